This design comes from an exercise in tuning for small area and a short achievable clock period on the open sky130 flow, not from production work. RTL that was checked went through simulation tests only; none was proved equivalent to the original. Order is by start time. A run may have started before the one above it ended, and the first run may already hold edits. The series may have gaps, and a smaller design here may also do less where the tests do not look. Function not checked in runs 5 to 8, 11 and 12: the RTL went through the layout flow alone. Power is estimated from default activity; no workload was simulated.

File: constraint.sdc
create_clock -name core_clock -period 10.0 [get_ports {clk}]
set_input_delay 2.0000 -clock core_clock [delete_from_list [all_inputs] [get_ports {clk}]]
set_output_delay 2.0000 -clock core_clock [all_outputs]
set_load 0.01 [all_outputs]
File: run.sh
#!/bin/bash
# synth_recipe.tcl (not shown) runs the flow's synth.tcl, then flattens the netlist and writes it again
# the make line also repeats each setting of config.mk as NAME=value (left out here)
make -C /OpenROAD-flow-scripts/flow DESIGN_CONFIG=/design/flow/config.mk WORK_HOME=/design/flow/orfs CLKGATE_MAP_FILE= SYNTH_SCRIPT=/design/flow/synth_recipe.tcl finish
File: config.mk
export PLATFORM = sky130hd
export DESIGN_NAME = vm5f_core
export DESIGN_NICKNAME = vm5f_core
export VERILOG_FILES = /design/flow/design.v
export SDC_FILE = /design/flow/constraint.sdc
export NUM_CORES = 4
export LEC_CHECK = 0
export CAP_MARGIN = 20
export CORE_MARGIN = 2
export CORE_UTILIZATION = 40
export SLEW_MARGIN = 20
File: design.v
module vm5f_core (
    input  wire         clk,
    input  wire         rst,             
    input  wire         rx_valid,
    input  wire [7:0]   rx_data,
    input  wire         rx_last,
    output wire         rx_ready,
    output reg          rsp_valid,
    output reg  [2:0]   rsp_err,
    output reg  [7:0]   rsp_addr,
    output reg  [7:0]   rsp_cmd,
    output reg  [7:0]   rsp_len,
    output reg  [7:0]   rsp_chk,
    output reg  [7:0]   rsp_chk_calc,
    output reg          rsp_chk_ok,
    output reg          rsp_tag,
    output reg  [2:0]   last_err,
    input  wire         enc_valid,
    output wire         enc_ready,
    input  wire [7:0]   enc_cmd,
    input  wire [7:0]   enc_addr,
    input  wire [4:0]   enc_n,
    input  wire [207:0] enc_payload,     
    output wire         tx_valid,
    output reg  [7:0]   tx_data,
    output wire         tx_last,
    input  wire         tx_ready,
    output reg          refused,
    input  wire         tick,            
    input  wire         ovr_n,           
    output reg          act,             
    output reg  [1:0]   ls,
    output wire [3:0]   fifo_count,
    output reg  [7:0]   cur_ant,
    output reg  [15:0]  cur_pc,
    output reg  [95:0]  cur_epc
);
    localparam [7:0] HEAD        = 8'hA0;
    localparam       FIFO_DEPTH  = 10;
    localparam [6:0] POLL_MS     = 7'd100;
    localparam [11:0] RELOCK_MS  = 12'd4000;
    localparam [1:0] LS_IDLE    = 2'd0;
    localparam [1:0] LS_ENGAGED = 2'd1;
    localparam [1:0] LS_WAIT    = 2'd2;
    localparam [1:0] LS_RELOCK  = 2'd3;
    localparam [2:0] E_OK        = 3'd0;
    localparam [2:0] E_TOOSHORT  = 3'd1;
    localparam [2:0] E_BADHEADER = 3'd2;
    localparam [2:0] E_LENGTH    = 3'd3;
    reg  [5:0]   d_cnt;         
    reg          d_hdr_ok;
    reg  [7:0]   d_len;
    reg  [7:0]   d_addr;
    reg  [7:0]   d_cmd;
    reg  [7:0]   d_sum;         
    reg  [7:0]   d_chk;         
    reg  [7:0]   stage [0:14];  
    reg          pend;          
    wire         rx_acc = rx_valid && rx_ready;
    wire [5:0]   p      = d_cnt;
    wire         in_sum = (p <= 6'd1) || ({2'b00, p} <= d_len);
    wire         is_chk = (p >= 6'd2) && ({3'b000, p} == ({1'b0, d_len} + 9'd1));
    wire [5:0]   n_cnt    = (p == 6'd63) ? 6'd63 : p + 6'd1;
    wire         n_hdr_ok = (p == 6'd0) ? (rx_data == HEAD) : d_hdr_ok;
    wire [7:0]   n_len    = (p == 6'd1) ? rx_data : d_len;
    wire [7:0]   n_addr   = (p == 6'd2) ? rx_data : d_addr;
    wire [7:0]   n_cmd    = (p == 6'd3) ? rx_data : d_cmd;
    wire [7:0]   n_sum    = ((p == 6'd0) ? 8'd0 : d_sum) + (in_sum ? rx_data : 8'd0);
    wire [7:0]   n_chk    = is_chk ? rx_data : d_chk;
    reg  [2:0]   n_err;
    always @(*) begin
        if (n_cnt < 6'd5)
            n_err = E_TOOSHORT;
        else if (!n_hdr_ok)
            n_err = E_BADHEADER;
        else if (n_len < 8'd3 || n_len > 8'd30 || {2'b00, n_cnt} < n_len + 8'd2)
            n_err = E_LENGTH;
        else
            n_err = E_OK;
    end
    wire [7:0]   n_chk_calc = 8'd0 - n_sum;
    wire         n_tag      = (n_err == E_OK) && (n_len >= 8'd18);
    wire         chunk_end  = rx_acc && rx_last;
    integer i;
    always @(posedge clk) begin
        if (rst) begin
            d_cnt <= 6'd0;
        end else if (rx_acc) begin
            d_cnt <= rx_last ? 6'd0 : n_cnt;
        end
        if (rx_acc) begin
            d_hdr_ok <= n_hdr_ok;
            d_len    <= n_len;
            d_addr   <= n_addr;
            d_cmd    <= n_cmd;
            d_sum    <= n_sum;
            d_chk    <= n_chk;
            for (i = 0; i < 15; i = i + 1)
                if (p == i + 4)
                    stage[i] <= rx_data;
        end
    end
    always @(posedge clk) begin
        if (rst) begin
            rsp_valid <= 1'b0;
            last_err  <= E_OK;
        end else begin
            rsp_valid <= chunk_end;
            if (chunk_end)
                last_err <= n_err;
        end
        if (chunk_end) begin
            rsp_err      <= n_err;
            rsp_addr     <= n_addr;
            rsp_cmd      <= n_cmd;
            rsp_len      <= n_len;
            rsp_chk      <= n_chk;
            rsp_chk_calc <= n_chk_calc;
            rsp_chk_ok   <= (n_chk_calc == n_chk);
            rsp_tag      <= n_tag;
        end
    end
    assign rx_ready = !pend;
    reg  [119:0] fifo_mem [0:FIFO_DEPTH-1];
    reg  [3:0]   wr_ptr;
    reg  [3:0]   rd_ptr;
    reg  [3:0]   count;
    wire [119:0] stage_event;
    genvar g;
    generate
        for (g = 0; g < 15; g = g + 1) begin : g_stage
            assign stage_event[119 - 8*g -: 8] = stage[g];
        end
    endgenerate
    wire new_tag  = chunk_end && n_tag;
    wire want_push = new_tag || pend;
    wire do_push  = want_push && (count != FIFO_DEPTH);
    wire do_pop   = (ls == LS_IDLE) && (count != 4'd0);
    always @(posedge clk) begin
        if (rst) begin
            pend <= 1'b0;
        end else if (new_tag && count == FIFO_DEPTH) begin
            pend <= 1'b1;
        end else if (pend && count != FIFO_DEPTH) begin
            pend <= 1'b0;
        end
    end
    always @(posedge clk) begin
        if (rst) begin
            wr_ptr <= 4'd0;
            rd_ptr <= 4'd0;
            count  <= 4'd0;
        end else begin
            if (do_push)
                wr_ptr <= (wr_ptr == FIFO_DEPTH - 1) ? 4'd0 : wr_ptr + 4'd1;
            if (do_pop)
                rd_ptr <= (rd_ptr == FIFO_DEPTH - 1) ? 4'd0 : rd_ptr + 4'd1;
            count <= count + {3'b000, do_push} - {3'b000, do_pop};
        end
        if (do_push)
            fifo_mem[wr_ptr] <= stage_event;
    end
    assign fifo_count = count;
    reg  [6:0]   poll_cnt;
    reg  [11:0]  relock_cnt;
    always @(posedge clk) begin
        if (rst) begin
            ls         <= LS_IDLE;
            act        <= 1'b0;
            poll_cnt   <= 7'd0;
            relock_cnt <= 12'd0;
        end else begin
            case (ls)
                LS_IDLE: begin
                    if (do_pop) begin
                        act <= 1'b1;
                        ls  <= LS_ENGAGED;
                    end
                end
                LS_ENGAGED: begin
                    ls       <= LS_WAIT;
                    poll_cnt <= 7'd0;
                end
                LS_WAIT: begin
                    if (poll_cnt == 7'd0) begin
                        if (!ovr_n) begin
                            ls         <= LS_RELOCK;
                            relock_cnt <= RELOCK_MS;
                        end else begin
                            poll_cnt <= POLL_MS;
                        end
                    end else if (tick) begin
                        poll_cnt <= poll_cnt - 7'd1;
                    end
                end
                LS_RELOCK: begin
                    if (relock_cnt == 12'd0) begin
                        act <= 1'b0;
                        ls  <= LS_IDLE;
                    end else if (tick) begin
                        relock_cnt <= relock_cnt - 12'd1;
                    end
                end
            endcase
        end
    end
    always @(posedge clk) begin
        if (do_pop) begin
            cur_ant <= fifo_mem[rd_ptr][119:112];
            cur_pc  <= fifo_mem[rd_ptr][111:96];
            cur_epc <= fifo_mem[rd_ptr][95:0];
        end
    end
    reg          e_busy;
    reg  [4:0]   e_idx;         
    reg  [7:0]   e_sum;
    wire [7:0]   e_payload [0:25];
    generate
        for (g = 0; g < 26; g = g + 1) begin : g_pl
            assign e_payload[g] = enc_payload[8*g +: 8];
        end
    endgenerate
    wire [4:0]   e_last_idx = enc_n + 5'd4;
    wire [4:0]   e_pl_idx   = e_idx - 5'd4;
    assign enc_ready = !e_busy && !pend;
    assign tx_valid  = e_busy;
    assign tx_last   = (e_idx == e_last_idx);
    always @(*) begin
        if (e_idx == 5'd0)
            tx_data = HEAD;
        else if (e_idx == 5'd1)
            tx_data = {3'b000, enc_n} + 8'd3;
        else if (e_idx == 5'd2)
            tx_data = enc_addr;
        else if (e_idx == 5'd3)
            tx_data = enc_cmd;
        else if (tx_last)
            tx_data = 8'd0 - e_sum;
        else
            tx_data = e_payload[e_pl_idx];
    end
    always @(posedge clk) begin
        if (rst) begin
            e_busy  <= 1'b0;
            e_idx   <= 5'd0;
            e_sum   <= 8'd0;
            refused <= 1'b0;
        end else if (!e_busy) begin
            if (enc_valid && enc_ready) begin
                if (enc_n > 5'd26) begin
                    refused <= 1'b1;
                end else begin
                    e_busy <= 1'b1;
                    e_idx  <= 5'd0;
                    e_sum  <= 8'd0;
                end
            end
        end else if (tx_ready) begin
            e_sum <= e_sum + tx_data;
            e_idx <= e_idx + 5'd1;
            if (tx_last)
                e_busy <= 1'b0;
        end
    end
endmodule
==> results of run 1 <==
==> how the worst min path moves through the flow <==
stage	from	cells after the start	slack [ps]	end
2_1_floorplan	poll_cnt[2]	2	460	poll_cnt[2]
3_3_place_gp	refused	2	450	refused
3_5_place_dp	refused	2	470	refused
4_1_cts	refused	2	490	refused
5_1_grt	last_err[1]	2	520	last_err[1]
6_report	refused	2	490	refused
==> final cells by class <==
type / count / area (sq um) / share of cell area [%]
repair buffers: 500 / 4970 / 6.63
diodes: 1 / 2.50 / 0.00334
clock inverters: 93 / 846 / 1.13
flip-flops and latches: 1584 / 47000 / 62.7
clock buffers: 192 / 4150 / 5.53
multi-input cells: 1600 / 15200 / 20.3
well taps: 2058 / 2570 / 3.43
inverters: 54 / 203 / 0.270
==> power breakdown <==
group          total, uW  switching, uW  internal, uW
sequential          7930            257          7670
clock               5740           2470          3270
combinational       3080           1500          1580
total              16700           4230         12500
==> stage by stage <==
stage | power (uW) | cell area (sq um) | setup TNS, ps | setup slack [ps]
after global placement | 11200 | 70000 | 0 | 2600
after CTS | 17000 | 75000 | 0 | 2530
after global routing | 17500 | 75000 | 0 | 2310
after floorplan | 9920 | 63100 | -1338920 | -2090
final | 16700 | 75000 | 0 | 2570
after detailed placement | 11200 | 70000 | 0 | 2610
==> logic make-up (layout without fill, tap and decap cells) <==
logic type                 after synthesis  count (layout)  share of synthesized area (%)
muxes                                  425             425                           11.6
xor gates and xnor gates                60              60                          0.834
AOI/OAI and AO/OA                      552             552                           5.97
other                                    1               3                        0.00595
adders and majority gates               58              58                           1.19
DFF                                   1584            1584                           74.6
and+or+nand+nor                        503             503                           4.36
buffers and inverters                  241             839                           1.48
==> critical path: stages (launching register included) <==
cell	delay, ps
dfxtp_1	480
ha_1	760
buf_4	340
nor2b_1	330
buf_4	230
o21ai_0	80
a21oi_1	330
nor2_1	290
nor4_1	760
o311ai_0	220
o211ai_1	140
a21oi_1	150
clkdlybuf4s50_1	530
==> placed cells by master, fill, tap and decap left out, types with 71 or more instances in the layout <==
master	count
a21oi_1	174
nor2_1	100
mux2i_1	142
clkdlybuf4s50_1	423
edfxtp_1	1525
mux4_2	240
clkbuf_16	161
a211oi_1	136
nor2b_1	136
nand2_1	71
==> per-layer routing <==
layer  global-route usage, %  routed length (um)  up-vias
li1                        -                   -    14900
met1                    25.2               64900    17400
met2                    34.3               81800     1170
met3                    3.55               10000      257
met4                    8.25                6390        0
met5                       0                   0        -
==> state kept, by name, indices dropped and copies added (netlist names), 5 cells and up <==
signal,cells
cur_ant,8
cur_epc,96
cur_pc,16
d_addr,8
d_chk,8
d_cmd,8
d_cnt,6
d_len,8
d_sum,8
e_idx,5
e_sum,8
fifo_mem,1200
poll_cnt,7
relock_cnt,12
rsp_addr,8
rsp_chk,8
rsp_chk_calc,8
rsp_cmd,8
rsp_len,8
stage,120
==> impl_metrics.py, run 1 <==
metrics = {
    "critical_path": {
        "cp-end-kind": "primary output",
        "critPathKind": "flip-flop to primary output",
        "crit_start": "e_idx[0]",
        "rr_worst_depth": 16,
        "path_max_fanout": 14,
        "r2r-start": "d_cnt[2]",
        "required_ps": 8000,
        "endpoint": "tx_data[2]",
        "worstPathArrival_ps": 5430,
        "ff2ff_setup_slack_ps": 4070,
        "worst_setup_path_start_kind": "flip-flop",
        "r2r_end": "fifo_mem[9][102]",
    },
    "routing": {
        "via_per_inst": 5.53,
        "drtIter0Drc": 2958,
        "drc": 0,
        "wl_mm": 163,
        "firstDrtPassIters": 6,
        "wire_per_inst_um": 26.8,
        "ant_nets": 0,
        "vias": 33600,
    },
    "floorplanning": {
        "fp.dieArea_sq_um": 161000,
        "dieHeight_um": 401,
        "rows": 145,
        "core_area_sq_um": 156000,
        "pin_count": 434,
        "chipWidth_um": 401,
        "initial_core_util_pct": 40.3,
    },
    "yosys": {
        "yosysTopAreaCell": "edfxtp_1",
        "synth.avg_cell_area_sq_um": 18.4,
        "ys_seq_area_share_pct": 74.6,
        "synth_common_cells": "edfxtp_1 (1525), mux4_2 (240), a21oi_1 (174), mux2i_1 (142), nor2b_1 (137)",
        "yosys_warnings": 2,
        "yosysTopAreaCellShare_pct": 72.7,
        "netlist_area_sq_um": 63000,
        "yosysUniqueCellTypes": 91,
        "synth.most_common_cell": "edfxtp_1",
        "async_flop_share_pct": 0,
        "synth.area.top_cells": "edfxtp_1 (73%), mux4_2 (8.6%), mux2i_1 (2.3%), dfxtp_1 (1.9%), a211oi_1 (1.6%)",
        "synth_seq_cells": 1584,
        "synth_ff_type": "edfxtp_1",
        "syn_inst": 3424,
        "synth_edf_count": 1525,
    },
    "pwr": {
        "ir_drop_mv": 0.185,
        "p_leak_uw": 0.0236,
        "p_per_area_nw_per_um2": 223,
    },
    "clock_network": {
        "htreeDepth": 4,
        "cts_tree": "built",
        "cts_hold_buf": 0,
        "post_cts_buffers": 0,
        "clk_pin_slew_ps": 60,
        "cts_buffers": 157,
        "ctsResizeCount": 0,
        "clock-sinks": 1584,
        "clockRootBuffer": "clkbuf_16",
        "clock_path_buffers": 3,
        "clk_latency_ps": 790,
    },
    "flow_run": {
        "cap_violations": 0,
    },
    "cells_and_area": {
        "fill_cells": 13100,
        "layout-drive-gt1-share_pct": 15.2,
        "fin_cells": 6082,
        "post-route-util_pct": 47.9,
        "areaGrowthSynthToFinish_pct": 19.0,
        "fin_nets": 4200,
    },
    "grt": {
        "antenna_found_initial": 10,
        "grt_pass1_wl_mm": 236,
        "grt_use_total_pct": 20.0,
        "globalRouteOverflowTotal": 0,
        "grt_max_degree": 173,
        "grt_pass1_vias": 34400,
    },
    "timing": {
        "rsz0062_at_grt": "false",
        "fmax_mhz": 135,
        "slew_viol_final": 0,
        "worst_pin_slew_ps": 1090,
        "min_period_ps": 7430,
        "final_hold_viol_count": 0,
        "maxSlewHeadroom_pct": 27.3,
        "worst_hold_slack_ps": 486,
        "fin_crit_sh_pct": 74.3,
        "clock_skew_ps": 32.8,
        "setup_viol_count_final": 0,
    },
    "placement": {
        "io_buffers": 431,
        "gp_congestion": 0.904,
        "dp_cells": 5796,
        "dp_hpwl_mm": 93.2,
    },
    "status": {
        "outcome": "finished clean",
    },
    "min_path": {
        "hold_path.class": "flip-flop to flip-flop",
    },
}
==> run 2, diff against run 1 <==
==> design.v (replaced) <==
module vm5f_core (
    input  wire         clk,
    input  wire         rst,             
    input  wire         rx_valid,
    input  wire [7:0]   rx_data,
    input  wire         rx_last,
    output wire         rx_ready,
    output reg          rsp_valid,
    output wire [2:0]   rsp_err,
    output wire [7:0]   rsp_addr,
    output wire [7:0]   rsp_cmd,
    output wire [7:0]   rsp_len,
    output wire [7:0]   rsp_chk,
    output wire [7:0]   rsp_chk_calc,
    output reg          rsp_chk_ok,
    output reg          rsp_tag,
    output reg  [2:0]   last_err,
    input  wire         enc_valid,
    output reg          enc_ready,
    input  wire [7:0]   enc_cmd,
    input  wire [7:0]   enc_addr,
    input  wire [4:0]   enc_n,
    input  wire [207:0] enc_payload,     
    output reg          tx_valid,
    output reg  [7:0]   tx_data,
    output reg          tx_last,
    input  wire         tx_ready,
    output reg          refused,
    input  wire         tick,            
    input  wire         ovr_n,           
    output reg          act,             
    output reg  [1:0]   ls,
    output reg  [3:0]   fifo_count,
    output reg  [7:0]   cur_ant,
    output reg  [15:0]  cur_pc,
    output reg  [95:0]  cur_epc
);
    localparam [7:0] HEAD        = 8'hA0;
    localparam       NSLOT       = 11;
    localparam [6:0] POLL_MS     = 7'd100;
    localparam [11:0] RELOCK_MS  = 12'd4000;
    localparam [1:0] LS_IDLE    = 2'd0;
    localparam [1:0] LS_ENGAGED = 2'd1;
    localparam [1:0] LS_WAIT    = 2'd2;
    localparam [1:0] LS_RELOCK  = 2'd3;
    localparam [2:0] E_OK        = 3'd0;
    localparam [2:0] E_TOOSHORT  = 3'd1;
    localparam [2:0] E_BADHEADER = 3'd2;
    localparam [2:0] E_LENGTH    = 3'd3;
    reg  [4:0]   p;             
    reg          hdr_ok;        
    reg          len_bad;       
    reg  [4:0]   len;           
    reg  [7:0]   addr;
    reg  [7:0]   cmd;
    reg  [7:0]   nsum;          
    reg  [7:0]   chk;           
    reg          got_chk;       
    reg          rdy;           
    wire         pend = !rdy;
    wire         rx_acc    = rx_valid && !pend;
    wire         chunk_end = rx_acc && rx_last;
    wire         p0     = (p == 5'd0);
    wire         p_ge2  = (p[4:1] != 4'd0);
    wire         is_chk = p_ge2 && !got_chk && ({1'b0, p} == {1'b0, len} + 6'd1);
    wire         in_sum = !p_ge2 || !(got_chk || is_chk);
    reg  [2:0]   n_err;
    always @(*) begin
        if (p < 5'd4)
            n_err = E_TOOSHORT;
        else if (!hdr_ok)
            n_err = E_BADHEADER;
        else if (len_bad || !(got_chk || is_chk))
            n_err = E_LENGTH;
        else
            n_err = E_OK;
    end
    wire         n_tag   = (n_err == E_OK) && (len >= 5'd18);
    wire         new_tag = chunk_end && n_tag;
    always @(posedge clk) begin
        if (rst) begin
            p <= 5'd0;
        end else if (rx_acc) begin
            p <= rx_last ? 5'd0 : (p == 5'd31) ? p : p + 5'd1;
        end
        if (rx_acc) begin
            if (p0) begin
                hdr_ok  <= (rx_data == HEAD);
                got_chk <= 1'b0;
            end
            if (p == 5'd1) begin
                len     <= rx_data[4:0];
                len_bad <= (rx_data < 8'd3) || (rx_data > 8'd30);
            end
            if (p == 5'd2) addr <= rx_data;
            if (p == 5'd3) cmd  <= rx_data;
            nsum <= (p0 ? 8'd0 : nsum) - (in_sum ? rx_data : 8'd0);
            if (is_chk) begin
                chk     <= rx_data;
                got_chk <= 1'b1;
            end
        end
    end
    always @(posedge clk) begin
        if (rst) begin
            rsp_valid <= 1'b0;
            last_err  <= E_OK;
        end else begin
            rsp_valid <= chunk_end;
            if (chunk_end)
                last_err <= n_err;
        end
        if (chunk_end) begin
            rsp_chk_ok <= is_chk ? (rx_data == nsum) : (chk == nsum);
            rsp_tag    <= n_tag;
        end
    end
    assign rsp_err      = last_err;
    assign rsp_addr     = addr;
    assign rsp_cmd      = cmd;
    assign rsp_len      = {3'b000, len};
    assign rsp_chk      = chk;
    assign rsp_chk_calc = nsum;
    assign rx_ready     = rdy;
    reg  [NSLOT*120-1:0] mem;   
    reg  [3:0]   wr;
    reg  [3:0]   rd;
    wire want_push = new_tag || pend;
    wire do_push   = want_push && (fifo_count != 4'd10);
    wire do_pop    = (ls == LS_IDLE) && (fifo_count != 4'd0);
    wire pend_next = want_push && (fifo_count == 4'd10);
    integer s, b;
    always @(posedge clk) begin
        for (s = 0; s < NSLOT; s = s + 1)
            for (b = 0; b < 15; b = b + 1)
                if (wr == s && p == b + 4)
                    mem[120*s + 8*b +: 8] <= rx_data;
    end
    always @(posedge clk) begin
        if (rst)
            rdy <= 1'b1;
        else
            rdy <= !pend_next;
    end
    always @(posedge clk) begin
        if (rst) begin
            wr         <= 4'd0;
            rd         <= 4'd0;
            fifo_count <= 4'd0;
        end else begin
            if (do_push)
                wr <= (wr == NSLOT - 1) ? 4'd0 : wr + 4'd1;
            if (do_pop)
                rd <= (rd == NSLOT - 1) ? 4'd0 : rd + 4'd1;
            fifo_count <= fifo_count + {3'b000, do_push} - {3'b000, do_pop};
        end
    end
    reg  [119:0] head;
    always @(*) begin
        head = 120'd0;
        for (s = 0; s < NSLOT; s = s + 1)
            if (rd == s)
                for (b = 0; b < 15; b = b + 1)
                    head[119 - 8*b -: 8] = mem[120*s + 8*b +: 8];
    end
    always @(posedge clk) begin
        if (ls == LS_IDLE) begin
            cur_ant <= head[119:112];
            cur_pc  <= head[111:96];
            cur_epc <= head[95:0];
        end
    end
    reg  [11:0]  cnt;
    wire         cnt_zero = (cnt == 12'd0);
    always @(posedge clk) begin
        if (rst) begin
            ls  <= LS_IDLE;
            act <= 1'b0;
        end else begin
            case (ls)
                LS_IDLE: begin
                    if (do_pop) begin
                        act <= 1'b1;
                        ls  <= LS_ENGAGED;
                    end
                end
                LS_ENGAGED: begin
                    ls <= LS_WAIT;
                end
                LS_WAIT: begin
                    if (cnt_zero && !ovr_n)
                        ls <= LS_RELOCK;
                end
                LS_RELOCK: begin
                    if (cnt_zero) begin
                        act <= 1'b0;
                        ls  <= LS_IDLE;
                    end
                end
            endcase
        end
        case (ls)
            LS_ENGAGED: cnt <= 12'd0;
            LS_WAIT: begin
                if (cnt_zero)
                    cnt <= ovr_n ? {5'd0, POLL_MS} : RELOCK_MS;
                else if (tick)
                    cnt <= cnt - 12'd1;
            end
            LS_RELOCK: begin
                if (!cnt_zero && tick)
                    cnt <= cnt - 12'd1;
            end
            default: ;
        endcase
    end
    reg  [4:0]   e_idx;         
    reg  [7:0]   e_nsum;        
    wire [4:0]   nx_idx = e_idx + 5'd1;
    wire [4:0]   pl_idx = e_idx - 5'd3;    
    wire [7:0]   nx_nsum = e_nsum - tx_data;
    wire         nx_last = (e_idx == enc_n + 5'd3);
    reg  [7:0]   pl_byte;
    integer k;
    always @(*) begin
        pl_byte = 8'd0;
        for (k = 0; k < 26; k = k + 1)
            if (pl_idx == k)
                pl_byte = enc_payload[8*k +: 8];
    end
    reg  [7:0]   nx_data;
    always @(*) begin
        if (nx_last)
            nx_data = nx_nsum;
        else if (nx_idx == 5'd1)
            nx_data = {3'b000, enc_n} + 8'd3;
        else if (nx_idx == 5'd2)
            nx_data = enc_addr;
        else if (nx_idx == 5'd3)
            nx_data = enc_cmd;
        else
            nx_data = pl_byte;
    end
    wire take_req  = enc_ready && enc_valid;
    wire busy_next = tx_valid ? !(tx_ready && tx_last) : (take_req && enc_n <= 5'd26);
    always @(posedge clk) begin
        if (rst) begin
            tx_valid  <= 1'b0;
            enc_ready <= 1'b1;
            refused   <= 1'b0;
        end else begin
            tx_valid  <= busy_next;
            enc_ready <= !busy_next && !pend_next;
            if (take_req && enc_n > 5'd26)
                refused <= 1'b1;
        end
        if (!tx_valid) begin
            tx_data <= HEAD;
            tx_last <= 1'b0;
            e_idx   <= 5'd0;
            e_nsum  <= 8'd0;
        end else if (tx_ready) begin
            tx_data <= nx_data;
            tx_last <= nx_last;
            e_idx   <= nx_idx;
            e_nsum  <= nx_nsum;
        end
    end
endmodule
==> run 2 against run 1 <==
Register-to-register slack better by 1500 ps. Via count is 9.4% higher. Hold slack worse by 12 ps. Flip-flop and latch count is 41 lower. Critical path depth is 3 higher. Sequential share of layout area is 1.7 points higher. Design area is 5.1% lower. Global-route usage is 2.0 points higher. Clock skew is 1.8 ps higher. Critical path type is now input port to flip-flop. Largest cell class unchanged. Largest power group unchanged.
==> impl_metrics.py, run 2 <==
metrics = {
    "routing": {
        "ant_nets": 0,
        "wire_per_inst_um": 27.3,
        "via_per_inst": 5.85,
        "firstDrtPassIters": 7,
        "drtIter0Drc": 4151,
        "wl_mm": 172,
        "drc": 0,
        "vias": 36800,
    },
    "floorplanning": {
        "fp.dieArea_sq_um": 153000,
        "chipWidth_um": 391,
        "dieHeight_um": 391,
        "initial_core_util_pct": 40.1,
        "rows": 142,
        "core_area_sq_um": 149000,
        "pin_count": 434,
    },
    "cells_and_area": {
        "mostFrequentLayoutCells": "edfxtp_1 (1494), clkdlybuf4s50_1 (420), nor2_1 (315)",
        "layout-drive-gt1-share_pct": 7.87,
        "fill_cells": 12700,
        "final_common_cell": "edfxtp_1",
        "largest_register_ffs": 1320,
        "largestRegisters": "mem: 1320 flops, cur_epc: 96 flops, cur_pc: 16 flops",
        "largest-register": "mem",
        "areaGrowthSynthToFinish_pct": 18.8,
        "fin_nets": 4507,
    },
    "timing": {
        "rsz0062_at_grt": "false",
        "clock_skew_ps": 34.7,
        "fin_crit_sh_pct": 48.0,
        "final_hold_viol_count": 0,
        "tns_ps": 0,
        "worst_pin_slew_ps": 1130,
        "slew_viol_final": 0,
        "min_period_ps": 4800,
        "maxSlewHeadroom_pct": 24.2,
        "fmax_mhz": 208,
        "worst_hold_slack_ps": 474,
        "setup_viol_count_final": 0,
        "timing.final.ws_setup_ps": 5200,
    },
    "yosys": {
        "yosysTopAreaCell": "edfxtp_1",
        "synth_common_cells": "edfxtp_1 (1494), nor2_1 (315), a22oi_1 (237), clkbuf_1 (213), nand2_1 (209)",
        "yosysTopAreaCellShare_pct": 74.9,
        "synth_seq_cells": 1543,
        "synth.avg_cell_area_sq_um": 15.7,
        "synth.area.top_cells": "edfxtp_1 (75%), a22oi_1 (3.0%), a222oi_1 (2.2%), nor2_1 (2.0%), a221oi_1 (1.7%)",
        "synth.most_common_cell": "edfxtp_1",
        "ys_seq_area_share_pct": 76.5,
        "syn_inst": 3820,
        "netlist_area_sq_um": 59900,
        "async_flop_share_pct": 0,
        "synth_ff_type": "edfxtp_1",
        "synth_edf_count": 1494,
        "yosys_warnings": 1,
        "yosysUniqueCellTypes": 95,
    },
    "clock_network": {
        "clock-sinks": 1543,
        "clk_latency_ps": 790,
        "cts_tree": "built",
        "clock_path_buffers": 3,
        "cts_buffers": 153,
        "htreeDepth": 4,
        "clockRootBuffer": "clkbuf_16",
        "post_cts_buffers": 0,
        "clk_pin_slew_ps": 60,
        "cts_hold_buf": 0,
        "ctsResizeCount": 0,
    },
    "critical_path": {
        "path_max_fanout": 10,
        "worstPathArrival_ps": 5450,
        "path_cells": "clkdlybuf4s50_1 > nand2_1 > inv_1 > nand2_1 > inv_1 > nand4_1 > a2111oi_0 > o21ai_1 > ha_1 > inv_1 > ha_1 > inv_1 > fa_1 > xor2_1 > nor2_1",
        "worst_setup_path_start_kind": "input port",
        "required_ps": 10650,
        "cp_common_cell": "inv_1",
        "critical_path.max_stage_delay_ps": 460,
        "cp-end-kind": "flip-flop",
        "critPathKind": "input port to flip-flop",
        "cp_slowest_cell": "clkdlybuf4s50_1",
    },
    "pwr": {
        "p_leak_uw": 0.0228,
        "p_total_uw": 16300,
        "p_per_area_nw_per_um2": 229,
        "clkPwrFrac_pct": 34.6,
        "pwr-share-comb_pct": 17.6,
        "ir_drop_mv": 0.171,
        "p_seq_share_pct": 47.8,
        "internal-power_uw": 12000,
        "p_sw_uw": 4340,
        "netSwitchingFraction_pct": 26.6,
    },
    "grt": {
        "grt_max_degree": 143,
        "grt_use_total_pct": 22.1,
        "globalRouteOverflowTotal": 0,
        "antenna_found_initial": 13,
        "grt_pass1_wl_mm": 248,
        "grt_pass1_vias": 35600,
    },
    "placement": {
        "dp_hpwl_mm": 105,
        "post-place-ws_ps": 4440,
        "gp_congestion": 0.941,
        "io_buffers": 428,
    },
    "status": {
        "outcome": "finished clean",
    },
    "flow_run": {
        "cap_violations": 0,
    },
    "min_path": {
        "hold_path.class": "flip-flop to flip-flop",
    },
}
## run 2: cell types whose count changed in the layout (fill, tap and decap cells not counted), sizes merged, moves of 118 or more
cell and change:
mux4 -240, nor2 +212, a22oi +196, nand2 +137, a222oi +125, mux2i -124, nor2b -118
## run 2: final timing paths
check / slack (ps) / depth (start not counted) / from / to
worst max-delay path: 5200 / 15 / rx_valid / fifo_count[2]
worst min-delay path: 470 / 2 / e_nsum[6] / e_nsum[6]
worst max register to register: 5570 / 9 / rd[0] / cur_epc[22]
worst min register to register: 470 / 2 / e_nsum[6] / e_nsum[6]
## run 2: critical path: cells and delay by family
kind	cells	cell delay, ps
fa+ha+maj	3	930
simple gates	4	510
compound gates	2	740
xor+xnor	1	140
buf+inv	5	1110
## run 2: layer usage
metal / share of wire [%] / track usage [%]
met1: 42 / 30.8
met3: 7.8 / 3.95
met4: 2.6 / 6.69
met5: 0.0076 / 0
met2: 48 / 35.3
## run 2: logic make-up (layout without fill, tap and decap cells)
family,Yosys count,in the layout,synth area share (%)
xor gates and xnor gates,51,51,0.746
AOI/OAI and AO/OA,989,989,12.7
DFF,1543,1543,76.5
and+or+nand+nor,853,853,6.73
buffers and inverters,323,842,2.13
muxes,18,18,0.301
other,1,12,0.00626
adders and majority gates,42,42,0.915
## run 2: final cells by class
| type | instances | area, sq um | share of cell area, % |
|---|---|---|---|
| timing repair buffer | 494 | 4800 | 6.75 |
| sequential | 1543 | 45800 | 64.4 |
| multi-input combinational | 1958 | 12900 | 18.1 |
| inverter | 70 | 263 | 0.369 |
| clock inverter | 93 | 881 | 1.24 |
| clock buffer | 185 | 4020 | 5.65 |
| antenna | 7 | 17.5 | 0.0246 |
| tap | 1944 | 2430 | 3.42 |
## run 2: power by group through the flow
stage                     sequential, uW  combinational (uW)  clock, uW
final                               7790                2880       5640
after global routing                7830                3120       5990
after CTS                           7810                2930       5720
after detailed placement            7930                2910          0
after global placement              7950                2900          0
after floorplan                     8010                1270          0
## run 2: stage by stage
step / cell area (sq um) / util (%) / instances
floorplan: 59900 / - / 3824
global placement: 66200 / 44.4 / 6009
detailed placement: 66200 / 44.4 / 6009
CTS: 71100 / 47.7 / 6287
global route: 71200 / 47.7 / 6294
finish: 71200 / 47.7 / 6294
==> run 3, diff against run 2 <==
==> flow/run.sh (new file) <==
#!/bin/bash
# Standard ORFS layout, with repair_timing aiming further below the clock period.
set -euo pipefail
bash standard.sh SETUP_SLACK_MARGIN=6.5 finish > standard_flow.log 2>&1
==> standard.sh (new file) <==
#!/bin/bash
# synth_recipe.tcl (not shown) runs the flow's synth.tcl, then flattens the netlist and writes it again
# the make line also repeats each setting of config.mk as NAME=value (left out here)
make -C /OpenROAD-flow-scripts/flow DESIGN_CONFIG=/design/flow/config.mk WORK_HOME=/design/flow/orfs CLKGATE_MAP_FILE= SYNTH_SCRIPT=/design/flow/synth_recipe.tcl "${@:-finish}"
removed: run.sh
==> run 3 against run 2 <==
Total power fell by 0.30%. Non-clock buffer count up 22. Die area is the same. Area after synthesis unchanged. Hold slack worse by 1.9 ps. Sequential power is essentially flat.
==> impl_metrics.py, run 3 <==
metrics = {
    "routing": {
        "firstDrtPassIters": 8,
        "drtIter0Drc": 3977,
        "wl_mm": 174,
        "vias": 36800,
        "ant_nets": 0,
        "wire_per_inst_um": 27.4,
        "drc": 0,
        "via_per_inst": 5.82,
    },
    "critical_path": {
        "path_max_fanout": 18,
        "worstPathArrival_ps": 4160,
        "worst_setup_path_start_kind": "input port",
        "cp-end-kind": "flip-flop",
        "critPathKind": "input port to flip-flop",
        "required_ps": 10650,
    },
    "grt": {
        "grt_pass1_vias": 35500,
        "grt_pass1_wl_mm": 249,
        "globalRouteOverflowTotal": 0,
        "grt_use_total_pct": 22.2,
        "antenna_found_initial": 14,
        "grt_max_degree": 121,
    },
    "pwr": {
        "clkPwrFrac_pct": 35.2,
        "pwr-share-comb_pct": 16.9,
        "p_sw_uw": 4340,
        "p_seq_share_pct": 47.8,
        "p_leak_uw": 0.0232,
        "internal-power_uw": 11900,
        "p_per_area_nw_per_um2": 227,
        "ir_drop_mv": 0.223,
        "netSwitchingFraction_pct": 26.7,
    },
    "timing": {
        "rsz0062_at_grt": "true",
        "timing.final.ws_setup_ps": 6500,
        "slew_viol_final": 0,
        "fin_crit_sh_pct": 35.0,
        "final_hold_viol_count": 0,
        "clock_skew_ps": 30.7,
        "fmax_mhz": 285,
        "tns_ps": 0,
        "maxSlewHeadroom_pct": 24.3,
        "setup_viol_count_final": 0,
        "worst_pin_slew_ps": 1130,
        "min_period_ps": 3500,
    },
    "cells_and_area": {
        "largest-register": "mem",
        "layout-drive-gt1-share_pct": 11.7,
        "fin_nets": 4534,
        "areaGrowthSynthToFinish_pct": 19.4,
        "mostFrequentLayoutCells": "edfxtp_1 (1494), nor2_1 (312), a22oi_1 (237)",
        "final_common_cell": "edfxtp_1",
        "largestRegisters": "mem: 1320 flops, cur_epc: 96 flops, cur_pc: 16 flops",
        "largest_register_ffs": 1320,
    },
    "clock_network": {
        "clockRootBuffer": "clkbuf_16",
        "clock-sinks": 1543,
        "cts_tree": "built",
        "cts_buffers": 153,
        "clk_pin_slew_ps": 60,
        "clk_latency_ps": 790,
        "cts_hold_buf": 0,
        "clock_path_buffers": 3,
        "htreeDepth": 4,
    },
    "yosys": {
        "yosysUniqueCellTypes": 95,
        "synth_ff_type": "edfxtp_1",
        "netlist_area_sq_um": 59900,
        "synth.most_common_cell": "edfxtp_1",
        "synth_common_cells": "edfxtp_1 (1494), nor2_1 (315), a22oi_1 (237), clkbuf_1 (213), nand2_1 (209)",
        "yosysTopAreaCell": "edfxtp_1",
        "synth.area.top_cells": "edfxtp_1 (75%), a22oi_1 (3.0%), a222oi_1 (2.2%), nor2_1 (2.0%), a221oi_1 (1.7%)",
        "ys_seq_area_share_pct": 76.5,
        "synth.avg_cell_area_sq_um": 15.7,
        "syn_inst": 3820,
        "yosysTopAreaCellShare_pct": 74.9,
        "async_flop_share_pct": 0,
        "yosys_warnings": 1,
        "synth_seq_cells": 1543,
        "synth_edf_count": 1494,
    },
    "placement": {
        "post-place-ws_ps": 5170,
        "gp_congestion": 0.952,
        "io_buffers": 428,
        "dp_hpwl_mm": 103,
    },
    "status": {
        "outcome": "finished clean",
    },
    "floorplanning": {
        "rows": 142,
        "pin_count": 434,
        "core_area_sq_um": 149000,
        "fp.dieArea_sq_um": 153000,
        "dieHeight_um": 391,
        "initial_core_util_pct": 40.1,
        "chipWidth_um": 391,
    },
    "flow_run": {
        "cap_violations": 0,
    },
    "min_path": {
        "hold_path.class": "flip-flop to flip-flop",
    },
}
## run 3: cell counts after synthesis
No cell type changed its count.
## run 3: layout make-up
type / count / area (sq um)
tap: 1944 / 2430
fill: 12600 / 77700
antenna: 11 / 27.5
inverter: 70 / 300
clock buffer: 188 / 4040
multi-input combinational: 1961 / 13200
timing repair inverter: 2 / 12.5
sequential: 1543 / 45900
timing repair buffer: 516 / 4740
clock inverter: 90 / 955
## run 3: worst paths after layout
| kind | startpoint | to | slack, ps | cells past startpoint |
|---|---|---|---|---|
| worst min register to register | refused | refused | 470 | 2 |
| worst min-delay path | refused | refused | 470 | 2 |
| worst max-delay path | enc_n[2] | tx_data[2] | 6500 | 9 |
| worst max register to register | e_idx[0] | tx_data[6] | 6560 | 9 |
## run 3: what timing repair did
action                                  in CTS  in global routing
pin swaps                                    6                  7
gates cloned                                 4                  1
endpoints found under the setup margin     223                110
setup buffers                               19                  8
hold endpoints to repair                     0                  0
gates resized for setup                    464                 62
## run 3: routing by layer
layer | global-route usage, % | share of wire [%]
met5 | 0.287 | 0.047
met3 | 4.45 | 7.5
met1 | 30.7 | 42
met2 | 35.2 | 47
met4 | 7.11 | 2.8
## run 3: power by group through the flow
stage	clock, uW	combinational (uW)	sequential, uW
floorplan	0	1280	7990
global placement	0	2930	7940
detailed placement	0	2920	7930
CTS	5800	2790	7790
global route	6050	2980	7820
finish	5730	2750	7780
## run 3: cell families after synthesis
| group | count (synthesis) | synth area share [%] |
|---|---|---|
| flip-flops | 1543 | 76.5 |
| AO/OA/AOI/OAI | 989 | 12.7 |
| AND/OR/NAND/NOR | 853 | 6.73 |
| buffers and inverters | 323 | 2.13 |
| XOR/XNOR | 51 | 0.746 |
| adder cells (fa/ha/maj) | 42 | 0.915 |
| multiplexers | 18 | 0.301 |
| other | 1 | 0.00626 |
## run 3: stage by stage
step | total power, uW | hold slack [ps] | instance area, sq um | cells | utilization (%)
2_1_floorplan | 9280 | 449 | 60100 | 3824 | -
3_3_place_gp | 10900 | 456 | 66300 | 6003 | 44.4
3_5_place_dp | 10800 | 466 | 66300 | 6004 | 44.5
4_1_cts | 16400 | 476 | 71400 | 6305 | 47.8
5_1_grt | 16900 | 510 | 71500 | 6325 | 47.9
6_report | 16300 | 472 | 71500 | 6325 | 47.9
## run 3: worst max-delay path: stages
cell,delay [ps]
clkdlybuf4s50_1,560
o21ai_0,160
xor2_1,310
xor2_1,110
and3_4,280
a221o_1,310
a311o_1,280
o2111ai_1,80
a21oi_1,60
==> run 4, diff against run 3 <==
==> flow/run.sh (replaced) <==
#!/bin/bash
# Standard ORFS layout, with plain buffers on the ports and repair_timing aiming
# further below the clock period.
set -euo pipefail
bash standard.sh "BUFFER_PORTS_ARGS=-buffer_cell sky130_fd_sc_hd__buf_2" SETUP_SLACK_MARGIN=6.5 finish > standard_flow.log 2>&1
==> run 4 against run 3 <==
Critical path depth fell by 5. Register-to-register slack got worse by 96 ps. Fmax fell by 0.93%. Synthesized cell count did not move. Design area fell by 2.9%. Via count rose by 1.4%. Core utilization fell by 1.4 points. Clock-buffer cell count rose by 13. Combinational power fell by 4%. Still clean. First-iteration DRC count rose by 11%. Flip-flop and latch count did not move. Die area did not move.
==> impl_metrics.py, run 4 <==
metrics = {
    "floorplanning": {
        "initial_core_util_pct": 40.1,
        "chipWidth_um": 391,
        "dieHeight_um": 391,
        "fp.dieArea_sq_um": 153000,
        "rows": 142,
        "pin_count": 434,
        "core_area_sq_um": 149000,
    },
    "pwr": {
        "ir_drop_mv": 0.177,
        "p_leak_uw": 0.0230,
        "p_sw_uw": 4350,
        "clkPwrFrac_pct": 35.0,
        "internal-power_uw": 11700,
        "p_seq_share_pct": 48.6,
        "p_per_area_nw_per_um2": 231,
        "pwr-share-comb_pct": 16.4,
        "netSwitchingFraction_pct": 27.2,
    },
    "routing": {
        "drc": 0,
        "ant_nets": 0,
        "wire_per_inst_um": 27.5,
        "drtIter0Drc": 4404,
        "firstDrtPassIters": 9,
        "vias": 37400,
        "via_per_inst": 5.91,
        "wl_mm": 174,
    },
    "grt": {
        "grt_pass1_wl_mm": 250,
        "grt_pass1_vias": 35700,
        "grt_use_total_pct": 22.3,
        "antenna_found_initial": 11,
        "globalRouteOverflowTotal": 0,
        "grt_max_degree": 154,
    },
    "yosys": {
        "synth.area.top_cells": "edfxtp_1 (75%), a22oi_1 (3.0%), a222oi_1 (2.2%), nor2_1 (2.0%), a221oi_1 (1.7%)",
        "async_flop_share_pct": 0,
        "synth_ff_type": "edfxtp_1",
        "syn_inst": 3820,
        "synth.most_common_cell": "edfxtp_1",
        "synth_seq_cells": 1543,
        "synth.avg_cell_area_sq_um": 15.7,
        "synth_edf_count": 1494,
        "yosysTopAreaCellShare_pct": 74.9,
        "synth_common_cells": "edfxtp_1 (1494), nor2_1 (315), a22oi_1 (237), clkbuf_1 (213), nand2_1 (209)",
        "yosys_warnings": 1,
        "netlist_area_sq_um": 59900,
        "yosysUniqueCellTypes": 95,
        "ys_seq_area_share_pct": 76.5,
        "yosysTopAreaCell": "edfxtp_1",
    },
    "critical_path": {
        "ff2ff_setup_slack_ps": 6460,
        "critical_path.max_stage_delay_ps": 890,
        "critPathKind": "flip-flop to flip-flop",
        "r2r-start": "wr[0]",
        "crit_start": "wr[0]",
        "critPathTopFamily": "simple AND/OR/NAND/NOR gates",
        "required_ps": 10380,
        "path_max_fanout": 12,
        "cp.depth": 4,
        "cp-end-kind": "flip-flop",
        "r2r_end": "mem[942]",
        "endpoint": "mem[942]",
        "path_cells": "nor2b_1 > nand3_1 > buf_4 > nor2_1",
        "worst_setup_path_start_kind": "flip-flop",
        "worstPathArrival_ps": 3920,
        "rr_worst_depth": 4,
        "cp_slowest_cell": "nor2_1",
        "path_buf_inv": 1,
    },
    "clock_network": {
        "cts_tree": "built",
        "htreeDepth": 4,
        "cts_buffers": 156,
        "clock-sinks": 1543,
        "clk_latency_ps": 790,
        "clock_path_buffers": 3,
        "clockRootBuffer": "clkbuf_16",
        "clk_pin_slew_ps": 60,
        "cts_hold_buf": 0,
    },
    "cells_and_area": {
        "final_common_cell": "edfxtp_1",
        "largest_register_ffs": 1320,
        "mostFrequentLayoutCells": "edfxtp_1 (1494), buf_2 (419), nor2_1 (314)",
        "largest-register": "mem",
        "fin_nets": 4526,
        "fill_cells": 13000,
        "largestRegisters": "mem: 1320 flops, cur_epc: 96 flops, cur_pc: 16 flops",
        "layout-drive-gt1-share_pct": 18.7,
        "post-route-util_pct": 46.6,
        "areaGrowthSynthToFinish_pct": 16.0,
    },
    "timing": {
        "worst_pin_slew_ps": 1150,
        "slew_viol_final": 0,
        "min_period_ps": 3540,
        "fmax_mhz": 283,
        "setup_viol_count_final": 0,
        "clock_skew_ps": 28.1,
        "final_hold_viol_count": 0,
        "fin_crit_sh_pct": 35.4,
        "worst_hold_slack_ps": 473,
        "tns_ps": 0,
        "rsz0062_at_grt": "true",
        "maxSlewHeadroom_pct": 23.0,
    },
    "placement": {
        "io_buffers": 428,
        "gp_congestion": 0.930,
        "dp_hpwl_mm": 103,
    },
    "status": {
        "outcome": "finished clean",
    },
    "flow_run": {
        "cap_violations": 0,
    },
    "min_path": {
        "hold_path.class": "flip-flop to flip-flop",
    },
}
-- run 4: worst register-to-register path: cells and delay by family, from the launching register on --
family | cells | cell delay (ps)
buffers and inverters | 1 | 540
flip-flops | 1 | 490
AND/OR/NAND/NOR | 3 | 2100
-- run 4: metrics by stage --
| step | std cells | total power, uW | setup WS [ps] | instance area, sq um |
|---|---|---|---|---|
| floorplan | 3824 | 9280 | 6090 | 60100 |
| global placement | 5998 | 10500 | 5600 | 64200 |
| detailed placement | 5998 | 10600 | 5550 | 64200 |
| CTS | 6297 | 16200 | 6410 | 69300 |
| global route | 6318 | 16600 | 6400 | 69500 |
| finish | 6323 | 16000 | 6460 | 69500 |
-- run 4: power by group through the flow --
| stage | clock, uW | sequential, uW | combinational (uW) |
|---|---|---|---|
| 2_1_floorplan | 0 | 7990 | 1280 |
| 3_3_place_gp | 0 | 7930 | 2620 |
| 3_5_place_dp | 0 | 7930 | 2630 |
| 4_1_cts | 5690 | 7800 | 2670 |
| 5_1_grt | 5950 | 7820 | 2850 |
| 6_report | 5610 | 7790 | 2630 |
-- run 4: worst min-delay path by stage --
stage	start	end	cells past startpoint	slack, ps
floorplan	e_nsum[6]	e_nsum[6]	2	450
global placement	refused	refused	2	450
detailed placement	e_nsum[6]	e_nsum[6]	2	470
CTS	e_nsum[6]	e_nsum[6]	2	480
global route	e_nsum[6]	e_nsum[6]	2	500
finish	e_nsum[6]	e_nsum[6]	2	470
-- run 4: cell families after synthesis --
kind of cell / synth area share (%)
buffers and inverters: 2.13
AOI/OAI and AO/OA: 12.7
muxes: 0.301
adders and majority gates: 0.915
other: 0.00626
DFF: 76.5
and+or+nand+nor: 6.73
xor gates and xnor gates: 0.746
-- run 4: area by class of cell --
type / instances / area (sq um) / share of cell area, %
flip-flops and latches: 1543 / 45900 / 66.0
well taps: 1944 / 2430 / 3.50
clock inverters: 85 / 716 / 1.03
diodes: 12 / 30.0 / 0.0432
multi-input cells: 1959 / 13100 / 18.8
clock buffers: 201 / 4170 / 6.00
repair inverters: 1 / 5.00 / 0.00720
inverters: 70 / 302 / 0.434
repair buffers: 508 / 2900 / 4.17
-- run 4: per-layer routing --
metal  GRT usage (%)  vias up  routed length [um]
li1                -    16300                   -
met3            3.81      262               13800
met2            35.7     1751               82800
met4            6.88        0                4760
met1            31.0    19100               72700
met5               0        -                   0
-- run 4: timing repair --
action,CTS,global route
pin swaps,0,7
gates resized for setup,26,27
setup endpoints to repair,67,60
hold endpoints to repair,0,0
cloned,2,0
setup buffers,11,14
==> run 5, diff against run 4 <==
--- a/design.v
+++ b/design.v
@@ -54,11 +54,13 @@
     reg  [7:0]   addr;
     reg  [7:0]   cmd;
     reg  [7:0]   nsum;          
+    reg  [7:0]   bq;            
+    reg          aq;            
     reg  [7:0]   chk;           
     reg          got_chk;       
     reg          rdy;           
     wire         pend = !rdy;
-    wire         rx_acc    = rx_valid && !pend;
+    wire         rx_acc    = rx_valid && rdy;
     wire         chunk_end = rx_acc && rx_last;
     wire         p0     = (p == 5'd0);
     wire         p_ge2  = (p[4:1] != 4'd0);
@@ -77,6 +79,7 @@
     end
     wire         n_tag   = (n_err == E_OK) && (len >= 5'd18);
     wire         new_tag = chunk_end && n_tag;
+    wire [7:0]   nsum_all = nsum - (aq ? bq : 8'd0);
     always @(posedge clk) begin
         if (rst) begin
             p <= 5'd0;
@@ -94,12 +97,14 @@
             end
             if (p == 5'd2) addr <= rx_data;
             if (p == 5'd3) cmd  <= rx_data;
-            nsum <= (p0 ? 8'd0 : nsum) - (in_sum ? rx_data : 8'd0);
             if (is_chk) begin
                 chk     <= rx_data;
                 got_chk <= 1'b1;
             end
         end
+        bq   <= rx_data;
+        aq   <= rx_acc && in_sum;
+        nsum <= (rx_acc && p0) ? 8'd0 : nsum_all;
     end
     always @(posedge clk) begin
         if (rst) begin
@@ -111,7 +116,7 @@
                 last_err <= n_err;
         end
         if (chunk_end) begin
-            rsp_chk_ok <= is_chk ? (rx_data == nsum) : (chk == nsum);
+            rsp_chk_ok <= (is_chk ? rx_data : chk) == nsum_all;
             rsp_tag    <= n_tag;
         end
     end
@@ -129,6 +134,8 @@
     wire do_push   = want_push && (fifo_count != 4'd10);
     wire do_pop    = (ls == LS_IDLE) && (fifo_count != 4'd0);
     wire pend_next = want_push && (fifo_count == 4'd10);
+    wire [3:0] cnt_k = do_pop ? fifo_count - 4'd1 : fifo_count;    
+    wire [3:0] cnt_p = do_pop ? fifo_count : fifo_count + 4'd1;    
     integer s, b;
     always @(posedge clk) begin
         for (s = 0; s < NSLOT; s = s + 1)
@@ -152,7 +159,7 @@
                 wr <= (wr == NSLOT - 1) ? 4'd0 : wr + 4'd1;
             if (do_pop)
                 rd <= (rd == NSLOT - 1) ? 4'd0 : rd + 4'd1;
-            fifo_count <= fifo_count + {3'b000, do_push} - {3'b000, do_pop};
+            fifo_count <= do_push ? cnt_p : cnt_k;
         end
     end
     reg  [119:0] head;
@@ -216,31 +223,25 @@
     end
     reg  [4:0]   e_idx;         
     reg  [7:0]   e_nsum;        
-    wire [4:0]   nx_idx = e_idx + 5'd1;
-    wire [4:0]   pl_idx = e_idx - 5'd3;    
+    wire [4:0]   nx_idx  = e_idx + 5'd1;
+    wire [4:0]   pl_idx  = e_idx - 5'd3;    
     wire [7:0]   nx_nsum = e_nsum - tx_data;
-    wire         nx_last = (e_idx == enc_n + 5'd3);
-    reg  [7:0]   pl_byte;
+    wire         nx_last = (pl_idx == enc_n);
+    reg  [7:0]   nx_body;       
     integer k;
     always @(*) begin
-        pl_byte = 8'd0;
+        nx_body = 8'd0;
+        if (nx_idx == 5'd1)
+            nx_body = {3'b000, enc_n} + 8'd3;
+        if (nx_idx == 5'd2)
+            nx_body = enc_addr;
+        if (nx_idx == 5'd3)
+            nx_body = enc_cmd;
         for (k = 0; k < 26; k = k + 1)
             if (pl_idx == k)
-                pl_byte = enc_payload[8*k +: 8];
-    end
-    reg  [7:0]   nx_data;
-    always @(*) begin
-        if (nx_last)
-            nx_data = nx_nsum;
-        else if (nx_idx == 5'd1)
-            nx_data = {3'b000, enc_n} + 8'd3;
-        else if (nx_idx == 5'd2)
-            nx_data = enc_addr;
-        else if (nx_idx == 5'd3)
-            nx_data = enc_cmd;
-        else
-            nx_data = pl_byte;
-    end
+                nx_body = enc_payload[8*k +: 8];
+    end
+    wire [7:0]   nx_data = nx_last ? nx_nsum : nx_body;
     wire take_req  = enc_ready && enc_valid;
     wire busy_next = tx_valid ? !(tx_ready && tx_last) : (take_req && enc_n <= 5'd26);
     always @(posedge clk) begin
==> run 5 against run 4 <==
Still clean. Global-route usage shrank 0.11 points. Setup slack better by 40 ps. Die area down 0.31%. Sequential share of layout area rose by 0.38 points. Combinational power fell by 11%. Non-clock buffer count down 13. Design area decreased by 0.35%. Critical path depth is 3 lower. Clock power increased by 2%. Largest power group unchanged.
==> impl_metrics.py, run 5 <==
metrics = {
    "timing": {
        "slew_viol_final": 0,
        "min_period_ps": 3500,
        "final_hold_viol_count": 0,
        "fmax_mhz": 286,
        "worst_pin_slew_ps": 1110,
        "rsz0062_at_grt": "true",
        "maxSlewHeadroom_pct": 26.2,
        "timing.final.ws_setup_ps": 6500,
        "clock_skew_ps": 30.8,
        "worst_hold_slack_ps": 482,
        "fin_crit_sh_pct": 35.0,
        "setup_viol_count_final": 0,
        "tns_ps": 0,
    },
    "pwr": {
        "p_leak_uw": 0.0227,
        "p_per_area_nw_per_um2": 228,
        "ir_drop_mv": 0.187,
        "p_total_uw": 15800,
    },
    "cells_and_area": {
        "largest_register_ffs": 1320,
        "fill_cells": 12700,
        "largestRegisters": "mem: 1320 flops, cur_epc: 96 flops, cur_pc: 16 flops",
        "areaGrowthSynthToFinish_pct": 16.0,
        "fin_nets": 4477,
        "post-route-util_pct": 46.8,
        "final_common_cell": "edfxtp_1",
        "largest-register": "mem",
        "multi_input_area_sq_um": 12900,
        "mostFrequentLayoutCells": "edfxtp_1 (1486), buf_2 (418), a22oi_1 (330)",
        "layout-drive-gt1-share_pct": 18.4,
        "seqCellArea_sq_um": 46000,
    },
    "critical_path": {
        "critPathTopFamily": "flip-flops",
        "path_max_fanout": 1,
        "ff2ff_setup_slack_ps": 6590,
        "cp-end-kind": "primary output",
        "critPathKind": "flip-flop to primary output",
        "r2r-start": "rd[1]",
        "worstPathArrival_ps": 1500,
        "r2r_end": "cur_epc[55]",
        "path_cells": "buf_6",
        "path_buf_inv": 1,
        "cp_slowest_cell": "edfxtp_1",
        "critical_path.max_stage_delay_ps": 520,
        "worst_setup_path_start_kind": "flip-flop",
        "rr_worst_depth": 6,
        "required_ps": 8000,
        "crit_start": "cur_epc[78]",
    },
    "yosys": {
        "netlist_area_sq_um": 59700,
        "ys_seq_area_share_pct": 76.9,
        "synth.most_common_cell": "edfxtp_1",
        "synth_seq_cells": 1552,
        "synth_edf_count": 1486,
        "async_flop_share_pct": 0,
        "yosys_warnings": 1,
        "synth.area.top_cells": "edfxtp_1 (75%), a22oi_1 (4.1%), a222oi_1 (2.8%), dfxtp_1 (2.2%), nor2_1 (1.9%)",
        "synth_ff_type": "edfxtp_1",
        "syn_inst": 3785,
        "yosysTopAreaCellShare_pct": 74.7,
        "yosysUniqueCellTypes": 95,
        "yosysTopAreaCell": "edfxtp_1",
        "synth_common_cells": "edfxtp_1 (1486), a22oi_1 (330), nor2_1 (295), nand3_1 (200), clkbuf_1 (196)",
        "synth.avg_cell_area_sq_um": 15.8,
    },
    "grt": {
        "grt_pass1_wl_mm": 250,
        "grt_use_total_pct": 22.1,
        "globalRouteOverflowTotal": 0,
        "grt_pass1_vias": 36100,
        "grt_max_degree": 121,
        "antenna_found_initial": 3,
    },
    "routing": {
        "wire_per_inst_um": 27.6,
        "wl_mm": 173,
        "drc": 0,
        "firstDrtPassIters": 6,
        "via_per_inst": 5.91,
        "drtIter0Drc": 4393,
        "ant_nets": 0,
        "vias": 36900,
    },
    "clock_network": {
        "clk_latency_ps": 800,
        "clk_pin_slew_ps": 60,
        "clock-sinks": 1552,
        "cts_tree": "built",
        "clockRootBuffer": "clkbuf_16",
        "cts_buffers": 156,
        "htreeDepth": 4,
        "cts_hold_buf": 0,
        "clock_path_buffers": 3,
    },
    "floorplanning": {
        "dieHeight_um": 390,
        "chipWidth_um": 390,
        "initial_core_util_pct": 40.3,
        "fp.dieArea_sq_um": 152000,
        "core_area_sq_um": 148000,
        "rows": 141,
        "pin_count": 434,
    },
    "placement": {
        "io_buffers": 428,
        "gp_congestion": 0.942,
        "dp_hpwl_mm": 105,
        "post-place-ws_ps": 5560,
    },
    "min_path": {
        "worstHoldStart": "e_nsum[0]",
        "hold_depth": 2,
        "hold_path.class": "flip-flop to flip-flop",
        "hold_end": "e_nsum[0]",
    },
    "flow_run": {
        "cap_violations": 0,
    },
    "status": {
        "outcome": "finished clean",
    },
}
[run 5: kinds of logic after synthesis]
| group | Yosys count | synth area share [%] |
|---|---|---|
| AND/OR/NAND/NOR | 837 | 6.61 |
| other | 1 | 0.00628 |
| flip-flops | 1552 | 76.9 |
| adder cells (fa/ha/maj) | 38 | 0.834 |
| XOR/XNOR | 53 | 0.800 |
| multiplexers | 15 | 0.262 |
| AO/OA/AOI/OAI | 989 | 12.6 |
| buffers and inverters | 300 | 1.98 |
[run 5: metal layers]
| layer | track usage (%) | wire length [um] |
|---|---|---|
| met5 | 0 | 13 |
| met4 | 7.13 | 5220 |
| met3 | 3.25 | 12200 |
| met2 | 36.0 | 83200 |
| met1 | 30.7 | 72000 |
[run 5: cell type report]
cell class / count / share of cell area, %
clock inverters: 104 / 1.41
inverters: 52 / 0.307
diodes: 1 / 0.00361
flip-flops and latches: 1552 / 66.4
well taps: 1930 / 3.49
repair buffers: 495 / 4.04
multi-input cells: 1937 / 18.6
clock buffers: 181 / 5.83
[run 5: power by group]
group	switching [uW]	internal, uW
Clock	2500	3210
Combinational	1530	798
Sequential	161	7580
[run 5: timing repair]
item	4_1_cts	5_1_grt
setup buffers	2	4
endpoints found under the setup margin	111	30
gates resized for setup	34	30
pin swaps	0	2
[run 5: per-stage QoR]
stage | instances | area [sq um]
finish | 6252 | 69300
global route | 6251 | 69300
CTS | 6247 | 69100
detailed placement | 5960 | 64000
global placement | 5960 | 64000
floorplan | 3789 | 59800
[run 5: worst max path at each step]
stage	to	slack (ps)	depth (start not counted)
detailed placement	rsp_chk_ok	5560	7
finish	cur_epc[78]	6500	1
global placement	rsp_chk_ok	5670	7
global route	cur_epc[55]	6440	6
CTS	cur_epc[78]	6460	1
floorplan	fifo_count[3]	6340	14
==> run 6, diff against run 5 <==
==> flow/run.sh (replaced) <==
#!/bin/bash
# Standard ORFS layout, with plain buffers on the ports and repair_timing aiming
# further below the clock period.
set -euo pipefail
bash standard.sh "BUFFER_PORTS_ARGS=-buffer_cell sky130_fd_sc_hd__buf_2" SETUP_SLACK_MARGIN=7 finish > standard_flow.log 2>&1
--- a/config.mk
+++ b/config.mk
@@ -7,5 +7,6 @@
 export LEC_CHECK = 0
 export CAP_MARGIN = 20
 export CORE_MARGIN = 2
-export CORE_UTILIZATION = 40
+export CORE_UTILIZATION = 60
+export CTS_BUF_LIST = sky130_fd_sc_hd__clkbuf_8
 export SLEW_MARGIN = 20
==> run 6 against run 5 <==
Final cell count is 7.3% lower. Highest routed layer is now met4. Clock-buffer cell count increased by 51. Via count up 5.2%. Non-clock buffer count grew 57. Clock power shrank 19%. Core utilization up 23 points. Area after synthesis did not move. Global-route usage grew 12 points. Design area down 0.49%. Total power is 6.0% lower. Clock skew increased by 21 ps.
==> impl_metrics.py, run 6 <==
metrics = {
    "yosys": {
        "synth.most_common_cell": "edfxtp_1",
        "async_flop_share_pct": 0,
        "yosysUniqueCellTypes": 95,
        "synth_ff_type": "edfxtp_1",
        "netlist_area_sq_um": 59700,
        "synth_common_cells": "edfxtp_1 (1486), a22oi_1 (330), nor2_1 (295), nand3_1 (200), clkbuf_1 (196)",
        "synth_seq_cells": 1552,
        "ys_seq_area_share_pct": 76.9,
        "synth.avg_cell_area_sq_um": 15.8,
        "yosysTopAreaCellShare_pct": 74.7,
        "yosysTopAreaCell": "edfxtp_1",
        "synth.area.top_cells": "edfxtp_1 (75%), a22oi_1 (4.1%), a222oi_1 (2.8%), dfxtp_1 (2.2%), nor2_1 (1.9%)",
        "yosys_warnings": 1,
        "synth_edf_count": 1486,
        "syn_inst": 3785,
    },
    "floorplanning": {
        "core_area_sq_um": 98600,
        "pin_count": 434,
        "rows": 115,
        "initial_core_util_pct": 60.6,
        "fp.dieArea_sq_um": 102000,
        "dieHeight_um": 319,
        "chipWidth_um": 319,
    },
    "cells_and_area": {
        "fin_cells": 5797,
        "largestRegisters": "mem: 1320 flops, cur_epc: 96 flops, cur_pc: 16 flops",
        "fin_nets": 4606,
        "fill_cells": 6556,
        "areaGrowthSynthToFinish_pct": 15.4,
        "largest-register": "mem",
        "layout-drive-gt1-share_pct": 22.6,
        "multi_input_area_sq_um": 13200,
        "final_common_cell": "edfxtp_1",
        "mostFrequentLayoutCells": "edfxtp_1 (1486), buf_2 (372), a22oi_1 (330)",
        "largest_register_ffs": 1320,
        "seqCellArea_sq_um": 46000,
    },
    "critical_path": {
        "critical_path.max_stage_delay_ps": 530,
        "critPathTopFamily": "flip-flops",
        "worst_setup_path_start_kind": "flip-flop",
        "worstPathArrival_ps": 1600,
        "critPathKind": "flip-flop to primary output",
        "path_cells": "buf_2",
        "cp-end-kind": "primary output",
        "path_buf_inv": 1,
        "path_max_fanout": 1,
        "cp_slowest_cell": "edfxtp_1",
        "required_ps": 8000,
    },
    "clock_network": {
        "htreeDepth": 4,
        "clk_latency_ps": 920,
        "cts_buffers": 228,
        "clk_pin_slew_ps": 60,
        "clock_path_buffers": 3,
        "clockRootBuffer": "clkbuf_8",
        "cts_tree": "built",
        "clock-sinks": 1552,
    },
    "pwr": {
        "ir_drop_mv": 0.230,
        "p_per_area_nw_per_um2": 215,
        "p_leak_uw": 0.0231,
    },
    "timing": {
        "fin_crit_sh_pct": 36.0,
        "fmax_mhz": 278,
        "maxSlewHeadroom_pct": 27.5,
        "final_hold_viol_count": 0,
        "worst_pin_slew_ps": 1090,
        "clock_skew_ps": 52.3,
        "slew_viol_final": 0,
        "setup_viol_count_final": 0,
        "min_period_ps": 3600,
        "rsz0062_at_grt": "true",
        "tns_ps": 0,
    },
    "grt": {
        "grt-busiest-layer": "met2",
        "met1_usage_pct": 48.0,
        "grt_pass1_vias": 38000,
        "grt_pass1_wl_mm": 253,
        "grtUsageMet3_pct": 6.34,
        "antenna_found_initial": 5,
        "grt_max_degree": 121,
        "grt_util_met2_pct": 52.3,
        "grt_use_total_pct": 33.7,
        "globalRouteOverflowTotal": 0,
    },
    "flow_run": {
        "cap_violations": 0,
    },
    "placement": {
        "io_buffers": 428,
        "gp_congestion": 0.995,
        "dp_cells": 5314,
        "dp_hpwl_mm": 104,
    },
    "routing": {
        "firstDrtPassIters": 7,
        "ant_nets": 0,
        "via_per_inst": 6.70,
        "vias": 38800,
        "wire_per_inst_um": 30.0,
        "drc": 0,
        "wl_mm": 174,
        "drtIter0Drc": 5738,
    },
    "status": {
        "outcome": "finished clean",
    },
    "min_path": {
        "hold_path.class": "flip-flop to flip-flop",
    },
}
-- run 6: cell counts after synthesis --
Identical to the previous run, type by type.
-- run 6: cell type report --
class / count / share of cell area [%]
flip-flops and latches: 1552 / 66.8
multi-input cells: 1937 / 19.2
repair buffers: 552 / 5.38
clock buffers: 232 / 4.63
well taps: 1287 / 2.34
clock inverters: 183 / 1.31
inverters: 52 / 0.316
diodes: 2 / 0.00726
-- run 6: report_power, final --
group / internal, uW / leakage, uW / switching, uW
Combinational: 899 / 0.00665 / 1560
Sequential: 7590 / 0.0141 / 185
Clock: 2240 / 0.00239 / 2360
-- run 6: cells by family after synthesis --
family	share of synthesized area, %
other	0.00628
xor gates and xnor gates	0.800
adders and majority gates	0.834
muxes	0.262
and+or+nand+nor	6.61
buffers and inverters	1.98
DFF	76.9
AOI/OAI and AO/OA	12.6
-- run 6: path summary, 6_finish.rpt --
check | startpoint | end | slack [ps] | cells past startpoint
setup / recovery | cur_epc[15] | cur_epc[15] | 6400 | 1
setup reg to reg | len[0] | fifo_count[3] | 6660 | 18
hold / removal | last_err[1] | last_err[1] | 480 | 2
hold reg to reg | last_err[1] | last_err[1] | 480 | 2
-- run 6: timing repair --
| action | CTS | global route |
|---|---|---|
| pin swaps | 15 | 30 |
| setup endpoints to repair | 684 | 504 |
| hold buffers | 0 | 0 |
| gates cloned | 0 | 2 |
| setup buffers | 42 | 22 |
| gates resized for setup | 188 | 89 |
-- run 6: worst reg2reg max path, cell delays in order, from the launching register on --
cell and delay, ps:
edfxtp_1 430, buf_6 140, buf_6 120, inv_2 50, ha_1 230, xnor2_1 130, nor4_1 340, o2111ai_1 160
buf_4 180, a211oi_4 200, a21o_2 210, inv_4 60, ha_4 200, a21o_1 160, a21oi_2 140, nor2_1 50
mux2i_1 190, xor2_1 170, nor2_1 50
-- run 6: stage by stage --
stage | hold WS (ps) | power [uW] | utilization (%) | setup slack (ps) | instance area [sq um]
4_1_cts | 476 | 14800 | 69.3 | 6370 | 68300
2_1_floorplan | 456 | 9080 | - | 6340 | 59900
6_report | 476 | 14800 | 69.9 | 6400 | 68900
5_1_grt | 501 | 15300 | 69.9 | 6350 | 68900
3_3_place_gp | 458 | 10100 | 64.2 | 5790 | 63200
3_5_place_dp | 456 | 10200 | 64.2 | 5760 | 63200
-- run 6: routing by layer --
layer | up-vias | share of wire, %
met3 | 368 | 10
met1 | 19400 | 39
li1 | 16500 | -
met5 | - | 0
met2 | 2593 | 47
met4 | 0 | 3.7
==> run 7, diff against run 6 <==
--- a/design.v
+++ b/design.v
@@ -162,20 +162,26 @@
             fifo_count <= do_push ? cnt_p : cnt_k;
         end
     end
-    reg  [119:0] head;
+    wire [NSLOT-1:0] rd_oh;
+    genvar gs;
+    generate
+        for (gs = 0; gs < NSLOT; gs = gs + 1) begin : g_rd
+            assign rd_oh[gs] = (rd == gs);
+        end
+    endgenerate
+    wire         idle = (ls == LS_IDLE);
+    wire [119:0] cur  = {cur_ant, cur_pc, cur_epc};
+    reg  [119:0] cur_d;
     always @(*) begin
-        head = 120'd0;
+        cur_d = cur & {120{!idle}};
         for (s = 0; s < NSLOT; s = s + 1)
-            if (rd == s)
-                for (b = 0; b < 15; b = b + 1)
-                    head[119 - 8*b -: 8] = mem[120*s + 8*b +: 8];
-    end
-    always @(posedge clk) begin
-        if (ls == LS_IDLE) begin
-            cur_ant <= head[119:112];
-            cur_pc  <= head[111:96];
-            cur_epc <= head[95:0];
-        end
+            for (b = 0; b < 15; b = b + 1)
+                cur_d[119 - 8*b -: 8] = cur_d[119 - 8*b -: 8] | (mem[120*s + 8*b +: 8] & {8{rd_oh[s] && idle}});
+    end
+    always @(posedge clk) begin
+        cur_ant <= cur_d[119:112];
+        cur_pc  <= cur_d[111:96];
+        cur_epc <= cur_d[95:0];
     end
     reg  [11:0]  cnt;
     wire         cnt_zero = (cnt == 12'd0);
==> flow/run.sh (replaced) <==
#!/bin/bash
# Standard ORFS layout, with plain buffers on the ports and repair_timing aiming
# further below the clock period.
set -euo pipefail
bash standard.sh "BUFFER_PORTS_ARGS=-buffer_cell sky130_fd_sc_hd__buf_2" SETUP_SLACK_MARGIN=6.5 finish > standard_flow.log 2>&1
--- a/config.mk
+++ b/config.mk
@@ -7,6 +7,7 @@
 export LEC_CHECK = 0
 export CAP_MARGIN = 20
 export CORE_MARGIN = 2
-export CORE_UTILIZATION = 60
-export CTS_BUF_LIST = sky130_fd_sc_hd__clkbuf_8
+export CORE_UTILIZATION = 40
+export CTS_CLUSTER_DIAMETER = 80
+export CTS_CLUSTER_SIZE = 25
 export SLEW_MARGIN = 20
==> run 7 against run 6 <==
Flip-flop and latch count unchanged. Sequential power down 0.8%. First-iteration DRC count down 30%. Critical endpoint is now cur_epc[31]. Sequential share of layout area up 1.1 points.
==> impl_metrics.py, run 7 <==
metrics = {
    "placement": {
        "dp_hpwl_mm": 105,
        "dp_cells": 5910,
        "io_buffers": 428,
        "gp_congestion": 0.936,
    },
    "min_path": {
        "worstHoldStart": "mem[581]",
        "hold_path.class": "flip-flop to flip-flop",
    },
    "cells_and_area": {
        "areaGrowthSynthToFinish_pct": 11.6,
        "fin_cells": 6052,
        "largestRegisters": "mem: 1320 flops, cur_epc: 96 flops, cur_pc: 16 flops",
        "fin_nets": 4350,
        "fill_cells": 12900,
        "largest-register": "mem",
        "largest_register_ffs": 1320,
        "final_common_cell": "edfxtp_1",
        "layout-drive-gt1-share_pct": 16.2,
        "mostFrequentLayoutCells": "edfxtp_1 (1366), buf_2 (420), a221oi_1 (375)",
    },
    "critical_path": {
        "ff2ff_setup_slack_ps": 6610,
        "critPathTopFamily": "flip-flops",
        "critPathKind": "flip-flop to primary output",
        "path_cells": "buf_2",
        "cp_slowest_cell": "dfxtp_1",
        "path_buf_inv": 1,
        "worstPathArrival_ps": 1480,
        "cp-end-kind": "primary output",
        "critical_path.max_stage_delay_ps": 570,
        "worst_setup_path_start_kind": "flip-flop",
        "crit_start": "cur_epc[31]",
        "required_ps": 8000,
        "r2r-start": "ls[1]",
        "path_max_fanout": 2,
    },
    "timing": {
        "fin_crit_sh_pct": 34.8,
        "setup_viol_count_final": 0,
        "rsz0062_at_grt": "true",
        "clock_skew_ps": 60.3,
        "fmax_mhz": 287,
        "maxSlewHeadroom_pct": 21.7,
        "tns_ps": 0,
        "slew_viol_final": 0,
        "min_period_ps": 3480,
        "worst_pin_slew_ps": 1170,
        "final_hold_viol_count": 0,
    },
    "grt": {
        "grt_pass1_vias": 35400,
        "grt_use_total_pct": 23.0,
        "globalRouteOverflowTotal": 0,
        "grt_pass1_wl_mm": 255,
        "antenna_found_initial": 5,
        "grt_max_degree": 127,
    },
    "yosys": {
        "ys_seq_area_share_pct": 75.7,
        "yosysTopAreaCell": "edfxtp_1",
        "yosysUniqueCellTypes": 88,
        "synth.area.top_cells": "edfxtp_1 (69%), dfxtp_1 (6.3%), a221oi_1 (5.6%), a22o_1 (5.4%), nor2_1 (1.7%)",
        "synth_common_cells": "edfxtp_1 (1366), a221oi_1 (375), a22o_1 (365), nor2_1 (272), clkbuf_1 (207)",
        "synth.avg_cell_area_sq_um": 15.8,
        "yosys_warnings": 1,
        "synth.most_common_cell": "edfxtp_1",
        "synth_ff_type": "edfxtp_1",
        "async_flop_share_pct": 0,
        "syn_inst": 3737,
        "netlist_area_sq_um": 59100,
        "yosysTopAreaCellShare_pct": 69.4,
        "synth_edf_count": 1366,
        "synth_seq_cells": 1552,
    },
    "flow_run": {
        "cap_violations": 0,
    },
    "pwr": {
        "p_per_area_nw_per_um2": 206,
        "ir_drop_mv": 0.218,
        "p_seq_share_pct": 56.6,
        "p_sw_uw": 3870,
        "p_leak_uw": 0.0215,
        "pwr-share-comb_pct": 17.1,
        "netSwitchingFraction_pct": 28.4,
        "clkPwrFrac_pct": 26.2,
        "internal-power_uw": 9740,
    },
    "clock_network": {
        "cts_hold_buf": 0,
        "clock-sinks": 1552,
        "clockRootBuffer": "clkbuf_16",
        "clock_path_buffers": 3,
        "cts_buffers": 76,
        "clk_latency_ps": 720,
        "clk_pin_slew_ps": 100,
        "cts_tree": "built",
        "htreeDepth": 3,
    },
    "routing": {
        "drc": 0,
        "drtIter0Drc": 4018,
        "firstDrtPassIters": 5,
        "ant_nets": 0,
        "wl_mm": 179,
        "via_per_inst": 6.04,
        "vias": 36600,
        "wire_per_inst_um": 29.5,
    },
    "floorplanning": {
        "pin_count": 434,
        "rows": 141,
        "fp.dieArea_sq_um": 151000,
        "chipWidth_um": 388,
        "initial_core_util_pct": 40.2,
        "dieHeight_um": 388,
        "core_area_sq_um": 147000,
    },
    "status": {
        "outcome": "finished clean",
    },
}
==> run 7: changes by cell type after synthesis, sizes merged, moves of 24 or more <==
cell,before,now
a221oi,41,375
a222oi,170,0
a22o,17,365
a22oi,330,17
and3,47,16
dfxtp,66,186
edfxtp,1486,1366
nand3,200,149
nor2,296,272
o21ai,155,60
==> run 7: worst paths after layout <==
path	depth (start not counted)	endpoint
hold / removal	2	cur_epc[21]
setup / recovery	1	cur_epc[31]
hold reg to reg	2	cur_epc[21]
setup reg to reg	10	cur_epc[19]
==> run 7: through the flow <==
step	area (sq um)	worst slack [ps]	power [uW]	hold slack, ps	utilization [%]
after floorplan	59200	6210	8980	441	-
after global placement	63400	5500	10200	444	43.1
after detailed placement	63400	5470	10200	455	43.1
after CTS	65800	6510	13700	469	44.7
after global routing	65900	6460	14100	495	44.8
final	66000	6520	13600	464	44.8
==> run 7: cell families after synthesis <==
| family | synth area share, % |
|---|---|
| multiplexers | 0.258 |
| AND/OR/NAND/NOR | 5.70 |
| AO/OA/AOI/OAI | 14.7 |
| buffers and inverters | 2.02 |
| XOR/XNOR | 0.726 |
| other | 0.00635 |
| adder cells (fa/ha/maj) | 0.864 |
| flip-flops | 75.7 |
==> run 7: layout make-up <==
cell class	count	area, sq um	area share (%)
Timing Repair Buffer	499	2850	4.32
Tap cell	1930	2410	3.66
Antenna cell	2	5.00	0.00759
Sequential cell	1552	44800	67.9
Clock buffer	114	2040	3.10
Clock inverter	18	288	0.436
Multi-Input combinational cell	1889	13400	20.3
Inverter	48	211	0.321
==> run 7: routing by layer <==
metal	GRT usage, %	share of wire [%]
met1	31.1	41
met5	0	0
met3	3.55	7.5
met2	38.4	49
met4	6.76	2.8
==> run 7: repair_timing <==
item,in CTS,in global routing
endpoints found under the setup margin,126,57
setup buffers,1,6
resized for setup,32,18
pin swaps,0,1
==> run 7: power groups by stage <==
stage | combinational, uW | sequential [uW] | clock [uW]
2_1_floorplan | 1170 | 7810 | 0
3_3_place_gp | 2330 | 7860 | 0
3_5_place_dp | 2350 | 7860 | 0
4_1_cts | 2360 | 7720 | 3630
5_1_grt | 2530 | 7750 | 3840
6_report | 2330 | 7710 | 3570
==> run 8, diff against run 7 <==
--- a/config.mk
+++ b/config.mk
@@ -8,6 +8,6 @@
 export CAP_MARGIN = 20
 export CORE_MARGIN = 2
 export CORE_UTILIZATION = 40
-export CTS_CLUSTER_DIAMETER = 80
-export CTS_CLUSTER_SIZE = 25
+export CTS_CLUSTER_DIAMETER = 100
+export CTS_CLUSTER_SIZE = 30
 export SLEW_MARGIN = 20
==> run 8 against run 7 <==
Still clean. Die area unchanged. Synthesized cell count is the same. Critical path depth unchanged. Wire length shrank 0.38%. Sequential power about the same. Area after synthesis stayed put. Largest power group unchanged.
==> impl_metrics.py, run 8 <==
metrics = {
    "timing": {
        "fin_crit_sh_pct": 34.8,
        "min_period_ps": 3480,
        "clock_skew_ps": 45.8,
        "tns_ps": 0,
        "slew_viol_final": 0,
        "rsz0062_at_grt": "true",
        "setup_viol_count_final": 0,
        "worst_pin_slew_ps": 1160,
        "fmax_mhz": 288,
        "final_hold_viol_count": 0,
        "maxSlewHeadroom_pct": 22.3,
    },
    "yosys": {
        "syn_inst": 3737,
        "synth_common_cells": "edfxtp_1 (1366), a221oi_1 (375), a22o_1 (365), nor2_1 (272), clkbuf_1 (207)",
        "synth.avg_cell_area_sq_um": 15.8,
        "async_flop_share_pct": 0,
        "synth_edf_count": 1366,
        "netlist_area_sq_um": 59100,
        "ys_seq_area_share_pct": 75.7,
        "yosysTopAreaCell": "edfxtp_1",
        "synth_ff_type": "edfxtp_1",
        "synth_seq_cells": 1552,
        "synth.most_common_cell": "edfxtp_1",
        "yosysUniqueCellTypes": 88,
        "yosys_warnings": 1,
        "yosysTopAreaCellShare_pct": 69.4,
        "synth.area.top_cells": "edfxtp_1 (69%), dfxtp_1 (6.3%), a221oi_1 (5.6%), a22o_1 (5.4%), nor2_1 (1.7%)",
    },
    "critical_path": {
        "cp_slowest_cell": "dfxtp_1",
        "critPathKind": "flip-flop to primary output",
        "critPathTopFamily": "flip-flops",
        "required_ps": 8000,
        "path_max_fanout": 2,
        "r2r-start": "e_idx[0]",
        "r2r_end": "tx_data[2]",
        "critical_path.max_stage_delay_ps": 530,
        "path_cells": "buf_2",
        "rr_worst_depth": 10,
        "worst_setup_path_start_kind": "flip-flop",
        "cp-end-kind": "primary output",
        "worstPathArrival_ps": 1480,
        "path_buf_inv": 1,
        "ff2ff_setup_slack_ps": 6600,
    },
    "floorplanning": {
        "pin_count": 434,
        "chipWidth_um": 388,
        "core_area_sq_um": 147000,
        "fp.dieArea_sq_um": 151000,
        "rows": 141,
        "initial_core_util_pct": 40.2,
        "dieHeight_um": 388,
    },
    "clock_network": {
        "cts_tree": "built",
        "clock_path_buffers": 3,
        "clock-sinks": 1552,
        "cts_hold_buf": 0,
        "clk_pin_slew_ps": 120,
        "clk_latency_ps": 750,
        "htreeDepth": 2,
        "cts_buffers": 58,
        "clockRootBuffer": "clkbuf_16",
    },
    "flow_run": {
        "cap_violations": 0,
    },
    "grt": {
        "grt_pass1_vias": 35100,
        "antenna_found_initial": 5,
        "grt_use_total_pct": 22.9,
        "globalRouteOverflowTotal": 0,
        "grt_max_degree": 127,
        "grt_pass1_wl_mm": 255,
    },
    "placement": {
        "dp_hpwl_mm": 105,
        "io_buffers": 428,
        "gp_congestion": 0.936,
    },
    "routing": {
        "vias": 36500,
        "ant_nets": 0,
        "routed.top_layer": "met4",
        "via_per_inst": 6.06,
        "wire_per_inst_um": 29.5,
        "wl_met3_mm": 13.6,
        "drtIter0Drc": 4265,
        "drc": 0,
        "met2_length_mm": 86.5,
        "wl_mm": 178,
        "wl_met1_mm": 72.9,
        "firstDrtPassIters": 5,
    },
    "pwr": {
        "ir_drop_mv": 0.218,
        "p_leak_uw": 0.0212,
        "clkPwrFrac_pct": 23.5,
        "pwr-share-comb_pct": 17.8,
        "p_per_area_nw_per_um2": 201,
        "p_sw_uw": 3730,
        "p_seq_share_pct": 58.7,
        "internal-power_uw": 9390,
        "netSwitchingFraction_pct": 28.5,
    },
    "cells_and_area": {
        "mostFrequentLayoutCells": "edfxtp_1 (1366), buf_2 (420), a221oi_1 (375)",
        "largest-register": "mem",
        "largest_register_ffs": 1320,
        "post-route-util_pct": 44.4,
        "fill_cells": 13000,
        "largestRegisters": "mem: 1320 flops, cur_epc: 96 flops, cur_pc: 16 flops",
        "fin_nets": 4329,
        "final_common_cell": "edfxtp_1",
        "areaGrowthSynthToFinish_pct": 10.6,
        "multi_input_area_sq_um": 13400,
        "layout-drive-gt1-share_pct": 15.6,
        "seqCellArea_sq_um": 44800,
    },
    "min_path": {
        "hold_path.class": "flip-flop to flip-flop",
        "worstHoldStart": "mem[236]",
        "hold_depth": 2,
        "hold_end": "cur_epc[4]",
    },
    "status": {
        "outcome": "finished clean",
    },
}
-- run 8: cell types whose count changed in the layout (fill, tap and decap cells not counted), moves of 3 or more --
cell,delta
clkbuf_16,-17
buf_4,-3
clkbuf_1,+6
dfxtp_2,+5
dfxtp_1,-5
inv_6,-4
clkinv_8,-4
-- run 8: area by class of cell --
cell class | instances | area share (%)
diodes | 2 | 0.00766
clock buffers | 103 | 2.51
clock inverters | 6 | 0.144
inverters | 48 | 0.324
multi-input cells | 1889 | 20.5
flip-flops and latches | 1552 | 68.5
well taps | 1930 | 3.70
repair buffers | 496 | 4.32
-- run 8: how the worst max path moves through the flow --
stage | from | end | slack (ps) | cells after the start
after floorplan | rx_valid | fifo_count[3] | 6210 | 15
after global placement | rx_valid | fifo_count[3] | 5500 | 15
after detailed placement | enc_n[3] | tx_data[5] | 5470 | 9
after CTS | cur_epc[94] | cur_epc[94] | 6500 | 1
after global routing | rx_valid | fifo_count[3] | 6450 | 15
final | cur_epc[94] | cur_epc[94] | 6520 | 1
-- run 8: power by group through the flow --
| stage | registers (uW) | clock network, uW | logic [uW] |
|---|---|---|---|
| 2_1_floorplan | 7810 | 0 | 1170 |
| 3_3_place_gp | 7860 | 0 | 2330 |
| 3_5_place_dp | 7860 | 0 | 2350 |
| 4_1_cts | 7720 | 3130 | 2360 |
| 5_1_grt | 7750 | 3340 | 2530 |
| 6_report | 7710 | 3090 | 2330 |
-- run 8: cell families after synthesis --
family          Yosys count  synth area share (%)
xor+xnor                 49                 0.726
mux                      15                 0.258
simple gates            722                  5.70
buf+inv                 300                  2.02
other cells               1               0.00635
flops                  1552                  75.7
fa+ha+maj                39                 0.864
compound gates         1059                  14.7
-- run 8: routing by layer --
| layer | GRT usage, % | up-vias |
|---|---|---|
| met5 | 0 | - |
| met4 | 6.15 | 0 |
| met3 | 3.08 | 233 |
| met2 | 38.5 | 1661 |
| met1 | 31.3 | 18900 |
| li1 | - | 15800 |
-- run 8: stage by stage --
stage | std cells | hold slack, ps | cell area, sq um | setup WS (ps) | total power [uW]
floorplan | 3741 | 441 | 59200 | 6210 | 8980
global placement | 5909 | 444 | 63400 | 5500 | 10200
detailed placement | 5910 | 455 | 63400 | 5470 | 10200
CTS | 6020 | 453 | 65200 | 6500 | 13200
global route | 6024 | 492 | 65300 | 6450 | 13600
finish | 6026 | 449 | 65300 | 6520 | 13100
-- run 8: what timing repair did --
| item | CTS | global route |
|---|---|---|
| setup endpoints to repair | 132 | 62 |
| pin swaps | 0 | 1 |
| gates resized for setup | 36 | 18 |
| setup buffers | 1 | 3 |
==> run 9, diff against run 8 <==
--- a/design.v
+++ b/design.v
@@ -233,19 +233,21 @@
     wire [4:0]   pl_idx  = e_idx - 5'd3;    
     wire [7:0]   nx_nsum = e_nsum - tx_data;
     wire         nx_last = (pl_idx == enc_n);
-    reg  [7:0]   nx_body;       
+    wire [28:0]  e_oh;
+    genvar ge;
+    generate
+        for (ge = 0; ge < 29; ge = ge + 1) begin : g_eoh
+            assign e_oh[ge] = (e_idx == ge);
+        end
+    endgenerate
+    reg  [7:0]   nx_body;
     integer k;
     always @(*) begin
-        nx_body = 8'd0;
-        if (nx_idx == 5'd1)
-            nx_body = {3'b000, enc_n} + 8'd3;
-        if (nx_idx == 5'd2)
-            nx_body = enc_addr;
-        if (nx_idx == 5'd3)
-            nx_body = enc_cmd;
+        nx_body = (({3'b000, enc_n} + 8'd3) & {8{e_oh[0]}})
+                | (enc_addr & {8{e_oh[1]}})
+                | (enc_cmd  & {8{e_oh[2]}});
         for (k = 0; k < 26; k = k + 1)
-            if (pl_idx == k)
-                nx_body = enc_payload[8*k +: 8];
+            nx_body = nx_body | (enc_payload[8*k +: 8] & {8{e_oh[k+3]}});
     end
     wire [7:0]   nx_data = nx_last ? nx_nsum : nx_body;
     wire take_req  = enc_ready && enc_valid;
--- a/config.mk
+++ b/config.mk
@@ -8,6 +8,6 @@
 export CAP_MARGIN = 20
 export CORE_MARGIN = 2
 export CORE_UTILIZATION = 40
-export CTS_CLUSTER_DIAMETER = 100
-export CTS_CLUSTER_SIZE = 30
+export CTS_CLUSTER_DIAMETER = 80
+export CTS_CLUSTER_SIZE = 25
 export SLEW_MARGIN = 20
==> run 9 against run 8 <==
Core utilization is 0.84 points higher. Area after synthesis decreased by 2.1%. Highest routed layer is now met5. Total power grew 4.3%. Wire length is 0.84% higher. Combinational power grew 2%. Clock-buffer cell count increased by 12. Flip-flop and latch count is the same. Sequential share of layout area grew 0.43 points. Largest cell class unchanged. Global-route usage grew 0.85 points.
==> impl_metrics.py, run 9 <==
metrics = {
    "pwr": {
        "ir_drop_mv": 0.211,
        "p_total_uw": 13700,
        "p_per_area_nw_per_um2": 211,
        "p_leak_uw": 0.0213,
        "p_sw_uw": 3870,
        "pwr-share-comb_pct": 17.4,
        "internal-power_uw": 9820,
        "p_seq_share_pct": 56.3,
        "clkPwrFrac_pct": 26.3,
        "netSwitchingFraction_pct": 28.3,
    },
    "clock_network": {
        "clock-sinks": 1552,
        "htreeDepth": 3,
        "cts_buffers": 75,
        "clk_latency_ps": 710,
        "clk_pin_slew_ps": 100,
        "clock_path_buffers": 3,
        "clockRootBuffer": "clkbuf_16",
        "cts_tree": "built",
    },
    "min_path": {
        "hold_path.class": "flip-flop to flip-flop",
        "hold_depth": 2,
    },
    "yosys": {
        "synth.most_common_cell": "edfxtp_1",
        "yosysUniqueCellTypes": 68,
        "synth_seq_cells": 1552,
        "yosys_warnings": 1,
        "synth_ff_type": "edfxtp_1",
        "syn_inst": 3479,
        "yosysTopAreaCell": "edfxtp_1",
        "synth.area.top_cells": "edfxtp_1 (71%), dfxtp_1 (6.4%), a221oi_1 (6.0%), a22o_1 (5.9%), nor2_1 (1.6%)",
        "yosysTopAreaCellShare_pct": 70.9,
        "synth_edf_count": 1366,
        "synth_common_cells": "edfxtp_1 (1366), a221oi_1 (394), a22o_1 (389), nor2_1 (248), clkbuf_1 (213)",
        "ys_seq_area_share_pct": 77.4,
        "netlist_area_sq_um": 57800,
        "async_flop_share_pct": 0,
        "synth.avg_cell_area_sq_um": 16.6,
    },
    "timing": {
        "tns_ps": 0,
        "worst_pin_slew_ps": 1170,
        "timing.final.ws_setup_ps": 6530,
        "fin_crit_sh_pct": 34.7,
        "worst_hold_slack_ps": 465,
        "final_hold_viol_count": 0,
        "maxSlewHeadroom_pct": 21.8,
        "rsz0062_at_grt": "true",
        "min_period_ps": 3470,
        "fmax_mhz": 288,
        "slew_viol_final": 0,
        "clock_skew_ps": 34.7,
        "setup_viol_count_final": 0,
    },
    "critical_path": {
        "path_buf_inv": 1,
        "path_cells": "buf_2",
        "critPathKind": "flip-flop to primary output",
        "cp.depth": 1,
        "rr_worst_depth": 3,
        "cp_slowest_cell": "dfxtp_1",
        "worstPathArrival_ps": 1470,
        "critPathTopFamily": "flip-flops",
        "required_ps": 8000,
        "cp-end-kind": "primary output",
        "worst_setup_path_start_kind": "flip-flop",
        "path_max_fanout": 2,
        "critical_path.max_stage_delay_ps": 540,
    },
    "routing": {
        "ant_nets": 0,
        "wire_per_inst_um": 30.9,
        "drtIter0Drc": 4078,
        "via_per_inst": 5.99,
        "vias": 34700,
        "wl_mm": 179,
        "firstDrtPassIters": 6,
        "drc": 0,
    },
    "cells_and_area": {
        "largest_register_ffs": 1320,
        "final_common_cell": "edfxtp_1",
        "mostFrequentLayoutCells": "edfxtp_1 (1366), buf_2 (419), a221oi_1 (393)",
        "fin_area_sq_um": 64900,
        "layout-drive-gt1-share_pct": 17.3,
        "areaGrowthSynthToFinish_pct": 12.3,
        "largestRegisters": "mem: 1320 flops, cur_epc: 96 flops, cur_pc: 16 flops",
        "fin_nets": 4119,
        "largest-register": "mem",
    },
    "grt": {
        "grt_pass1_vias": 33300,
        "grt_max_degree": 164,
        "grt_use_total_pct": 23.8,
        "antenna_found_initial": 8,
        "grt_pass1_wl_mm": 252,
        "globalRouteOverflowTotal": 0,
    },
    "floorplanning": {
        "fp.dieArea_sq_um": 148000,
        "initial_core_util_pct": 40.3,
        "core_area_sq_um": 143000,
        "dieHeight_um": 384,
        "chipWidth_um": 384,
        "pin_count": 434,
        "rows": 139,
    },
    "status": {
        "outcome": "finished clean",
    },
    "placement": {
        "dpl_cell_area_sq_um": 62100,
        "dp_hpwl_mm": 105,
        "gp_congestion": 0.979,
        "post-place-ws_ps": 5640,
        "io_buffers": 428,
    },
    "flow_run": {
        "cap_violations": 0,
    },
}
run 9: changes by cell type after synthesis, sizes merged, moves of 24 or more:
cell and delta:
nor2 -24, a22o +24, nand2 -67, a22oi +26, o21ai -26, a21oi -43
run 9: power by group through the flow:
| stage | logic (uW) | clock network (uW) | registers, uW |
|---|---|---|---|
| 4_1_cts | 2400 | 3650 | 7720 |
| 6_report | 2380 | 3600 | 7710 |
| 2_1_floorplan | 1200 | 0 | 7810 |
| 3_5_place_dp | 2350 | 0 | 7860 |
| 3_3_place_gp | 2330 | 0 | 7860 |
| 5_1_grt | 2590 | 3860 | 7750 |
run 9: layout make-up:
class / count / area [sq um]
timing repair buffer: 515 / 2990
fill: 12500 / 78600
multi-input combinational: 1648 / 12200
antenna: 7 / 17.5
tap: 1903 / 2380
clock inverter: 18 / 289
sequential: 1552 / 44700
inverter: 43 / 193
clock buffer: 115 / 2070
run 9: metal layers:
| metal | vias up | global-route usage, % | wire length, um |
|---|---|---|---|
| met3 | 234 | 3.97 | 13400 |
| met1 | 18100 | 33.8 | 76900 |
| met2 | 1411 | 37.4 | 83900 |
| met4 | 2 | 7.22 | 5170 |
| li1 | 14900 | - | - |
| met5 | - | 0.390 | 83 |
run 9: stage by stage:
| stage | cells | utilization, % |
|---|---|---|
| detailed placement | 5631 | 43.3 |
| global route | 5799 | 45.2 |
| floorplan | 3483 | - |
| global placement | 5631 | 43.3 |
| finish | 5801 | 45.2 |
| CTS | 5778 | 45.1 |
run 9: path summary, 6_finish.rpt:
| check | startpoint | end | slack (ps) |
|---|---|---|---|
| hold / removal | mem[692] | cur_epc[28] | 460 |
| hold reg to reg | mem[692] | cur_epc[28] | 460 |
| setup reg to reg | wr[0] | mem[955] | 6630 |
| setup / recovery | cur_ant[0] | cur_ant[0] | 6530 |
run 9: repair_timing:
action / 4_1_cts / 5_1_grt
endpoints found under the setup margin: 126 / 68
resized for setup: 21 / 21
hold buffers: 0 / 0
hold endpoints to repair: 0 / 0
cloned: 5 / 0
pin swaps: 7 / 7
setup buffers: 9 / 14
run 9: kinds of logic after synthesis:
kind of cell | Yosys count | share of synthesized area (%)
flip-flops | 1552 | 77.4
AO/OA/AOI/OAI | 943 | 13.7
AND/OR/NAND/NOR | 584 | 4.85
buffers and inverters | 287 | 1.95
XOR/XNOR | 49 | 0.742
adder cells (fa/ha/maj) | 39 | 0.883
multiplexers | 24 | 0.437
other | 1 | 0.00649
==> run 10, diff against run 9 <==
==> flow/run.sh (replaced) <==
#!/bin/bash
# Standard ORFS layout, with plain buffers on the ports, a clock tree with
# larger sink clusters and no dummy loads, and repair_timing aiming further
# below the clock period.
set -euo pipefail
bash standard.sh "BUFFER_PORTS_ARGS=-buffer_cell sky130_fd_sc_hd__buf_2" \
  "CTS_ARGS=-sink_clustering_enable -repair_clock_nets -sink_clustering_size 25 -sink_clustering_max_diameter 80 -buf_list sky130_fd_sc_hd__clkbuf_16 -dont_use_dummy_load" \
  SETUP_SLACK_MARGIN=6.5 finish > standard_flow.log 2>&1
--- a/config.mk
+++ b/config.mk
@@ -8,6 +8,4 @@
 export CAP_MARGIN = 20
 export CORE_MARGIN = 2
 export CORE_UTILIZATION = 40
-export CTS_CLUSTER_DIAMETER = 80
-export CTS_CLUSTER_SIZE = 25
 export SLEW_MARGIN = 20
==> run 10 against run 9 <==
Wire length shrank 0.64%. Largest power group unchanged. Register-to-register slack is essentially flat. Critical path type unchanged. Final cell count shrank 1.1%. First-iteration DRC count grew 4.8%. Still clean. Area after synthesis is the same. Combinational power is essentially flat. Clock-buffer cell count shrank 40. Hold slack lost 38 ps.
==> impl_metrics.py, run 10 <==
metrics = {
    "timing": {
        "fin_crit_sh_pct": 34.6,
        "timing.final.ws_setup_ps": 6540,
        "worst_pin_slew_ps": 1190,
        "tns_ps": 0,
        "setup_viol_count_final": 0,
        "min_period_ps": 3460,
        "maxSlewHeadroom_pct": 20.7,
        "rsz0062_at_grt": "true",
        "final_hold_viol_count": 0,
        "slew_viol_final": 0,
        "fmax_mhz": 289,
        "clock_skew_ps": 90.2,
    },
    "routing": {
        "drtIter0Drc": 4272,
        "ant_nets": 0,
        "wire_per_inst_um": 31.1,
        "vias": 34500,
        "drc": 0,
        "firstDrtPassIters": 7,
        "via_per_inst": 6.02,
        "wl_mm": 178,
    },
    "placement": {
        "post-place-ws_ps": 5640,
        "io_buffers": 428,
        "dp_hpwl_mm": 105,
        "dpl_cell_area_sq_um": 62100,
        "gp_congestion": 0.979,
    },
    "critical_path": {
        "ff2ff_setup_slack_ps": 6640,
        "path_max_fanout": 2,
        "cp.depth": 1,
        "worst_setup_path_start_kind": "flip-flop",
        "cp_slowest_cell": "dfxtp_1",
        "worstPathArrival_ps": 1460,
        "cp-end-kind": "primary output",
        "critPathTopFamily": "flip-flops",
        "path_buf_inv": 1,
        "critical_path.max_stage_delay_ps": 540,
        "required_ps": 8000,
        "rr_worst_depth": 10,
        "critPathKind": "flip-flop to primary output",
        "path_cells": "buf_2",
    },
    "yosys": {
        "synth.avg_cell_area_sq_um": 16.6,
        "yosysTopAreaCellShare_pct": 70.9,
        "yosysTopAreaCell": "edfxtp_1",
        "ys_seq_area_share_pct": 77.4,
        "synth.most_common_cell": "edfxtp_1",
        "synth_seq_cells": 1552,
        "synth.area.top_cells": "edfxtp_1 (71%), dfxtp_1 (6.4%), a221oi_1 (6.0%), a22o_1 (5.9%), nor2_1 (1.6%)",
        "synth_common_cells": "edfxtp_1 (1366), a221oi_1 (394), a22o_1 (389), nor2_1 (248), clkbuf_1 (213)",
        "synth_edf_count": 1366,
        "yosys_warnings": 1,
        "netlist_area_sq_um": 57800,
        "syn_inst": 3479,
        "synth_ff_type": "edfxtp_1",
        "async_flop_share_pct": 0,
        "yosysUniqueCellTypes": 68,
    },
    "grt": {
        "grt_max_degree": 164,
        "antenna_found_initial": 9,
        "grt_pass1_wl_mm": 250,
        "grt_use_total_pct": 23.6,
        "grt_pass1_vias": 33100,
        "globalRouteOverflowTotal": 0,
    },
    "clock_network": {
        "clock-sinks": 1552,
        "clk_pin_slew_ps": 100,
        "clk_latency_ps": 720,
        "htreeDepth": 3,
        "clock_path_buffers": 3,
        "cts_tree": "built",
        "cts_buffers": 75,
        "cts_hold_buf": 0,
        "clockRootBuffer": "clkbuf_16",
    },
    "pwr": {
        "p_leak_uw": 0.0210,
        "ir_drop_mv": 0.250,
        "p_per_area_nw_per_um2": 207,
        "p_total_uw": 13300,
    },
    "floorplanning": {
        "core_area_sq_um": 143000,
        "fp.dieArea_sq_um": 148000,
        "initial_core_util_pct": 40.3,
        "dieHeight_um": 384,
        "rows": 139,
        "pin_count": 434,
        "chipWidth_um": 384,
    },
    "status": {
        "outcome": "finished clean",
    },
    "min_path": {
        "hold_depth": 2,
        "hold_path.class": "flip-flop to flip-flop",
    },
    "flow_run": {
        "cap_violations": 0,
    },
    "cells_and_area": {
        "areaGrowthSynthToFinish_pct": 11.2,
        "fin_area_sq_um": 64300,
        "fin_nets": 4113,
        "mostFrequentLayoutCells": "edfxtp_1 (1366), buf_2 (419), a221oi_1 (393)",
        "final_common_cell": "edfxtp_1",
        "layout-drive-gt1-share_pct": 16.9,
        "largest_register_ffs": 1320,
        "largest-register": "mem",
        "post-route-util_pct": 44.8,
        "largestRegisters": "mem: 1320 flops, cur_epc: 96 flops, cur_pc: 16 flops",
    },
}
[run 10: cell counts after synthesis]
Identical to the previous run, type by type.
[run 10: where the power goes]
group          switching [uW]  internal (uW)  total (uW)
combinational            1470            905        2370
clock                    1910           1350        3260
sequential                334           7370        7710
total                    3710           9620       13300
[run 10: timing repair]
item | CTS | global route
gates cloned | 4 | 0
pin swaps | 8 | 5
resized for setup | 21 | 15
setup endpoints to repair | 124 | 15
setup buffers | 10 | 8
hold endpoints to repair | 0 | 0
[run 10: stage by stage]
stage / cells / hold WS (ps)
final: 5738 / 427
after global routing: 5736 / 436
after CTS: 5720 / 426
after global placement: 5631 / 444
after floorplan: 3483 / 441
after detailed placement: 5631 / 453
[run 10: cells by family after synthesis]
group / Yosys count / share of synthesized area, %
DFF: 1552 / 77.4
muxes: 24 / 0.437
other: 1 / 0.00649
adders and majority gates: 39 / 0.883
buffers and inverters: 287 / 1.95
xor gates and xnor gates: 49 / 0.742
and+or+nand+nor: 584 / 4.85
AOI/OAI and AO/OA: 943 / 13.7
[run 10: cell type report]
cell class,instances,area (sq um)
antenna,8,20.0
clock buffer,75,1880
fill,12500,79200
inverter,43,190
multi-input combinational,1648,12200
sequential,1552,44700
tap,1903,2380
timing repair buffer,509,2900
[run 10: metal layers]
layer / up-vias / wire, um / part of all wire (%) / global-route usage (%)
met1: 18000 / 75900 / 43 / 33.6
met2: 1465 / 83900 / 47 / 37.5
met5: - / 114 / 0.064 / 0.552
met4: 2 / 4860 / 2.7 / 6.72
met3: 231 / 13500 / 7.6 / 3.77
li1: 14900 / - / - / -
[run 10: final timing paths]
path	startpoint	end
min reg2reg	mem[1206]	cur_ant[6]
max reg2reg	ls[1]	cur_epc[87]
min	mem[1206]	cur_ant[6]
max	cur_ant[0]	cur_ant[0]
==> run 11, diff against run 10 <==
--- a/design.v
+++ b/design.v
@@ -58,6 +58,7 @@
     reg          aq;            
     reg  [7:0]   chk;           
     reg          got_chk;       
+    reg  [1:0]   ls_n;          
     reg          rdy;           
     wire         pend = !rdy;
     wire         rx_acc    = rx_valid && rdy;
@@ -134,6 +135,7 @@
     wire do_push   = want_push && (fifo_count != 4'd10);
     wire do_pop    = (ls == LS_IDLE) && (fifo_count != 4'd0);
     wire pend_next = want_push && (fifo_count == 4'd10);
+    wire [3:0] rd_n = !do_pop ? rd : (rd == NSLOT - 1) ? 4'd0 : rd + 4'd1;
     wire [3:0] cnt_k = do_pop ? fifo_count - 4'd1 : fifo_count;    
     wire [3:0] cnt_p = do_pop ? fifo_count : fifo_count + 4'd1;    
     integer s, b;
@@ -157,26 +159,25 @@
         end else begin
             if (do_push)
                 wr <= (wr == NSLOT - 1) ? 4'd0 : wr + 4'd1;
-            if (do_pop)
-                rd <= (rd == NSLOT - 1) ? 4'd0 : rd + 4'd1;
+            rd <= rd_n;
             fifo_count <= do_push ? cnt_p : cnt_k;
         end
     end
-    wire [NSLOT-1:0] rd_oh;
-    genvar gs;
-    generate
-        for (gs = 0; gs < NSLOT; gs = gs + 1) begin : g_rd
-            assign rd_oh[gs] = (rd == gs);
-        end
-    endgenerate
-    wire         idle = (ls == LS_IDLE);
+    reg  [NSLOT-1:0] rsel;
+    reg              rhold;
+    wire             idle_n = rst || (ls_n == LS_IDLE);
+    always @(posedge clk) begin
+        for (s = 0; s < NSLOT; s = s + 1)
+            rsel[s] <= idle_n && ((rst ? 4'd0 : rd_n) == s);
+        rhold <= !idle_n;
+    end
     wire [119:0] cur  = {cur_ant, cur_pc, cur_epc};
     reg  [119:0] cur_d;
     always @(*) begin
-        cur_d = cur & {120{!idle}};
+        cur_d = cur & {120{rhold}};
         for (s = 0; s < NSLOT; s = s + 1)
             for (b = 0; b < 15; b = b + 1)
-                cur_d[119 - 8*b -: 8] = cur_d[119 - 8*b -: 8] | (mem[120*s + 8*b +: 8] & {8{rd_oh[s] && idle}});
+                cur_d[119 - 8*b -: 8] = cur_d[119 - 8*b -: 8] | (mem[120*s + 8*b +: 8] & {8{rsel[s]}});
     end
     always @(posedge clk) begin
         cur_ant <= cur_d[119:112];
@@ -185,32 +186,22 @@
     end
     reg  [11:0]  cnt;
     wire         cnt_zero = (cnt == 12'd0);
+    always @(*) begin
+        ls_n = ls;
+        case (ls)
+            LS_IDLE:    if (do_pop) ls_n = LS_ENGAGED;
+            LS_ENGAGED: ls_n = LS_WAIT;
+            LS_WAIT:    if (cnt_zero && !ovr_n) ls_n = LS_RELOCK;
+            LS_RELOCK:  if (cnt_zero) ls_n = LS_IDLE;
+        endcase
+    end
     always @(posedge clk) begin
         if (rst) begin
             ls  <= LS_IDLE;
             act <= 1'b0;
         end else begin
-            case (ls)
-                LS_IDLE: begin
-                    if (do_pop) begin
-                        act <= 1'b1;
-                        ls  <= LS_ENGAGED;
-                    end
-                end
-                LS_ENGAGED: begin
-                    ls <= LS_WAIT;
-                end
-                LS_WAIT: begin
-                    if (cnt_zero && !ovr_n)
-                        ls <= LS_RELOCK;
-                end
-                LS_RELOCK: begin
-                    if (cnt_zero) begin
-                        act <= 1'b0;
-                        ls  <= LS_IDLE;
-                    end
-                end
-            endcase
+            ls  <= ls_n;
+            act <= (ls_n != LS_IDLE);
         end
         case (ls)
             LS_ENGAGED: cnt <= 12'd0;
@@ -232,7 +223,8 @@
     wire [4:0]   nx_idx  = e_idx + 5'd1;
     wire [4:0]   pl_idx  = e_idx - 5'd3;    
     wire [7:0]   nx_nsum = e_nsum - tx_data;
-    wire         nx_last = (pl_idx == enc_n);
+    reg  [4:0]   n_q;           
+    wire         nx_last = (pl_idx == n_q);
     wire [28:0]  e_oh;
     genvar ge;
     generate
@@ -243,7 +235,7 @@
     reg  [7:0]   nx_body;
     integer k;
     always @(*) begin
-        nx_body = (({3'b000, enc_n} + 8'd3) & {8{e_oh[0]}})
+        nx_body = (({3'b000, n_q} + 8'd3) & {8{e_oh[0]}})
                 | (enc_addr & {8{e_oh[1]}})
                 | (enc_cmd  & {8{e_oh[2]}});
         for (k = 0; k < 26; k = k + 1)
@@ -264,6 +256,7 @@
                 refused <= 1'b1;
         end
         if (!tx_valid) begin
+            n_q     <= enc_n;
             tx_data <= HEAD;
             tx_last <= 1'b0;
             e_idx   <= 5'd0;
--- a/flow/run.sh
+++ b/flow/run.sh
@@ -5,4 +5,4 @@
 set -euo pipefail
 bash standard.sh "BUFFER_PORTS_ARGS=-buffer_cell sky130_fd_sc_hd__buf_2" \
   "CTS_ARGS=-sink_clustering_enable -repair_clock_nets -sink_clustering_size 25 -sink_clustering_max_diameter 80 -buf_list sky130_fd_sc_hd__clkbuf_16 -dont_use_dummy_load" \
-  SETUP_SLACK_MARGIN=6.5 finish > standard_flow.log 2>&1
+  SETUP_SLACK_MARGIN=7.0 finish > standard_flow.log 2>&1
==> run 11 against run 10 <==
Wire length is 0.47% lower. Core utilization increased by 1.3 points. Flip-flop and latch count is 17 higher. Global-route usage shrank 0.20 points. Final cell count rose by 1.3%. Sequential power grew 4.7%. Die area rose by 0.70%. Non-clock buffer count increased by 33. Critical path depth unchanged. Area after synthesis is 0.71% higher.
==> impl_metrics.py, run 11 <==
metrics = {
    "placement": {
        "dp_hpwl_mm": 103,
        "dp_cells": 5668,
        "io_buffers": 428,
        "gp_congestion": 0.968,
        "post-place-ws_ps": 5410,
    },
    "yosys": {
        "synth.avg_cell_area_sq_um": 16.7,
        "yosysTopAreaCell": "edfxtp_1",
        "synthMuxAreaShare_pct": 0.357,
        "syn_inst": 3493,
        "ys_seq_area_share_pct": 77.5,
        "synthSimpleGateAreaFrac_pct": 5.13,
        "synth_seq_cells": 1569,
        "synth_common_cells": "edfxtp_1 (1371), a221oi_1 (383), a22o_1 (379), nor2_1 (256), dfxtp_1 (198)",
        "yosysTopAreaCellShare_pct": 70.7,
        "yosysUniqueCellTypes": 84,
        "synthXorXnorAreaFrac_pct": 0.795,
        "synth_ff_type": "edfxtp_1",
        "synth.most_common_cell": "edfxtp_1",
        "async_flop_share_pct": 0,
        "netlist_area_sq_um": 58200,
        "synth.area.top_cells": "edfxtp_1 (71%), dfxtp_1 (6.8%), a221oi_1 (5.8%), a22o_1 (5.7%), nor2_1 (1.7%)",
        "synth_comb_area_leader": "compound AO/OA/AOI/OAI gates",
        "synth_edf_count": 1371,
        "synthAdderAreaFrac_pct": 0.769,
        "yosys_warnings": 1,
        "synth-compound-area-share_pct": 13.5,
    },
    "clock_network": {
        "clockRootBuffer": "clkbuf_16",
        "clock-sinks": 1569,
        "cts_buffers": 82,
        "cts_hold_buf": 0,
        "cts_tree": "built",
        "clk_latency_ps": 720,
        "htreeDepth": 3,
        "clock_path_buffers": 3,
        "clk_pin_slew_ps": 90,
    },
    "timing": {
        "rsz0062_at_grt": "true",
        "min_period_ps": 3330,
        "setup_viol_count_final": 0,
        "clock_skew_ps": 101,
        "tns_ps": 0,
        "fmax_mhz": 300,
        "worst_hold_slack_ps": 404,
        "final_hold_viol_count": 0,
        "worst_pin_slew_ps": 1160,
        "slew_viol_final": 0,
        "fin_crit_sh_pct": 33.3,
        "maxSlewHeadroom_pct": 22.6,
        "timing.final.ws_setup_ps": 6670,
    },
    "cells_and_area": {
        "fin_cells": 5812,
        "mostFrequentLayoutCells": "edfxtp_1 (1371), a22o_1 (379), a221oi_1 (377)",
        "fin_nets": 4173,
        "largestRegisters": "mem: 1320 flops, cur_epc: 96 flops, cur_pc: 16 flops",
        "fill_cells": 12500,
        "layout-drive-gt1-share_pct": 24.5,
        "areaGrowthSynthToFinish_pct": 14.8,
        "final_common_cell": "edfxtp_1",
        "largest_register_ffs": 1320,
        "largest-register": "mem",
    },
    "floorplanning": {
        "initial_core_util_pct": 40.2,
        "dieHeight_um": 386,
        "core_area_sq_um": 145000,
        "pin_count": 434,
        "rows": 140,
        "chipWidth_um": 386,
        "fp.dieArea_sq_um": 149000,
    },
    "critical_path": {
        "critPathKind": "flip-flop to primary output",
        "worstPathArrival_ps": 1330,
        "worst_setup_path_start_kind": "flip-flop",
        "critical_path.max_stage_delay_ps": 470,
        "required_ps": 8000,
        "cp_slowest_cell": "edfxtp_1",
        "cp-end-kind": "primary output",
        "path_cells": "buf_2",
        "critPathTopFamily": "flip-flops",
        "path_buf_inv": 1,
        "path_max_fanout": 1,
    },
    "grt": {
        "grt_use_total_pct": 23.4,
        "grt_max_degree": 118,
        "grt_pass1_vias": 34200,
        "antenna_found_initial": 7,
        "globalRouteOverflowTotal": 0,
        "grt_pass1_wl_mm": 250,
    },
    "routing": {
        "via_per_inst": 6.05,
        "wl_mm": 177,
        "wire_per_inst_um": 30.5,
        "firstDrtPassIters": 6,
        "vias": 35100,
        "drc": 0,
        "ant_nets": 0,
        "drtIter0Drc": 3972,
    },
    "flow_run": {
        "cap_violations": 0,
    },
    "pwr": {
        "p_per_area_nw_per_um2": 207,
        "clkPwrFrac_pct": 24.8,
        "p_seq_share_pct": 58.2,
        "p_leak_uw": 0.0216,
        "ir_drop_mv": 0.158,
        "p_sw_uw": 3650,
        "netSwitchingFraction_pct": 26.3,
        "internal-power_uw": 10200,
        "pwr-share-comb_pct": 17.0,
    },
    "min_path": {
        "hold_path.class": "flip-flop to flip-flop",
    },
    "status": {
        "outcome": "finished clean",
    },
}
-- run 11: cell types whose count changed after synthesis, sizes merged, moves of 10 or more --
cell / delta
o21ai: -12
buf: +12
nand2: +29
dfxtp: +12
a221oi: -11
clkbuf: -27
a22o: -10
-- run 11: area by class of cell --
cell class / instances / area [sq um] / share of cell area, %
Sequential cell: 1569 / 45600 / 68.1
Multi-Input combinational cell: 1660 / 12600 / 18.8
Timing Repair Buffer: 542 / 4100 / 6.13
Tap cell: 1917 / 2400 / 3.59
Clock buffer: 82 / 2050 / 3.07
Inverter: 39 / 163 / 0.243
Antenna cell: 3 / 7.51 / 0.0112
-- run 11: path summary, 6_finish.rpt --
check        startpoint       endpoint  slack [ps]  cells past startpoint
max          rsp_chk_ok     rsp_chk_ok        6670                      1
min           mem[1065]     cur_epc[9]         400                      2
max reg2reg      len[0]  fifo_count[3]        6850                     16
min reg2reg   mem[1065]     cur_epc[9]         400                      2
-- run 11: metal layers --
layer | track usage [%] | share of wire (%) | wire (um) | up-vias
met3 | 4.75 | 8.5 | 15000 | 235
met4 | 6.14 | 2.3 | 4130 | 0
li1 | - | - | - | 15000
met1 | 33.6 | 43 | 76700 | 18300
met2 | 36.3 | 46 | 81600 | 1561
met5 | 0 | 0 | 0 | -
-- run 11: metrics by stage --
stage / instance area [sq um] / total power [uW] / util [%]
floorplan: 58400 / 8930 / -
global placement: 62400 / 9990 / 43.0
detailed placement: 62400 / 10000 / 43.1
CTS: 66400 / 13900 / 45.8
global route: 66900 / 14300 / 46.1
finish: 66900 / 13800 / 46.1
-- run 11: repair_timing --
item / in CTS / in global routing
gates cloned: 0 / 0
pin swaps: 5 / 15
endpoints found under the setup margin: 1151 / 670
setup buffers: 46 / 13
gates resized for setup: 485 / 93
-- run 11: power groups by stage --
stage	registers [uW]	logic [uW]	clock network (uW)
2_1_floorplan	7880	1050	0
3_3_place_gp	8050	1930	0
3_5_place_dp	8060	1950	0
4_1_cts	8070	2350	3490
5_1_grt	8100	2560	3690
6_report	8070	2350	3430
-- run 11: cells by family after synthesis --
| logic type | Yosys count |
|---|---|
| multiplexers | 19 |
| XOR/XNOR | 52 |
| adder cells (fa/ha/maj) | 34 |
| buffers and inverters | 268 |
| AND/OR/NAND/NOR | 620 |
| other | 1 |
| AO/OA/AOI/OAI | 930 |
| flip-flops | 1569 |
==> run 12, diff against run 11 <==
--- a/flow/run.sh
+++ b/flow/run.sh
@@ -5,4 +5,4 @@
 set -euo pipefail
 bash standard.sh "BUFFER_PORTS_ARGS=-buffer_cell sky130_fd_sc_hd__buf_2" \
   "CTS_ARGS=-sink_clustering_enable -repair_clock_nets -sink_clustering_size 25 -sink_clustering_max_diameter 80 -buf_list sky130_fd_sc_hd__clkbuf_16 -dont_use_dummy_load" \
-  SETUP_SLACK_MARGIN=7.0 finish > standard_flow.log 2>&1
+  SETUP_SLACK_MARGIN=6.5 finish > standard_flow.log 2>&1
==> run 12 against run 11 <==
Setup slack worse by 90 ps. Combinational power down 17%. Wire length down 1.7%. Via count down 1.4%. Hold slack better by 28 ps.
==> impl_metrics.py, run 12 <==
metrics = {
    "yosys": {
        "synthMuxAreaShare_pct": 0.357,
        "yosysTopAreaCellShare_pct": 70.7,
        "syn_inst": 3493,
        "yosys_warnings": 1,
        "async_flop_share_pct": 0,
        "synthXorXnorAreaFrac_pct": 0.795,
        "synth_comb_area_leader": "compound AO/OA/AOI/OAI gates",
        "yosysTopAreaCell": "edfxtp_1",
        "netlist_area_sq_um": 58200,
        "synth_ff_type": "edfxtp_1",
        "synth.most_common_cell": "edfxtp_1",
        "yosysUniqueCellTypes": 84,
        "synth_seq_cells": 1569,
        "synthSimpleGateAreaFrac_pct": 5.13,
        "synth_edf_count": 1371,
        "synthAdderAreaFrac_pct": 0.769,
        "synth_common_cells": "edfxtp_1 (1371), a221oi_1 (383), a22o_1 (379), nor2_1 (256), dfxtp_1 (198)",
        "synth.area.top_cells": "edfxtp_1 (71%), dfxtp_1 (6.8%), a221oi_1 (5.8%), a22o_1 (5.7%), nor2_1 (1.7%)",
        "synth.avg_cell_area_sq_um": 16.7,
        "synth-compound-area-share_pct": 13.5,
        "ys_seq_area_share_pct": 77.5,
    },
    "clock_network": {
        "clock-sinks": 1569,
        "cts_tree": "built",
        "clk_pin_slew_ps": 90,
        "clock_path_buffers": 3,
        "cts_buffers": 76,
        "htreeDepth": 3,
        "clk_latency_ps": 710,
        "clockRootBuffer": "clkbuf_16",
    },
    "routing": {
        "via_per_inst": 6.03,
        "ant_nets": 0,
        "vias": 34700,
        "drc": 0,
        "drtIter0Drc": 3746,
        "firstDrtPassIters": 5,
        "wl_mm": 174,
        "wire_per_inst_um": 30.3,
    },
    "timing": {
        "setup_viol_count_final": 0,
        "worst_pin_slew_ps": 1170,
        "fmax_mhz": 292,
        "rsz0062_at_grt": "true",
        "slew_viol_final": 0,
        "min_period_ps": 3420,
        "maxSlewHeadroom_pct": 21.6,
        "fin_crit_sh_pct": 34.2,
        "final_hold_viol_count": 0,
        "tns_ps": 0,
        "clock_skew_ps": 67.2,
    },
    "floorplanning": {
        "rows": 140,
        "chipWidth_um": 386,
        "fp.dieArea_sq_um": 149000,
        "initial_core_util_pct": 40.2,
        "dieHeight_um": 386,
        "core_area_sq_um": 145000,
        "pin_count": 434,
    },
    "pwr": {
        "p_leak_uw": 0.0208,
        "ir_drop_mv": 0.175,
        "p_per_area_nw_per_um2": 204,
    },
    "cells_and_area": {
        "largestRegisters": "mem: 1320 flops, cur_epc: 96 flops, cur_pc: 16 flops",
        "layout-drive-gt1-share_pct": 16.6,
        "fin_nets": 4112,
        "largest_register_ffs": 1320,
        "fill_cells": 12700,
        "post-route-util_pct": 44.4,
        "multi_input_area_sq_um": 12100,
        "seqCellArea_sq_um": 45200,
        "mostFrequentLayoutCells": "edfxtp_1 (1371), buf_2 (420), a221oi_1 (383)",
        "final_common_cell": "edfxtp_1",
        "areaGrowthSynthToFinish_pct": 10.6,
        "largest-register": "mem",
    },
    "min_path": {
        "hold_path.class": "flip-flop to flip-flop",
    },
    "flow_run": {
        "cap_violations": 0,
    },
    "grt": {
        "grt_use_total_pct": 23.1,
        "grt_max_degree": 130,
        "grt_pass1_vias": 33900,
        "globalRouteOverflowTotal": 0,
        "antenna_found_initial": 2,
        "grt_pass1_wl_mm": 248,
    },
    "critical_path": {
        "cp-end-kind": "flip-flop",
        "worst_setup_path_start_kind": "input port",
        "critical_path.max_stage_delay_ps": 220,
        "required_ps": 10520,
        "path_max_fanout": 8,
        "cp_slowest_cell": "nor3_1",
        "worstPathArrival_ps": 3940,
        "critPathKind": "input port to flip-flop",
        "path_cells": "buf_2 > nand2_8 > clkinvlp_4 > nand2_4 > nor3_1 > a21oi_2 > nor2b_4 > inv_6 > ha_4 > a21o_1 > a21oi_2 > nor2_1 > mux2i_1 > xor2_1 > nor2_1",
    },
    "placement": {
        "io_buffers": 428,
        "gp_congestion": 0.940,
        "dp_hpwl_mm": 102,
    },
    "status": {
        "outcome": "finished clean",
    },
}
run 12: cell counts after synthesis:
No cell type changed its count.
run 12: layer usage:
layer  track usage, %  vias to the layer above  part of all wire (%)
li1                 -                    14900                     -
met1             33.4                    18100                    43
met2             36.1                     1507                    47
met3             4.49                      199                   8.1
met4             5.00                        2                   2.0
met5                0                        -                0.0075
run 12: timing repair:
action | in CTS | in global routing
gates resized for setup | 10 | 13
hold buffers | 0 | 0
setup buffers | 1 | 3
setup endpoints to repair | 10 | 11
endpoints found under the hold margin | 0 | 0
pin swaps | 0 | 2
run 12: cell type report:
| class | count | share of cell area [%] |
|---|---|---|
| sequential | 1569 | 70.2 |
| tap | 1917 | 3.72 |
| inverter | 39 | 0.249 |
| multi-input combinational | 1660 | 18.8 |
| antenna | 1 | 0.00389 |
| timing repair buffer | 487 | 4.14 |
| clock buffer | 76 | 2.95 |
run 12: final timing paths:
| path | from | to | slack, ps | cells past startpoint |
|---|---|---|---|---|
| setup / recovery | rx_valid | fifo_count[3] | 6580 | 15 |
| hold / removal | mem[626] | cur_epc[90] | 430 | 2 |
| setup reg to reg | wr[1] | mem[1238] | 6590 | 4 |
| hold reg to reg | mem[626] | cur_epc[90] | 430 | 2 |
run 12: power by group:
part           switching (uW)  internal, uW
Sequential                468          7440
Clock                    1940          1360
Combinational            1130           810
Total                    3540          9610
run 12: cell families after synthesis:
kind of cell / after synthesis
DFF: 1569
AOI/OAI and AO/OA: 930
and+or+nand+nor: 620
buffers and inverters: 268
xor gates and xnor gates: 52
adders and majority gates: 34
muxes: 19
other: 1
run 12: worst max-delay path: cells and delay by family:
| kind | cells | cell delay [ps] |
|---|---|---|
| AOI/OAI and AO/OA | 3 | 400 |
| and+or+nand+nor | 6 | 670 |
| buffers and inverters | 3 | 320 |
| adders and majority gates | 1 | 210 |
| xor gates and xnor gates | 1 | 160 |
| muxes | 1 | 180 |
run 12: stage by stage:
step	setup WS, ps	total power (uW)	instances	area, sq um	hold slack (ps)
3_5_place_dp	5430	10000	5667	62400	453
3_3_place_gp	5410	10000	5667	62400	448
6_report	6580	13200	5749	64400	432
4_1_cts	6370	13300	5744	64300	429
5_1_grt	6430	13700	5748	64400	458
2_1_floorplan	6070	8930	3497	58300	441
==> run 13, diff against run 12 <==
--- a/design.v
+++ b/design.v
@@ -93,15 +93,10 @@
                 got_chk <= 1'b0;
             end
             if (p == 5'd1) begin
-                len     <= rx_data[4:0];
                 len_bad <= (rx_data < 8'd3) || (rx_data > 8'd30);
             end
-            if (p == 5'd2) addr <= rx_data;
-            if (p == 5'd3) cmd  <= rx_data;
-            if (is_chk) begin
-                chk     <= rx_data;
+            if (is_chk)
                 got_chk <= 1'b1;
-            end
         end
         bq   <= rx_data;
         aq   <= rx_acc && in_sum;
@@ -116,10 +111,27 @@
             if (chunk_end)
                 last_err <= n_err;
         end
-        if (chunk_end) begin
-            rsp_chk_ok <= (is_chk ? rx_data : chk) == nsum_all;
-            rsp_tag    <= n_tag;
-        end
+    end
+    wire [4:0]   len_d;
+    wire [7:0]   addr_d, cmd_d, chk_d;
+    wire [1:0]   rsp_d;
+    wire         ld_len  = rx_acc && (p == 5'd1);
+    wire         ld_addr = rx_acc && (p == 5'd2);
+    wire         ld_cmd  = rx_acc && (p == 5'd3);
+    wire         ld_chk  = rx_acc && is_chk;
+    vm5f_hold #(.W(5)) u_len  (.d(rx_data[4:0]), .q(len),  .en(ld_len),  .en_n(!ld_len),  .y(len_d));
+    vm5f_hold #(.W(8)) u_addr (.d(rx_data),      .q(addr), .en(ld_addr), .en_n(!ld_addr), .y(addr_d));
+    vm5f_hold #(.W(8)) u_cmd  (.d(rx_data),      .q(cmd),  .en(ld_cmd),  .en_n(!ld_cmd),  .y(cmd_d));
+    vm5f_hold #(.W(8)) u_chk  (.d(rx_data),      .q(chk),  .en(ld_chk),  .en_n(!ld_chk),  .y(chk_d));
+    vm5f_hold #(.W(2)) u_rsp  (.d({(is_chk ? rx_data : chk) == nsum_all, n_tag}),
+                               .q({rsp_chk_ok, rsp_tag}),
+                               .en(chunk_end), .en_n(!chunk_end), .y(rsp_d));
+    always @(posedge clk) begin
+        len  <= len_d;
+        addr <= addr_d;
+        cmd  <= cmd_d;
+        chk  <= chk_d;
+        {rsp_chk_ok, rsp_tag} <= rsp_d;
     end
     assign rsp_err      = last_err;
     assign rsp_addr     = addr;
@@ -129,6 +141,7 @@
     assign rsp_chk_calc = nsum;
     assign rx_ready     = rdy;
     reg  [NSLOT*120-1:0] mem;   
+    integer s, b;   
     reg  [3:0]   wr;
     reg  [3:0]   rd;
     wire want_push = new_tag || pend;
@@ -138,13 +151,24 @@
     wire [3:0] rd_n = !do_pop ? rd : (rd == NSLOT - 1) ? 4'd0 : rd + 4'd1;
     wire [3:0] cnt_k = do_pop ? fifo_count - 4'd1 : fifo_count;    
     wire [3:0] cnt_p = do_pop ? fifo_count : fifo_count + 4'd1;    
-    integer s, b;
-    always @(posedge clk) begin
-        for (s = 0; s < NSLOT; s = s + 1)
-            for (b = 0; b < 15; b = b + 1)
-                if (wr == s && p == b + 4)
-                    mem[120*s + 8*b +: 8] <= rx_data;
-    end
+    wire [NSLOT*15-1:0]  we;
+    wire [NSLOT*120-1:0] mem_d;
+    genvar gw, gb, gk;
+    generate
+        for (gw = 0; gw < NSLOT; gw = gw + 1) begin : g_ws
+            for (gb = 0; gb < 15; gb = gb + 1) begin : g_wb
+                assign we[15*gw + gb] = (wr == gw) && (p == gb + 4);
+                for (gk = 0; gk < 8; gk = gk + 1) begin : g_wk
+                    vm5f_hold #(.W(1)) u_hold (
+                        .d(rx_data[gk]), .q(mem[120*gw + 8*gb + gk]),
+                        .en(we[15*gw + gb]), .en_n(!we[15*gw + gb]),
+                        .y(mem_d[120*gw + 8*gb + gk]));
+                end
+            end
+        end
+    endgenerate
+    always @(posedge clk)
+        mem <= mem_d;
     always @(posedge clk) begin
         if (rst)
             rdy <= 1'b1;
@@ -269,3 +293,12 @@
         end
     end
 endmodule
+module vm5f_hold #(parameter W = 8) (
+    input  wire [W-1:0] d,
+    input  wire [W-1:0] q,
+    input  wire         en,
+    input  wire         en_n,
+    output wire [W-1:0] y
+);
+    assign y = (d & {W{en}}) | (q & {W{en_n}});
+endmodule
--- a/flow/run.sh
+++ b/flow/run.sh
@@ -5,4 +5,4 @@
 set -euo pipefail
 bash standard.sh "BUFFER_PORTS_ARGS=-buffer_cell sky130_fd_sc_hd__buf_2" \
   "CTS_ARGS=-sink_clustering_enable -repair_clock_nets -sink_clustering_size 25 -sink_clustering_max_diameter 80 -buf_list sky130_fd_sc_hd__clkbuf_16 -dont_use_dummy_load" \
-  SETUP_SLACK_MARGIN=6.5 finish > standard_flow.log 2>&1
+  SETUP_SLACK_MARGIN=7.0 finish > standard_flow.log 2>&1
--- a/config.mk
+++ b/config.mk
@@ -9,3 +9,5 @@
 export CORE_MARGIN = 2
 export CORE_UTILIZATION = 40
 export SLEW_MARGIN = 20
+export SYNTH_HIERARCHICAL = 1
+export SYNTH_MINIMUM_KEEP_SIZE = 0
==> run 13 against run 12 <==
Still clean on timing, DRC and antenna. Via count grew 37%. Combinational power fell by 39%. Sequential share of layout area down 22 points. First-iteration DRC count up 30%. Synthesized cell count grew 45%. Core utilization grew 2.2 points. Total power down 15%. Global-route usage is 5.1 points higher. Setup slack worse by 51 ps. Largest cell class unchanged.
==> impl_metrics.py, run 13 <==
metrics = {
    "status": {
        "outcome": "finished clean",
    },
    "critical_path": {
        "path_cells": "xor2_1 > xnor2_1 > o41a_1 > o41ai_4 > nand2_2 > ha_4 > a21o_1 > a21o_1 > nand3_1 > nor4_2 > nor3_1 > xor2_1 > nor2_1",
        "path_max_fanout": 10,
        "worst_setup_path_start_kind": "flip-flop",
        "cp-end-kind": "flip-flop",
        "ff2ff_setup_slack_ps": 6530,
        "worstPathArrival_ps": 4020,
        "critPathTopFamily": "compound AO/OA/AOI/OAI gates",
        "critical_path.max_stage_delay_ps": 650,
        "rr_worst_depth": 13,
        "path_buf_inv": 0,
        "r2r-start": "p[3]",
        "required_ps": 10550,
        "r2r_end": "fifo_count[3]",
        "critPathKind": "flip-flop to flip-flop",
        "cp_slowest_cell": "dfxtp_1",
    },
    "cells_and_area": {
        "mostFrequentLayoutCells": "a22o_1 (1727), dfxtp_1 (1354), a221oi_1 (373)",
        "largest_register_ffs": 1320,
        "areaGrowthSynthToFinish_pct": 15.3,
        "largestRegisters": "mem: 1320 flops, cur_epc: 96 flops, cur_pc: 16 flops",
        "final_common_cell": "a22o_1",
        "largest-register": "mem",
        "fin_cells": 7364,
        "fin_nets": 5747,
        "layout-drive-gt1-share_pct": 16.8,
        "post-route-util_pct": 46.6,
    },
    "yosys": {
        "yosysTopAreaCellShare_pct": 54.1,
        "yosys_warnings": 7,
        "syn_inst": 5055,
        "yosysUniqueCellTypes": 72,
        "synth.avg_cell_area_sq_um": 11.3,
        "yosysTopAreaCell": "dfxtp_1",
        "synth.area.top_cells": "dfxtp_1 (54%), a22o_1 (26%), a221oi_1 (5.8%), nand2_1 (1.5%), inv_1 (1.4%)",
        "ys_seq_area_share_pct": 55.1,
        "synth_seq_cells": 1569,
        "netlist_area_sq_um": 57300,
        "synth_ff_type": "dfxtp_1",
        "synth.most_common_cell": "a22o_1",
        "synth_common_cells": "a22o_1 (1727), dfxtp_1 (1549), a221oi_1 (379), nand2_1 (227), inv_1 (207)",
        "synth_edf_count": 20,
        "async_flop_share_pct": 0,
    },
    "placement": {
        "dp_cells": 7193,
        "post-place-ws_ps": 5530,
        "gp_congestion": 0.987,
        "dp_hpwl_mm": 131,
        "io_buffers": 428,
    },
    "clock_network": {
        "clock_path_buffers": 3,
        "cts_buffers": 79,
        "clk_pin_slew_ps": 100,
        "clk_latency_ps": 730,
        "htreeDepth": 3,
        "clock-sinks": 1569,
        "cts_hold_buf": 0,
        "clockRootBuffer": "clkbuf_16",
        "cts_tree": "built",
    },
    "floorplanning": {
        "rows": 138,
        "chipWidth_um": 383,
        "dieHeight_um": 383,
        "core_area_sq_um": 142000,
        "pin_count": 434,
        "fp.dieArea_sq_um": 146000,
        "initial_core_util_pct": 40.4,
    },
    "grt": {
        "grt_pass1_vias": 46500,
        "grt_use_total_pct": 28.2,
        "grt_pass1_wl_mm": 317,
        "antenna_found_initial": 9,
        "grt_max_degree": 85,
        "globalRouteOverflowTotal": 0,
    },
    "pwr": {
        "p_per_area_nw_per_um2": 169,
        "ir_drop_mv": 0.152,
        "p_total_uw": 11200,
        "p_leak_uw": 0.0268,
    },
    "routing": {
        "drc": 0,
        "via_per_inst": 6.47,
        "drtIter0Drc": 4879,
        "wire_per_inst_um": 29.4,
        "firstDrtPassIters": 5,
        "wl_mm": 216,
        "vias": 47700,
        "ant_nets": 0,
    },
    "flow_run": {
        "cap_violations": 0,
    },
    "min_path": {
        "hold_end": "cur_epc[50]",
        "worstHoldStart": "mem[426]",
        "hold_path.class": "flip-flop to flip-flop",
        "hold_depth": 2,
    },
    "timing": {
        "tns_ps": 0,
        "slew_viol_final": 0,
        "worst_pin_slew_ps": 1180,
        "timing.final.ws_setup_ps": 6530,
        "fin_crit_sh_pct": 34.7,
        "min_period_ps": 3470,
        "rsz0062_at_grt": "true",
        "final_hold_viol_count": 0,
        "clock_skew_ps": 66.4,
        "maxSlewHeadroom_pct": 21.1,
        "fmax_mhz": 288,
        "setup_viol_count_final": 0,
    },
}
==> run 13: changes by cell type in the layout (fill, tap and decap cells not counted), moves of 74 or more <==
cell and change:
inv_1 +173, dfxtp_2 +118, dfxtp_1 +1175, edfxtp_1 -1351, buf_2 -183, nand2_1 +135
buf_4 +74, nor2_1 -155, a22o_1 +1348, buf_6 +185
==> run 13: worst min-delay path: stages, from the launching register on <==
cell and delay, ps:
dfxtp_1 350, a221oi_1 80, nand3_1 60
==> run 13: final cells by class <==
cell class / count / area, sq um
repair buffers: 577 / 4700
well taps: 1890 / 2360
clock buffers: 79 / 1980
flip-flops and latches: 1569 / 32000
diodes: 8 / 20.0
fillers: 13100 / 75800
inverters: 208 / 781
multi-input cells: 3033 / 24200
==> run 13: layer usage <==
| layer | GRT usage, % | wire length (um) | vias to the layer above |
|---|---|---|---|
| met3 | 3.98 | 16800 | 334 |
| met2 | 44.3 | 97600 | 2180 |
| li1 | - | - | 21100 |
| met4 | 8.99 | 7090 | 0 |
| met5 | 0 | 0 | - |
| met1 | 39.8 | 94900 | 24100 |
==> run 13: cell families (layout without fill, tap and decap cells) <==
| kind of cell | after synthesis | after routing | synth area share, % |
|---|---|---|---|
| compound gates | 2281 | 2281 | 34.3 |
| xor+xnor | 49 | 49 | 0.749 |
| fa+ha+maj | 34 | 34 | 0.781 |
| buf+inv | 457 | 864 | 3.15 |
| flops | 1569 | 1569 | 55.1 |
| mux | 36 | 36 | 0.637 |
| other cells | 1 | 13 | 0.00654 |
| simple gates | 628 | 628 | 5.21 |
==> run 13: per-stage QoR <==
stage | instance area (sq um) | hold WS, ps
global placement | 61600 | 456
global route | 66100 | 490
CTS | 65700 | 476
finish | 66100 | 470
detailed placement | 61600 | 452
floorplan | 57400 | 442
==> run 13: repair_timing <==
action	CTS	global route
endpoints found under the setup margin	519	399
setup buffers	62	16
gates cloned	2	4
gates resized for setup	488	37
pin swaps	8	18
==> run 13: worst max path at each step <==
| stage | start | endpoint | slack [ps] | cells past startpoint |
|---|---|---|---|---|
| detailed placement | rx_data[4] | mem[68] | 5530 | 4 |
| floorplan | rx_valid | fifo_count[3] | 5950 | 13 |
| global placement | rx_data[1] | rsp_chk_ok | 5520 | 7 |
| CTS | rx_valid | fifo_count[3] | 6500 | 14 |
| global route | len[1] | fifo_count[3] | 6400 | 16 |
| finish | p[3] | fifo_count[3] | 6530 | 13 |
==> run 13: power by group <==
group	switching, uW	internal, uW
combinational	759	426
clock	1990	1420
sequential	229	6360
==> run 14, diff against run 13 <==
--- a/flow/run.sh
+++ b/flow/run.sh
@@ -5,4 +5,4 @@
 set -euo pipefail
 bash standard.sh "BUFFER_PORTS_ARGS=-buffer_cell sky130_fd_sc_hd__buf_2" \
   "CTS_ARGS=-sink_clustering_enable -repair_clock_nets -sink_clustering_size 25 -sink_clustering_max_diameter 80 -buf_list sky130_fd_sc_hd__clkbuf_16 -dont_use_dummy_load" \
-  SETUP_SLACK_MARGIN=7.0 finish > standard_flow.log 2>&1
+  SETUP_SLACK_MARGIN=6.5 finish > standard_flow.log 2>&1
==> run 14 against run 13 <==
Wire length down 2.6%. Fmax about the same. Register-to-register slack better by 40 ps. Combinational power down 8%. Sequential power down 0.9%. Critical path depth unchanged. Total power down 0.50%. Clock power up 3%. Clock-buffer cell count up 4. First-iteration DRC count up 8.2%. Flip-flop and latch count unchanged.
==> impl_metrics.py, run 14 <==
metrics = {
    "critical_path": {
        "critPathKind": "input port to flip-flop",
        "cp_common_cell": "a21o_1",
        "ff2ff_setup_slack_ps": 6570,
        "cp-end-kind": "flip-flop",
        "required_ps": 10580,
        "crit_start": "rx_valid",
        "cp_slowest_cell": "o41ai_4",
        "path_max_fanout": 9,
        "r2r_end": "fifo_count[3]",
        "r2r-start": "len[0]",
        "worst_setup_path_start_kind": "input port",
        "critical_path.max_stage_delay_ps": 290,
        "rr_worst_depth": 15,
        "path_cells": "buf_2 > and2_4 > nand2_8 > o41ai_4 > nand2_2 > ha_4 > a21o_1 > a21o_1 > nand3_1 > nor4_2 > nor3_1 > xor2_1 > nor2_1",
        "endpoint": "fifo_count[3]",
        "worstPathArrival_ps": 4050,
    },
    "yosys": {
        "synth-compound-area-share_pct": 34.3,
        "synth_edf_count": 20,
        "synth_ff_type": "dfxtp_1",
        "netlist_area_sq_um": 57300,
        "synth.area.top_cells": "dfxtp_1 (54%), a22o_1 (26%), a221oi_1 (5.8%), nand2_1 (1.5%), inv_1 (1.4%)",
        "synthSimpleGateAreaFrac_pct": 5.21,
        "yosys_warnings": 7,
        "synthMuxAreaShare_pct": 0.637,
        "syn_inst": 5055,
        "synth.avg_cell_area_sq_um": 11.3,
        "ys_seq_area_share_pct": 55.1,
        "synth.most_common_cell": "a22o_1",
        "synthXorXnorAreaFrac_pct": 0.749,
        "yosysUniqueCellTypes": 72,
        "synthAdderAreaFrac_pct": 0.781,
        "yosysTopAreaCell": "dfxtp_1",
        "synth_common_cells": "a22o_1 (1727), dfxtp_1 (1549), a221oi_1 (379), nand2_1 (227), inv_1 (207)",
        "yosysTopAreaCellShare_pct": 54.1,
        "synth_comb_area_leader": "compound AO/OA/AOI/OAI gates",
        "async_flop_share_pct": 0,
        "synth_seq_cells": 1569,
    },
    "timing": {
        "worst_pin_slew_ps": 1150,
        "maxSlewHeadroom_pct": 23.3,
        "fin_crit_sh_pct": 34.7,
        "rsz0062_at_grt": "true",
        "fmax_mhz": 288,
        "clock_skew_ps": 127,
        "final_hold_viol_count": 0,
        "slew_viol_final": 0,
        "worst_hold_slack_ps": 433,
        "setup_viol_count_final": 0,
        "tns_ps": 0,
        "min_period_ps": 3470,
    },
    "clock_network": {
        "clk_latency_ps": 740,
        "clock-sinks": 1569,
        "htreeDepth": 3,
        "clockRootBuffer": "clkbuf_16",
        "cts_buffers": 83,
        "clk_pin_slew_ps": 100,
        "clock_path_buffers": 3,
        "cts_tree": "built",
    },
    "cells_and_area": {
        "largest-register": "mem",
        "largestRegisters": "mem: 1320 flops, cur_epc: 96 flops, cur_pc: 16 flops",
        "final_common_cell": "a22o_1",
        "mostFrequentLayoutCells": "a22o_1 (1727), dfxtp_1 (1524), buf_2 (420)",
        "fin_area_sq_um": 63800,
        "layout-drive-gt1-share_pct": 12.0,
        "fin_nets": 5672,
        "largest_register_ffs": 1320,
        "fin_cells": 7291,
        "areaGrowthSynthToFinish_pct": 11.2,
    },
    "floorplanning": {
        "rows": 138,
        "chipWidth_um": 383,
        "dieHeight_um": 383,
        "pin_count": 434,
        "initial_core_util_pct": 40.4,
        "core_area_sq_um": 142000,
        "fp.dieArea_sq_um": 146000,
    },
    "pwr": {
        "internal-power_uw": 8170,
        "netSwitchingFraction_pct": 26.6,
        "p_leak_uw": 0.0261,
        "p_seq_share_pct": 58.7,
        "p_per_area_nw_per_um2": 175,
        "p_sw_uw": 2960,
        "p_total_uw": 11100,
        "clkPwrFrac_pct": 31.5,
        "pwr-share-comb_pct": 9.8,
        "ir_drop_mv": 0.150,
    },
    "routing": {
        "ant_nets": 0,
        "drc": 0,
        "wire_per_inst_um": 28.9,
        "via_per_inst": 6.51,
        "wl_mm": 211,
        "firstDrtPassIters": 5,
        "vias": 47500,
        "drtIter0Drc": 5278,
    },
    "grt": {
        "antenna_found_initial": 13,
        "grt_use_total_pct": 27.6,
        "grt_pass1_wl_mm": 311,
        "globalRouteOverflowTotal": 0,
        "grt_max_degree": 117,
        "grt_pass1_vias": 45300,
    },
    "placement": {
        "gp_congestion": 0.973,
        "io_buffers": 428,
        "dpl_cell_area_sq_um": 61500,
        "dp_hpwl_mm": 130,
        "dp_cells": 7188,
    },
    "flow_run": {
        "cap_violations": 0,
    },
    "status": {
        "outcome": "finished clean",
    },
    "min_path": {
        "hold_path.class": "flip-flop to flip-flop",
    },
}
-- run 14: changes by cell type in the layout (fill, tap and decap cells not counted), moves of 57 or more --
cell / change
dfxtp_2: -113
dfxtp_1: +170
buf_4: -66
buf_6: -187
dfxtp_4: -57
buf_2: +183
-- run 14: cell type report --
| cell class | instances | area, sq um |
|---|---|---|
| Fill cell | 13300 | 78200 |
| Sequential cell | 1569 | 31700 |
| Multi-Input combinational cell | 3033 | 24100 |
| Timing Repair Buffer | 498 | 2770 |
| Tap cell | 1890 | 2360 |
| Clock buffer | 83 | 2080 |
| Inverter | 208 | 781 |
| Antenna cell | 10 | 25.0 |
-- run 14: cell families after synthesis --
group / count (synthesis)
AOI/OAI and AO/OA: 2281
DFF: 1569
and+or+nand+nor: 628
buffers and inverters: 457
xor gates and xnor gates: 49
muxes: 36
adders and majority gates: 34
other: 1
-- run 14: power groups by stage --
stage | clock, uW | sequential, uW | combinational (uW)
floorplan | 0 | 6580 | 599
global placement | 0 | 6670 | 1050
detailed placement | 0 | 6670 | 1060
CTS | 3560 | 6530 | 1060
global route | 3770 | 6550 | 1150
finish | 3510 | 6530 | 1090
-- run 14: metal layers --
layer / track usage, % / part of all wire (%) / vias to the layer above
li1: - / - / 20900
met2: 42.4 / 44 / 2181
met4: 8.87 / 3.2 / 2
met5: 0 / 0.0095 / -
met3: 3.90 / 7.4 / 339
met1: 39.7 / 45 / 24100
-- run 14: worst min-delay path by stage --
stage,slack [ps],startpoint,cells past startpoint,endpoint
floorplan,440,mem[0],1,mem[0]
global placement,450,refused,2,refused
detailed placement,450,cmd[5],1,cmd[5]
CTS,430,mem[125],2,cur_ant[5]
global route,470,mem[125],2,cur_ant[5]
finish,430,mem[125],2,cur_ant[5]
-- run 14: worst max-delay path: cells and delay by family --
kind            cells  cell delay, ps
compound gates      3             640
xor+xnor            1             180
buf+inv             1              90
fa+ha+maj           1             250
simple gates        7             890
-- run 14: stage by stage --
step           worst slack, ps  utilization, %
2_1_floorplan             5950               -
3_3_place_gp              5560            43.3
3_5_place_dp              5510            43.3
4_1_cts                   6450            44.8
5_1_grt                   6420            44.9
6_report                  6530            44.9
-- run 14: what timing repair did --
item                                    in CTS  in global routing
gates cloned                                 0                  0
setup buffers                                1                  9
pin swaps                                    1                  7
endpoints found under the setup margin     129                  6
gates resized for setup                     10                 17
hold buffers                                 0                  0
==> run 15, diff against run 14 <==
--- a/design.v
+++ b/design.v
@@ -151,16 +151,22 @@
     wire [3:0] rd_n = !do_pop ? rd : (rd == NSLOT - 1) ? 4'd0 : rd + 4'd1;
     wire [3:0] cnt_k = do_pop ? fifo_count - 4'd1 : fifo_count;    
     wire [3:0] cnt_p = do_pop ? fifo_count : fifo_count + 4'd1;    
+    reg  [3:0]   wq_slot;
+    reg  [4:0]   wq_pos;
+    always @(posedge clk) begin
+        wq_slot <= wr;
+        wq_pos  <= rst ? 5'd0 : p;
+    end
     wire [NSLOT*15-1:0]  we;
     wire [NSLOT*120-1:0] mem_d;
     genvar gw, gb, gk;
     generate
         for (gw = 0; gw < NSLOT; gw = gw + 1) begin : g_ws
             for (gb = 0; gb < 15; gb = gb + 1) begin : g_wb
-                assign we[15*gw + gb] = (wr == gw) && (p == gb + 4);
+                assign we[15*gw + gb] = (wq_slot == gw) && (wq_pos == gb + 4);
                 for (gk = 0; gk < 8; gk = gk + 1) begin : g_wk
                     vm5f_hold #(.W(1)) u_hold (
-                        .d(rx_data[gk]), .q(mem[120*gw + 8*gb + gk]),
+                        .d(bq[gk]), .q(mem[120*gw + 8*gb + gk]),
                         .en(we[15*gw + gb]), .en_n(!we[15*gw + gb]),
                         .y(mem_d[120*gw + 8*gb + gk]));
                 end
@@ -196,13 +202,19 @@
         rhold <= !idle_n;
     end
     wire [119:0] cur  = {cur_ant, cur_pc, cur_epc};
-    reg  [119:0] cur_d;
-    always @(*) begin
-        cur_d = cur & {120{rhold}};
-        for (s = 0; s < NSLOT; s = s + 1)
-            for (b = 0; b < 15; b = b + 1)
-                cur_d[119 - 8*b -: 8] = cur_d[119 - 8*b -: 8] | (mem[120*s + 8*b +: 8] & {8{rsel[s]}});
-    end
+    wire [119:0] cur_d;
+    wire [11:0]  csel = {rhold, rsel};
+    genvar gc, gi;
+    generate
+        for (gc = 0; gc < 120; gc = gc + 1) begin : g_cur
+            wire [11:0] cand;
+            for (gi = 0; gi < NSLOT; gi = gi + 1) begin : g_c
+                assign cand[gi] = mem[120*gi + 8*(14 - gc/8) + gc%8];
+            end
+            assign cand[11] = cur[gc];
+            vm5f_sel12 u_sel (.d(cand), .s(csel), .y(cur_d[gc]));
+        end
+    endgenerate
     always @(posedge clk) begin
         cur_ant <= cur_d[119:112];
         cur_pc  <= cur_d[111:96];
@@ -302,3 +314,30 @@
 );
     assign y = (d & {W{en}}) | (q & {W{en_n}});
 endmodule
+module vm5f_sel12 (
+    input  wire [11:0] d,
+    input  wire [11:0] s,
+    output wire        y
+);
+    wire [3:0] t;
+    genvar i;
+    generate
+        for (i = 0; i < 4; i = i + 1) begin : g_aoi
+            vm5f_aoi222 u_aoi (.d(d[3*i +: 3]), .s(s[3*i +: 3]), .y_n(t[i]));
+        end
+    endgenerate
+    vm5f_nand4 u_nand (.a(t), .y(y));
+endmodule
+module vm5f_aoi222 (
+    input  wire [2:0] d,
+    input  wire [2:0] s,
+    output wire       y_n
+);
+    assign y_n = ~|(d & s);
+endmodule
+module vm5f_nand4 (
+    input  wire [3:0] a,
+    output wire       y
+);
+    assign y = ~&a;
+endmodule
==> run 15 against run 14 <==
Flip-flop and latch count increased by 9. Synthesized cell count decreased by 5.8%. Final cell count decreased by 3.9%. Via count decreased by 4.0%. Sequential share of layout area increased by 1.5 points. Critical path depth unchanged. Clock skew decreased by 65 ps. Die area decreased by 1.7%. Fmax decreased by 0.35%. Global-route usage decreased by 2.0 points. Combinational power decreased by 19%. Total power decreased by 1.8%. Critical path type unchanged.
==> impl_metrics.py, run 15 <==
metrics = {
    "critical_path": {
        "critPathKind": "input port to flip-flop",
        "path_cells": "buf_2 > nand3_4 > o41a_1 > o41ai_4 > o31a_2 > inv_4 > ha_4 > a21o_1 > a21oi_2 > nor2_1 > mux2i_1 > xor2_1 > nor2_1",
        "r2r_end": "fifo_count[3]",
        "r2r-start": "len[0]",
        "ff2ff_setup_slack_ps": 6720,
        "worst_setup_path_start_kind": "input port",
        "critPathTopFamily": "compound AO/OA/AOI/OAI gates",
        "path_buf_inv": 2,
        "critical_path.max_stage_delay_ps": 380,
        "worstPathArrival_ps": 4030,
        "cp_slowest_cell": "o41a_1",
        "cp-end-kind": "flip-flop",
        "rr_worst_depth": 15,
        "path_max_fanout": 10,
        "required_ps": 10540,
        "cp_common_cell": "nor2_1",
    },
    "floorplanning": {
        "chipWidth_um": 379,
        "core_area_sq_um": 140000,
        "fp.dieArea_sq_um": 144000,
        "initial_core_util_pct": 40.3,
        "rows": 137,
        "pin_count": 434,
        "dieHeight_um": 379,
    },
    "min_path": {
        "hold_path.class": "flip-flop to flip-flop",
        "worstHoldStart": "wr[3]",
        "hold_end": "wq_slot[3]",
        "hold_depth": 0,
    },
    "routing": {
        "vias": 45600,
        "drc": 0,
        "ant_nets": 0,
        "wire_per_inst_um": 27.4,
        "drtIter0Drc": 7288,
        "wl_mm": 192,
        "firstDrtPassIters": 12,
        "via_per_inst": 6.50,
    },
    "grt": {
        "antenna_found_initial": 6,
        "grt_use_total_pct": 25.5,
        "grt_pass1_vias": 43600,
        "grt_max_degree": 78,
        "globalRouteOverflowTotal": 0,
        "grt_pass1_wl_mm": 285,
    },
    "yosys": {
        "netlist_area_sq_um": 56300,
        "yosysUniqueCellTypes": 76,
        "synth_edf_count": 20,
        "async_flop_share_pct": 0,
        "ys_seq_area_share_pct": 56.4,
        "synth.most_common_cell": "dfxtp_1",
        "yosysTopAreaCell": "dfxtp_1",
        "syn_inst": 4762,
        "synth_ff_type": "dfxtp_1",
        "synth.area.top_cells": "dfxtp_1 (55%), a22o_1 (21%), a222oi_1 (8.7%), buf_4 (1.7%), nand4_1 (1.6%)",
        "synth_common_cells": "dfxtp_1 (1558), a22o_1 (1369), a222oi_1 (487), nand2_1 (222), inv_1 (198)",
        "synth.avg_cell_area_sq_um": 11.8,
        "yosys_warnings": 7,
        "yosysTopAreaCellShare_pct": 55.4,
        "synth_seq_cells": 1578,
    },
    "cells_and_area": {
        "layout-drive-gt1-share_pct": 12.2,
        "mostFrequentLayoutCells": "dfxtp_1 (1532), a22o_1 (1369), a222oi_1 (487)",
        "largest-register": "mem",
        "largestRegisters": "mem: 1320 flops, cur_epc: 96 flops, cur_pc: 16 flops",
        "largest_register_ffs": 1320,
        "final_common_cell": "dfxtp_1",
        "fill_cells": 13000,
        "fin_area_sq_um": 62200,
        "areaGrowthSynthToFinish_pct": 10.5,
        "multi_input_area_sq_um": 22700,
        "seqCellArea_sq_um": 31900,
        "fin_nets": 5409,
    },
    "clock_network": {
        "clock-sinks": 1578,
        "htreeDepth": 3,
        "cts_buffers": 79,
        "cts_hold_buf": 0,
        "cts_tree": "built",
        "clockRootBuffer": "clkbuf_16",
        "clock_path_buffers": 3,
        "clk_latency_ps": 710,
        "clk_pin_slew_ps": 90,
    },
    "placement": {
        "dp_hpwl_mm": 119,
        "dpl_cell_area_sq_um": 60200,
        "gp_congestion": 0.958,
        "io_buffers": 428,
    },
    "flow_run": {
        "cap_violations": 0,
    },
    "pwr": {
        "p_leak_uw": 0.0249,
        "p_per_area_nw_per_um2": 176,
        "ir_drop_mv": 0.126,
    },
    "status": {
        "outcome": "finished clean",
    },
    "timing": {
        "rsz0062_at_grt": "true",
        "final_hold_viol_count": 0,
        "tns_ps": 0,
        "fin_crit_sh_pct": 34.8,
        "slew_viol_final": 0,
        "clock_skew_ps": 62.1,
        "setup_viol_count_final": 0,
        "maxSlewHeadroom_pct": 22.3,
        "worst_pin_slew_ps": 1170,
        "min_period_ps": 3480,
        "fmax_mhz": 287,
    },
}
[run 15: cell count changes in the layout (fill, tap and decap cells not counted), sizes merged, moves of 7 or more]
cell    delta
nand4    +117
o21ai      -8
a22o     -358
clkbuf    -11
nand3    -119
nand3b     +8
dfxtp      +9
nor4bb     -7
a222oi   +482
mux2i      -8
a22oi     +10
a221oi   -360
[run 15: timing repair]
| item | 4_1_cts | 5_1_grt |
|---|---|---|
| setup buffers | 2 | 1 |
| setup endpoints to repair | 7 | 5 |
| pin swaps | 1 | 0 |
| gates resized for setup | 6 | 4 |
| hold endpoints to repair | 0 | 0 |
[run 15: kinds of logic (layout without fill, tap and decap cells)]
logic type	Yosys count	count (layout)	synth area share, %
buf+inv	405	768	3.67
other cells	1	9	0.00666
simple gates	626	626	5.56
fa+ha+maj	33	33	0.773
flops	1578	1578	56.4
mux	26	26	0.466
xor+xnor	50	50	0.811
compound gates	2043	2043	32.3
[run 15: stage by stage]
step	instances	worst slack, ps	total power, uW	utilization, %	hold WS [ps]
global route	7007	6390	11300	44.5	425
floorplan	4766	6090	7180	-	355
detailed placement	6922	5440	7650	43.1	375
CTS	7003	6500	11000	44.5	414
global placement	6921	5440	7630	43.1	377
finish	7009	6520	10900	44.6	418
[run 15: how the worst max path moves through the flow]
stage                        from  slack (ps)       endpoint  cells past startpoint
floorplan                 rx_last        6090  fifo_count[3]                     13
global placement          rx_last        5440  fifo_count[3]                     12
detailed placement        rx_last        5440  fifo_count[3]                     12
CTS                 fifo_count[0]        6500  fifo_count[0]                      1
global route              rx_last        6390  fifo_count[3]                     13
finish                    rx_last        6520  fifo_count[3]                     13
[run 15: per-module statistics from Yosys, one instance, submodules excluded, excerpt]
module / flops+latches / times used / area (sq um)
vm5f_core: 1578 / 1 / 38900
vm5f_nand4: 0 / 120 / 6.26
vm5f_aoi222: 0 / 480 / 10.0
[run 15: cell type report]
type	count	share of cell area (%)
inverters	202	1.22
clock buffers	79	3.18
diodes	4	0.0161
multi-input cells	2783	36.4
well taps	1876	3.77
flip-flops and latches	1578	51.2
repair buffers	487	4.21
[run 15: worst register-to-register path, delay by kind of cell, from the launching register on]
kind,cells,cell delay (ps)
XOR/XNOR,2,300
AND/OR/NAND/NOR,3,440
multiplexers,1,200
adder cells (fa/ha/maj),2,510
AO/OA/AOI/OAI,5,1100
flip-flops,1,460
buffers and inverters,2,130
[run 15: power breakdown]
| group | switching, uW | internal (uW) | total [uW] |
|---|---|---|---|
| clock network | 1980 | 1420 | 3390 |
| registers | 254 | 6390 | 6640 |
| logic | 599 | 289 | 888 |
[run 15: layer usage]
layer	vias up	wire length [um]	global-route usage, %
met1	22800	85300	37.3
li1	20300	-	-
met2	2193	83500	38.0
met3	298	18100	5.13
met4	0	5570	7.30
met5	-	0	0
==> run 16, diff against run 15 <==
--- a/flow/run.sh
+++ b/flow/run.sh
@@ -5,4 +5,4 @@
 set -euo pipefail
 bash standard.sh "BUFFER_PORTS_ARGS=-buffer_cell sky130_fd_sc_hd__buf_2" \
   "CTS_ARGS=-sink_clustering_enable -repair_clock_nets -sink_clustering_size 25 -sink_clustering_max_diameter 80 -buf_list sky130_fd_sc_hd__clkbuf_16 -dont_use_dummy_load" \
-  SETUP_SLACK_MARGIN=6.5 finish > standard_flow.log 2>&1
+  SETUP_SLACK_MARGIN=7.0 finish > standard_flow.log 2>&1
==> run 16 against run 15 <==
Still clean on timing, DRC and antenna. Sequential share of layout area down 1.4 points. Die area did not move. Area after synthesis unchanged. Clock power grew 3%. Synthesized cell count stayed put. Final cell count is 0.93% higher. Flip-flop and latch count unchanged. Setup slack better by 160 ps. Global-route usage rose by 1.3 points. Sequential power hardly changed. Combinational power is 15% higher. Critical path type unchanged. Largest power group unchanged.
==> impl_metrics.py, run 16 <==
metrics = {
    "cells_and_area": {
        "largest_register_ffs": 1320,
        "fin_nets": 5475,
        "seqCellArea_sq_um": 32200,
        "final_common_cell": "a22o_1",
        "fin_cells": 7074,
        "post-route-util_pct": 46.3,
        "fill_cells": 12800,
        "layout-drive-gt1-share_pct": 17.4,
        "multi_input_area_sq_um": 22900,
        "mostFrequentLayoutCells": "a22o_1 (1369), dfxtp_1 (1354), a222oi_1 (487)",
        "largestRegisters": "mem: 1320 flops, cur_epc: 96 flops, cur_pc: 16 flops",
        "areaGrowthSynthToFinish_pct": 14.7,
        "largest-register": "mem",
    },
    "floorplanning": {
        "initial_core_util_pct": 40.3,
        "core_area_sq_um": 140000,
        "rows": 137,
        "chipWidth_um": 379,
        "pin_count": 434,
        "fp.dieArea_sq_um": 144000,
        "dieHeight_um": 379,
    },
    "yosys": {
        "syn_inst": 4762,
        "yosysTopAreaCellShare_pct": 55.4,
        "yosysUniqueCellTypes": 76,
        "synth.most_common_cell": "dfxtp_1",
        "synth_ff_type": "dfxtp_1",
        "synthXorXnorAreaFrac_pct": 0.811,
        "synth-compound-area-share_pct": 32.3,
        "synth_seq_cells": 1578,
        "synth_common_cells": "dfxtp_1 (1558), a22o_1 (1369), a222oi_1 (487), nand2_1 (222), inv_1 (198)",
        "synth_comb_area_leader": "compound AO/OA/AOI/OAI gates",
        "async_flop_share_pct": 0,
        "yosysTopAreaCell": "dfxtp_1",
        "synthMuxAreaShare_pct": 0.466,
        "synthAdderAreaFrac_pct": 0.773,
        "netlist_area_sq_um": 56300,
        "synth.avg_cell_area_sq_um": 11.8,
        "synth_edf_count": 20,
        "synth.area.top_cells": "dfxtp_1 (55%), a22o_1 (21%), a222oi_1 (8.7%), buf_4 (1.7%), nand4_1 (1.6%)",
        "ys_seq_area_share_pct": 56.4,
        "yosys_warnings": 7,
        "synthSimpleGateAreaFrac_pct": 5.56,
    },
    "timing": {
        "maxSlewHeadroom_pct": 24.2,
        "min_period_ps": 3320,
        "rsz0062_at_grt": "true",
        "tns_ps": 0,
        "slew_viol_final": 0,
        "setup_viol_count_final": 0,
        "final_hold_viol_count": 0,
        "clock_skew_ps": 69.0,
        "fmax_mhz": 301,
        "fin_crit_sh_pct": 33.2,
        "worst_pin_slew_ps": 1140,
    },
    "grt": {
        "grt_use_total_pct": 26.8,
        "globalRouteOverflowTotal": 0,
        "antenna_found_initial": 5,
        "grt_pass1_vias": 43600,
        "grt_max_degree": 79,
        "grt_pass1_wl_mm": 297,
    },
    "critical_path": {
        "path_max_fanout": 3,
        "required_ps": 10520,
        "worst_setup_path_start_kind": "input port",
        "critPathKind": "input port to flip-flop",
        "crit_start": "rx_last",
        "worstPathArrival_ps": 3840,
        "r2r-start": "len[2]",
        "cp-end-kind": "flip-flop",
    },
    "flow_run": {
        "cap_violations": 0,
    },
    "clock_network": {
        "cts_tree": "built",
        "htreeDepth": 3,
        "clock-sinks": 1578,
        "clk_latency_ps": 710,
        "clk_pin_slew_ps": 100,
        "cts_buffers": 83,
        "clock_path_buffers": 3,
        "clockRootBuffer": "clkbuf_16",
    },
    "routing": {
        "drtIter0Drc": 7102,
        "wire_per_inst_um": 28.6,
        "via_per_inst": 6.51,
        "ant_nets": 0,
        "vias": 46100,
        "firstDrtPassIters": 13,
        "wl_mm": 202,
        "drc": 0,
    },
    "pwr": {
        "p_per_area_nw_per_um2": 173,
        "p_leak_uw": 0.0256,
        "ir_drop_mv": 0.110,
    },
    "placement": {
        "gp_congestion": 0.993,
        "io_buffers": 428,
        "dp_cells": 6918,
        "dp_hpwl_mm": 123,
    },
    "min_path": {
        "hold_path.class": "flip-flop to flip-flop",
        "worstHoldStart": "wr[3]",
    },
    "status": {
        "outcome": "finished clean",
    },
}
==> run 16: cell count changes in the layout (fill, tap and decap cells not counted), sizes merged <==
cell	previous run	this run
diode	4	3
clkbuf	79	83
buf	487	549
==> run 16: logic make-up after synthesis <==
group	after synthesis
AOI/OAI and AO/OA	2043
xor gates and xnor gates	50
other	1
DFF	1578
buffers and inverters	405
adders and majority gates	33
and+or+nand+nor	626
muxes	26
==> run 16: timing repair <==
item	CTS	global route
gates resized for setup	498	28
setup buffers	51	19
pin swaps	8	19
hold buffers	0	0
setup endpoints to repair	331	446
==> run 16: cell type report <==
cell class / count / area share (%)
diodes: 3 / 0.0116
multi-input cells: 2783 / 35.4
flip-flops and latches: 1578 / 49.9
inverters: 202 / 1.18
clock buffers: 83 / 3.21
well taps: 1876 / 3.63
repair buffers: 549 / 6.76
==> run 16: critical path, cell delays in order <==
cell     delay [ps]
buf_8            80
nand3_4          90
o41a_1          360
o41ai_4          80
o31a_2          250
inv_4            50
ha_4            200
a21o_1          170
a21oi_2         130
nor2_1           50
mux2i_1         180
xor2_1          150
nor2_1           50
==> run 16: per-module statistics from Yosys, one instance, submodules excluded, a selection <==
module       copies in the design  cell area, sq um  flip-flops and latches
vm5f_aoi222                   480              10.0                       0
vm5f_core                       1             38900                    1578
vm5f_nand4                    120              6.26                       0
==> run 16: path summary, 6_finish.rpt <==
path	end	slack [ps]	cells after the start
worst max-delay path	fifo_count[3]	6680	13
worst min-delay path	wq_slot[3]	370	0
worst max register to register	fifo_count[3]	6880	15
worst min register to register	wq_slot[3]	370	0
==> run 16: stage by stage <==
| step | hold WS (ps) | power [uW] | cell area [sq um] | setup WS, ps |
|---|---|---|---|---|
| final | 371 | 11200 | 64600 | 6680 |
| after floorplan | 355 | 7180 | 56500 | 6090 |
| after global placement | 409 | 7650 | 60200 | 5420 |
| after detailed placement | 411 | 7650 | 60200 | 5470 |
| after CTS | 363 | 11200 | 64300 | 6590 |
| after global routing | 370 | 11500 | 64600 | 6600 |
==> run 16: power breakdown <==
group          switching [uW]  internal, uW  total [uW]  leakage [uW]
sequential                260          6390        6650        0.0129
combinational             637           385        1020        0.0117
clock                    2010          1480        3500       0.00102
total                    2910          8260       11200        0.0256
==> run 16: per-layer routing <==
layer  track usage [%]  wire length (um)  vias to the layer above  part of all wire (%)
li1                  -                 -                    20400                     -
met1              39.7             91100                    23100                    45
met2              40.5             89100                     2278                    44
met3              4.22             17300                      249                   8.6
met4              6.57              4560                        0                   2.3
met5                 0                 0                        -                     0
==> run 17, diff against run 16 <==
--- a/design.v
+++ b/design.v
@@ -145,10 +145,17 @@
     reg  [3:0]   wr;
     reg  [3:0]   rd;
     wire want_push = new_tag || pend;
-    wire do_push   = want_push && (fifo_count != 4'd10);
+    wire full      = (fifo_count == 4'd10);
+    wire do_push;
+    vm5f_ao31 u_push (.a({rx_valid, rx_last, rdy && n_tag && !full}),
+                      .b(pend && !full), .y(do_push));
     wire do_pop    = (ls == LS_IDLE) && (fifo_count != 4'd0);
     wire pend_next = want_push && (fifo_count == 4'd10);
     wire [3:0] rd_n = !do_pop ? rd : (rd == NSLOT - 1) ? 4'd0 : rd + 4'd1;
+    wire [3:0] wr_inc = (wr == NSLOT - 1) ? 4'd0 : wr + 4'd1;
+    wire [3:0] wr_nx, cnt_nx;
+    vm5f_mux #(.W(4)) u_wr  (.s(do_push), .a(wr_inc), .b(wr), .y(wr_nx));
+    vm5f_mux #(.W(4)) u_cnt (.s(do_push), .a(cnt_p), .b(cnt_k), .y(cnt_nx));
     wire [3:0] cnt_k = do_pop ? fifo_count - 4'd1 : fifo_count;    
     wire [3:0] cnt_p = do_pop ? fifo_count : fifo_count + 4'd1;    
     reg  [3:0]   wq_slot;
@@ -187,10 +194,9 @@
             rd         <= 4'd0;
             fifo_count <= 4'd0;
         end else begin
-            if (do_push)
-                wr <= (wr == NSLOT - 1) ? 4'd0 : wr + 4'd1;
+            wr <= wr_nx;
             rd <= rd_n;
-            fifo_count <= do_push ? cnt_p : cnt_k;
+            fifo_count <= cnt_nx;
         end
     end
     reg  [NSLOT-1:0] rsel;
@@ -341,3 +347,18 @@
 );
     assign y = ~&a;
 endmodule
+module vm5f_mux #(parameter W = 4) (
+    input  wire         s,
+    input  wire [W-1:0] a,
+    input  wire [W-1:0] b,
+    output wire [W-1:0] y
+);
+    assign y = s ? a : b;
+endmodule
+module vm5f_ao31 (
+    input  wire [2:0] a,
+    input  wire       b,
+    output wire       y
+);
+    assign y = (&a) | b;
+endmodule
--- a/config.mk
+++ b/config.mk
@@ -7,7 +7,7 @@
 export LEC_CHECK = 0
 export CAP_MARGIN = 20
 export CORE_MARGIN = 2
-export CORE_UTILIZATION = 40
+export CORE_UTILIZATION = 60
 export SLEW_MARGIN = 20
 export SYNTH_HIERARCHICAL = 1
 export SYNTH_MINIMUM_KEEP_SIZE = 0
==> run 17 against run 16 <==
Synthesized cell count up 1.2%. Fmax up 1.0%. Via count up 3.0%. Critical path depth down 5. Still clean on timing, DRC and antenna. Non-clock buffer count up 21. Wire length down 5.1%. Highest routed layer is now met5. Sequential share of layout area up 0.40 points. Total power down 0.77%. Die area down 32%. Setup slack better by 34 ps.
==> impl_metrics.py, run 17 <==
metrics = {
    "grt": {
        "grt_pass1_wl_mm": 285,
        "antenna_found_initial": 7,
        "globalRouteOverflowTotal": 0,
        "grt_max_degree": 89,
        "grt_pass1_vias": 44400,
        "grt_use_total_pct": 37.4,
    },
    "timing": {
        "final_hold_viol_count": 0,
        "clock_skew_ps": 55.8,
        "tns_ps": 0,
        "fmax_mhz": 304,
        "maxSlewHeadroom_pct": 13.4,
        "fin_crit_sh_pct": 32.8,
        "rsz0062_at_grt": "true",
        "min_period_ps": 3280,
        "worst_pin_slew_ps": 1300,
        "setup_viol_count_final": 0,
        "slew_viol_final": 0,
    },
    "floorplanning": {
        "chipWidth_um": 312,
        "dieHeight_um": 312,
        "pin_count": 434,
        "core_area_sq_um": 93600,
        "fp.dieArea_sq_um": 97200,
        "rows": 112,
        "initial_core_util_pct": 60.7,
    },
    "yosys": {
        "yosys_warnings": 7,
        "async_flop_share_pct": 0,
        "ys_seq_area_share_pct": 56.0,
        "yosysTopAreaCell": "dfxtp_1",
        "synth.most_common_cell": "dfxtp_1",
        "synth_seq_cells": 1578,
        "netlist_area_sq_um": 56800,
        "yosysUniqueCellTypes": 90,
        "synth_common_cells": "dfxtp_1 (1558), a22o_1 (1358), a222oi_1 (482), nand2_1 (232), inv_1 (203)",
        "synth.area.top_cells": "dfxtp_1 (55%), a22o_1 (21%), a222oi_1 (8.5%), buf_4 (1.7%), nand2_1 (1.5%)",
        "synth_edf_count": 20,
        "syn_inst": 4817,
        "synth.avg_cell_area_sq_um": 11.8,
        "synth_ff_type": "dfxtp_1",
        "yosysTopAreaCellShare_pct": 54.9,
    },
    "routing": {
        "drtIter0Drc": 8473,
        "wl_met3_mm": 21.5,
        "wl_mm": 192,
        "vias": 47500,
        "drc": 0,
        "via_per_inst": 7.28,
        "met2_length_mm": 84.2,
        "routed.top_layer": "met5",
        "wire_per_inst_um": 29.4,
        "wl_met1_mm": 80.4,
        "ant_nets": 0,
        "firstDrtPassIters": 13,
    },
    "critical_path": {
        "rr_worst_depth": 8,
        "critical_path.max_stage_delay_ps": 450,
        "worstPathArrival_ps": 3770,
        "r2r-start": "e_idx[2]",
        "cp-end-kind": "flip-flop",
        "r2r_end": "tx_data[3]",
        "path_max_fanout": 1,
        "worst_setup_path_start_kind": "input port",
        "path_cells": "buf_2 > a222oi_1 > nor3_1 > a221oi_1 > nand4_1 > or4_4 > o211ai_1 > o32ai_1",
        "cp_slowest_cell": "or4_4",
        "ff2ff_setup_slack_ps": 6910,
        "critPathKind": "input port to flip-flop",
        "required_ps": 10490,
    },
    "placement": {
        "dp_cells": 6352,
        "io_buffers": 428,
        "dp_hpwl_mm": 118,
        "gp_congestion": 1.01,
    },
    "pwr": {
        "p_seq_share_pct": 59.8,
        "clkPwrFrac_pct": 29.4,
        "pwr-share-comb_pct": 10.8,
        "internal-power_uw": 8170,
        "ir_drop_mv": 0.177,
        "p_leak_uw": 0.0256,
        "p_sw_uw": 2910,
        "netSwitchingFraction_pct": 26.3,
        "p_per_area_nw_per_um2": 173,
    },
    "clock_network": {
        "cts_tree": "built",
        "clock-sinks": 1578,
        "clockRootBuffer": "clkbuf_16",
        "htreeDepth": 3,
        "clk_pin_slew_ps": 90,
        "cts_buffers": 74,
        "clock_path_buffers": 3,
        "clk_latency_ps": 670,
    },
    "min_path": {
        "hold_depth": 0,
        "hold_path.class": "flip-flop to flip-flop",
        "worstHoldStart": "wr[2]",
        "hold_end": "wq_slot[2]",
    },
    "cells_and_area": {
        "fill_cells": 7095,
        "seqCellArea_sq_um": 32200,
        "final_common_cell": "a22o_1",
        "areaGrowthSynthToFinish_pct": 12.8,
        "fin_nets": 5538,
        "fin_cells": 6520,
        "largest_register_ffs": 1320,
        "mostFrequentLayoutCells": "a22o_1 (1358), dfxtp_1 (1352), a222oi_1 (482)",
        "multi_input_area_sq_um": 23100,
        "largest-register": "mem",
        "layout-drive-gt1-share_pct": 17.6,
        "largestRegisters": "mem: 1320 flops, cur_epc: 96 flops, cur_pc: 16 flops",
    },
    "status": {
        "outcome": "finished clean",
    },
    "flow_run": {
        "cap_violations": 0,
    },
}
## run 17: changes by cell type in the layout (fill, tap and decap cells not counted), moves of 10 or more
cell     delta
a22oi_1    -30
nor2b_1    +20
dfxtp_2    +19
buf_4      +18
dfxtp_4    -17
mux2_2     +17
a32oi_1    +14
nand3_1    +12
o21ai_0    +12
a22o_1     -11
a31oi_1    +11
nand2_1    +10
o22ai_1    +10
## run 17: worst max-delay path by stage
stage / startpoint / endpoint / slack (ps) / cells after the start
final: enc_payload[142] / tx_data[6] / 6720 / 8
after global routing: enc_payload[142] / tx_data[6] / 6640 / 8
after CTS: cur_epc[8] / cur_epc[8] / 6780 / 1
after detailed placement: enc_payload[142] / tx_data[6] / 6110 / 8
after global placement: enc_payload[142] / tx_data[6] / 6120 / 8
after floorplan: enc_payload[142] / tx_data[6] / 6580 / 7
## run 17: per-layer routing
layer	GRT usage, %	up-vias
met4	11.5	2
met2	55.4	2937
met3	7.87	333
li1	-	20700
met5	0	-
met1	54.6	23500
## run 17: logic make-up after synthesis
kind of cell / Yosys count / share of synthesized area (%)
adder cells (fa/ha/maj): 33 / 0.753
other: 1 / 0.00660
buffers and inverters: 412 / 3.74
XOR/XNOR: 56 / 0.863
AND/OR/NAND/NOR: 639 / 5.67
flip-flops: 1578 / 56.0
multiplexers: 47 / 0.912
AO/OA/AOI/OAI: 2051 / 32.1
## run 17: cell type report
class	count	area share [%]
Tap cell	1254	2.45
Sequential cell	1578	50.3
Inverter	205	1.21
Antenna cell	8	0.0313
Clock buffer	74	2.89
Multi-Input combinational cell	2831	36.1
Timing Repair Buffer	570	7.09
## run 17: power groups by stage
stage | Combinational [uW] | Sequential [uW] | Clock (uW)
after global routing | 1260 | 6640 | 3510
after global placement | 979 | 6770 | 0
after detailed placement | 996 | 6770 | 0
after CTS | 1130 | 6620 | 3290
after floorplan | 493 | 6810 | 0
final | 1190 | 6630 | 3260
## run 17: per-module statistics from Yosys (local to each module, per instance), excerpt
module	cells	area [sq um]
vm5f_nand4	1	6.26
vm5f_ao31	1	8.76
vm5f_core	2851	39300
vm5f_aoi222	1	10.0
## run 17: critical path: cells and delay by family
kind / cells / cell delay (ps)
AOI/OAI and AO/OA: 4 / 990
and+or+nand+nor: 3 / 680
buffers and inverters: 1 / 100
## run 17: metrics by stage
stage	util, %	setup slack (ps)	hold slack, ps	area [sq um]	total power (uW)
5_1_grt	68.4	6640	445	64000	11400
3_3_place_gp	63.8	6120	415	59800	7750
6_report	68.4	6720	424	64100	11100
3_5_place_dp	63.9	6110	413	59800	7770
2_1_floorplan	-	6580	383	56900	7300
4_1_cts	68.0	6780	427	63700	11000
## run 17: timing repair
item	4_1_cts	5_1_grt
pin swaps	0	10
hold buffers	0	0
endpoints found under the setup margin	207	320
gates resized for setup	448	22
setup buffers	61	25
==> run 18, diff against run 17 <==
--- a/config.mk
+++ b/config.mk
@@ -7,7 +7,7 @@
 export LEC_CHECK = 0
 export CAP_MARGIN = 20
 export CORE_MARGIN = 2
-export CORE_UTILIZATION = 60
+export CORE_UTILIZATION = 40
 export SLEW_MARGIN = 20
 export SYNTH_HIERARCHICAL = 1
 export SYNTH_MINIMUM_KEEP_SIZE = 0
==> run 18 against run 17 <==
Clock-buffer cell count is 7 higher. Clock skew is 22 ps higher. Hold slack better by 26 ps. Synthesized cell count stayed put. Wire length is 2.4% higher. Critical path depth is 7 lower. Clock power is 6% higher. Largest cell class unchanged. First-iteration DRC count is 22% lower. Sequential share of layout area is 0.65 points lower. Total power is 1.5% higher. Fmax is 0.18% higher. Design area is 1.5% higher.
==> impl_metrics.py, run 18 <==
metrics = {
    "critical_path": {
        "critPathKind": "flip-flop to primary output",
        "r2r_end": "rsp_chk_ok",
        "required_ps": 8000,
        "worst_setup_path_start_kind": "flip-flop",
        "ff2ff_setup_slack_ps": 6870,
        "critPathTopFamily": "flip-flops",
        "path_max_fanout": 2,
        "critical_path.max_stage_delay_ps": 430,
        "cp-end-kind": "primary output",
        "path_cells": "buf_6",
        "r2r-start": "aq",
        "cp_slowest_cell": "dfxtp_4",
        "path_buf_inv": 1,
        "rr_worst_depth": 11,
        "worstPathArrival_ps": 1280,
    },
    "timing": {
        "slew_viol_final": 0,
        "final_hold_viol_count": 0,
        "clock_skew_ps": 77.6,
        "fmax_mhz": 305,
        "tns_ps": 0,
        "setup_viol_count_final": 0,
        "fin_crit_sh_pct": 32.8,
        "worst_pin_slew_ps": 1180,
        "maxSlewHeadroom_pct": 21.5,
        "rsz0062_at_grt": "true",
        "min_period_ps": 3280,
    },
    "yosys": {
        "synth_common_cells": "dfxtp_1 (1558), a22o_1 (1358), a222oi_1 (482), nand2_1 (232), inv_1 (203)",
        "yosysTopAreaCell": "dfxtp_1",
        "synth.avg_cell_area_sq_um": 11.8,
        "synth_edf_count": 20,
        "ys_seq_area_share_pct": 56.0,
        "yosys_warnings": 7,
        "synth.area.top_cells": "dfxtp_1 (55%), a22o_1 (21%), a222oi_1 (8.5%), buf_4 (1.7%), nand2_1 (1.5%)",
        "yosysTopAreaCellShare_pct": 54.9,
        "async_flop_share_pct": 0,
        "netlist_area_sq_um": 56800,
        "syn_inst": 4817,
        "synth_seq_cells": 1578,
        "synth_ff_type": "dfxtp_1",
        "yosysUniqueCellTypes": 90,
        "synth.most_common_cell": "dfxtp_1",
    },
    "cells_and_area": {
        "fill_cells": 13200,
        "mostFrequentLayoutCells": "a22o_1 (1358), dfxtp_1 (1356), a222oi_1 (482)",
        "largest-register": "mem",
        "largestRegisters": "mem: 1320 flops, cur_epc: 96 flops, cur_pc: 16 flops",
        "fin_nets": 5537,
        "multi_input_area_sq_um": 23200,
        "layout-drive-gt1-share_pct": 17.5,
        "seqCellArea_sq_um": 32200,
        "largest_register_ffs": 1320,
        "fin_area_sq_um": 65000,
        "final_common_cell": "a22o_1",
        "areaGrowthSynthToFinish_pct": 14.5,
    },
    "routing": {
        "firstDrtPassIters": 11,
        "wire_per_inst_um": 27.4,
        "via_per_inst": 6.48,
        "ant_nets": 0,
        "wl_mm": 196,
        "drc": 0,
        "drtIter0Drc": 6599,
        "vias": 46300,
    },
    "placement": {
        "gp_congestion": 0.958,
        "dp_hpwl_mm": 121,
        "dpl_cell_area_sq_um": 60600,
        "io_buffers": 428,
    },
    "clock_network": {
        "clockRootBuffer": "clkbuf_16",
        "cts_buffers": 81,
        "clock-sinks": 1578,
        "clock_path_buffers": 3,
        "clk_pin_slew_ps": 100,
        "clk_latency_ps": 740,
        "htreeDepth": 3,
        "cts_hold_buf": 0,
        "cts_tree": "built",
    },
    "floorplanning": {
        "initial_core_util_pct": 40.2,
        "chipWidth_um": 381,
        "dieHeight_um": 381,
        "pin_count": 434,
        "fp.dieArea_sq_um": 145000,
        "core_area_sq_um": 141000,
        "rows": 138,
    },
    "grt": {
        "grt_pass1_vias": 44500,
        "grt_use_total_pct": 25.7,
        "antenna_found_initial": 6,
        "grt_pass1_wl_mm": 292,
        "globalRouteOverflowTotal": 0,
        "grt_max_degree": 81,
    },
    "min_path": {
        "hold_end": "wq_slot[0]",
        "hold_path.class": "flip-flop to flip-flop",
        "hold_depth": 0,
        "worstHoldStart": "wr[0]",
    },
    "status": {
        "outcome": "finished clean",
    },
    "pwr": {
        "ir_drop_mv": 0.136,
        "p_per_area_nw_per_um2": 173,
        "p_leak_uw": 0.0256,
    },
    "flow_run": {
        "cap_violations": 0,
    },
}
==> run 18: cell count changes in the layout (fill, tap and decap cells not counted), moves of 4 or more <==
cell	change
buf_4	-5
clkbuf_16	+6
dfxtp_1	+4
dfxtp_2	-29
dfxtp_4	+25
diode_2	-4
==> run 18: Yosys stat by module, one instance, submodules excluded, a selection <==
module | flip-flops and latches | times used | area, sq um
vm5f_ao31 | 0 | 1 | 8.76
vm5f_aoi222 | 0 | 480 | 10.0
vm5f_nand4 | 0 | 120 | 6.26
vm5f_core | 1578 | 1 | 39300
==> run 18: cells by family after synthesis <==
group / after synthesis / share of synthesized area, %
compound gates: 2051 / 32.1
fa+ha+maj: 33 / 0.753
flops: 1578 / 56.0
mux: 47 / 0.912
buf+inv: 412 / 3.74
other cells: 1 / 0.00660
simple gates: 639 / 5.67
xor+xnor: 56 / 0.863
==> run 18: metrics by stage <==
stage	util [%]	hold WS (ps)	instances	setup slack, ps	power [uW]
floorplan	-	383	4821	6580	7300
global placement	42.9	433	6984	6070	7780
global route	46.0	467	7151	6680	11600
detailed placement	42.9	441	6984	6070	7790
CTS	45.8	451	7122	6690	11300
finish	46.0	450	7151	6720	11200
==> run 18: what timing repair did <==
item / 4_1_cts / 5_1_grt
endpoints found under the setup margin: 325 / 692
resized for setup: 486 / 19
setup buffers: 57 / 25
pin swaps: 0 / 10
==> run 18: how the worst max path moves through the flow <==
stage	startpoint	to	slack, ps	cells past startpoint
2_1_floorplan	enc_payload[142]	tx_data[6]	6580	7
3_3_place_gp	enc_payload[172]	tx_data[4]	6070	7
3_5_place_dp	enc_payload[172]	tx_data[4]	6070	7
4_1_cts	cur_epc[65]	cur_epc[65]	6690	1
5_1_grt	cur_epc[65]	cur_epc[65]	6680	1
6_report	cur_epc[65]	cur_epc[65]	6720	1
==> run 18: area by class of cell <==
| class | count | area share [%] |
|---|---|---|
| multi-input combinational | 2831 | 35.6 |
| timing repair buffer | 562 | 6.83 |
| antenna | 4 | 0.0154 |
| inverter | 205 | 1.19 |
| sequential | 1578 | 49.6 |
| clock buffer | 81 | 3.12 |
| tap | 1890 | 3.64 |
==> run 18: where the power goes <==
part | leakage (uW) | switching (uW) | internal, uW
clock network | 0.000998 | 1990 | 1450
registers | 0.0129 | 273 | 6400
logic | 0.0118 | 705 | 432
==> run 18: layer usage <==
metal / track usage (%) / part of all wire, %
met1: 37.0 / 44
met2: 39.1 / 44
met3: 4.51 / 8.5
met4: 7.92 / 3.0
met5: 0 / 0.0051
==> run 19, diff against run 18 <==
--- a/flow/run.sh
+++ b/flow/run.sh
@@ -5,4 +5,4 @@
 set -euo pipefail
 bash standard.sh "BUFFER_PORTS_ARGS=-buffer_cell sky130_fd_sc_hd__buf_2" \
   "CTS_ARGS=-sink_clustering_enable -repair_clock_nets -sink_clustering_size 25 -sink_clustering_max_diameter 80 -buf_list sky130_fd_sc_hd__clkbuf_16 -dont_use_dummy_load" \
-  SETUP_SLACK_MARGIN=7.0 finish > standard_flow.log 2>&1
+  SETUP_SLACK_MARGIN=7.3 finish > standard_flow.log 2>&1
==> run 19 against run 18 <==
Flip-flop and latch count unchanged. Synthesized cell count unchanged. Largest cell class unchanged. Global-route usage increased by 0.32 points. Fmax decreased by 1.1%. Sequential power decreased by 1%. Register-to-register slack improved by 270 ps. Setup slack got worse by 35 ps. First-iteration DRC count increased by 2.6%. Hold slack got worse by 13 ps. Total power about the same. Via count increased by 1.0%.
==> impl_metrics.py, run 19 <==
metrics = {
    "yosys": {
        "yosys_warnings": 7,
        "synth.most_common_cell": "dfxtp_1",
        "yosysUniqueCellTypes": 90,
        "synth_seq_cells": 1578,
        "synth_common_cells": "dfxtp_1 (1558), a22o_1 (1358), a222oi_1 (482), nand2_1 (232), inv_1 (203)",
        "yosysTopAreaCell": "dfxtp_1",
        "async_flop_share_pct": 0,
        "synth_ff_type": "dfxtp_1",
        "yosysTopAreaCellShare_pct": 54.9,
        "ys_seq_area_share_pct": 56.0,
        "syn_inst": 4817,
        "synth.avg_cell_area_sq_um": 11.8,
        "synth_edf_count": 20,
        "netlist_area_sq_um": 56800,
        "synth.area.top_cells": "dfxtp_1 (55%), a22o_1 (21%), a222oi_1 (8.5%), buf_4 (1.7%), nand2_1 (1.5%)",
    },
    "grt": {
        "grt_pass1_vias": 44300,
        "antenna_found_initial": 12,
        "globalRouteOverflowTotal": 0,
        "grt_max_degree": 81,
        "grt_use_total_pct": 26.0,
        "grt_pass1_wl_mm": 295,
    },
    "cells_and_area": {
        "fill_cells": 13100,
        "seqCellArea_sq_um": 32200,
        "largestRegisters": "mem: 1320 flops, cur_epc: 96 flops, cur_pc: 16 flops",
        "post-route-util_pct": 46.3,
        "multi_input_area_sq_um": 23500,
        "largest_register_ffs": 1320,
        "largest-register": "mem",
        "fin_nets": 5551,
        "final_common_cell": "a22o_1",
        "layout-drive-gt1-share_pct": 18.7,
        "fin_cells": 7169,
        "areaGrowthSynthToFinish_pct": 15.1,
        "mostFrequentLayoutCells": "a22o_1 (1358), dfxtp_1 (1354), a222oi_1 (482)",
        "fin_area_sq_um": 65400,
    },
    "critical_path": {
        "path_cells": "buf_6",
        "cp_slowest_cell": "dfxtp_4",
        "path_max_fanout": 2,
        "worst_setup_path_start_kind": "flip-flop",
        "required_ps": 8000,
        "critical_path.max_stage_delay_ps": 450,
        "cp.depth": 1,
        "critPathKind": "flip-flop to primary output",
        "worstPathArrival_ps": 1310,
        "cp-end-kind": "primary output",
        "rr_worst_depth": 9,
        "critPathTopFamily": "flip-flops",
        "path_buf_inv": 1,
    },
    "timing": {
        "tns_ps": 0,
        "clock_skew_ps": 69.2,
        "fmax_mhz": 302,
        "rsz0062_at_grt": "true",
        "timing.final.ws_setup_ps": 6690,
        "maxSlewHeadroom_pct": 18.6,
        "final_hold_viol_count": 0,
        "min_period_ps": 3310,
        "slew_viol_final": 0,
        "worst_pin_slew_ps": 1220,
        "setup_viol_count_final": 0,
        "fin_crit_sh_pct": 33.1,
    },
    "routing": {
        "via_per_inst": 6.53,
        "vias": 46800,
        "ant_nets": 0,
        "wire_per_inst_um": 27.9,
        "drc": 0,
        "drtIter0Drc": 6768,
        "wl_mm": 200,
        "firstDrtPassIters": 11,
    },
    "pwr": {
        "p_per_area_nw_per_um2": 172,
        "clkPwrFrac_pct": 29.9,
        "internal-power_uw": 8270,
        "netSwitchingFraction_pct": 26.5,
        "pwr-share-comb_pct": 11.6,
        "ir_drop_mv": 0.121,
        "p_seq_share_pct": 58.5,
        "p_leak_uw": 0.0258,
        "p_sw_uw": 2990,
    },
    "clock_network": {
        "clock-sinks": 1578,
        "clk_latency_ps": 700,
        "cts_buffers": 77,
        "clockRootBuffer": "clkbuf_16",
        "clk_pin_slew_ps": 100,
        "cts_hold_buf": 0,
        "htreeDepth": 3,
        "clock_path_buffers": 3,
        "cts_tree": "built",
    },
    "floorplanning": {
        "dieHeight_um": 381,
        "fp.dieArea_sq_um": 145000,
        "rows": 138,
        "initial_core_util_pct": 40.2,
        "core_area_sq_um": 141000,
        "chipWidth_um": 381,
        "pin_count": 434,
    },
    "min_path": {
        "hold_path.class": "flip-flop to flip-flop",
        "hold_depth": 0,
    },
    "placement": {
        "dpl_cell_area_sq_um": 60600,
        "gp_congestion": 0.958,
        "dp_cells": 6984,
        "dp_hpwl_mm": 121,
        "io_buffers": 428,
        "post-place-ws_ps": 6280,
    },
    "status": {
        "outcome": "finished clean",
    },
    "flow_run": {
        "cap_violations": 0,
    },
}
run 19: Yosys stat by module (local to each module, per instance), a selection:
module	times used	flops+latches	cell area [sq um]
vm5f_nand4	120	0	6.26
vm5f_core	1	1578	39300
vm5f_aoi222	480	0	10.0
vm5f_ao31	1	0	8.76
run 19: layout make-up:
cell class | instances | share of cell area (%)
repair buffers | 580 | 7.13
inverters | 205 | 1.18
clock buffers | 77 | 2.95
diodes | 8 | 0.0306
multi-input cells | 2831 | 35.9
well taps | 1890 | 3.62
flip-flops and latches | 1578 | 49.2
run 19: cell families after synthesis:
logic type	synth area share, %
buffers and inverters	3.74
xor gates and xnor gates	0.863
muxes	0.912
and+or+nand+nor	5.67
other	0.00660
AOI/OAI and AO/OA	32.1
adders and majority gates	0.753
DFF	56.0
run 19: through the flow:
stage	hold slack [ps]	power (uW)
6_report	437	11300
5_1_grt	439	11600
4_1_cts	427	11300
3_5_place_dp	412	7790
3_3_place_gp	400	7780
2_1_floorplan	383	7310
run 19: metal layers:
layer / wire [um] / share of wire (%) / GRT usage (%) / vias to the layer above
li1: - / - / - / 20700
met1: 89200 / 45 / 38.1 / 23400
met2: 86800 / 43 / 38.8 / 2426
met3: 17700 / 8.9 / 4.72 / 304
met4: 6050 / 3.0 / 7.85 / 4
met5: 22 / 0.011 / 0 / -
run 19: timing repair:
action | 4_1_cts | 5_1_grt
pin swaps | 21 | 19
endpoints found under the setup margin | 533 | 675
resized for setup | 492 | 63
setup buffers | 74 | 26
cloned | 0 | 0
run 19: final timing paths:
| path | from | end | slack (ps) |
|---|---|---|---|
| setup reg to reg | e_idx[1] | tx_data[6] | 7140 |
| hold / removal | wr[2] | wq_slot[2] | 440 |
| hold reg to reg | wr[2] | wq_slot[2] | 440 |
| setup / recovery | cur_epc[66] | cur_epc[66] | 6690 |
run 19: power groups by stage:
stage          sequential, uW  clock, uW  combinational [uW]
6_report                 6580       3370                1300
2_1_floorplan            6810          0                 503
5_1_grt                  6600       3640                1390
3_5_place_dp             6750          0                1050
4_1_cts                  6580       3440                1240
3_3_place_gp             6750          0                1030
==> run 20, diff against run 19 <==
==> flow/run.sh (replaced) <==
#!/bin/bash
# Standard ORFS layout, with plain buffers on the ports, a clock tree with
# larger sink clusters and no dummy loads, and repair_timing aiming further
# below the clock period.
set -euo pipefail
bash standard.sh "BUFFER_PORTS_ARGS=-buffer_cell sky130_fd_sc_hd__buf_2" \
  "CTS_ARGS=-sink_clustering_enable -repair_clock_nets -sink_clustering_size 28 -sink_clustering_max_diameter 90 -buf_list sky130_fd_sc_hd__clkbuf_16 -dont_use_dummy_load" \
  SETUP_SLACK_MARGIN=7.0 finish > standard_flow.log 2>&1
==> run 20 against run 19 <==
Still clean. Die area is the same. Clock power shrank 5%. Critical path depth is the same. Fmax grew 1.6%.
==> impl_metrics.py, run 20 <==
metrics = {
    "placement": {
        "dp_hpwl_mm": 121,
        "io_buffers": 428,
        "gp_congestion": 0.958,
        "dpl_cell_area_sq_um": 60600,
        "post-place-ws_ps": 6070,
    },
    "cells_and_area": {
        "fill_cells": 13200,
        "fin_area_sq_um": 64700,
        "largestRegisters": "mem: 1320 flops, cur_epc: 96 flops, cur_pc: 16 flops",
        "largest-register": "mem",
        "final_common_cell": "a22o_1",
        "fin_nets": 5521,
        "mostFrequentLayoutCells": "a22o_1 (1358), dfxtp_1 (1355), a222oi_1 (482)",
        "layout-drive-gt1-share_pct": 17.3,
        "largest_register_ffs": 1320,
        "seqCellArea_sq_um": 32200,
        "areaGrowthSynthToFinish_pct": 13.8,
        "multi_input_area_sq_um": 23200,
        "post-route-util_pct": 45.8,
    },
    "timing": {
        "maxSlewHeadroom_pct": 20.9,
        "worst_pin_slew_ps": 1190,
        "worst_hold_slack_ps": 465,
        "tns_ps": 0,
        "rsz0062_at_grt": "true",
        "final_hold_viol_count": 0,
        "fmax_mhz": 307,
        "fin_crit_sh_pct": 32.6,
        "setup_viol_count_final": 0,
        "timing.final.ws_setup_ps": 6740,
        "clock_skew_ps": 53.2,
        "min_period_ps": 3260,
        "slew_viol_final": 0,
    },
    "pwr": {
        "netSwitchingFraction_pct": 26.6,
        "ir_drop_mv": 0.110,
        "pwr-share-comb_pct": 10.3,
        "p_sw_uw": 2930,
        "p_per_area_nw_per_um2": 170,
        "clkPwrFrac_pct": 29.1,
        "internal-power_uw": 8070,
        "p_leak_uw": 0.0255,
        "p_seq_share_pct": 60.6,
    },
    "critical_path": {
        "r2r_end": "rsp_chk_ok",
        "r2r-start": "bq[1]",
        "path_cells": "buf_6",
        "ff2ff_setup_slack_ps": 6840,
        "rr_worst_depth": 10,
        "worstPathArrival_ps": 1260,
        "path_max_fanout": 2,
        "critical_path.max_stage_delay_ps": 430,
        "critPathKind": "flip-flop to primary output",
        "cp_slowest_cell": "dfxtp_4",
        "worst_setup_path_start_kind": "flip-flop",
        "cp-end-kind": "primary output",
        "critPathTopFamily": "flip-flops",
        "path_buf_inv": 1,
        "required_ps": 8000,
    },
    "yosys": {
        "ys_seq_area_share_pct": 56.0,
        "syn_inst": 4817,
        "synth_edf_count": 20,
        "synth.avg_cell_area_sq_um": 11.8,
        "yosysTopAreaCell": "dfxtp_1",
        "yosysTopAreaCellShare_pct": 54.9,
        "synth_ff_type": "dfxtp_1",
        "yosysUniqueCellTypes": 90,
        "synth_seq_cells": 1578,
        "netlist_area_sq_um": 56800,
        "yosys_warnings": 7,
        "async_flop_share_pct": 0,
        "synth_common_cells": "dfxtp_1 (1558), a22o_1 (1358), a222oi_1 (482), nand2_1 (232), inv_1 (203)",
        "synth.most_common_cell": "dfxtp_1",
        "synth.area.top_cells": "dfxtp_1 (55%), a22o_1 (21%), a222oi_1 (8.5%), buf_4 (1.7%), nand2_1 (1.5%)",
    },
    "floorplanning": {
        "fp.dieArea_sq_um": 145000,
        "chipWidth_um": 381,
        "rows": 138,
        "pin_count": 434,
        "dieHeight_um": 381,
        "initial_core_util_pct": 40.2,
        "core_area_sq_um": 141000,
    },
    "clock_network": {
        "clock_path_buffers": 3,
        "clock-sinks": 1578,
        "htreeDepth": 3,
        "clockRootBuffer": "clkbuf_16",
        "clk_latency_ps": 710,
        "clk_pin_slew_ps": 110,
        "cts_buffers": 69,
        "cts_tree": "built",
        "cts_hold_buf": 0,
    },
    "grt": {
        "grt_pass1_vias": 44400,
        "grt_max_degree": 81,
        "globalRouteOverflowTotal": 0,
        "grt_pass1_wl_mm": 291,
        "antenna_found_initial": 2,
        "grt_use_total_pct": 25.7,
    },
    "status": {
        "outcome": "finished clean",
    },
    "min_path": {
        "worstHoldStart": "wr[2]",
        "hold_path.class": "flip-flop to flip-flop",
        "hold_end": "wq_slot[2]",
        "hold_depth": 0,
    },
    "routing": {
        "drc": 0,
        "vias": 46400,
        "ant_nets": 0,
        "wl_mm": 197,
        "wire_per_inst_um": 27.6,
        "via_per_inst": 6.50,
        "drtIter0Drc": 6960,
        "firstDrtPassIters": 14,
    },
    "flow_run": {
        "cap_violations": 0,
    },
}
## run 20: layout make-up
| cell class | instances | area share [%] |
|---|---|---|
| inverter | 205 | 1.20 |
| sequential | 1578 | 49.9 |
| multi-input combinational | 2831 | 35.8 |
| timing repair buffer | 558 | 6.80 |
| antenna | 2 | 0.00774 |
| tap | 1890 | 3.66 |
| clock buffer | 69 | 2.67 |
## run 20: power groups by stage
stage	clock network, uW	registers, uW	logic, uW
floorplan	0	6810	493
global placement	0	6810	966
global route	3470	6680	1210
detailed placement	0	6820	978
finish	3200	6670	1130
CTS	3260	6660	1110
## run 20: worst max-delay path by stage
stage | cells past startpoint | from | to | slack [ps]
4_1_cts | 1 | cur_pc[13] | cur_pc[13] | 6710
3_5_place_dp | 7 | enc_payload[172] | tx_data[4] | 6070
5_1_grt | 1 | cur_epc[65] | cur_epc[65] | 6720
6_report | 1 | cur_epc[65] | cur_epc[65] | 6740
3_3_place_gp | 7 | enc_payload[172] | tx_data[4] | 6070
2_1_floorplan | 7 | enc_payload[142] | tx_data[6] | 6580
## run 20: what timing repair did
action / CTS / global route
gates resized for setup: 487 / 21
setup buffers: 57 / 20
pin swaps: 2 / 11
setup endpoints to repair: 294 / 537
endpoints found under the hold margin: 0 / 0
## run 20: modules after synthesis (local to each module, per instance), excerpt
module / times used / cells inside / area [sq um] / flip-flops and latches
vm5f_ao31: 1 / 1 / 8.76 / 0
vm5f_aoi222: 480 / 1 / 10.0 / 0
vm5f_core: 1 / 2851 / 39300 / 1578
vm5f_nand4: 120 / 1 / 6.26 / 0
## run 20: layer usage
metal / global-route usage, % / share of wire [%]
met1: 36.8 / 44
met3: 4.42 / 8.4
met4: 7.71 / 2.7
met5: 0 / 0
met2: 39.4 / 45
## run 20: kinds of logic after synthesis
kind of cell / Yosys count / share of synthesized area [%]
simple gates: 639 / 5.67
other cells: 1 / 0.00660
buf+inv: 412 / 3.74
compound gates: 2051 / 32.1
fa+ha+maj: 33 / 0.753
flops: 1578 / 56.0
mux: 47 / 0.912
xor+xnor: 56 / 0.863
## run 20: stage by stage
stage,power [uW],cells
2_1_floorplan,7300,4821
3_3_place_gp,7780,6984
3_5_place_dp,7790,6984
4_1_cts,11000,7110
5_1_grt,11400,7133
6_report,11000,7133
==> run 21, diff against run 20 <==
==> flow/run.sh (replaced) <==
#!/bin/bash
# Standard ORFS layout, with plain buffers on the ports, a clock tree with
# larger sink clusters and no dummy loads, and repair_timing aiming further
# below the clock period.
set -euo pipefail
bash standard.sh "BUFFER_PORTS_ARGS=-buffer_cell sky130_fd_sc_hd__buf_2" \
  "CTS_ARGS=-sink_clustering_enable -repair_clock_nets -sink_clustering_size 25 -sink_clustering_max_diameter 80 -buf_list sky130_fd_sc_hd__clkbuf_16 -dont_use_dummy_load" \
  SETUP_SLACK_MARGIN=6.8 finish > standard_flow.log 2>&1
==> run 21 against run 20 <==
Still clean on timing, DRC and antenna. Area after synthesis is the same. Critical path depth is the same. Fmax shrank 0.28%. Core utilization shrank 0.17 points. Combinational power is essentially flat. Non-clock buffer count shrank 33. Design area shrank 0.37%. Clock power grew 6.6%. First-iteration DRC count shrank 6.4%. Die area is the same. Wire length shrank 0.57%. Register-to-register slack gained 50 ps.
==> impl_metrics.py, run 21 <==
metrics = {
    "status": {
        "outcome": "finished clean",
    },
    "yosys": {
        "ys_seq_area_share_pct": 56.0,
        "synth_edf_count": 20,
        "netlist_area_sq_um": 56800,
        "synth_common_cells": "dfxtp_1 (1558), a22o_1 (1358), a222oi_1 (482), nand2_1 (232), inv_1 (203)",
        "async_flop_share_pct": 0,
        "synth.avg_cell_area_sq_um": 11.8,
        "synth.most_common_cell": "dfxtp_1",
        "yosysTopAreaCell": "dfxtp_1",
        "synth_seq_cells": 1578,
        "synth_ff_type": "dfxtp_1",
        "yosysTopAreaCellShare_pct": 54.9,
        "yosysUniqueCellTypes": 90,
        "yosys_warnings": 7,
        "syn_inst": 4817,
        "synth.area.top_cells": "dfxtp_1 (55%), a22o_1 (21%), a222oi_1 (8.5%), buf_4 (1.7%), nand2_1 (1.5%)",
    },
    "timing": {
        "setup_viol_count_final": 0,
        "maxSlewHeadroom_pct": 20.4,
        "rsz0062_at_grt": "true",
        "min_period_ps": 3270,
        "final_hold_viol_count": 0,
        "clock_skew_ps": 81.7,
        "tns_ps": 0,
        "fin_crit_sh_pct": 32.7,
        "worst_pin_slew_ps": 1190,
        "slew_viol_final": 0,
        "fmax_mhz": 306,
    },
    "pwr": {
        "p_leak_uw": 0.0254,
        "ir_drop_mv": 0.135,
        "p_total_uw": 11200,
        "p_per_area_nw_per_um2": 173,
    },
    "routing": {
        "firstDrtPassIters": 11,
        "wl_mm": 195,
        "drtIter0Drc": 6513,
        "wire_per_inst_um": 27.5,
        "ant_nets": 0,
        "vias": 46200,
        "via_per_inst": 6.49,
        "drc": 0,
    },
    "cells_and_area": {
        "post-route-util_pct": 45.6,
        "largest-register": "mem",
        "fill_cells": 13100,
        "fin_cells": 7119,
        "final_common_cell": "dfxtp_1",
        "mostFrequentLayoutCells": "dfxtp_1 (1361), a22o_1 (1358), a222oi_1 (482)",
        "areaGrowthSynthToFinish_pct": 13.4,
        "layout-drive-gt1-share_pct": 16.7,
        "largestRegisters": "mem: 1320 flops, cur_epc: 96 flops, cur_pc: 16 flops",
        "largest_register_ffs": 1320,
        "fin_area_sq_um": 64400,
        "fin_nets": 5498,
    },
    "placement": {
        "gp_congestion": 0.971,
        "io_buffers": 428,
        "dpl_cell_area_sq_um": 60600,
        "dp_cells": 6987,
        "dp_hpwl_mm": 119,
    },
    "critical_path": {
        "required_ps": 8000,
        "critPathKind": "flip-flop to primary output",
        "worstPathArrival_ps": 1270,
        "path_cells": "buf_6",
        "critical_path.max_stage_delay_ps": 420,
        "cp.depth": 1,
        "rr_worst_depth": 5,
        "path_max_fanout": 2,
        "cp-end-kind": "primary output",
        "worst_setup_path_start_kind": "flip-flop",
        "crit_start": "cur_ant[1]",
        "critPathTopFamily": "flip-flops",
        "cp_slowest_cell": "dfxtp_4",
        "path_buf_inv": 1,
        "r2r-start": "wq_slot[2]",
    },
    "clock_network": {
        "cts_hold_buf": 0,
        "clock-sinks": 1578,
        "clk_latency_ps": 730,
        "cts_tree": "built",
        "htreeDepth": 3,
        "clock_path_buffers": 3,
        "cts_buffers": 79,
        "clk_pin_slew_ps": 100,
        "clockRootBuffer": "clkbuf_16",
    },
    "floorplanning": {
        "pin_count": 434,
        "dieHeight_um": 381,
        "fp.dieArea_sq_um": 145000,
        "chipWidth_um": 381,
        "core_area_sq_um": 141000,
        "initial_core_util_pct": 40.2,
        "rows": 138,
    },
    "min_path": {
        "worstHoldStart": "wr[3]",
        "hold_depth": 0,
        "hold_path.class": "flip-flop to flip-flop",
    },
    "grt": {
        "antenna_found_initial": 10,
        "grt_pass1_wl_mm": 291,
        "grt_max_degree": 84,
        "globalRouteOverflowTotal": 0,
        "grt_pass1_vias": 44100,
        "grt_use_total_pct": 25.6,
    },
    "flow_run": {
        "cap_violations": 0,
    },
}
-- run 21: changes by cell type in the layout (fill, tap and decap cells not counted), moves of 9 or more --
| cell | before | now |
|---|---|---|
| buf_2 | 244 | 257 |
| buf_4 | 120 | 98 |
| buf_6 | 183 | 165 |
| clkbuf_16 | 69 | 79 |
| diode_2 | 2 | 11 |
-- run 21: path summary, 6_finish.rpt --
check             slack (ps)          to
setup reg to reg        6890    mem[756]
hold / removal           430  wq_slot[3]
setup / recovery        6730  cur_ant[1]
hold reg to reg          430  wq_slot[3]
-- run 21: per-layer routing --
| metal | wire [um] | GRT usage [%] |
|---|---|---|
| met1 | 87400 | 37.2 |
| met2 | 86100 | 38.7 |
| met3 | 16700 | 4.60 |
| met4 | 5300 | 7.41 |
| met5 | 0 | 0 |
-- run 21: area by class of cell --
class,count,area (sq um),share of cell area [%]
Clock buffer,79,1980,3.07
Inverter,205,773,1.20
Sequential cell,1578,32200,50.0
Antenna cell,11,27.5,0.0427
Tap cell,1890,2360,3.67
Timing Repair Buffer,525,4000,6.20
Multi-Input combinational cell,2831,23100,35.8
-- run 21: logic make-up (layout without fill, tap and decap cells) --
family	Yosys count	count (layout)	synth area share [%]
other cells	1	16	0.00660
mux	47	47	0.912
fa+ha+maj	33	33	0.753
flops	1578	1578	56.0
compound gates	2051	2051	32.1
buf+inv	412	809	3.74
xor+xnor	56	56	0.863
simple gates	639	639	5.67
-- run 21: report_power, final --
| part | internal [uW] | switching [uW] | leakage (uW) | total [uW] |
|---|---|---|---|---|
| sequential | 6390 | 217 | 0.0129 | 6610 |
| combinational | 413 | 736 | 0.0115 | 1150 |
| clock | 1410 | 1990 | 0.000974 | 3410 |
| total | 8220 | 2940 | 0.0254 | 11200 |
-- run 21: per-module statistics from Yosys (local to each module, per instance), excerpt --
| module | copies in the design | cells | cell area, sq um | flops+latches |
|---|---|---|---|---|
| vm5f_aoi222 | 480 | 1 | 10.0 | 0 |
| vm5f_core | 1 | 2851 | 39300 | 1578 |
| vm5f_nand4 | 120 | 1 | 6.26 | 0 |
| vm5f_ao31 | 1 | 1 | 8.76 | 0 |
-- run 21: what timing repair did --
action,in CTS,in global routing
resized for setup,427,33
pin swaps,0,3
setup buffers,37,3
endpoints found under the setup margin,186,200
-- run 21: per-stage QoR --
stage,setup WS (ps),hold WS (ps)
finish,6730,426
global route,6690,442
CTS,6690,423
detailed placement,6100,409
global placement,6130,400
floorplan,6570,383
==> run 22, diff against run 21 <==
==> flow/run.sh (replaced) <==
#!/bin/bash
# Standard ORFS layout, with plain buffers on the ports, a clock tree with
# larger sink clusters and no dummy loads, and repair_timing aiming further
# below the clock period.
set -euo pipefail
bash standard.sh "BUFFER_PORTS_ARGS=-buffer_cell sky130_fd_sc_hd__buf_2" \
  "CTS_ARGS=-sink_clustering_enable -repair_clock_nets -sink_clustering_size 28 -sink_clustering_max_diameter 90 -buf_list sky130_fd_sc_hd__clkbuf_16 -dont_use_dummy_load" \
  SETUP_SLACK_MARGIN=6.8 finish > standard_flow.log 2>&1
==> run 22 against run 21 <==
Hold slack lost 8.5 ps. Design area shrank 0.33%. Flip-flop and latch count is the same. Combinational power is essentially flat. Sequential power is essentially flat. Area after synthesis is the same. Clock skew grew 7.7 ps. Via count is essentially flat. Largest cell class unchanged. First-iteration DRC count shrank 0.18%. Final cell count is essentially flat. Non-clock buffer count grew 7. Setup slack gained 23 ps.
==> impl_metrics.py, run 22 <==
metrics = {
    "critical_path": {
        "path_max_fanout": 2,
        "required_ps": 8000,
        "path_buf_inv": 1,
        "critPathTopFamily": "flip-flops",
        "cp_slowest_cell": "dfxtp_4",
        "cp-end-kind": "primary output",
        "crit_start": "cur_epc[64]",
        "critical_path.max_stage_delay_ps": 410,
        "worstPathArrival_ps": 1250,
        "critPathKind": "flip-flop to primary output",
        "r2r-start": "wq_pos[2]",
        "path_cells": "buf_6",
        "worst_setup_path_start_kind": "flip-flop",
    },
    "yosys": {
        "async_flop_share_pct": 0,
        "ys_seq_area_share_pct": 56.0,
        "yosys_warnings": 7,
        "netlist_area_sq_um": 56800,
        "yosysTopAreaCell": "dfxtp_1",
        "yosysUniqueCellTypes": 90,
        "synth.avg_cell_area_sq_um": 11.8,
        "synth_common_cells": "dfxtp_1 (1558), a22o_1 (1358), a222oi_1 (482), nand2_1 (232), inv_1 (203)",
        "synthMuxAreaShare_pct": 0.912,
        "synth.area.top_cells": "dfxtp_1 (55%), a22o_1 (21%), a222oi_1 (8.5%), buf_4 (1.7%), nand2_1 (1.5%)",
        "syn_inst": 4817,
        "synthXorXnorAreaFrac_pct": 0.863,
        "yosysTopAreaCellShare_pct": 54.9,
        "synthAdderAreaFrac_pct": 0.753,
        "synth_seq_cells": 1578,
        "synthSimpleGateAreaFrac_pct": 5.67,
        "synth-compound-area-share_pct": 32.1,
        "synth.most_common_cell": "dfxtp_1",
        "synth_ff_type": "dfxtp_1",
        "synth_edf_count": 20,
        "synth_comb_area_leader": "compound AO/OA/AOI/OAI gates",
    },
    "routing": {
        "drc": 0,
        "via_per_inst": 6.50,
        "drtIter0Drc": 6501,
        "firstDrtPassIters": 12,
        "vias": 46200,
        "ant_nets": 0,
        "wire_per_inst_um": 27.6,
        "wl_mm": 196,
    },
    "pwr": {
        "p_leak_uw": 0.0253,
        "ir_drop_mv": 0.127,
        "p_per_area_nw_per_um2": 171,
    },
    "grt": {
        "antenna_found_initial": 11,
        "grt_use_total_pct": 25.5,
        "grt_pass1_wl_mm": 290,
        "globalRouteOverflowTotal": 0,
        "grt_pass1_vias": 44000,
        "grt_max_degree": 84,
    },
    "timing": {
        "rsz0062_at_grt": "true",
        "timing.final.ws_setup_ps": 6750,
        "worst_pin_slew_ps": 1170,
        "fin_crit_sh_pct": 32.5,
        "tns_ps": 0,
        "setup_viol_count_final": 0,
        "final_hold_viol_count": 0,
        "fmax_mhz": 308,
        "clock_skew_ps": 89.4,
        "min_period_ps": 3250,
        "maxSlewHeadroom_pct": 21.5,
        "slew_viol_final": 0,
    },
    "floorplanning": {
        "pin_count": 434,
        "fp.dieArea_sq_um": 145000,
        "initial_core_util_pct": 40.2,
        "rows": 138,
        "dieHeight_um": 381,
        "chipWidth_um": 381,
        "core_area_sq_um": 141000,
    },
    "cells_and_area": {
        "final_common_cell": "dfxtp_1",
        "largest_register_ffs": 1320,
        "mostFrequentLayoutCells": "dfxtp_1 (1359), a22o_1 (1358), a222oi_1 (482)",
        "largestRegisters": "mem: 1320 flops, cur_epc: 96 flops, cur_pc: 16 flops",
        "areaGrowthSynthToFinish_pct": 13.0,
        "fill_cells": 13200,
        "fin_nets": 5495,
        "layout-drive-gt1-share_pct": 16.6,
        "largest-register": "mem",
    },
    "status": {
        "outcome": "finished clean",
    },
    "clock_network": {
        "cts_tree": "built",
        "clockRootBuffer": "clkbuf_16",
        "clk_latency_ps": 730,
        "cts_hold_buf": 0,
        "clock_path_buffers": 3,
        "cts_buffers": 69,
        "clock-sinks": 1578,
        "htreeDepth": 3,
        "clk_pin_slew_ps": 100,
    },
    "placement": {
        "io_buffers": 428,
        "dp_hpwl_mm": 119,
        "post-place-ws_ps": 6100,
        "gp_congestion": 0.971,
    },
    "min_path": {
        "worstHoldStart": "wr[2]",
        "hold_path.class": "flip-flop to flip-flop",
    },
    "flow_run": {
        "cap_violations": 0,
    },
}
==> run 22: cell counts after synthesis <==
No cell type changed its count.
==> run 22: what timing repair did <==
action,4_1_cts,5_1_grt
pin swaps,0,3
setup endpoints to repair,189,172
setup buffers,40,7
resized for setup,437,14
==> run 22: per-stage QoR <==
stage,std cells,area (sq um),hold slack [ps],util (%),power (uW)
after floorplan,4821,56900,383,-,7300
after global placement,6987,60600,400,42.9,7780
after detailed placement,6987,60600,409,42.9,7800
after CTS,7096,64000,424,45.3,11000
after global routing,7112,64200,443,45.5,11400
final,7113,64200,418,45.5,11000
==> run 22: where the power goes <==
| part | internal (uW) | leakage, uW | total (uW) | switching [uW] |
|---|---|---|---|---|
| Sequential | 6400 | 0.0129 | 6610 | 212 |
| Clock | 1250 | 0.000850 | 3190 | 1940 |
| Combinational | 417 | 0.0116 | 1170 | 753 |
| Total | 8060 | 0.0253 | 11000 | 2910 |
==> run 22: path summary, 6_finish.rpt <==
kind,to,slack [ps],depth (start not counted)
worst max-delay path,cur_epc[64],6750,1
worst min-delay path,wq_slot[2],420,0
worst max register to register,mem[1256],6860,5
worst min register to register,wq_slot[2],420,0
==> run 22: kinds of logic (layout without fill, tap and decap cells) <==
kind of cell	Yosys count	in the layout
other	1	13
AOI/OAI and AO/OA	2051	2051
adders and majority gates	33	33
xor gates and xnor gates	56	56
buffers and inverters	412	806
DFF	1578	1578
muxes	47	47
and+or+nand+nor	639	639
==> run 22: area by class of cell <==
class	count	area (sq um)	area share (%)
Inverter	205	773	1.20
Tap cell	1890	2360	3.68
Sequential cell	1578	32200	50.2
Timing Repair Buffer	532	4060	6.33
Clock buffer	69	1730	2.69
Antenna cell	8	20.0	0.0312
Multi-Input combinational cell	2831	23000	35.9
==> run 22: layer usage <==
metal  part of all wire [%]  global-route usage [%]  vias up  routed length [um]
met4                    2.7                    7.02        0                5340
met1                     44                    37.4    23000               86800
li1                       -                       -    20600                   -
met2                     44                    38.8     2356               86400
met5                      0                       0        -                   0
met3                    8.9                    4.06      263               17500
==> run 22: Yosys stat by module (local to each module, per instance), excerpt <==
module / cells inside / flops+latches
vm5f_aoi222: 1 / 0
vm5f_core: 2851 / 1578
vm5f_nand4: 1 / 0
vm5f_ao31: 1 / 0
==> run 22: worst reg2reg max path, cell delays in order, from the launching register on <==
cell and delay, ps:
dfxtp_1 350, or3b_2 520, nor2_1 830, nand2_1 620
inv_1 470, a22o_1 210

afterwards: timing with drivers on the ports:
No port has a modelled driver above. Below, the same layouts with a new extraction and two added sets of constraints. Step 1, drivers: a clkbuf_16 drives clk and a buf_2 each remaining input, both assumed. Step 2 also shifts input and output timing later by t, the mid clock arrival at the registers, as if the neighbouring blocks saw the same clock. a / b / c = ideal ports / drivers / drivers and shift; a / b = the first two.
| run | shift t [ns] | setup WS [ns] | pins driven straight from the clock port |
|---|---|---|---|
| run 1 | 0.853 | 2.568 / 2.488 / 2.576 | 1 |
| run 2 | 0.851 | 5.202 / 5.235 / 4.384 | 1 |
| run 3 | 0.859 | 6.496 / 6.424 / 5.697 | 1 |
| run 4 | 0.861 | 6.464 / 6.404 / 5.738 | 1 |
| run 5 | 0.844 | 6.504 / 6.435 / 5.789 | 1 |
| run 6 | 0.961 | 6.402 / 6.331 / 5.923 | 1 |
| run 7 | 0.768 | 6.517 / 6.439 / 5.839 | 1 |
| run 8 | 0.803 | 6.524 / 6.449 / 5.848 | 1 |
| run 9 | 0.778 | 6.525 / 6.451 / 5.817 | 1 |
| run 10 | 0.739 | 6.538 / 6.465 / 5.875 | 1 |
| run 11 | 0.746 | 6.668 / 6.584 / 5.987 | 1 |
| run 12 | 0.754 | 6.577 / 6.499 / 5.877 | 1 |
| run 13 | 0.738 | 6.526 / 6.526 / 5.872 | 1 |
| run 14 | 0.758 | 6.529 / 6.472 / 5.826 | 1 |
| run 15 | 0.752 | 6.517 / 6.453 / 5.701 | 1 |
| run 16 | 0.743 | 6.681 / 6.605 / 5.862 | 1 |
| run 17 | 0.726 | 6.716 / 6.730 / 6.048 | 1 |
| run 18 | 0.777 | 6.722 / 6.643 / 6.279 | 1 |
| run 19 | 0.756 | 6.687 / 6.611 / 6.192 | 1 |
| run 20 | 0.745 | 6.740 / 6.662 / 6.245 | 1 |
| run 21 | 0.768 | 6.731 / 6.649 / 6.118 | 1 |
| run 22 | 0.758 | 6.754 / 6.671 / 6.120 | 1 |
After both steps setup and hold are still met in every run listed. For run 16, which loses most, drivers alone change the setup slack by -0.076 ns; drivers and shift together by -0.819 ns.
